Context: an optimization exercise on an open-source flow, tuned for small area, a short achievable clock period and few clock cycles per item. The choices shown serve that exercise and are no tape-out recipe. RTL that was checked went through simulation tests only; none was proved equivalent to the original. Order is by start time. A run may have started before the one above it ended, and the first run may already hold edits. The series may have gaps, and a smaller design here may also do less where the tests do not look. No functional check of the RTL was part of runs 4, 5, 13, 19 and 20. Power figures rest on the tool's default switching activity, not on a simulated workload.

**flow/run.sh**
```bash
#!/bin/bash
# synth_recipe.tcl (not shown) runs the flow's synth.tcl, then flattens the netlist and writes it again
# the make line also repeats each setting of config.mk as NAME=value (left out here)
make -C /OpenROAD-flow-scripts/flow DESIGN_CONFIG=/design/flow/config.mk WORK_HOME=/design/flow/orfs CLKGATE_MAP_FILE= SYNTH_SCRIPT=/design/flow/synth_recipe.tcl finish
```
**flow/config.mk**
```make
export PLATFORM = sky130hd
export DESIGN_NAME = b62_codec
export DESIGN_NICKNAME = b62_codec
export VERILOG_FILES = /design/flow/design.v
export SDC_FILE = /design/flow/constraint.sdc
export NUM_CORES = 4
export LEC_CHECK = 0
export CAP_MARGIN = 20
export CORE_MARGIN = 2
export CORE_UTILIZATION = 40
export SLEW_MARGIN = 20
```
**flow/constraint.sdc**
```tcl
create_clock -name core_clock -period 9.0 [get_ports {clk}]
set_input_delay 1.8000 -clock core_clock [delete_from_list [all_inputs] [get_ports {clk}]]
set_output_delay 1.8000 -clock core_clock [all_outputs]
set_load 0.01 [all_outputs]
```
**flow/design.v**
```verilog
module b62_enc (
    input  wire         clk,
    input  wire         rst,
    input  wire [495:0] alpha,         
    input  wire         start,
    input  wire [15:0]  len,
    output wire         idle,
    input  wire         in_valid,
    input  wire [7:0]   in_data,
    output wire         in_ready,
    output wire         out_valid,
    output wire [7:0]   out_sym,
    output wire         out_last,
    input  wire         out_ready
);
    reg        running;
    reg [18:0] rem;          
    reg [15:0] bytes_left;   
    reg [12:0] acc;          
    reg [3:0]  have;         
    wire       term = (rem <= 19'd6);
    wire [3:0] need = term ? rem[3:0] : 4'd6;
    wire       load = running && (have < need);
    wire       step = running && !load;
    wire [5:0] v   = acc[5:0];
    wire       cmp = (v[4:1] == 4'hF) && (!term || v[5]);
    wire [5:0] d   = cmp ? {1'b0, v[4:0]} : v;
    wire [3:0] wd  = cmp ? 4'd5 : need;
    assign idle      = !running;
    assign in_ready  = load;
    assign out_valid = step;
    assign out_sym   = alpha[d*8 +: 8];
    assign out_last  = (rem == {15'd0, wd});
    always @(posedge clk) begin
        if (rst) begin
            running    <= 1'b0;
            rem        <= 19'd0;
            bytes_left <= 16'd0;
            acc        <= 13'd0;
            have       <= 4'd0;
        end else if (!running) begin
            if (start && len != 16'd0) begin
                running    <= 1'b1;
                rem        <= {len, 3'b000};
                bytes_left <= len;
                acc        <= 13'd0;
                have       <= 4'd0;
            end
        end else if (load) begin
            if (in_valid) begin
                acc        <= acc | ({5'd0, in_data} << have);
                have       <= have + 4'd8;
                bytes_left <= bytes_left - 16'd1;
            end
        end else if (out_ready) begin
            acc  <= acc >> wd;
            have <= have - wd;
            rem  <= rem - {15'd0, wd};
            if (out_last)
                running <= 1'b0;
        end
    end
endmodule
module b62_dec (
    input  wire         clk,
    input  wire         rst,
    input  wire [495:0] alpha,         
    input  wire         start,
    input  wire [15:0]  len,
    output wire         idle,
    input  wire         in_valid,
    input  wire [7:0]   in_sym,
    output wire         in_ready,
    output wire         out_valid,
    output wire [7:0]   out_data,
    input  wire         out_ready,
    output wire         done,
    output wire         err,
    output wire [15:0]  err_idx,
    output wire [15:0]  olen
);
    localparam S_IDLE  = 3'd0;
    localparam S_RUN   = 3'd1;
    localparam S_DRAIN = 3'd2;
    localparam S_FLUSH = 3'd3;
    localparam S_DONE  = 3'd4;
    reg [2:0]  state;
    reg [15:0] m;            
    reg [15:0] i;            
    reg [6:0]  acc;          
    reg [2:0]  off;          
    reg        outv;
    reg [7:0]  outb;
    reg [15:0] olen_r;
    reg        err_r;
    reg [15:0] err_idx_r;
    reg [5:0] x;
    reg       hit;
    integer k;
    always @(*) begin
        x   = 6'd0;
        hit = 1'b0;
        for (k = 0; k < 62; k = k + 1) begin
            if (alpha[k*8 +: 8] == in_sym) begin
                x   = k[5:0];
                hit = 1'b1;
            end
        end
    end
    function [3:0] bitlen;
        input [5:0] val;
        begin
            if (val[5])      bitlen = 4'd6;
            else if (val[4]) bitlen = 4'd5;
            else if (val[3]) bitlen = 4'd4;
            else if (val[2]) bitlen = 4'd3;
            else if (val[1]) bitlen = 4'd2;
            else if (val[0]) bitlen = 4'd1;
            else             bitlen = 4'd0;
        end
    endfunction
    wire        last = (i == m - 16'd1);
    wire [3:0]  w    = last ? bitlen(x) : ((x[4:1] == 4'hF) ? 4'd5 : 4'd6);
    wire [12:0] sum  = {6'd0, acc} | ({7'd0, x} << off);
    wire [3:0]  off2 = {1'b0, off} + w;
    assign idle      = (state == S_IDLE);
    assign in_ready  = ((state == S_RUN) && !outv) || (state == S_DRAIN);
    assign out_valid = outv;
    assign out_data  = outb;
    assign done      = (state == S_DONE) && !outv;
    assign err       = err_r;
    assign err_idx   = err_idx_r;
    assign olen      = olen_r;
    always @(posedge clk) begin
        if (rst) begin
            state     <= S_IDLE;
            m         <= 16'd0;
            i         <= 16'd0;
            acc       <= 7'd0;
            off       <= 3'd0;
            outv      <= 1'b0;
            outb      <= 8'd0;
            olen_r    <= 16'd0;
            err_r     <= 1'b0;
            err_idx_r <= 16'd0;
        end else begin
            if (outv && out_ready)
                outv <= 1'b0;
            case (state)
                S_IDLE: begin
                    if (start) begin
                        m         <= len;
                        i         <= 16'd0;
                        acc       <= 7'd0;
                        off       <= 3'd0;
                        olen_r    <= 16'd0;
                        err_r     <= 1'b0;
                        err_idx_r <= 16'd0;
                        state     <= (len == 16'd0) ? S_DONE : S_RUN;
                    end
                end
                S_RUN: begin
                    if (!outv && in_valid) begin
                        i <= i + 16'd1;
                        if (!hit) begin
                            err_r     <= 1'b1;
                            err_idx_r <= i;
                            state     <= last ? S_DONE : S_DRAIN;
                        end else begin
                            if (off2 >= 4'd8) begin
                                outv   <= 1'b1;
                                outb   <= sum[7:0];
                                acc    <= {2'b00, sum[12:8]};
                                off    <= off2[2:0];
                                olen_r <= olen_r + 16'd1;
                            end else begin
                                acc <= sum[6:0];
                                off <= off2[2:0];
                            end
                            if (last)
                                state <= S_FLUSH;
                        end
                    end
                end
                S_DRAIN: begin
                    if (in_valid) begin
                        i <= i + 16'd1;
                        if (last)
                            state <= S_DONE;
                    end
                end
                S_FLUSH: begin
                    if (!outv) begin
                        if (off != 3'd0) begin
                            outv   <= 1'b1;
                            outb   <= {1'b0, acc};
                            olen_r <= olen_r + 16'd1;
                        end
                        state <= S_DONE;
                    end
                end
                S_DONE: begin
                    if (!outv)
                        state <= S_IDLE;
                end
                default: state <= S_IDLE;
            endcase
        end
    end
endmodule
module b62_codec (
    input  wire        clk,
    input  wire        rst,
    input  wire        tt_we,
    input  wire [5:0]  tt_addr,
    input  wire [7:0]  tt_data,
    input  wire        enc_start,
    input  wire [15:0] enc_len,
    output wire        enc_idle,
    input  wire        enc_in_valid,
    input  wire [7:0]  enc_in_data,
    output wire        enc_in_ready,
    output wire        enc_out_valid,
    output wire [7:0]  enc_out_sym,
    output wire        enc_out_last,
    input  wire        enc_out_ready,
    input  wire        dec_start,
    input  wire [15:0] dec_len,
    output wire        dec_idle,
    input  wire        dec_in_valid,
    input  wire [7:0]  dec_in_sym,
    output wire        dec_in_ready,
    output wire        dec_out_valid,
    output wire [7:0]  dec_out_data,
    input  wire        dec_out_ready,
    output wire        dec_done,
    output wire        dec_err,
    output wire [15:0] dec_err_idx,
    output wire [15:0] dec_olen
);
    reg [495:0] alpha;
    always @(posedge clk) begin
        if (tt_we && tt_addr < 6'd62)
            alpha[tt_addr*8 +: 8] <= tt_data;
    end
    b62_enc u_enc (
        .clk       (clk),
        .rst       (rst),
        .alpha     (alpha),
        .start     (enc_start),
        .len       (enc_len),
        .idle      (enc_idle),
        .in_valid  (enc_in_valid),
        .in_data   (enc_in_data),
        .in_ready  (enc_in_ready),
        .out_valid (enc_out_valid),
        .out_sym   (enc_out_sym),
        .out_last  (enc_out_last),
        .out_ready (enc_out_ready)
    );
    b62_dec u_dec (
        .clk       (clk),
        .rst       (rst),
        .alpha     (alpha),
        .start     (dec_start),
        .len       (dec_len),
        .idle      (dec_idle),
        .in_valid  (dec_in_valid),
        .in_sym    (dec_in_sym),
        .in_ready  (dec_in_ready),
        .out_valid (dec_out_valid),
        .out_data  (dec_out_data),
        .out_ready (dec_out_ready),
        .done      (dec_done),
        .err       (dec_err),
        .err_idx   (dec_err_idx),
        .olen      (dec_olen)
    );
endmodule
```
==> flow_metrics.tcl, run 1 <==
set metrics [dict create \
    p_per_area_nw_per_um2 184 \
    firstDrtPassIters 6 \
    rsz0062_at_grt "false" \
    antenna_found_initial 4 \
    synth_area_per_cell_um2 11.5 \
    grt_pass1_wl_mm 185 \
    most-common-layout-cells "edfxtp_1 (496), mux2_2 (474), xor2_1 (346)" \
    grt_pass1_vias 28120 \
    clock-sinks 620 \
    final-max-slew-violation-count 0 \
    peakVddDrop_mv 0.135 \
    cts_tree "built" \
    timing.slew.headroom_pct 19.6 \
    dpl_worst_slack_ns 0.311 \
    cts_setup_buffers 0 \
    cellLeakagePower_nw 14.9 \
    gp_congestion 0.967 \
    r2r_cells 19 \
    p_total_mw 8.17 \
    synth-main-ff-cell "edfxtp_1" \
    synth_largest_area_cell "edfxtp_1" \
    num_vias 29202 \
    period_share_pct 90.1 \
    placed_cells 4711 \
    dieArea_um2 102000 \
    timing.hold.ws_ns 0.459 \
    cts_inserted_buffers 75 \
    clk_latency_ns 0.65 \
    endpoint_kind "register" \
    overflow 0 \
    cp.buffers_inverters 2 \
    fin_util_pct 45.2 \
    worstMarginPinSlew_ns 1.20 \
    cp_slowest_cell "o41ai_1" \
    fin_nets 3593 \
    critPathMaxStageDelay_ns 0.71 \
    crit_cells 21 \
    syn_inst 3468 \
    fin_worst_skew_ns 0.0220 \
    status "finished clean" \
    synth_edf_count 496 \
    finalSetupViolations 0 \
    synth_cell_types 97 \
    worstPathCellList "buf_4, buf_4, xor2_1, nor4_1, nand2_1, a21oi_1, o2111ai_1, a221oi_1, o21ai_1, o21ai_0, nand2_1, a31oi_1, ha_1, a21o_1, a21o_1, a21oi_1, o41ai_1, o21ai_1, nor2_1, nand2_1, o311ai_0" \
    placed_area_um2 42100 \
    cts_hold_buf 0 \
    timing.max_cap.violations 0 \
    grt_usage_pct 23.6 \
    detailed_place_hpwl_mm 84.0 \
    die_x_um 320 \
    multiInputGateArea_um2 21100 \
    cts_resized 0 \
    ys_seq_elements 620 \
    clkTransAtPathRegs_ns 0.06 \
    drtIter0Drc 3054 \
    drc 0 \
    hold_class "reg -> reg" \
    synthArstFlopShare_pct 0 \
    port_buffers 127 \
    ant_nets 0 \
    synth_area_um2 39900 \
    final_common_cell "edfxtp_1" \
    synth_area_leaders "edfxtp_1 (37%), mux2_2 (13%), xor2_1 (7.6%), dfxtp_1 (6.2%), mux4_2 (5.7%)" \
    layout_setup_ws_ns 0.890 \
    rows 115 \
    drt_wl_total_mm 123 \
    cts_root_buf "clkbuf_16" \
    crit_type "in -> reg" \
    synth_seq_area_share_pct 43.6 \
    clock.fmax_mhz 123 \
    finalHoldViolations 0 \
    cpMostUsedCell "nand2_1" \
    ios 128 \
    dieHeight_um 320 \
    hold_depth 2 \
    h-tree-depth 3 \
    stdcell_count 4849 \
    fin_setup_tns_ns 0 \
    drive_gt1_share_pct 22.5 \
    coreArea_um2 98600 \
    routedWlPerCell_um 25.3 \
    fin_crit_ns 8.11 \
    synth_warnings 3 \
    required_ns 9.52 \
    clockBufferDepth 3 \
    viasPerCell 6.02 \
    worstPathMaxFanout 32 \
    postLayoutCellArea_um2 44500 \
    grt_max_degree 138 \
    seq_area_um2 17400 \
    fillers 9137 \
    synth_top_area_share_pct 37.4 \
    cp.arrival_ns 8.63 \
    cp_top_family "compound AO/OA/AOI/OAI gates" \
    area_growth_pct 11.7 \
    initial_core_util_pct 40.4 \
    critPathLaunchType "primary input" \
]
==> sequential cells by signal, summed over array words and instances (netlist names) <==
register and cells:
u_dec.outb 8, u_dec.m 16, u_enc.running 1, u_dec.off 3
u_dec.olen_r 16, u_dec.i 16, u_dec.acc 7, u_dec.err_r 1
u_dec.state 3, u_enc.rem 19, u_dec.outv 1, u_dec.err_idx_r 16
u_enc.acc 13, u_enc.have 4, alpha 496
==> layer usage <==
layer	share of wire, %	global-route usage, %	wire [um]	up-vias
li1	-	-	-	13129
met1	44	33.5	54600	14696
met2	45	36.8	55200	1184
met3	7.7	4.14	9420	191
met4	2.9	7.01	3550	2
met5	0.0065	0	8	-
==> tightest hold or removal path, cell delays in order, from the launching register on <==
cell     delay (ns)
dfxtp_1        0.33
nand2_1        0.05
o21ai_0        0.06
==> path summary, 6_finish.rpt <==
check	start	slack, ns	end
setup / recovery	dec_in_sym[5]	0.89	u_dec.outb[7]
hold / removal	u_dec.acc[5]	0.46	u_dec.acc[5]
setup reg to reg	alpha[78]	2.39	u_dec.outb[7]
hold reg to reg	u_dec.acc[5]	0.46	u_dec.acc[5]
==> cell usage after synthesis, types with 15 or more instances <==
master / instances
a22oi_1: 31
buf_4: 32
dfxtp_1: 124
nor2b_1: 16
xor2_1: 346
nor3_1: 38
edfxtp_1: 496
mux2i_1: 108
mux4_2: 101
buf_6: 22
nand4_1: 68
buf_1: 16
or3_1: 24
xnor2_1: 191
and2_1: 29
ha_1: 18
clkbuf_1: 146
a21o_1: 15
o21ai_0: 123
nor2_1: 174
inv_1: 39
a21oi_1: 124
nor4_1: 107
o211ai_1: 19
o22ai_1: 26
nand3_1: 48
mux2_2: 474
a211oi_1: 36
nand2_1: 244
==> power by group <==
group          switching [mW]  total [mW]  leakage, nW  internal [mW]
registers               0.224        3.55         5.84           3.33
logic                   0.918        1.57         7.88          0.657
clock network            1.27        3.04         1.17           1.77
==> layout make-up <==
cell class,count,share of cell area [%]
tap,1287,3.62
timing repair buffer,189,4.06
inverter,43,0.363
multi-input combinational,2572,47.5
clock inverter,39,0.815
sequential,620,39.1
clock buffer,98,4.57
antenna,1,0.00562
==> cells by family (layout without fill, tap and decap cells) <==
kind of cell,Yosys count,after routing,synth area share (%)
multiplexers,684,684,21.8
AND/OR/NAND/NOR,825,825,10.4
buffers and inverters,277,369,3.48
adder cells (fa/ha/maj),21,21,0.716
XOR/XNOR,537,537,11.8
other,1,3,0.00941
AO/OA/AOI/OAI,503,503,8.13
flip-flops,620,620,43.6
Testbench counts, summed over its fixed seeds: cycles 22,482, items 9,181.
==> run 2: changes to the inputs <==
==> flow/design.v (replaced) <==
module b62_enc (
    input  wire         clk,
    input  wire         rst,
    input  wire [495:0] alpha,         
    input  wire         start,
    input  wire [15:0]  len,
    output wire         idle,
    input  wire         in_valid,
    input  wire [7:0]   in_data,
    output wire         in_ready,
    output wire         out_valid,
    output wire [7:0]   out_sym,
    output wire         out_last,
    input  wire         out_ready
);
    reg        running;      
    reg [15:0] bytes_left;   
    reg        blz;          
    reg [18:0] acc;          
    reg [4:0]  have;         
    reg        irdy;         
    reg        idle_r;
    reg        ov;           
    reg [7:0]  osym;
    reg        olast;
    wire       term = blz && (have <= 5'd6);
    wire       can  = running && (blz || (have >= 5'd6));
    wire       adv  = !ov || out_ready;
    wire       step = can && adv;
    wire [5:0] v   = acc[5:0];
    wire       cmp = (v[4:1] == 4'hF) && (!term || v[5]);
    wire [5:0] d   = cmp ? {1'b0, v[4:0]} : v;
    wire       lst = term && !cmp;
    reg [7:0] sym;
    integer k;
    always @(*) begin
        sym = 8'd0;
        for (k = 0; k < 62; k = k + 1)
            if (d == k[5:0])
                sym = sym | alpha[k*8 +: 8];
    end
    wire        ld    = irdy && in_valid;
    wire [18:0] acc_s = !step ? acc : (cmp ? (acc >> 5) : (acc >> 6));
    wire [4:0]  have_s = !step ? have : (cmp ? have - 5'd5 : have - 5'd6);
    wire [18:0] ins   = ld ? ({11'd0, in_data} << have_s) : 19'd0;
    wire [4:0]  have_n = have_s + (ld ? 5'd8 : 5'd0);
    wire [15:0] bl_n  = bytes_left - (ld ? 16'd1 : 16'd0);
    wire        blz_n = blz || (ld && (bytes_left == 16'd1));
    assign idle      = idle_r;
    assign in_ready  = irdy;
    assign out_valid = ov;
    assign out_sym   = osym;
    assign out_last  = olast;
    always @(posedge clk) begin
        if (rst) begin
            running    <= 1'b0;
            bytes_left <= 16'd0;
            blz        <= 1'b1;
            acc        <= 19'd0;
            have       <= 5'd0;
            irdy       <= 1'b0;
            idle_r     <= 1'b1;
            ov         <= 1'b0;
            osym       <= 8'd0;
            olast      <= 1'b0;
        end else if (idle_r) begin
            if (start && len != 16'd0) begin
                running    <= 1'b1;
                bytes_left <= len;
                blz        <= 1'b0;
                acc        <= 19'd0;
                have       <= 5'd0;
                irdy       <= 1'b1;
                idle_r     <= 1'b0;
            end
        end else begin
            if (step) begin
                osym  <= sym;
                olast <= lst;
                ov    <= 1'b1;
            end else if (out_ready) begin
                ov    <= 1'b0;
                if (!running)
                    idle_r <= 1'b1;
            end
            if (step && lst) begin
                running <= 1'b0;
                acc     <= 19'd0;
                have    <= 5'd0;
            end else begin
                acc     <= acc_s | ins;
                have    <= have_n;
            end
            bytes_left <= bl_n;
            blz        <= blz_n;
            irdy       <= !blz_n && (have_n < 5'd12);
        end
    end
endmodule
module b62_dec (
    input  wire         clk,
    input  wire         rst,
    input  wire [495:0] alpha,         
    input  wire         start,
    input  wire [15:0]  len,
    output wire         idle,
    input  wire         in_valid,
    input  wire [7:0]   in_sym,
    output wire         in_ready,
    output wire         out_valid,
    output wire [7:0]   out_data,
    input  wire         out_ready,
    output wire         done,
    output wire         err,
    output wire [15:0]  err_idx,
    output wire [15:0]  olen
);
    reg        idle_r;
    reg        irdy;         
    reg [15:0] rem;          
    reg        sv;
    reg [7:0]  sym;
    reg        slast;
    reg        fin;          
    reg [15:0] i;            
    reg [6:0]  acc;          
    reg [2:0]  off;
    reg        err_r;
    reg [15:0] olen_r;
    reg        done_r;
    reg [1:0]  ocnt;
    reg [7:0]  ob0, ob1;
    reg [5:0] x;
    reg       hit;
    integer k;
    always @(*) begin
        x   = 6'd0;
        hit = 1'b0;
        for (k = 0; k < 62; k = k + 1) begin
            if (alpha[k*8 +: 8] == sym) begin
                x   = x | k[5:0];
                hit = 1'b1;
            end
        end
    end
    function [3:0] bitlen;
        input [5:0] val;
        begin
            if (val[5])      bitlen = 4'd6;
            else if (val[4]) bitlen = 4'd5;
            else if (val[3]) bitlen = 4'd4;
            else if (val[2]) bitlen = 4'd3;
            else if (val[1]) bitlen = 4'd2;
            else if (val[0]) bitlen = 4'd1;
            else             bitlen = 4'd0;
        end
    endfunction
    wire [3:0]  w    = slast ? bitlen(x) : ((x[4:1] == 4'hF) ? 4'd5 : 4'd6);
    wire [12:0] sum  = {6'd0, acc} | ({7'd0, x} << off);
    wire [3:0]  off2 = {1'b0, off} + w;
    wire        full = off2[3];                  
    wire        tail = slast && (off2[2:0] != 3'd0);   
    wire [7:0]  b0   = sum[7:0];
    wire [7:0]  b1   = {3'd0, sum[12:8]};
    wire        good = hit && !err_r;
    wire [1:0]  npush = !good ? 2'd0 : ({1'b0, full} + {1'b0, tail});
    wire        pop   = (ocnt != 2'd0) && out_ready;
    wire [1:0]  left  = ocnt - {1'b0, pop};
    wire        take  = sv && (slast ? (left == 2'd0) : (left != 2'd2));
    wire [1:0]  push  = take ? npush : 2'd0;
    wire [1:0]  ocnt_n = left + push;
    wire        acc_in = in_valid && irdy;
    wire        sv_n   = acc_in || (sv && !take);
    assign idle      = idle_r;
    assign in_ready  = irdy;
    assign out_valid = (ocnt != 2'd0);
    assign out_data  = ob0;
    assign done      = done_r;
    assign err       = err_r;
    assign err_idx   = i;
    assign olen      = olen_r;
    always @(posedge clk) begin
        if (rst) begin
            idle_r <= 1'b1;
            irdy   <= 1'b0;
            rem    <= 16'd0;
            sv     <= 1'b0;
            sym    <= 8'd0;
            slast  <= 1'b0;
            fin    <= 1'b0;
            i      <= 16'd0;
            acc    <= 7'd0;
            off    <= 3'd0;
            err_r  <= 1'b0;
            olen_r <= 16'd0;
            done_r <= 1'b0;
            ocnt   <= 2'd0;
            ob0    <= 8'd0;
            ob1    <= 8'd0;
        end else if (idle_r) begin
            if (start) begin
                idle_r <= 1'b0;
                rem    <= len;
                irdy   <= (len != 16'd0);
                sv     <= 1'b0;
                slast  <= 1'b0;
                fin    <= (len == 16'd0);
                done_r <= (len == 16'd0);
                i      <= 16'd0;
                acc    <= 7'd0;
                off    <= 3'd0;
                err_r  <= 1'b0;
                olen_r <= 16'd0;
                ocnt   <= 2'd0;
            end
        end else if (done_r) begin
            done_r <= 1'b0;
            idle_r <= 1'b1;
        end else begin
            if (acc_in) begin
                sym   <= in_sym;
                slast <= (rem == 16'd1);
                rem   <= rem - 16'd1;
            end
            sv   <= sv_n;
            irdy <= (rem != 16'd0) && !(acc_in && (rem == 16'd1)) &&
                    (!sv_n || (ocnt_n != 2'd2));
            if (take) begin
                if (!err_r) begin
                    if (!hit) begin
                        err_r <= 1'b1;
                    end else begin
                        i <= i + 16'd1;
                        if (full) begin
                            acc <= {2'b00, sum[12:8]};
                            off <= off2[2:0];
                        end else begin
                            acc <= sum[6:0];
                            off <= off2[2:0];
                        end
                    end
                end
                olen_r <= olen_r + {14'd0, push};
                if (slast)
                    fin <= 1'b1;
            end
            if ((fin || (take && slast)) && (ocnt_n == 2'd0))
                done_r <= 1'b1;
            ocnt <= ocnt_n;
            if (left == 2'd0) begin
                if (push != 2'd0) ob0 <= b0;
                if (push == 2'd2) ob1 <= b1;
            end else if (pop) begin      
                ob0 <= ob1;
                if (push != 2'd0) ob1 <= b0;
            end else begin
                if (push != 2'd0) ob1 <= b0;
            end
        end
    end
endmodule
module b62_codec (
    input  wire        clk,
    input  wire        rst,
    input  wire        tt_we,
    input  wire [5:0]  tt_addr,
    input  wire [7:0]  tt_data,
    input  wire        enc_start,
    input  wire [15:0] enc_len,
    output wire        enc_idle,
    input  wire        enc_in_valid,
    input  wire [7:0]  enc_in_data,
    output wire        enc_in_ready,
    output wire        enc_out_valid,
    output wire [7:0]  enc_out_sym,
    output wire        enc_out_last,
    input  wire        enc_out_ready,
    input  wire        dec_start,
    input  wire [15:0] dec_len,
    output wire        dec_idle,
    input  wire        dec_in_valid,
    input  wire [7:0]  dec_in_sym,
    output wire        dec_in_ready,
    output wire        dec_out_valid,
    output wire [7:0]  dec_out_data,
    input  wire        dec_out_ready,
    output wire        dec_done,
    output wire        dec_err,
    output wire [15:0] dec_err_idx,
    output wire [15:0] dec_olen
);
    reg [495:0] alpha;
    always @(posedge clk) begin
        if (tt_we && tt_addr < 6'd62)
            alpha[tt_addr*8 +: 8] <= tt_data;
    end
    b62_enc u_enc (
        .clk       (clk),
        .rst       (rst),
        .alpha     (alpha),
        .start     (enc_start),
        .len       (enc_len),
        .idle      (enc_idle),
        .in_valid  (enc_in_valid),
        .in_data   (enc_in_data),
        .in_ready  (enc_in_ready),
        .out_valid (enc_out_valid),
        .out_sym   (enc_out_sym),
        .out_last  (enc_out_last),
        .out_ready (enc_out_ready)
    );
    b62_dec u_dec (
        .clk       (clk),
        .rst       (rst),
        .alpha     (alpha),
        .start     (dec_start),
        .len       (dec_len),
        .idle      (dec_idle),
        .in_valid  (dec_in_valid),
        .in_sym    (dec_in_sym),
        .in_ready  (dec_in_ready),
        .out_valid (dec_out_valid),
        .out_data  (dec_out_data),
        .out_ready (dec_out_ready),
        .done      (dec_done),
        .err       (dec_err),
        .err_idx   (dec_err_idx),
        .olen      (dec_olen)
    );
endmodule
==> run 2 against run 1 <==
  * Still clean
  * Cell count grew 1.3%
  * Maximum frequency increased by 12%
  * Synthesized cell count rose by 0.46%
  * First-iteration DRC count increased by 83%
  * Sequential share of layout area is 1.6 points higher
  * Via count is 9.4% higher
  * Final area is 1.6% lower
  * Clock-buffer cell count increased by 1
  * Non-clock buffer count grew 15
  * Register-to-register slack worse by 0.63 ns
  * Routed wire length grew 29%
  * Sequential power up 4%
  * Critical path type is now reg -> reg
  * Largest power group unchanged
==> flow_metrics.tcl, run 2 <==
set metrics [dict create \
    layout_setup_ws_ns 1.76 \
    cts_tree "built" \
    ant_nets 0 \
    drive_gt1_share_pct 20.6 \
    drtIter0Drc 5600 \
    port_buffers 127 \
    worstPathCellList "buf_4, xnor2_1, nand4_1, nor2_1, nor4b_1, nand3b_1, or3_1, o21ai_0, a31oi_1, ha_1, a21o_1, a21oi_1, inv_1, ha_1, nor2_1, nor3b_1, o31ai_2, a311oi_2, or2_1, o32ai_1" \
    synthArstFlopShare_pct 0 \
    muxShareOfSynthArea_pct 15.3 \
    peakVddDrop_mv 0.119 \
    fin_worst_skew_ns 0.0340 \
    most-common-layout-cells "mux2_2 (499), edfxtp_1 (496), xnor2_1 (340)" \
    synth_comb_area_leader "multiplexers" \
    final-max-slew-violation-count 0 \
    swShare_pct 27.0 \
    routedWlPerCell_um 32.1 \
    clkTransAtPathRegs_ns 0.06 \
    synth_warnings 3 \
    dieArea_um2 100000 \
    num_vias 31939 \
    firstDrtPassIters 8 \
    synth_area_per_cell_um2 11.2 \
    regMostFlops "alpha" \
    final_common_cell "mux2_2" \
    sequentialPowerShare_pct 48.8 \
    overflow 0 \
    detailed_place_hpwl_mm 113 \
    p_int_mw 5.50 \
    finalSetupViolations 0 \
    clock.fmax_mhz 138 \
    ios 128 \
    synth_top_area_share_pct 38.1 \
    clk_latency_ns 0.66 \
    die_x_um 317 \
    h-tree-depth 3 \
    status "finished clean" \
    cts_setup_buffers 0 \
    timing.rr.start "u_dec.sym[1]" \
    dieHeight_um 317 \
    grt_pass1_vias 29332 \
    timing.hold.ws_ns 0.448 \
    required_ns 9.48 \
    hold_depth 2 \
    syn_inst 3484 \
    grt_usage_pct 30.8 \
    fin_crit_ns 7.24 \
    fin_nets 3669 \
    grt_max_degree 140 \
    cts_inserted_buffers 73 \
    min_delay_worst_endpoint "u_enc.bytes_left[14]" \
    p_per_area_nw_per_um2 172 \
    cellLeakagePower_nw 14.4 \
    grt_pass1_wl_mm 223 \
    power_switching_mw 2.04 \
    synth_seq_area_share_pct 45.5 \
    synth_compound_area_share_pct 11.6 \
    fin_setup_tns_ns 0 \
    viasPerCell 6.50 \
    worstPathMaxFanout 40 \
    largest_reg_flops 496 \
    cp_slowest_cell "dfxtp_4" \
    synth_xor_area_share_pct 11.7 \
    synthMostInstantiatedCell "mux2_2" \
    cts_resized 0 \
    initial_core_util_pct 40.4 \
    crit_type "reg -> reg" \
    coreArea_um2 96900 \
    cp.arrival_ns 7.72 \
    rows 114 \
    largestRegisters "alpha (496), u_enc.acc (19)" \
    timing.slew.headroom_pct 12.1 \
    dpl_worst_slack_ns 2.01 \
    min_from "u_enc.bytes_left[14]" \
    endpoint_kind "register" \
    synth_area_leaders "edfxtp_1 (38%), mux2_2 (14%), xnor2_1 (7.6%), dfxtp_1 (7.4%), xor2_1 (4.0%)" \
    synth_largest_area_cell "edfxtp_1" \
    synth_area_um2 39100 \
    synth-simple-area-share_pct 11.6 \
    synthAdderAreaFrac_pct 0.742 \
    drt_wl_total_mm 158 \
    rsz0062_at_grt "false" \
    critPathMaxStageDelay_ns 0.97 \
    worstMarginPinSlew_ns 1.31 \
    synth_edf_count 496 \
    area_growth_pct 12.0 \
    antenna_found_initial 2 \
    period_share_pct 80.4 \
    gp_congestion 1.01 \
    yosys-top-cells-count "mux2_2 (499), edfxtp_1 (496), xnor2_1 (340), nor2_1 (270), nand2_1 (203)" \
    clockBufferDepth 3 \
    rrSetupSlack_ns 1.76 \
    cp_top_family "simple AND/OR/NAND/NOR gates" \
    clock-sinks 641 \
    cp.buffers_inverters 2 \
    synth-main-ff-cell "edfxtp_1" \
    clkPwrFrac_pct 40.4 \
    hold_class "reg -> reg" \
    critPathLaunchType "register" \
    r2r_cells 20 \
    drc 0 \
    combPwrFrac_pct 10.8 \
    synth_cell_types 96 \
    timing.max_cap.violations 0 \
    worstReg2RegEnd "u_dec.ob0[4]" \
    finalHoldViolations 0 \
    ys_seq_elements 641 \
    cts_hold_buf 0 \
    cts_root_buf "clkbuf_16" \
]
## run 2: worst max-delay path by stage
| stage | start | to | slack (ns) | depth (start not counted) |
|---|---|---|---|---|
| global placement | u_dec.sym[1] | u_dec.ob0[6] | 2.14 | 20 |
| global route | u_dec.sym[1] | u_dec.ob1[6] | 1.49 | 20 |
| floorplan | tt_addr[3] | alpha[0] | 0.20 | 3 |
| CTS | u_dec.sym[1] | u_dec.ob0[4] | 2.00 | 20 |
| finish | u_dec.sym[1] | u_dec.ob0[4] | 1.76 | 20 |
| detailed placement | u_dec.sym[1] | u_dec.ob0[4] | 2.01 | 20 |
## run 2: layout make-up
class	count	area (um2)
timing repair buffer	204	1870
sequential	641	17800
multi-input combinational	2605	20000
inverter	51	191
clock inverter	35	314
clock buffer	99	2060
fill	9117	53000
antenna	1	2.50
tap	1276	1600
## run 2: power by group through the flow
stage                     clock (mW)  combinational [mW]  sequential [mW]
after floorplan                    0               0.584             3.60
after global placement             0               0.797             3.72
after detailed placement           0               0.803             3.72
after CTS                       3.08               0.805             3.66
after global routing            3.19               0.877             3.68
final                           3.04               0.818             3.68
## run 2: cell families after synthesis
kind of cell             Yosys count
AND/OR/NAND/NOR                  921
buffers and inverters            238
XOR/XNOR                         520
flip-flops                       641
adder cells (fa/ha/maj)           22
AO/OA/AOI/OAI                    612
multiplexers                     530
## run 2: layer usage
layer | up-vias | GRT usage (%) | part of all wire [%]
met5 | - | 0 | 0
met4 | 0 | 11.3 | 4.5
met3 | 373 | 8.47 | 13
met2 | 2172 | 43.0 | 41
met1 | 15970 | 45.1 | 42
li1 | 13424 | - | -
## run 2: worst register-to-register path: stages (launching register included)
cell and delay [ns]:
dfxtp_4 0.97, buf_4 0.42, xnor2_1 0.10, nand4_1 0.19, nor2_1 0.14, nor4b_1 0.69, nand3b_1 0.54, or3_1 0.55
o21ai_0 0.31, a31oi_1 0.14, ha_1 0.30, a21o_1 0.18, a21oi_1 0.50, inv_1 0.23, ha_1 0.37, nor2_1 0.06
nor3b_1 0.33, o31ai_2 0.15, a311oi_2 0.55, or2_1 0.25, o32ai_1 0.11
## run 2: stage by stage
stage / util [%] / instances / power [mW] / cell area, um2
6_report: 45.2 / 4912 / 7.54 / 43800
3_3_place_gp: 42.8 / 4777 / 4.52 / 41400
3_5_place_dp: 42.8 / 4777 / 4.52 / 41400
5_1_grt: 45.2 / 4911 / 7.75 / 43800
2_1_floorplan: - / 3484 / 4.18 / 39100
4_1_cts: 45.2 / 4911 / 7.55 / 43800
Testbench counts for the RTL of run 2, summed over its fixed seeds: cycles 13,877, items 9,181.
==> run 3: changes to the inputs <==
--- a/flow/design.v
+++ b/flow/design.v
@@ -292,6 +292,11 @@
     reg [495:0] alpha;
-    always @(posedge clk) begin
-        if (tt_we && tt_addr < 6'd62)
-            alpha[tt_addr*8 +: 8] <= tt_data;
-    end
+    genvar g;
+    generate
+        for (g = 0; g < 62; g = g + 1) begin : g_alpha
+            always @(posedge clk) begin
+                if (tt_we && tt_addr == g)
+                    alpha[g*8 +: 8] <= tt_data;
+            end
+        end
+    endgenerate
     b62_enc u_enc (
==> run 3 against run 2 <==
  * Clock power grew 2%
  * First-iteration DRC count shrank 25%
  * Synthesized cell count shrank 18%
  * Synthesized area shrank 16%
  * Register-to-register slack gained 0.43 ns
  * Still clean
  * Sequential cell count is the same
  * Routed wire length shrank 17%
  * Sequential power shrank 11%
==> flow_metrics.tcl, run 3 <==
set metrics [dict create \
    fin_crit_ns 6.81 \
    firstDrtPassIters 8 \
    cts_resized 0 \
    synth-main-ff-cell "edfxtp_1" \
    cellLeakagePower_nw 11.8 \
    ant_nets 0 \
    num_vias 26568 \
    viasPerCell 6.47 \
    rows 105 \
    finalSetupViolations 0 \
    gp_congestion 1.06 \
    placed_cells 3974 \
    cts_setup_buffers 0 \
    area_growth_pct 13.5 \
    synth_top_area_share_pct 45.3 \
    timing.slew.headroom_pct 16.8 \
    cp.arrival_ns 7.26 \
    synth_xor_area_share_pct 13.9 \
    clock-sinks 641 \
    worstReg2RegEnd "u_dec.olen_r[15]" \
    cts_hold_buf 0 \
    synth-simple-area-share_pct 13.3 \
    worstMarginPinSlew_ns 1.22 \
    synth_comb_area_leader "XOR/XNOR gates" \
    clk_latency_ns 0.64 \
    syn_inst 2845 \
    stdcell_count 4108 \
    synth_area_leaders "edfxtp_1 (45%), xnor2_1 (10%), dfxtp_1 (8.8%), xor2_1 (3.7%), nor2_1 (3.3%)" \
    required_ns 9.46 \
    timing.rr.start "u_dec.sym[5]" \
    overflow 0 \
    cts_root_buf "clkbuf_16" \
    period_share_pct 75.7 \
    largestRegisters "alpha (496), u_enc.acc (19)" \
    synth_area_per_cell_um2 11.6 \
    cp-endpoint "u_dec.olen_r[15]" \
    grt_pass1_wl_mm 186 \
    clockBufferDepth 3 \
    antenna_found_initial 2 \
    drc 0 \
    clock.fmax_mhz 147 \
    coreArea_um2 81700 \
    drtIter0Drc 4174 \
    initial_core_util_pct 40.3 \
    dpl_worst_slack_ns 2.38 \
    dieHeight_um 291 \
    cts_tree "built" \
    synth_compound_area_share_pct 13.3 \
    final_common_cell "edfxtp_1" \
    grt_pass1_vias 25438 \
    finalHoldViolations 0 \
    status "finished clean" \
    detailed_place_hpwl_mm 93.1 \
    grt_usage_pct 30.1 \
    synthMostInstantiatedCell "edfxtp_1" \
    regMostFlops "alpha" \
    final-max-slew-violation-count 0 \
    synth_cell_types 89 \
    synth_edf_count 496 \
    synth_largest_area_cell "edfxtp_1" \
    grt_max_degree 88 \
    peakVddDrop_mv 0.120 \
    fin_setup_tns_ns 0 \
    critPathLaunchType "register" \
    ios 128 \
    synth_seq_area_share_pct 54.1 \
    muxShareOfSynthArea_pct 0.894 \
    dieArea_um2 84500 \
    rsz0062_at_grt "false" \
    hold_class "reg -> reg" \
    routedWlPerCell_um 31.8 \
    yosys-top-cells-count "edfxtp_1 (496), xnor2_1 (383), nor2_1 (287), nand2_1 (151)" \
    fin_worst_skew_ns 0.0330 \
    synth_warnings 3 \
    worstPathMaxFanout 42 \
    drive_gt1_share_pct 7.31 \
    critPathMaxStageDelay_ns 1.00 \
    cp_slowest_cell "dfxtp_4" \
    rrSetupSlack_ns 2.19 \
    p_per_area_nw_per_um2 183 \
    cts_inserted_buffers 72 \
    synthArstFlopShare_pct 0 \
    h-tree-depth 3 \
    largest_reg_flops 496 \
    timing.max_cap.violations 0 \
    crit_path_start "u_dec.sym[5]" \
    r2r_cells 25 \
    fin_nets 3069 \
    crit_type "reg -> reg" \
    most-common-layout-cells "edfxtp_1 (496), xnor2_1 (383), nor2_1 (286)" \
    synthAdderAreaFrac_pct 0.806 \
    fillers 7473 \
    drt_wl_total_mm 131 \
    port_buffers 127 \
    layout_setup_ws_ns 2.19 \
    fin_util_pct 45.7 \
    synth_area_um2 32900 \
    clkTransAtPathRegs_ns 0.07 \
    ys_seq_elements 641 \
    die_x_um 291 \
    endpoint_kind "register" \
]
-- run 3: cell count changes in the layout (fill, tap and decap cells not counted), moves of 10 or more --
| cell | previous run | this run |
|---|---|---|
| buf_4 | 73 | 57 |
| xnor2_1 | 340 | 383 |
| nand4_1 | 134 | 145 |
| nor3_1 | 62 | 52 |
| a22oi_1 | 184 | 119 |
| nor4_1 | 73 | 57 |
| a22o_1 | 35 | 64 |
| nor2_1 | 267 | 286 |
| nand2_1 | 203 | 151 |
| xor2_1 | 178 | 140 |
| mux2_2 | 499 | 3 |
| inv_1 | 50 | 32 |
| a221oi_1 | 41 | 70 |
| and3_1 | 9 | 19 |
-- run 3: how the worst min path moves through the flow --
stage	from	to	slack (ns)	cells past startpoint
3_5_place_dp	u_dec.acc[6]	u_dec.acc[6]	0.46	1
5_1_grt	u_dec.acc[6]	u_dec.acc[6]	0.49	1
2_1_floorplan	u_dec.acc[6]	u_dec.acc[6]	0.44	1
3_3_place_gp	u_enc.olast	u_enc.olast	0.45	2
6_report	u_dec.ocnt[0]	u_dec.ocnt[0]	0.47	2
4_1_cts	u_dec.ob0[1]	u_dec.ob0[1]	0.47	2
-- run 3: kinds of logic (layout without fill, tap and decap cells) --
kind of cell    count (synthesis)  in the layout
fa+ha+maj                      20             20
xor+xnor                      523            523
flops                         641            641
compound gates                589            589
simple gates                  882            882
mux                            29             29
other cells                     0              1
buf+inv                       161            353
-- run 3: report_power, final --
group,internal (mW),leakage [nW],total (mW),switching [mW]
combinational,0.145,4.92,0.430,0.284
sequential,3.22,5.65,3.28,0.0562
clock,1.85,1.19,3.11,1.27
-- run 3: metrics by stage --
stage / power, mW / hold slack (ns) / area [um2]
floorplan: 3.57 / 0.437 / 32900
global placement: 3.75 / 0.448 / 34900
detailed placement: 3.76 / 0.458 / 34900
CTS: 6.84 / 0.474 / 37300
global route: 6.99 / 0.495 / 37300
finish: 6.82 / 0.472 / 37300
-- run 3: area by class of cell --
class	instances	area (um2)	area share, %
Clock inverter	41	487	1.30
Multi-Input combinational cell	2043	13900	37.2
Timing Repair Buffer	184	1680	4.51
Clock buffer	92	1970	5.28
Antenna cell	1	2.50	0.00670
Sequential cell	641	17800	47.7
Inverter	36	135	0.362
Tap cell	1070	1340	3.59
-- run 3: routing by layer --
metal  track usage [%]  routed length [um]  vias to the layer above
li1                  -                   -                    11122
met1              40.5               51200                    13148
met2              45.2               56200                     1897
met3              7.33               15600                      401
met4              15.5                7680                        0
met5                 0                   0                        -
-- run 3: critical path: cells and delay by family, from the launching register on --
family                   cells  cell delay (ns)
XOR/XNOR                     2             0.28
buffers and inverters        3             0.55
flip-flops                   1             1.00
AND/OR/NAND/NOR             10             2.02
adder cells (fa/ha/maj)      4             1.27
AO/OA/AOI/OAI                6             1.41
Testbench counts for the RTL of run 3, summed over its fixed seeds: cycles 13,877, items 9,181.
==> run 4: changes to the inputs <==
--- a/flow/design.v
+++ b/flow/design.v
@@ -42,6 +42,6 @@
     wire        ld    = irdy && in_valid;
-    wire [18:0] acc_s = !step ? acc : (cmp ? (acc >> 5) : (acc >> 6));
-    wire [4:0]  have_s = !step ? have : (cmp ? have - 5'd5 : have - 5'd6);
-    wire [18:0] ins   = ld ? ({11'd0, in_data} << have_s) : 19'd0;
-    wire [4:0]  have_n = have_s + (ld ? 5'd8 : 5'd0);
+    wire [18:0] pre   = acc | (ld ? ({11'd0, in_data} << have) : 19'd0);
+    wire [18:0] acc_n = !step ? pre : (cmp ? (pre >> 5) : (pre >> 6));
+    wire [4:0]  have_l = have + (ld ? 5'd8 : 5'd0);
+    wire [4:0]  have_n = !step ? have_l : (cmp ? have_l - 5'd5 : have_l - 5'd6);
     wire [15:0] bl_n  = bytes_left - (ld ? 16'd1 : 16'd0);
@@ -90,3 +90,3 @@
             end else begin
-                acc     <= acc_s | ins;
+                acc     <= acc_n;
                 have    <= have_n;
@@ -226,3 +226,3 @@
             irdy <= (rem != 16'd0) && !(acc_in && (rem == 16'd1)) &&
-                    (!sv_n || (ocnt_n != 2'd2));
+                    (!sv_n || ({1'b0, left} + {2'd0, take} != 3'd2));
             if (take) begin
@@ -242,3 +242,2 @@
                 end
-                olen_r <= olen_r + {14'd0, push};
                 if (slast)
@@ -246,3 +245,5 @@
             end
-            if ((fin || (take && slast)) && (ocnt_n == 2'd0))
+            if (pop)
+                olen_r <= olen_r + 16'd1;
+            if (fin && (left == 2'd0))
                 done_r <= 1'b1;
--- a/flow/config.mk
+++ b/flow/config.mk
@@ -10,2 +10,3 @@
 export CORE_UTILIZATION = 40
+export SETUP_SLACK_MARGIN = 5
 export SLEW_MARGIN = 20
==> run 4 against run 3 <==
  * First-iteration DRC count grew 7.9%
  * Still clean
  * Critical path type unchanged
  * Critical endpoint is now u_dec.ocnt[1]
  * Die area shrank 0.40%
  * Sequential power is essentially flat
  * Synthesized cell count grew 1.5%
==> flow_metrics.tcl, run 4 <==
set metrics [dict create \
    largest_reg_flops 496 \
    synth_warnings 3 \
    fin_setup_tns_ns 0 \
    dpl_worst_slack_ns 2.63 \
    most-common-layout-cells "edfxtp_1 (496), xnor2_1 (427), nor2_1 (278)" \
    clkPwrFrac_pct 44.1 \
    cp.buffers_inverters 4 \
    die_x_um 290 \
    antenna_found_initial 2 \
    dieArea_um2 84200 \
    initial_core_util_pct 40.5 \
    grt_max_degree 77 \
    rrSetupSlack_ns 3.90 \
    drtIter0Drc 4503 \
    grt_pass1_vias 25958 \
    status "finished clean" \
    cts_inserted_buffers 72 \
    synth_area_per_cell_um2 11.3 \
    p_int_mw 5.12 \
    gp_congestion 1.02 \
    viasPerCell 6.53 \
    worstMarginPinSlew_ns 1.26 \
    rsz0062_at_grt "true" \
    layout_setup_ws_ns 3.90 \
    clockBufferDepth 3 \
    cts_tree "built" \
    synth_area_um2 32800 \
    timing.max_cap.violations 0 \
    finalSetupViolations 0 \
    firstDrtPassIters 6 \
    cellLeakagePower_nw 12.5 \
    ant_nets 0 \
    detailed_place_hpwl_mm 98.5 \
    dieHeight_um 290 \
    routedWlPerCell_um 34.6 \
    timing.slew.headroom_pct 16.0 \
    drive_gt1_share_pct 14.9 \
    power_switching_mw 1.68 \
    ys_seq_elements 641 \
    syn_inst 2888 \
    finalHoldViolations 0 \
    synthArstFlopShare_pct 0 \
    drc 0 \
    port_buffers 127 \
    cp.arrival_ns 5.68 \
    fin_crit_ns 5.10 \
    worstPathCellList "buf_4, buf_12, xnor2_1, nand4_1, o22ai_2, a211oi_1, nand2_2, nor3_4, o41ai_2, nand2_2, o31ai_4, ha_2, inv_2, fa_1, inv_2, o31a_1, ha_4, nor4b_4, ha_2, xnor2_2, or3_1, mux2i_1, a31o_2" \
    antenna_cells 0 \
    period_share_pct 56.7 \
    r2r_cells 23 \
    area_growth_pct 21.0 \
    synth_cell_types 85 \
    synth_edf_count 496 \
    p_per_area_nw_per_um2 172 \
    synth_largest_area_cell "edfxtp_1" \
    cp_top_family "compound AO/OA/AOI/OAI gates" \
    crit_type "reg -> reg" \
    worstPathMaxFanout 15 \
    sequentialPowerShare_pct 48.1 \
    regMostFlops "alpha" \
    cts_root_buf "clkbuf_16" \
    h-tree-depth 3 \
    final_common_cell "edfxtp_1" \
    grt_pass1_wl_mm 201 \
    endpoint_kind "register" \
    synth_seq_area_share_pct 54.3 \
    grt_usage_pct 33.4 \
    clock-sinks 641 \
    rows 104 \
    synth_top_area_share_pct 45.5 \
    cp_slowest_cell "fa_1" \
    synthMostInstantiatedCell "edfxtp_1" \
    critPathMaxStageDelay_ns 0.52 \
    synth_area_leaders "edfxtp_1 (45%), xnor2_1 (12%), dfxtp_1 (8.9%), a22oi_1 (4.6%), nor2_1 (3.5%)" \
    ios 128 \
    peakVddDrop_mv 0.136 \
    crit_cells 23 \
    clkTransAtPathRegs_ns 0.06 \
    timing.hold.ws_ns 0.460 \
    yosys-top-cells-count "edfxtp_1 (496), xnor2_1 (439), nor2_1 (304), a22oi_1 (201), nand2_1 (175)" \
    overflow 0 \
    drt_wl_total_mm 147 \
    largestRegisters "alpha (496), u_enc.acc (19)" \
    fin_worst_skew_ns 0.0295 \
    swShare_pct 24.7 \
    cts_hold_buf 0 \
    hold_depth 2 \
    synth-main-ff-cell "edfxtp_1" \
    hold_class "reg -> reg" \
    critPathLaunchType "register" \
    coreArea_um2 80800 \
    clock.fmax_mhz 196 \
    clk_latency_ns 0.65 \
    final-max-slew-violation-count 0 \
    combPwrFrac_pct 7.8 \
    num_vias 27702 \
    fin_nets 3218 \
    required_ns 9.58 \
]
==> run 4: layout make-up <==
type | instances | area [um2]
Fill cell | 7155 | 41200
Sequential cell | 641 | 17800
Multi-Input combinational cell | 2069 | 14800
Timing Repair Buffer | 305 | 3180
Clock buffer | 94 | 1990
Tap cell | 1060 | 1330
Clock inverter | 38 | 373
Inverter | 38 | 146
==> run 4: final timing paths <==
kind,endpoint,start
worst min-delay path,u_enc.acc[7],u_enc.acc[7]
worst min register to register,u_enc.acc[7],u_enc.acc[7]
worst max register to register,u_dec.ocnt[1],u_dec.sym[0]
worst max-delay path,u_dec.ocnt[1],u_dec.sym[0]
==> run 4: what timing repair did <==
item                       CTS  global route
setup buffers               66            39
pin swaps                   20            50
setup endpoints to repair   53            52
gates cloned                 3             5
resized for setup          112           103
==> run 4: through the flow <==
step                cells  cell area, um2  power, mW  utilization, %
floorplan            2888           32800       3.58               -
global placement     4000           34900       3.78            43.2
detailed placement   4000           34900       3.79            43.2
CTS                  4201           38600       6.77            47.7
global route         4245           39600       6.95            49.1
finish               4245           39600       6.80            49.1
==> run 4: kinds of logic after synthesis <==
| kind of cell | synth area share, % |
|---|---|
| mux | 1.14 |
| xor+xnor | 13.9 |
| compound gates | 12.7 |
| fa+ha+maj | 0.787 |
| buf+inv | 3.58 |
| simple gates | 13.6 |
| flops | 54.3 |
==> run 4: worst min-delay path, stage by stage (launching register included) <==
cell and delay, ns:
dfxtp_1 0.31, nand2_1 0.05, a21oi_1 0.06
==> run 4: routing by layer <==
metal	up-vias	GRT usage, %	part of all wire (%)	wire length, um
met2	2164	48.2	41	60900
met1	13703	45.7	40	58100
met5	-	0	0	0
met4	0	16.4	6.0	8810
met3	450	9.83	13	19100
li1	11385	-	-	-
==> run 4: power groups by stage <==
stage               logic [mW]  clock network (mW)  registers (mW)
floorplan                0.272                   0            3.31
global placement         0.438                   0            3.34
detailed placement       0.442                   0            3.34
CTS                      0.491                3.01            3.27
global route             0.554                3.12            3.27
finish                   0.528                3.00            3.27
==> run 5: changes to the inputs <==
--- a/flow/design.v
+++ b/flow/design.v
@@ -18,2 +18,3 @@
     reg        blz;          
+    reg        bl1;          
     reg [18:0] acc;          
@@ -27,8 +28,5 @@
     wire       can  = running && (blz || (have >= 5'd6));
-    wire       adv  = !ov || out_ready;
-    wire       step = can && adv;
-    wire [5:0] v   = acc[5:0];
-    wire       cmp = (v[4:1] == 4'hF) && (!term || v[5]);
-    wire [5:0] d   = cmp ? {1'b0, v[4:0]} : v;
-    wire       lst = term && !cmp;
+    wire       cmp  = (acc[4:1] == 4'hF) && (!term || acc[5]);
+    wire       lst  = term && !cmp;
+    wire [5:0] d    = {acc[5] && (acc[4:1] != 4'hF), acc[4:0]};
     reg [7:0] sym;
@@ -41,9 +39,34 @@
     end
-    wire        ld    = irdy && in_valid;
-    wire [18:0] pre   = acc | (ld ? ({11'd0, in_data} << have) : 19'd0);
-    wire [18:0] acc_n = !step ? pre : (cmp ? (pre >> 5) : (pre >> 6));
-    wire [4:0]  have_l = have + (ld ? 5'd8 : 5'd0);
-    wire [4:0]  have_n = !step ? have_l : (cmp ? have_l - 5'd5 : have_l - 5'd6);
-    wire [15:0] bl_n  = bytes_left - (ld ? 16'd1 : 16'd0);
-    wire        blz_n = blz || (ld && (bytes_left == 16'd1));
+    wire        ld   = irdy && in_valid;
+    wire        step = can && (!ov || out_ready);
+    wire [18:0] ins  = {11'd0, in_data} << have;
+    wire [18:0] pre  = ld ? (acc | ins) : acc;
+    wire [18:0] sh   = cmp ? (pre >> 5) : (pre >> 6);
+    wire [18:0] acc_n = step ? (lst ? 19'd0 : sh) : pre;
+    function [4:0] addc;
+        input [4:0] h;
+        input integer c;
+        integer t;
+        begin
+            addc = 5'd0;
+            for (t = 0; t < 20; t = t + 1)
+                if (h == t)
+                    addc = t + c;
+        end
+    endfunction
+    wire [4:0]  h_01  = cmp ? addc(have, -5) : addc(have, -6);
+    wire [4:0]  h_11  = cmp ? addc(have, 3) : addc(have, 2);
+    wire [4:0]  have_n = lst && step ? 5'd0 :
+                         {ld, step} == 2'b00 ? have :
+                         {ld, step} == 2'b10 ? addc(have, 8) :
+                         {ld, step} == 2'b01 ? h_01 : h_11;
+    wire        r_00  = (have < 5'd12);
+    wire        r_10  = (have < 5'd4);
+    wire        r_01  = cmp ? (have < 5'd17) : (have < 5'd18);
+    wire        r_11  = cmp ? (have < 5'd9) : (have < 5'd10);
+    wire        blz_n = blz || (ld && bl1);
+    wire        irdy_n = !blz_n && ({ld, step} == 2'b00 ? r_00 :
+                                    {ld, step} == 2'b10 ? r_10 :
+                                    {ld, step} == 2'b01 ? r_01 : r_11);
+    wire [15:0] bl_dec = bytes_left - 16'd1;
     assign idle      = idle_r;
@@ -58,2 +81,3 @@
             blz        <= 1'b1;
+            bl1        <= 1'b0;
             acc        <= 19'd0;
@@ -66,10 +90,11 @@
         end else if (idle_r) begin
-            if (start && len != 16'd0) begin
-                running    <= 1'b1;
+            if (start) begin
+                running    <= (len != 16'd0);
                 bytes_left <= len;
-                blz        <= 1'b0;
+                blz        <= (len == 16'd0);
+                bl1        <= (len == 16'd1);
                 acc        <= 19'd0;
                 have       <= 5'd0;
-                irdy       <= 1'b1;
-                idle_r     <= 1'b0;
+                irdy       <= (len != 16'd0);
+                idle_r     <= (len == 16'd0);
             end
@@ -80,2 +105,4 @@
                 ov    <= 1'b1;
+                if (lst)
+                    running <= 1'b0;
             end else if (out_ready) begin
@@ -85,13 +112,10 @@
             end
-            if (step && lst) begin
-                running <= 1'b0;
-                acc     <= 19'd0;
-                have    <= 5'd0;
-            end else begin
-                acc     <= acc_n;
-                have    <= have_n;
-            end
-            bytes_left <= bl_n;
-            blz        <= blz_n;
-            irdy       <= !blz_n && (have_n < 5'd12);
+            acc  <= acc_n;
+            have <= have_n;
+            if (ld) begin
+                bytes_left <= bl_dec;
+                bl1        <= (bytes_left == 16'd2);
+            end
+            blz  <= blz_n;
+            irdy <= irdy_n;
         end
@@ -118,4 +142,7 @@
     reg        idle_r;
+    reg        done_r;
     reg        irdy;         
     reg [15:0] rem;          
+    reg        rnz;          
+    reg        r1;           
     reg        sv;
@@ -124,2 +151,3 @@
     reg        fin;          
+    reg        tailp;        
     reg [15:0] i;            
@@ -128,5 +156,4 @@
     reg        err_r;
-    reg [15:0] olen_r;
-    reg        done_r;
-    reg [1:0]  ocnt;
+    reg [15:0] olen_r;       
+    reg        v0, v1;
     reg [7:0]  ob0, ob1;
@@ -134,6 +161,8 @@
     reg       hit;
+    reg       cmpc;          
     integer k;
     always @(*) begin
-        x   = 6'd0;
-        hit = 1'b0;
+        x    = 6'd0;
+        hit  = 1'b0;
+        cmpc = 1'b0;
         for (k = 0; k < 62; k = k + 1) begin
@@ -142,2 +171,4 @@
                 hit = 1'b1;
+                if (k == 30 || k == 31)
+                    cmpc = 1'b1;
             end
@@ -145,33 +176,59 @@
     end
-    function [3:0] bitlen;
+    function [2:0] bitlen;
         input [5:0] val;
         begin
-            if (val[5])      bitlen = 4'd6;
-            else if (val[4]) bitlen = 4'd5;
-            else if (val[3]) bitlen = 4'd4;
-            else if (val[2]) bitlen = 4'd3;
-            else if (val[1]) bitlen = 4'd2;
-            else if (val[0]) bitlen = 4'd1;
-            else             bitlen = 4'd0;
+            if (val[5])      bitlen = 3'd6;
+            else if (val[4]) bitlen = 3'd5;
+            else if (val[3]) bitlen = 3'd4;
+            else if (val[2]) bitlen = 3'd3;
+            else if (val[1]) bitlen = 3'd2;
+            else if (val[0]) bitlen = 3'd1;
+            else             bitlen = 3'd0;
         end
     endfunction
-    wire [3:0]  w    = slast ? bitlen(x) : ((x[4:1] == 4'hF) ? 4'd5 : 4'd6);
     wire [12:0] sum  = {6'd0, acc} | ({7'd0, x} << off);
-    wire [3:0]  off2 = {1'b0, off} + w;
-    wire        full = off2[3];                  
-    wire        tail = slast && (off2[2:0] != 3'd0);   
     wire [7:0]  b0   = sum[7:0];
-    wire [7:0]  b1   = {3'd0, sum[12:8]};
     wire        good = hit && !err_r;
-    wire [1:0]  npush = !good ? 2'd0 : ({1'b0, full} + {1'b0, tail});
-    wire        pop   = (ocnt != 2'd0) && out_ready;
-    wire [1:0]  left  = ocnt - {1'b0, pop};
-    wire        take  = sv && (slast ? (left == 2'd0) : (left != 2'd2));
-    wire [1:0]  push  = take ? npush : 2'd0;
-    wire [1:0]  ocnt_n = left + push;
-    wire        acc_in = in_valid && irdy;
-    wire        sv_n   = acc_in || (sv && !take);
+    wire [2:0]  o5   = off + 3'd5;
+    wire [2:0]  o6   = off + 3'd6;
+    wire        f_nl = cmpc ? (off >= 3'd3) : (off >= 3'd2);
+    wire [6:0]  bl;
+    assign bl[6] = x[5];
+    assign bl[5] = !x[5] && x[4];
+    assign bl[4] = !x[5] && !x[4] && x[3];
+    assign bl[3] = !x[5] && !x[4] && !x[3] && x[2];
+    assign bl[2] = !x[5] && !x[4] && !x[3] && !x[2] && x[1];
+    assign bl[1] = !x[5] && !x[4] && !x[3] && !x[2] && !x[1] && x[0];
+    assign bl[0] = (x == 6'd0);
+    reg  [2:0]  o_l;
+    reg         f_l, t_l;
+    integer b;
+    always @(*) begin
+        o_l = 3'd0;
+        f_l = 1'b0;
+        t_l = 1'b0;
+        for (b = 0; b < 7; b = b + 1) begin
+            if (bl[b]) begin
+                o_l = o_l | (off + b[2:0]);
+                f_l = f_l | ({1'b0, off} + b[3:0] >= 4'd8);
+                t_l = t_l | ((off + b[2:0]) != 3'd0);
+            end
+        end
+    end
+    wire [2:0]  off_n = slast ? o_l : (cmpc ? o5 : o6);
+    wire        full  = slast ? f_l : f_nl;      
+    wire        take  = sv && !v1;
+    wire        fpush = tailp && !v1;
+    wire        push  = (take && good && (full || (slast && t_l))) || fpush;
+    wire [7:0]  ob_in  = tailp ? {1'b0, acc} : b0;
+    wire        pop   = v0 && out_ready;
+    wire        v0_n  = pop ? (v1 || push) : (v0 || push);
+    wire        v1_n  = !pop && (v1 || (v0 && push));
+    wire        acc_in  = in_valid && irdy;
+    wire        rnz_n   = rnz && !(acc_in && r1);
+    wire        sv_n    = acc_in || (sv && !take);
+    wire        irdy_n  = rnz_n && (!sv_n || !v1_n);
     assign idle      = idle_r;
     assign in_ready  = irdy;
-    assign out_valid = (ocnt != 2'd0);
+    assign out_valid = v0;
     assign out_data  = ob0;
@@ -184,4 +241,7 @@
             idle_r <= 1'b1;
+            done_r <= 1'b0;
             irdy   <= 1'b0;
             rem    <= 16'd0;
+            rnz    <= 1'b0;
+            r1     <= 1'b0;
             sv     <= 1'b0;
@@ -190,2 +250,3 @@
             fin    <= 1'b0;
+            tailp  <= 1'b0;
             i      <= 16'd0;
@@ -195,4 +256,4 @@
             olen_r <= 16'd0;
-            done_r <= 1'b0;
-            ocnt   <= 2'd0;
+            v0     <= 1'b0;
+            v1     <= 1'b0;
             ob0    <= 8'd0;
@@ -203,2 +264,4 @@
                 rem    <= len;
+                rnz    <= (len != 16'd0);
+                r1     <= (len == 16'd1);
                 irdy   <= (len != 16'd0);
@@ -207,4 +270,5 @@
                 fin    <= (len == 16'd0);
+                tailp  <= 1'b0;
                 done_r <= (len == 16'd0);
-                i      <= 16'd0;
+                i      <= 16'hFFFF;
                 acc    <= 7'd0;
@@ -213,3 +277,4 @@
                 olen_r <= 16'd0;
-                ocnt   <= 2'd0;
+                v0     <= 1'b0;
+                v1     <= 1'b0;
             end
@@ -221,10 +286,12 @@
                 sym   <= in_sym;
-                slast <= (rem == 16'd1);
+                slast <= r1;
                 rem   <= rem - 16'd1;
+                r1    <= (rem == 16'd2);
             end
+            rnz  <= rnz_n;
             sv   <= sv_n;
-            irdy <= (rem != 16'd0) && !(acc_in && (rem == 16'd1)) &&
-                    (!sv_n || ({1'b0, left} + {2'd0, take} != 3'd2));
+            irdy <= irdy_n;
             if (take) begin
                 if (!err_r) begin
+                    i <= i + 16'd1;
                     if (!hit) begin
@@ -232,29 +299,22 @@
                     end else begin
-                        i <= i + 16'd1;
-                        if (full) begin
-                            acc <= {2'b00, sum[12:8]};
-                            off <= off2[2:0];
-                        end else begin
-                            acc <= sum[6:0];
-                            off <= off2[2:0];
-                        end
+                        acc <= full ? {2'b00, sum[12:8]} : sum[6:0];
+                        off <= off_n;
                     end
                 end
-                if (slast)
-                    fin <= 1'b1;
+                if (slast) begin
+                    fin   <= 1'b1;
+                    tailp <= good && f_l && t_l;
+                end
             end
+            if (fpush)
+                tailp <= 1'b0;
             if (pop)
                 olen_r <= olen_r + 16'd1;
-            if (fin && (left == 2'd0))
+            if (fin && !tailp && !v1 && (!v0 || out_ready))
                 done_r <= 1'b1;
-            ocnt <= ocnt_n;
-            if (left == 2'd0) begin
-                if (push != 2'd0) ob0 <= b0;
-                if (push == 2'd2) ob1 <= b1;
-            end else if (pop) begin      
-                ob0 <= ob1;
-                if (push != 2'd0) ob1 <= b0;
-            end else begin
-                if (push != 2'd0) ob1 <= b0;
-            end
+            v0  <= v0_n;
+            v1  <= v1_n;
+            ob0 <= pop ? (v1 ? ob1 : ob_in) : (v0 ? ob0 : ob_in);
+            if (!v1)
+                ob1 <= ob_in;
         end
==> run 5 against run 4 <==
  * Clock power up 3%
  * Synthesized area up 1.2%
  * Register-to-register slack better by 1.0 ns
  * Worst hold slack better by 0.0039 ns
  * Power up 1.3%
  * Critical path type unchanged
  * Global-route usage down 2.1 points
  * Critical endpoint is now u_dec.acc[0]
  * Largest power group unchanged
  * Routed wire length down 6.3%
  * Via count down 0.41%
==> flow_metrics.tcl, run 5 <==
set metrics [dict create \
    status "finished clean" \
    rows 105 \
    synth_warnings 3 \
    p_per_area_nw_per_um2 179 \
    final-max-slew-violation-count 0 \
    synth_top_area_share_pct 44.9 \
    syn_inst 2937 \
    hold_class "reg -> reg" \
    die_x_um 292 \
    regMostFlops "alpha" \
    viasPerCell 6.51 \
    synth_area_um2 33200 \
    synth_area_leaders "edfxtp_1 (45%), xnor2_1 (10%), dfxtp_1 (9.0%), xor2_1 (3.7%), nor2_1 (3.5%)" \
    synth_seq_area_share_pct 53.9 \
    yosys-top-cells-count "edfxtp_1 (496), xnor2_1 (390), nor2_1 (309), nand2_1 (171), dfxtp_1 (149)" \
    port_buffers 127 \
    dieHeight_um 292 \
    cts_root_buf "clkbuf_16" \
    synthArstFlopShare_pct 0 \
    synth_largest_area_cell "edfxtp_1" \
    clk_latency_ns 0.64 \
    cts_hold_buf 0 \
    dieArea_um2 85200 \
    initial_core_util_pct 40.4 \
    fin_util_pct 46.9 \
    grt_pass1_vias 25903 \
    fin_setup_tns_ns 0 \
    largest_reg_flops 496 \
    fin_worst_skew_ns 0.0315 \
    grt_max_degree 88 \
    worstMarginPinSlew_ns 1.11 \
    timing.max_cap.violations 0 \
    cp.arrival_ns 4.56 \
    worstReg2RegEnd "u_dec.acc[0]" \
    clockBufferDepth 3 \
    endpoint_kind "register" \
    synth_cell_types 92 \
    drc 0 \
    rsz0062_at_grt "true" \
    cts_tree "built" \
    rrSetupSlack_ns 4.92 \
    synth-main-ff-cell "edfxtp_1" \
    grt_usage_pct 31.3 \
    cellLeakagePower_nw 12.2 \
    required_ns 9.48 \
    peakVddDrop_mv 0.132 \
    drt_wl_total_mm 138 \
    routedWlPerCell_um 32.5 \
    worstPathMaxFanout 16 \
    timing.slew.headroom_pct 26.0 \
    num_vias 27589 \
    cp-endpoint "u_dec.acc[0]" \
    ios 128 \
    detailed_place_hpwl_mm 95.4 \
    fin_nets 3195 \
    antenna_found_initial 16 \
    fillers 7357 \
    drtIter0Drc 4111 \
    overflow 0 \
    r2r_cells 12 \
    crit_path_start "u_dec.sym[0]" \
    gp_congestion 1.04 \
    h-tree-depth 3 \
    cts_inserted_buffers 73 \
    grt_pass1_wl_mm 193 \
    coreArea_um2 82100 \
    ys_seq_elements 645 \
    area_growth_pct 16.3 \
    cp_slowest_cell "or4_4" \
    worstPathCellList "buf_4, xnor2_1, nand4_1, nor2_1, or3_1, or4_4, or3_4, o31a_1, a2bb2oi_2, a41o_1, a211oi_1, o32ai_1" \
    finalSetupViolations 0 \
    drive_gt1_share_pct 9.83 \
    clkTransAtPathRegs_ns 0.06 \
    synth_edf_count 496 \
    finalHoldViolations 0 \
    critPathMaxStageDelay_ns 0.60 \
    period_share_pct 45.4 \
    final_common_cell "edfxtp_1" \
    crit_type "reg -> reg" \
    critPathLaunchType "register" \
    fin_crit_ns 4.08 \
    most-common-layout-cells "edfxtp_1 (496), xnor2_1 (390), nor2_1 (301)" \
    synthMostInstantiatedCell "edfxtp_1" \
    clock.fmax_mhz 245 \
    clock-sinks 645 \
    hold_depth 2 \
    firstDrtPassIters 9 \
    ant_nets 0 \
    largestRegisters "alpha (496), u_enc.acc (19)" \
    synth_area_per_cell_um2 11.3 \
    timing.rr.start "u_dec.sym[0]" \
]
==> run 5: changes by cell type in the layout (fill, tap and decap cells not counted), sizes merged, moves of 10 or more <==
cell	delta
buf	-70
a22oi	-67
xor2	+59
xnor2	-49
a21oi	+37
a221oi	+35
a22o	+21
nor3	+13
a222oi	+12
nand4	-12
o22ai	-10
==> run 5: repair_timing <==
item | CTS | global route
pin swaps | 9 | 17
endpoints found under the setup margin | 51 | 69
resized for setup | 46 | 34
setup buffers | 28 | 4
cloned | 0 | 2
==> run 5: kinds of logic (layout without fill, tap and decap cells) <==
group,Yosys count,in the layout,synth area share (%)
compound gates,634,634,13.6
xor+xnor,529,529,14.0
fa+ha+maj,19,19,0.717
buf+inv,178,403,3.44
flops,645,645,53.9
mux,26,26,0.902
other cells,0,7,0
simple gates,906,907,13.4
==> run 5: worst min-delay path by stage <==
stage	from	end	slack, ns
after global placement	u_dec.rem[11]	u_dec.rem[11]	0.44
after floorplan	u_dec.rem[11]	u_dec.rem[11]	0.43
after global routing	u_enc.acc[17]	u_enc.acc[17]	0.49
after CTS	u_dec.rem[11]	u_dec.rem[11]	0.47
after detailed placement	u_dec.ob0[3]	u_dec.ob0[3]	0.45
final	u_dec.rem[11]	u_dec.rem[11]	0.46
==> run 5: worst max-delay path: cells and delay by family, from the launching register on <==
kind                      cells  cell delay [ns]
xor gates and xnor gates      1             0.17
buffers and inverters         1             0.33
AOI/OAI and AO/OA             5             1.14
DFF                           1             0.42
and+or+nand+nor               5             1.83
==> run 5: routing by layer <==
| metal | part of all wire [%] | up-vias | track usage [%] |
|---|---|---|---|
| li1 | - | 11481 | - |
| met1 | 39 | 13591 | 42.2 |
| met2 | 42 | 2078 | 46.6 |
| met3 | 13 | 423 | 9.02 |
| met4 | 5.5 | 16 | 14.4 |
| met5 | 0.074 | - | 0 |
==> run 5: stage by stage <==
| step | power, mW | instances | instance area, um2 | hold slack (ns) | worst slack (ns) |
|---|---|---|---|---|---|
| 4_1_cts | 6.89 | 4226 | 38300 | 0.465 | 4.92 |
| 2_1_floorplan | 3.63 | 2937 | 33200 | 0.428 | 5.44 |
| 5_1_grt | 7.07 | 4233 | 38500 | 0.494 | 4.90 |
| 3_5_place_dp | 3.84 | 4065 | 35300 | 0.454 | 3.42 |
| 6_report | 6.89 | 4240 | 38500 | 0.464 | 4.92 |
| 3_3_place_gp | 3.83 | 4065 | 35300 | 0.439 | 3.45 |
==> run 5: power breakdown <==
| part | switching, mW | internal [mW] | leakage [nW] |
|---|---|---|---|
| clock network | 1.28 | 1.80 | 1.19 |
| logic | 0.333 | 0.179 | 5.36 |
| registers | 0.0523 | 3.25 | 5.68 |
==> run 5: cell type report <==
cell class | count | area [um2] | area share (%)
flip-flops and latches | 645 | 17900 | 46.5
repair buffers | 231 | 2250 | 5.83
clock inverters | 37 | 427 | 1.11
multi-input cells | 2115 | 14400 | 37.5
clock buffers | 96 | 2020 | 5.24
well taps | 1070 | 1340 | 3.47
diodes | 7 | 17.5 | 0.0454
inverters | 39 | 150 | 0.389
==> run 6: changes to the inputs <==
--- a/flow/design.v
+++ b/flow/design.v
@@ -26,2 +26,5 @@
     reg        olast;
+    reg        ov1;          
+    reg [7:0]  osym1;
+    reg        olast1;
     wire       term = blz && (have <= 5'd6);
@@ -40,3 +43,4 @@
     wire        ld   = irdy && in_valid;
-    wire        step = can && (!ov || out_ready);
+    wire        step = can && !ov1;
+    wire        pop  = ov && out_ready;
     wire [18:0] ins  = {11'd0, in_data} << have;
@@ -89,2 +93,5 @@
             olast      <= 1'b0;
+            ov1        <= 1'b0;
+            osym1      <= 8'd0;
+            olast1     <= 1'b0;
         end else if (idle_r) begin
@@ -101,13 +108,21 @@
         end else begin
-            if (step) begin
+            if (pop ? ov1 : ov) begin
+                if (pop) begin
+                    osym  <= osym1;
+                    olast <= olast1;
+                end
+            end else begin
                 osym  <= sym;
                 olast <= lst;
-                ov    <= 1'b1;
-                if (lst)
-                    running <= 1'b0;
-            end else if (out_ready) begin
-                ov    <= 1'b0;
-                if (!running)
-                    idle_r <= 1'b1;
             end
+            if (!ov1) begin
+                osym1  <= sym;
+                olast1 <= lst;
+            end
+            ov  <= pop ? (ov1 || step) : (ov || step);
+            ov1 <= !pop && (ov1 || (ov && step));
+            if (step && lst)
+                running <= 1'b0;
+            if (pop && !ov1 && !running)
+                idle_r <= 1'b1;
             acc  <= acc_n;
==> run 6 against run 5 <==
  * Still clean on timing, DRC and antenna
  * Worst setup slack got worse by 0.015 ns
  * Power rose by 0.17%
  * Synthesized area rose by 1.5%
  * Sequential cell count rose by 10
  * Register-to-register slack barely moved
  * Core utilization fell by 0.28 points
  * Critical path type unchanged
  * Largest cell class unchanged
  * Highest routed layer unchanged
==> flow_metrics.tcl, run 6 <==
set metrics [dict create \
    final-max-slew-violation-count 0 \
    synth_xor_area_share_pct 13.7 \
    grt_pass1_wl_mm 186 \
    fin_setup_tns_ns 0 \
    grt_pass1_vias 25346 \
    fin_worst_skew_ns 0.0281 \
    fin_crit_ns 4.10 \
    placed_cells 4145 \
    num_vias 27727 \
    most-common-layout-cells "edfxtp_1 (496), xnor2_1 (411), nor2_1 (357)" \
    cts_root_buf "clkbuf_16" \
    initial_core_util_pct 40.4 \
    synth_seq_area_share_pct 53.7 \
    overflow 0 \
    cellLeakagePower_nw 12.3 \
    antenna_found_initial 1 \
    grt_usage_pct 29.8 \
    drive_gt1_share_pct 8.96 \
    cp.arrival_ns 4.65 \
    gp_congestion 1.05 \
    endpoint_kind "register" \
    drt_wl_total_mm 133 \
    peakVddDrop_mv 0.137 \
    synth_area_per_cell_um2 11.1 \
    synth_area_leaders "edfxtp_1 (44%), xnor2_1 (11%), dfxtp_1 (9.5%), nor2_1 (4.0%), a22oi_1 (3.5%)" \
    synth_cell_types 94 \
    clockBufferDepth 3 \
    fin_nets 3267 \
    h-tree-depth 3 \
    combPwrFrac_pct 7.5 \
    timing.hold.ws_ns 0.455 \
    detailed_place_hpwl_mm 89.7 \
    timing.slew.headroom_pct 19.5 \
    viasPerCell 6.42 \
    clock-sinks 655 \
    required_ns 9.55 \
    area_growth_pct 15.6 \
    power_switching_mw 1.69 \
    dieHeight_um 294 \
    critPathLaunchType "register" \
    yosys-top-cells-count "edfxtp_1 (496), xnor2_1 (411), nor2_1 (362), a22oi_1 (159), dfxtp_1 (159)" \
    muxShareOfSynthArea_pct 0.807 \
    synth-simple-area-share_pct 14.1 \
    rows 106 \
    port_buffers 127 \
    status "finished clean" \
    period_share_pct 45.5 \
    routedWlPerCell_um 30.7 \
    synth_area_um2 33700 \
    dieArea_um2 86500 \
    cts_hold_buf 0 \
    final_common_cell "edfxtp_1" \
    synthAdderAreaFrac_pct 0.706 \
    cts_tree "built" \
    clk_latency_ns 0.64 \
    synthMostInstantiatedCell "edfxtp_1" \
    hold_class "reg -> reg" \
    ant_nets 0 \
    synth_comb_area_leader "simple AND/OR/NAND/NOR gates" \
    clkPwrFrac_pct 43.9 \
    synth_edf_count 496 \
    firstDrtPassIters 6 \
    coreArea_um2 83400 \
    syn_inst 3030 \
    p_per_area_nw_per_um2 177 \
    ios 128 \
    largest_reg_flops 496 \
    timing.max_cap.violations 0 \
    finalHoldViolations 0 \
    largestRegisters "alpha (496), u_enc.acc (19)" \
    drtIter0Drc 4447 \
    crit_type "reg -> reg" \
    clock.fmax_mhz 244 \
    stdcell_count 4316 \
    sequentialPowerShare_pct 48.6 \
    grt_max_degree 82 \
    clkTransAtPathRegs_ns 0.06 \
    synth_largest_area_cell "edfxtp_1" \
    die_x_um 294 \
    cts_inserted_buffers 73 \
    ys_seq_elements 655 \
    p_int_mw 5.21 \
    p_total_mw 6.90 \
    worstMarginPinSlew_ns 1.20 \
    synthArstFlopShare_pct 0 \
    rsz0062_at_grt "false" \
    worstPathMaxFanout 18 \
    synth_warnings 3 \
    synth-main-ff-cell "edfxtp_1" \
    regMostFlops "alpha" \
    synth_top_area_share_pct 44.2 \
    synth_compound_area_share_pct 13.8 \
    swShare_pct 24.5 \
    drc 0 \
    finalSetupViolations 0 \
]
run 6: cell types whose count changed in the layout (fill, tap and decap cells not counted), moves of 16 or more:
| cell | previous run | this run |
|---|---|---|
| a211oi_1 | 24 | 43 |
| nor2_1 | 301 | 357 |
| xor2_1 | 139 | 117 |
| xnor2_1 | 390 | 411 |
| nand2_1 | 171 | 150 |
| a22oi_1 | 133 | 159 |
| buf_4 | 84 | 68 |
run 6: layer usage:
| metal | track usage, % | vias to the layer above | part of all wire [%] | wire, um |
|---|---|---|---|---|
| li1 | - | 11747 | - | - |
| met1 | 41.4 | 13508 | 39 | 52200 |
| met2 | 43.9 | 2094 | 42 | 56100 |
| met3 | 7.33 | 376 | 13 | 17200 |
| met4 | 13.1 | 2 | 5.3 | 6970 |
| met5 | 0 | - | 0.0091 | 12 |
run 6: what timing repair did:
| item | in CTS | in global routing |
|---|---|---|
| gates cloned | 0 | 1 |
| setup endpoints to repair | 40 | 37 |
| setup buffers | 30 | 6 |
| resized for setup | 45 | 15 |
| pin swaps | 0 | 1 |
run 6: cells by family (layout without fill, tap and decap cells):
family,count (synthesis),in the layout
adder cells (fa/ha/maj),19,19
other,0,1
XOR/XNOR,528,528
AO/OA/AOI/OAI,668,668
flip-flops,655,655
AND/OR/NAND/NOR,958,958
buffers and inverters,176,381
multiplexers,26,26
run 6: cell type report:
cell class	count	area, um2
Clock inverter	47	433
Multi-Input combinational cell	2199	14700
Antenna cell	1	2.50
Sequential cell	655	18100
Clock buffer	86	1970
Inverter	30	113
Fill cell	7661	44500
Tap cell	1080	1350
Timing Repair Buffer	218	2270
run 6: per-stage QoR:
stage	area [um2]	worst slack (ns)	util, %
6_report	38900	4.90	46.7
5_1_grt	38900	5.00	46.7
4_1_cts	38800	5.01	46.5
3_5_place_dp	35700	4.30	42.8
3_3_place_gp	35700	4.30	42.8
2_1_floorplan	33700	5.61	-
run 6: critical path: stages, from the launching register on:
cell,delay (ns)
dfxtp_1,0.72
or4bb_1,0.68
nor2_1,0.94
a22oi_1,0.20
nand4_1,0.25
a221o_1,0.28
nor4_2,0.10
and4_1,0.32
a211oi_1,0.34
a21oi_1,0.07
nor2_1,0.08
run 6: path summary, 6_finish.rpt:
kind / slack (ns) / from / to / depth (start not counted)
hold reg to reg: 0.46 / u_dec.acc[4] / u_dec.acc[4] / 1
setup reg to reg: 4.90 / u_enc.acc[2] / u_enc.osym[2] / 10
setup / recovery: 4.90 / u_enc.acc[2] / u_enc.osym[2] / 10
hold / removal: 0.46 / u_dec.acc[4] / u_dec.acc[4] / 1
run 6: power groups by stage:
stage	sequential [mW]	combinational, mW	clock, mW
2_1_floorplan	3.40	0.293	0
3_3_place_gp	3.43	0.479	0
3_5_place_dp	3.43	0.481	0
4_1_cts	3.35	0.503	3.06
5_1_grt	3.36	0.553	3.17
6_report	3.36	0.515	3.03
Testbench counts for the RTL of run 6, summed over its fixed seeds: cycles 13,877, items 9,181.
==> run 7: changes to the inputs <==
==> flow/flow/run.sh (new file) <==
#!/bin/bash
set -euo pipefail
bash standard.sh SETUP_SLACK_MARGIN=6 finish > make.log 2>&1
==> flow/standard.sh (new file) <==
#!/bin/bash
# synth_recipe.tcl (not shown) runs the flow's synth.tcl, then flattens the netlist and writes it again
# the make line also repeats each setting of config.mk as NAME=value (left out here)
make -C /OpenROAD-flow-scripts/flow DESIGN_CONFIG=/design/flow/config.mk WORK_HOME=/design/flow/orfs CLKGATE_MAP_FILE= SYNTH_SCRIPT=/design/flow/synth_recipe.tcl "${@:-finish}"
removed: flow/run.sh
==> run 7 against run 6 <==
  * Non-clock buffer count rose by 286
  * Critical path depth up 5
  * Sequential power hardly changed
  * Synthesized area unchanged
  * Via count up 7.8%
  * Critical endpoint is now u_dec.acc[4]
==> flow_metrics.tcl, run 7 <==
set metrics [dict create \
    status "finished clean" \
    final_common_cell "edfxtp_1" \
    clk_latency_ns 0.66 \
    min_delay_worst_endpoint "u_dec.ob0[0]" \
    busiest_layer "met2" \
    hold_depth 2 \
    worstPathCellList "buf_6, buf_12, buf_12, xnor2_2, nand4_1, nor2_2, nor4_2, nand4_1, or3_4, a41o_1, a211oi_4, buf_6, a21oi_4, mux2_4, o2bb2ai_2" \
    min_from "u_dec.ob0[0]" \
    r2r_cells 15 \
    cp.arrival_ns 4.21 \
    synth-simple-area-share_pct 14.1 \
    synth_area_um2 33700 \
    use_met1_pct 42.8 \
    clock.fmax_mhz 274 \
    synth_top_area_share_pct 44.2 \
    timing.rr.start "u_dec.sym[6]" \
    use_met2_pct 46.9 \
    fin_worst_skew_ns 0.0433 \
    period_share_pct 40.6 \
    ys_seq_elements 655 \
    endpoint_kind "register" \
    timing.slew.headroom_pct 28.6 \
    synth_xor_area_share_pct 13.7 \
    synthAdderAreaFrac_pct 0.706 \
    finalSetupViolations 0 \
    coreArea_um2 83400 \
    synth-main-ff-cell "edfxtp_1" \
    fin_util_pct 53.8 \
    clockBufferDepth 3 \
    synthArstFlopShare_pct 0 \
    drtIter0Drc 4321 \
    largestRegisters "alpha (496), u_enc.acc (19)" \
    num_vias 29885 \
    required_ns 9.56 \
    crit_type "reg -> reg" \
    rrSetupSlack_ns 5.35 \
    cp_top_family "simple AND/OR/NAND/NOR gates" \
    synth_comb_area_leader "simple AND/OR/NAND/NOR gates" \
    dieHeight_um 294 \
    port_buffers 127 \
    rows 106 \
    synthMostInstantiatedCell "edfxtp_1" \
    synth_seq_area_share_pct 53.7 \
    regMostFlops "alpha" \
    fillers 7037 \
    drt_wl_total_mm 147 \
    finalHoldViolations 0 \
    cts_hold_buf 0 \
    synth_area_leaders "edfxtp_1 (44%), xnor2_1 (11%), dfxtp_1 (9.5%), nor2_1 (4.0%), a22oi_1 (3.5%)" \
    dieArea_um2 86500 \
    antenna_found_initial 1 \
    grt_pass1_wl_mm 203 \
    peakVddDrop_mv 0.128 \
    cp.buffers_inverters 4 \
    h-tree-depth 3 \
    synth_cell_types 94 \
    rsz0062_at_grt "true" \
    p_total_mw 7.14 \
    drive_gt1_share_pct 31.6 \
    critPathLaunchType "register" \
    cellLeakagePower_nw 14.9 \
    gp_congestion 1.03 \
    initial_core_util_pct 40.4 \
    cts_root_buf "clkbuf_16" \
    synth_area_per_cell_um2 11.1 \
    firstDrtPassIters 12 \
    cp_slowest_cell "dfxtp_4" \
    grt_usage_pct 32.6 \
    hold_class "reg -> reg" \
    cts_tree "built" \
    yosys-top-cells-count "edfxtp_1 (496), xnor2_1 (411), nor2_1 (362), a22oi_1 (159), dfxtp_1 (159)" \
    p_per_area_nw_per_um2 159 \
    viasPerCell 6.50 \
    synth_edf_count 496 \
    largest_reg_flops 496 \
    fin_setup_tns_ns 0 \
    fin_nets 3557 \
    clock-sinks 655 \
    detailed_place_hpwl_mm 90.8 \
    drc 0 \
    most-common-layout-cells "edfxtp_1 (496), xnor2_1 (400), buf_4 (260)" \
    grtUsageMet3_pct 11.6 \
    fin_crit_ns 3.65 \
    muxShareOfSynthArea_pct 0.807 \
    cts_inserted_buffers 73 \
    synth_compound_area_share_pct 13.8 \
    timing.max_cap.violations 0 \
    synth_largest_area_cell "edfxtp_1" \
    ant_nets 0 \
    worstReg2RegEnd "u_dec.acc[4]" \
    syn_inst 3030 \
    grt_pass1_vias 27434 \
    antenna_cells 0 \
    critPathMaxStageDelay_ns 0.43 \
    clkTransAtPathRegs_ns 0.06 \
    routedWlPerCell_um 31.9 \
    worstMarginPinSlew_ns 1.07 \
    grt_max_degree 85 \
    overflow 0 \
    timing.hold.ws_ns 0.452 \
    final-max-slew-violation-count 0 \
    ios 128 \
    synth_warnings 3 \
    area_growth_pct 33.4 \
    die_x_um 294 \
    worstPathMaxFanout 7 \
]
[run 7: what timing repair did]
action                     4_1_cts  5_1_grt
setup buffers                  224       91
setup endpoints to repair      679      582
resized for setup              810      250
pin swaps                      109      130
cloned                          18        3
[run 7: cell families after synthesis]
kind of cell,Yosys count
AO/OA/AOI/OAI,668
XOR/XNOR,528
adder cells (fa/ha/maj),19
buffers and inverters,176
flip-flops,655
multiplexers,26
AND/OR/NAND/NOR,958
[run 7: metal layers]
metal	up-vias	routed length (um)	share of wire [%]
met2	2375	60700	41
met1	14560	54200	37
met3	609	21300	15
met4	2	10300	7.0
met5	-	12	0.0082
li1	12339	-	-
[run 7: per-stage QoR]
stage | cell area, um2 | setup WS [ns] | instances
6_report | 44900 | 5.35 | 4599
3_5_place_dp | 35900 | 4.23 | 4136
3_3_place_gp | 35900 | 4.23 | 4136
2_1_floorplan | 34000 | 5.82 | 3030
5_1_grt | 44900 | 5.36 | 4599
4_1_cts | 43000 | 5.54 | 4505
[run 7: how the worst max path moves through the flow]
| stage | start | to | slack [ns] | cells past startpoint |
|---|---|---|---|---|
| after floorplan | enc_in_data[1] | u_enc.acc[6] | 5.82 | 10 |
| after global placement | u_dec.sym[3] | u_dec.acc[3] | 4.23 | 12 |
| after detailed placement | u_dec.sym[6] | u_dec.acc[3] | 4.23 | 12 |
| after CTS | u_dec.sym[6] | u_dec.acc[4] | 5.54 | 14 |
| after global routing | u_dec.sym[6] | u_dec.tailp | 5.36 | 14 |
| final | u_dec.sym[6] | u_dec.acc[4] | 5.35 | 15 |
[run 7: cell type report]
| type | instances | area (um2) | area share [%] |
|---|---|---|---|
| flip-flops and latches | 655 | 18200 | 40.6 |
| clock inverters | 46 | 518 | 1.15 |
| multi-input cells | 2203 | 17600 | 39.2 |
| well taps | 1080 | 1350 | 3.01 |
| inverters | 30 | 118 | 0.262 |
| clock buffers | 81 | 1940 | 4.32 |
| repair buffers | 504 | 5130 | 11.4 |
[run 7: power by group]
part | internal, mW | leakage, nW | switching, mW
Combinational | 0.255 | 7.88 | 0.404
Sequential | 3.29 | 5.80 | 0.0526
Clock | 1.84 | 1.20 | 1.29
Total | 5.39 | 14.9 | 1.75
[run 7: tightest hold or removal path: stages (launching register included)]
cell and delay [ns]:
dfxtp_1 0.31, nand2_1 0.05, a21oi_1 0.05
==> run 8: changes to the inputs <==
--- a/flow/design.v
+++ b/flow/design.v
@@ -21,2 +21,3 @@
     reg [4:0]  have;         
+    reg        d5;           
     reg        irdy;         
@@ -33,3 +34,3 @@
     wire       lst  = term && !cmp;
-    wire [5:0] d    = {acc[5] && (acc[4:1] != 4'hF), acc[4:0]};
+    wire [5:0] d    = {d5, acc[4:0]};
     reg [7:0] sym;
@@ -88,2 +89,3 @@
             have       <= 5'd0;
+            d5         <= 1'b0;
             irdy       <= 1'b0;
@@ -104,2 +106,3 @@
                 have       <= 5'd0;
+                d5         <= 1'b0;
                 irdy       <= (len != 16'd0);
@@ -129,2 +132,3 @@
             have <= have_n;
+            d5   <= acc_n[5] && (acc_n[4:1] != 4'hF);
             if (ld) begin
@@ -162,4 +166,9 @@
     reg        r1;           
-    reg        sv;
+    reg        sv1;
     reg [7:0]  sym;
+    reg        slast1;
+    reg        sv;
+    reg [5:0]  xr;
+    reg        hitr;
+    reg        cmpcr;
     reg        slast;
@@ -174,16 +183,16 @@
     reg [7:0]  ob0, ob1;
-    reg [5:0] x;
-    reg       hit;
-    reg       cmpc;          
+    reg [5:0] xl;
+    reg       hitl;
+    reg       cmpcl;         
     integer k;
     always @(*) begin
-        x    = 6'd0;
-        hit  = 1'b0;
-        cmpc = 1'b0;
+        xl    = 6'd0;
+        hitl  = 1'b0;
+        cmpcl = 1'b0;
         for (k = 0; k < 62; k = k + 1) begin
             if (alpha[k*8 +: 8] == sym) begin
-                x   = x | k[5:0];
-                hit = 1'b1;
+                xl   = xl | k[5:0];
+                hitl = 1'b1;
                 if (k == 30 || k == 31)
-                    cmpc = 1'b1;
+                    cmpcl = 1'b1;
             end
@@ -191,2 +200,5 @@
     end
+    wire [5:0] x    = xr;
+    wire       hit  = hitr;
+    wire       cmpc = cmpcr;
     function [2:0] bitlen;
@@ -243,4 +255,6 @@
     wire        rnz_n   = rnz && !(acc_in && r1);
-    wire        sv_n    = acc_in || (sv && !take);
-    wire        irdy_n  = rnz_n && (!sv_n || !v1_n);
+    wire        adv2    = sv1 && (!sv || take);
+    wire        sv_n    = adv2 || (sv && !take);
+    wire        sv1_n   = acc_in || (sv1 && !adv2);
+    wire        irdy_n  = rnz_n && (!sv1_n || !sv_n || !v1_n);
     assign idle      = idle_r;
@@ -261,4 +275,9 @@
             r1     <= 1'b0;
-            sv     <= 1'b0;
+            sv1    <= 1'b0;
             sym    <= 8'd0;
+            slast1 <= 1'b0;
+            sv     <= 1'b0;
+            xr     <= 6'd0;
+            hitr   <= 1'b0;
+            cmpcr  <= 1'b0;
             slast  <= 1'b0;
@@ -282,2 +301,4 @@
                 irdy   <= (len != 16'd0);
+                sv1    <= 1'b0;
+                slast1 <= 1'b0;
                 sv     <= 1'b0;
@@ -300,4 +321,4 @@
             if (acc_in) begin
-                sym   <= in_sym;
-                slast <= r1;
+                sym    <= in_sym;
+                slast1 <= r1;
                 rem   <= rem - 16'd1;
@@ -306,3 +327,10 @@
             rnz  <= rnz_n;
+            sv1  <= sv1_n;
             sv   <= sv_n;
+            if (adv2) begin
+                xr    <= xl;
+                hitr  <= hitl;
+                cmpcr <= cmpcl;
+                slast <= slast1;
+            end
             irdy <= irdy_n;
==> flow/run.sh (new file) <==
#!/bin/bash
# synth_recipe.tcl (not shown) runs the flow's synth.tcl, then flattens the netlist and writes it again
# the make line also repeats each setting of config.mk as NAME=value (left out here)
make -C /OpenROAD-flow-scripts/flow DESIGN_CONFIG=/design/flow/config.mk WORK_HOME=/design/flow/orfs CLKGATE_MAP_FILE= SYNTH_SCRIPT=/design/flow/synth_recipe.tcl finish
removed: flow/flow/run.sh
removed: flow/standard.sh
==> run 8 against run 7 <==
  * Core utilization shrank 8.0 points
  * Maximum frequency shrank 9.0%
  * Clock power is essentially flat
  * Combinational power shrank 12%
  * Sequential share of layout area grew 5.3 points
  * Clock-buffer cell count grew 10
  * Routed wire length grew 0.68%
  * Synthesized area grew 4.7%
  * Critical endpoint is now u_enc.osym[4]
  * Largest cell class unchanged
  * Largest power group unchanged
==> flow_metrics.tcl, run 8 <==
set metrics [dict create \
    synthAdderAreaFrac_pct 0.710 \
    drc 0 \
    cpMostUsedCell "nand4_1" \
    clk_latency_ns 0.65 \
    synth-simple-area-share_pct 21.3 \
    period_share_pct 44.6 \
    synth_cell_types 86 \
    timing.rr.start "u_enc.acc[4]" \
    synth_edf_count 496 \
    clkTransAtPathRegs_ns 0.06 \
    antenna_found_initial 7 \
    fin_worst_skew_ns 0.0374 \
    port_buffers 127 \
    cts_root_buf "clkbuf_16" \
    most-common-layout-cells "nand3_1 (540), edfxtp_1 (496), xnor2_1 (354)" \
    worstMarginPinSlew_ns 1.27 \
    timing.max_cap.violations 0 \
    gp_congestion 1.06 \
    min_from "u_enc.osym[2]" \
    peakVddDrop_mv 0.151 \
    status "finished clean" \
    p_per_area_nw_per_um2 179 \
    grtUsageMet3_pct 8.77 \
    largest_reg_flops 496 \
    largestRegisters "alpha (496), u_enc.acc (19)" \
    overflow 0 \
    dieHeight_um 301 \
    seq_area_um2 18300 \
    multiInputGateArea_um2 15800 \
    cts_inserted_buffers 74 \
    synth_xor_area_share_pct 13.1 \
    synth_area_leaders "edfxtp_1 (42%), dfxtp_1 (9.7%), xnor2_1 (8.8%), nand3_1 (7.7%), xor2_1 (4.3%)" \
    ys_seq_elements 666 \
    crit_cells 8 \
    cts_setup_buffers 0 \
    yosys-top-cells-count "nand3_1 (541), edfxtp_1 (496), xnor2_1 (354), nor2_1 (274), nand4_1 (227)" \
    cts_tree "built" \
    synthArstFlopShare_pct 0 \
    clock-sinks 666 \
    cp_slowest_cell "dfxtp_1" \
    cp.buffers_inverters 1 \
    grt_usage_pct 31.8 \
    crit_path_start "u_enc.acc[4]" \
    rows 108 \
    fin_setup_tns_ns 0 \
    use_met1_pct 42.5 \
    postLayoutCellArea_um2 39900 \
    grt_pass1_wl_mm 207 \
    viasPerCell 6.43 \
    placed_cells 4534 \
    worstPathCellList "nor4bb_4, buf_4, nand3_1, nand4_1, nor4_1, nand4_1, o221ai_1, nand2_1" \
    muxShareOfSynthArea_pct 1.34 \
    ios 128 \
    regMostFlops "alpha" \
    stdcell_count 4667 \
    synth_area_um2 35300 \
    critPathLaunchType "register" \
    timing.slew.headroom_pct 14.8 \
    placed_area_um2 37400 \
    area_growth_pct 13.2 \
    cp.arrival_ns 4.52 \
    synth_warnings 3 \
    use_met2_pct 45.9 \
    dieArea_um2 90500 \
    synth_compound_area_share_pct 7.88 \
    drtIter0Drc 4863 \
    hold_depth 2 \
    cp_top_family "simple AND/OR/NAND/NOR gates" \
    fin_crit_ns 4.01 \
    h-tree-depth 3 \
    grt_max_degree 129 \
    worstPathMaxFanout 32 \
    clock.fmax_mhz 249 \
    grt_pass1_vias 27230 \
    finalSetupViolations 0 \
    ant_nets 0 \
    r2r_cells 8 \
    initial_core_util_pct 40.5 \
    critPathMaxStageDelay_ns 0.97 \
    drt_wl_total_mm 148 \
    detailed_place_hpwl_mm 101 \
    synth_comb_area_leader "simple AND/OR/NAND/NOR gates" \
    fin_nets 3546 \
    required_ns 9.51 \
    drive_gt1_share_pct 6.81 \
    firstDrtPassIters 6 \
    coreArea_um2 87000 \
    rsz0062_at_grt "false" \
    die_x_um 301 \
    crit_type "reg -> reg" \
    hold_class "reg -> reg" \
    routedWlPerCell_um 31.6 \
    cellLeakagePower_nw 12.8 \
    fillers 8142 \
    synth-main-ff-cell "edfxtp_1" \
    syn_inst 3452 \
    synth_largest_area_cell "edfxtp_1" \
    clockBufferDepth 3 \
    fin_util_pct 45.8 \
    final_common_cell "nand3_1" \
    synthMostInstantiatedCell "nand3_1" \
    synth_top_area_share_pct 42.2 \
    synth_seq_area_share_pct 51.9 \
    p_total_mw 7.13 \
    busiest_layer "met2" \
    final-max-slew-violation-count 0 \
    num_vias 30029 \
    finalHoldViolations 0 \
    synth_area_per_cell_um2 10.2 \
    endpoint_kind "register" \
]
==> run 8: cell types whose count changed in the layout (fill, tap and decap cells not counted), sizes merged, moves of 14 or more <==
cell / delta
a22o: -47
xnor2: -57
buf: -372
clkdlybuf4s50: +79
a22oi: -140
a221oi: -46
nand4: +75
and3: -14
nor2: -88
nor4: +44
nand3: +482
a211oi: -15
xor2: +56
==> run 8: per-stage QoR <==
stage	setup WS, ns	hold WS (ns)
3_3_place_gp	4.72	0.434
2_1_floorplan	5.48	0.432
4_1_cts	5.02	0.448
6_report	4.99	0.442
3_5_place_dp	4.71	0.439
5_1_grt	5.01	0.463
==> run 8: what timing repair did <==
action | in CTS | in global routing
resized for setup | 1 | 2
pin swaps | 0 | 0
endpoints found under the hold margin | 0 | 0
hold buffers | 0 | 0
endpoints found under the setup margin | 1 | 2
==> run 8: layout make-up <==
cell class              instances  share of cell area (%)
clock buffers                  91                    5.06
diodes                          1                 0.00627
multi-input cells            2495                    39.6
inverters                      26                   0.245
clock inverters                41                    1.10
repair buffers                192                    4.40
flip-flops and latches        666                    46.0
well taps                    1155                    3.62
==> run 8: power by group <==
group | leakage [nW] | internal [mW] | switching (mW)
clock network | 1.21 | 1.83 | 1.31
registers | 5.86 | 3.35 | 0.0604
logic | 5.69 | 0.185 | 0.393
==> run 8: worst register-to-register path, cell delays in order, from the launching register on <==
cell and delay [ns]:
dfxtp_1 0.97, nor4bb_4 0.11, buf_4 0.29, nand3_1 0.28, nand4_1 0.40, nor4_1 0.90, nand4_1 0.56, o221ai_1 0.33
nand2_1 0.07
==> run 8: worst paths after layout <==
check | endpoint | slack (ns)
worst max-delay path | u_enc.osym[4] | 4.99
worst min-delay path | u_enc.osym[2] | 0.44
worst max register to register | u_enc.osym[4] | 4.99
worst min register to register | u_enc.osym[2] | 0.44
==> run 8: per-layer routing <==
metal / vias to the layer above / share of wire, %
li1: 12810 / -
met1: 14564 / 38
met2: 2208 / 42
met3: 439 / 13
met4: 8 / 7.2
met5: - / 0.035
==> run 8: cell families (layout without fill, tap and decap cells) <==
group / count (synthesis) / count (layout)
other cells: 0 / 1
mux: 38 / 38
fa+ha+maj: 20 / 20
flops: 666 / 666
xor+xnor: 527 / 527
buf+inv: 291 / 350
compound gates: 434 / 434
simple gates: 1476 / 1476
Testbench counts for the RTL of run 8, summed over its fixed seeds: cycles 14,069, items 9,181.
==> run 9: changes to the inputs <==
==> flow/flow/run.sh (new file) <==
#!/bin/bash
set -euo pipefail
bash standard.sh SETUP_SLACK_MARGIN=5.7 finish > make.log 2>&1
==> flow/standard.sh (new file) <==
#!/bin/bash
# synth_recipe.tcl (not shown) runs the flow's synth.tcl, then flattens the netlist and writes it again
# the make line also repeats each setting of config.mk as NAME=value (left out here)
make -C /OpenROAD-flow-scripts/flow DESIGN_CONFIG=/design/flow/config.mk WORK_HOME=/design/flow/orfs CLKGATE_MAP_FILE= SYNTH_SCRIPT=/design/flow/synth_recipe.tcl "${@:-finish}"
removed: flow/run.sh
==> run 9 against run 8 <==
  * Still clean on timing, DRC and antenna
  * Sequential share of layout area decreased by 1.1 points
  * Non-clock buffer count rose by 10
  * Sequential cell count is the same
  * Worst setup slack better by 0.51 ns
  * Final area grew 2.7%
  * Critical path depth shrank 4
  * Clock skew about the same
  * Maximum frequency grew 14%
  * Global-route usage up 0.093 points
  * Synthesized area is the same
  * Worst hold slack lost 0.0025 ns
  * Cell count increased by 0.43%
  * Largest cell class unchanged
==> flow_metrics.tcl, run 9 <==
set metrics [dict create \
    fin_nets 3560 \
    timing.max_cap.violations 0 \
    seq_area_um2 18400 \
    critPathMaxStageDelay_ns 0.64 \
    cts_tree "built" \
    status "finished clean" \
    rows 108 \
    critPathLaunchType "primary input" \
    final_common_cell "nand3_1" \
    rrSetupSlack_ns 5.57 \
    finalHoldViolations 0 \
    synth-main-ff-cell "edfxtp_1" \
    endpoint_kind "register" \
    min_delay_worst_endpoint "u_enc.osym[7]" \
    clk_latency_ns 0.66 \
    fin_worst_skew_ns 0.0371 \
    most-common-layout-cells "nand3_1 (534), edfxtp_1 (496), xnor2_1 (354)" \
    fillers 8115 \
    dieHeight_um 301 \
    regMostFlops "alpha" \
    synth_largest_area_cell "edfxtp_1" \
    antenna_found_initial 6 \
    synth_area_leaders "edfxtp_1 (42%), dfxtp_1 (9.7%), xnor2_1 (8.8%), nand3_1 (7.7%), xor2_1 (4.3%)" \
    p_per_area_nw_per_um2 182 \
    ant_nets 0 \
    detailed_place_hpwl_mm 101 \
    grt_max_degree 129 \
    crit_type "in -> reg" \
    rsz0062_at_grt "true" \
    timing.slew.headroom_pct 21.1 \
    multiInputGateArea_um2 16500 \
    cp.arrival_ns 3.81 \
    worstPathMaxFanout 8 \
    min_from "u_enc.osym[7]" \
    clockBufferDepth 3 \
    ys_seq_elements 666 \
    peakVddDrop_mv 0.240 \
    synth_xor_area_share_pct 13.1 \
    synthArstFlopShare_pct 0 \
    postLayoutCellArea_um2 41000 \
    cts_hold_buf 0 \
    clock.fmax_mhz 285 \
    synth_cell_types 86 \
    finalSetupViolations 0 \
    r2r_cells 8 \
    ios 128 \
    muxShareOfSynthArea_pct 1.34 \
    synthAdderAreaFrac_pct 0.710 \
    grt_pass1_vias 27764 \
    area_growth_pct 16.2 \
    required_ns 9.31 \
    drc 0 \
    synthMostInstantiatedCell "nand3_1" \
    synth_comb_area_leader "simple AND/OR/NAND/NOR gates" \
    grt_pass1_wl_mm 207 \
    yosys-top-cells-count "nand3_1 (541), edfxtp_1 (496), xnor2_1 (354), nor2_1 (274), nand4_1 (227)" \
    hold_depth 2 \
    hold_class "reg -> reg" \
    initial_core_util_pct 40.5 \
    drt_wl_total_mm 148 \
    firstDrtPassIters 6 \
    synth_warnings 3 \
    synth_area_per_cell_um2 10.2 \
    overflow 0 \
    largestRegisters "alpha (496), u_enc.acc (19)" \
    num_vias 30300 \
    timing.hold.ws_ns 0.440 \
    port_buffers 127 \
    cts_inserted_buffers 77 \
    worstPathCellList "clkdlybuf4s50_1, nor2b_1, nand2_1, nor2_4" \
    synth-simple-area-share_pct 21.3 \
    worstReg2RegEnd "u_dec.xr[0]" \
    coreArea_um2 87000 \
    die_x_um 301 \
    largest_reg_flops 496 \
    fin_crit_ns 3.51 \
    drtIter0Drc 4986 \
    cp_slowest_cell "clkdlybuf4s50_1" \
    worstMarginPinSlew_ns 1.18 \
    clkTransAtPathRegs_ns 0.06 \
    placed_area_um2 37400 \
    drive_gt1_share_pct 10.9 \
    h-tree-depth 3 \
    grt_usage_pct 31.8 \
    fin_setup_tns_ns 0 \
    synth_top_area_share_pct 42.2 \
    cellLeakagePower_nw 13.3 \
    cts_root_buf "clkbuf_16" \
    final-max-slew-violation-count 0 \
    synth_area_um2 35300 \
    period_share_pct 38.9 \
    syn_inst 3452 \
    routedWlPerCell_um 31.6 \
    synth_edf_count 496 \
    clock-sinks 666 \
    dieArea_um2 90500 \
    synth_compound_area_share_pct 7.88 \
    viasPerCell 6.46 \
    gp_congestion 1.12 \
    synth_seq_area_share_pct 51.9 \
    timing.rr.start "u_dec.sym[1]" \
]
run 9: layout make-up:
class,instances,area share [%]
diodes,3,0.0183
repair buffers,202,4.53
multi-input cells,2496,40.2
clock buffers,92,5.12
clock inverters,47,1.56
flip-flops and latches,666,44.8
well taps,1155,3.53
inverters,26,0.238
run 9: how the worst max path moves through the flow:
stage,startpoint,end,cells past startpoint
after CTS,u_enc.idle_r,enc_idle,2
after floorplan,enc_in_data[2],u_enc.acc[7],7
after global placement,dec_start,u_dec.i[15],8
after global routing,tt_addr[3],alpha[336],4
after detailed placement,dec_start,u_dec.olen_r[13],8
final,tt_addr[1],alpha[22],4
run 9: power by group:
part / internal [mW] / switching, mW
Clock: 2.09 / 1.34
Combinational: 0.191 / 0.411
Sequential: 3.35 / 0.0587
run 9: worst max-delay path: cells and delay by family:
kind | cells | cell delay (ns)
buffers and inverters | 1 | 0.64
AND/OR/NAND/NOR | 3 | 1.35
run 9: through the flow:
step           setup slack [ns]  instances  power [mW]  util (%)
3_3_place_gp               4.64       4532        4.03      43.0
3_5_place_dp               4.58       4532        4.03      43.0
4_1_cts                    5.46       4679        7.43      46.6
2_1_floorplan              5.54       3452        3.77         -
5_1_grt                    5.46       4685        7.62      47.1
6_report                   5.49       4687        7.45      47.1
run 9: layer usage:
metal / routed length [um] / track usage, % / up-vias
li1: - / - / 12855
met2: 62200 / 46.6 / 2283
met3: 19400 / 8.85 / 494
met4: 11100 / 20.0 / 6
met1: 55500 / 41.6 / 14662
met5: 32 / 0 / -
run 9: kinds of logic (layout without fill, tap and decap cells):
kind of cell / Yosys count / after routing
AND/OR/NAND/NOR: 1476 / 1477
flip-flops: 666 / 666
XOR/XNOR: 527 / 527
AO/OA/AOI/OAI: 434 / 434
buffers and inverters: 291 / 367
multiplexers: 38 / 38
adder cells (fa/ha/maj): 20 / 20
other: 0 / 3
run 9: timing repair:
action	CTS	global route
setup buffers	6	4
cloned	2	1
endpoints found under the hold margin	0	0
setup endpoints to repair	591	482
pin swaps	1	7
resized for setup	190	90
==> run 10: changes to the inputs <==
==> flow/design.v: back to that of run 6 <==
==> flow/run.sh (new file) <==
#!/bin/bash
# synth_recipe.tcl (not shown) runs the flow's synth.tcl, then flattens the netlist and writes it again
# the make line also repeats each setting of config.mk as NAME=value (left out here)
make -C /OpenROAD-flow-scripts/flow DESIGN_CONFIG=/design/flow/config.mk WORK_HOME=/design/flow/orfs CLKGATE_MAP_FILE= SYNTH_SCRIPT=/design/flow/synth_recipe.tcl finish
--- a/flow/config.mk
+++ b/flow/config.mk
@@ -10,2 +10,4 @@
 export CORE_UTILIZATION = 40
+export CTS_BUF_LIST = sky130_fd_sc_hd__clkbuf_8
+export CTS_CLUSTER_SIZE = 25
 export SETUP_SLACK_MARGIN = 5
removed: flow/flow/run.sh
removed: flow/standard.sh
==> run 10 against run 9 <==
  * Still clean
  * Via count shrank 8.4%
  * Synthesized cell count shrank 12%
  * Routed wire length shrank 11%
  * Final area shrank 5.5%
  * Global-route usage shrank 2.1 points
  * Critical endpoint is now u_enc.osym[6]
  * Highest routed layer is now met4
==> flow_metrics.tcl, run 10 <==
set metrics [dict create \
    dieArea_um2 86500 \
    grt_max_degree 82 \
    synth_area_leaders "edfxtp_1 (44%), xnor2_1 (11%), dfxtp_1 (9.5%), nor2_1 (4.0%), a22oi_1 (3.5%)" \
    drt_wl_total_mm 132 \
    rrSetupSlack_ns 4.88 \
    firstDrtPassIters 6 \
    layout_setup_ws_ns 4.88 \
    synth_top_area_share_pct 44.2 \
    wl_met2_mm 55.7 \
    clk_latency_ns 0.75 \
    crit_type "reg -> reg" \
    cts_tree "built" \
    endpoint_kind "register" \
    viasPerCell 6.35 \
    synth_cell_types 94 \
    fin_nets 3292 \
    dpl_worst_slack_ns 4.30 \
    postLayoutCellArea_um2 38700 \
    ys_seq_elements 655 \
    final-max-slew-violation-count 0 \
    initial_core_util_pct 40.4 \
    hold_depth 2 \
    r2r_cells 11 \
    peakVddDrop_mv 0.0968 \
    grt_pass1_wl_mm 186 \
    drc 0 \
    synth_largest_area_cell "edfxtp_1" \
    fin_setup_tns_ns 0 \
    clock-sinks 655 \
    synth_area_um2 33700 \
    worstPathMaxFanout 16 \
    worstMarginPinSlew_ns 1.20 \
    wl_met3_mm 17.2 \
    gp_congestion 1.05 \
    min_delay_worst_endpoint "u_dec.ob0[3]" \
    finalSetupViolations 0 \
    synthArstFlopShare_pct 0 \
    m1WireLength_mm 52.1 \
    ios 128 \
    min_from "u_dec.ob0[3]" \
    port_buffers 127 \
    topRoutingLayerUsed "met4" \
    die_x_um 294 \
    cts_inserted_buffers 108 \
    drive_gt1_share_pct 9.87 \
    fin_worst_skew_ns 0.0495 \
    timing.slew.headroom_pct 19.6 \
    synthMostInstantiatedCell "edfxtp_1" \
    cellLeakagePower_nw 12.3 \
    overflow 0 \
    num_vias 27747 \
    h-tree-depth 3 \
    synth_edf_count 496 \
    critPathLaunchType "register" \
    fillers 7728 \
    p_per_area_nw_per_um2 173 \
    cts_hold_buf 0 \
    antenna_found_initial 1 \
    dieHeight_um 294 \
    routedWlPerCell_um 30.2 \
    crit_path_start "u_enc.acc[5]" \
    worstReg2RegEnd "u_enc.osym[6]" \
    synth_area_per_cell_um2 11.1 \
    finalHoldViolations 0 \
    coreArea_um2 83400 \
    detailed_place_hpwl_mm 89.7 \
    cp.arrival_ns 4.68 \
    grt_usage_pct 29.8 \
    rsz0062_at_grt "true" \
    largest_reg_flops 496 \
    synth_warnings 3 \
    clockBufferDepth 3 \
    largestRegisters "alpha (496), u_enc.acc (19)" \
    synth_seq_area_share_pct 53.7 \
    clkTransAtPathRegs_ns 0.07 \
    cts_root_buf "clkbuf_8" \
    grt_pass1_vias 25673 \
    required_ns 9.56 \
    period_share_pct 45.8 \
    placed_area_um2 35700 \
    status "finished clean" \
    yosys-top-cells-count "edfxtp_1 (496), xnor2_1 (411), nor2_1 (362), a22oi_1 (159), dfxtp_1 (159)" \
    final_common_cell "edfxtp_1" \
    syn_inst 3030 \
    drtIter0Drc 4194 \
    fin_crit_ns 4.12 \
    clock.fmax_mhz 243 \
    rows 106 \
    ant_nets 0 \
    timing.rr.start "u_enc.acc[5]" \
    timing.hold.ws_ns 0.458 \
    regMostFlops "alpha" \
    area_growth_pct 15.0 \
    hold_class "reg -> reg" \
    synth-main-ff-cell "edfxtp_1" \
    timing.max_cap.violations 0 \
    most-common-layout-cells "edfxtp_1 (496), xnor2_1 (411), nor2_1 (358)" \
]
## run 10: worst max-delay path by stage
stage,end,slack (ns),depth (start not counted)
final,u_enc.osym[6],4.88,11
after global routing,u_enc.osym[3],4.90,12
after CTS,u_dec.acc[4],4.97,12
after detailed placement,u_dec.acc[3],4.30,12
after global placement,u_dec.i[13],4.30,8
after floorplan,alpha[10],5.61,4
## run 10: area by class of cell
| class | instances | area, um2 | share of cell area, % |
|---|---|---|---|
| antenna | 1 | 2.50 | 0.00646 |
| clock buffer | 119 | 1640 | 4.23 |
| clock inverter | 81 | 682 | 1.76 |
| inverter | 30 | 113 | 0.291 |
| multi-input combinational | 2199 | 14700 | 37.9 |
| sequential | 655 | 18100 | 46.8 |
| tap | 1080 | 1350 | 3.49 |
| timing repair buffer | 208 | 2150 | 5.56 |
## run 10: per-stage QoR
step | cells | utilization [%] | power, mW
6_report | 4373 | 46.4 | 6.71
5_1_grt | 4372 | 46.4 | 6.92
4_1_cts | 4368 | 46.3 | 6.72
3_5_place_dp | 4145 | 42.8 | 3.91
3_3_place_gp | 4145 | 42.8 | 3.91
2_1_floorplan | 3030 | - | 3.69
## run 10: cell families (layout without fill, tap and decap cells)
group	after synthesis	after routing	synth area share [%]
buf+inv	176	438	3.13
mux	26	26	0.807
simple gates	958	958	14.1
flops	655	655	53.7
fa+ha+maj	19	19	0.706
xor+xnor	528	528	13.7
compound gates	668	668	13.8
other cells	0	1	0
## run 10: timing repair
item | in CTS | in global routing
setup endpoints to repair | 39 | 41
gates resized for setup | 45 | 12
endpoints found under the hold margin | 0 | 0
setup buffers | 23 | 4
## run 10: critical path, cell delays in order (launching register included)
cell and delay (ns):
dfxtp_1 0.63, or2_2 0.46, nor2_1 0.08, buf_4 0.20, a22oi_1 0.35, nand4_1 0.28, a2111oi_1 0.64, nand4_1 0.25
nor3_1 0.63, a211oi_1 0.19, a21oi_1 0.16, nor2_1 0.05
## run 10: power breakdown
part           internal, mW  leakage [nW]  switching (mW)
clock network          1.55          1.24            1.30
logic                 0.183          5.27           0.327
registers              3.30          5.77          0.0587
## run 10: per-layer routing
metal | vias up | track usage [%]
met3 | 366 | 8.43
met5 | - | 0
met1 | 13555 | 40.8
li1 | 11794 | -
met4 | 0 | 14.3
met2 | 2032 | 43.3
Testbench counts for the RTL of run 10, summed over its fixed seeds: cycles 13,877, items 9,181.
==> run 11: changes to the inputs <==
==> flow/design.v: back to that of run 8 <==
==> flow/flow/run.sh (new file) <==
#!/bin/bash
set -euo pipefail
bash standard.sh SETUP_SLACK_MARGIN=6.2 \
    "BUFFER_PORTS_ARGS=-buffer_cell sky130_fd_sc_hd__buf_2" finish > make.log 2>&1
==> flow/standard.sh (new file) <==
#!/bin/bash
# synth_recipe.tcl (not shown) runs the flow's synth.tcl, then flattens the netlist and writes it again
# the make line also repeats each setting of config.mk as NAME=value (left out here)
make -C /OpenROAD-flow-scripts/flow DESIGN_CONFIG=/design/flow/config.mk WORK_HOME=/design/flow/orfs CLKGATE_MAP_FILE= SYNTH_SCRIPT=/design/flow/synth_recipe.tcl "${@:-finish}"
--- a/flow/config.mk
+++ b/flow/config.mk
@@ -10,4 +10,2 @@
 export CORE_UTILIZATION = 40
-export CTS_BUF_LIST = sky130_fd_sc_hd__clkbuf_8
-export CTS_CLUSTER_SIZE = 25
 export SETUP_SLACK_MARGIN = 5
removed: flow/run.sh
==> run 11 against run 10 <==
  * Critical endpoint is now u_enc.d5
  * Clock skew is 0.033 ns lower
  * Core utilization grew 2.0 points
  * Sequential cell count rose by 11
  * Largest cell class unchanged
  * Critical path depth down 3
==> flow_metrics.tcl, run 11 <==
set metrics [dict create \
    firstDrtPassIters 7 \
    crit_type "in -> reg" \
    grt_pass1_vias 29030 \
    worstMarginPinSlew_ns 1.14 \
    cts_tree "built" \
    synthMostInstantiatedCell "nand3_1" \
    detailed_place_hpwl_mm 100 \
    synth_edf_count 496 \
    cellLeakagePower_nw 13.8 \
    dieHeight_um 301 \
    clock.fmax_mhz 325 \
    rows 108 \
    clockBufferDepth 3 \
    cpMostUsedCell "a211oi_2" \
    timing.slew.headroom_pct 23.8 \
    ys_seq_elements 666 \
    topRoutingLayerUsed "met5" \
    most-common-layout-cells "nand3_1 (523), edfxtp_1 (496), xnor2_1 (354)" \
    synth-main-ff-cell "edfxtp_1" \
    clk_latency_ns 0.64 \
    regMostFlops "alpha" \
    largestRegisters "alpha (496), u_enc.acc (19)" \
    die_x_um 301 \
    period_share_pct 34.2 \
    clkTransAtPathRegs_ns 0.05 \
    synth_area_per_cell_um2 10.2 \
    clock-sinks 666 \
    viasPerCell 6.59 \
    cp_slowest_cell "mux4_2" \
    gp_congestion 1.10 \
    synthArstFlopShare_pct 0 \
    drive_gt1_share_pct 19.1 \
    m1WireLength_mm 55.9 \
    hold_class "reg -> reg" \
    overflow 0 \
    finalSetupViolations 0 \
    final-max-slew-violation-count 0 \
    largest_reg_flops 496 \
    p_total_mw 7.14 \
    synth_largest_area_cell "edfxtp_1" \
    routedWlPerCell_um 32.5 \
    drt_wl_total_mm 155 \
    finalHoldViolations 0 \
    synth_cell_types 86 \
    grt_pass1_wl_mm 216 \
    port_buffers 127 \
    r2r_cells 9 \
    cp.buffers_inverters 1 \
    syn_inst 3452 \
    rsz0062_at_grt "true" \
    wl_met3_mm 22.1 \
    ios 128 \
    timing.max_cap.violations 0 \
    dieArea_um2 90500 \
    cts_root_buf "clkbuf_16" \
    grt_usage_pct 33.1 \
    synth_area_um2 35300 \
    drtIter0Drc 5267 \
    critPathLaunchType "primary input" \
    placed_area_um2 37400 \
    p_per_area_nw_per_um2 169 \
    ant_nets 0 \
    required_ns 9.55 \
    yosys-top-cells-count "nand3_1 (541), edfxtp_1 (496), xnor2_1 (354), nor2_1 (274), nand4_1 (227)" \
    final_common_cell "nand3_1" \
    synth_seq_area_share_pct 51.9 \
    drc 0 \
    peakVddDrop_mv 0.149 \
    initial_core_util_pct 40.5 \
    h-tree-depth 3 \
    fin_worst_skew_ns 0.0167 \
    endpoint_kind "register" \
    critPathMaxStageDelay_ns 0.55 \
    grt_max_degree 129 \
    synth_area_leaders "edfxtp_1 (42%), dfxtp_1 (9.7%), xnor2_1 (8.8%), nand3_1 (7.7%), xor2_1 (4.3%)" \
    fin_crit_ns 3.08 \
    area_growth_pct 19.6 \
    timing.hold.ws_ns 0.448 \
    num_vias 31434 \
    postLayoutCellArea_um2 42200 \
    worstPathMaxFanout 4 \
    cts_inserted_buffers 75 \
    antenna_found_initial 13 \
    fin_nets 3648 \
    synth_top_area_share_pct 42.2 \
    worstPathCellList "buf_8, mux2_4, mux4_2, a2bb2o_4, a211oi_2, nor2_1, and4_4, a211oi_2" \
    synth_warnings 3 \
    status "finished clean" \
    cp_top_family "multiplexers" \
    cp.arrival_ns 3.62 \
    coreArea_um2 87000 \
    hold_depth 2 \
    crit_cells 8 \
    wl_met2_mm 64.4 \
    fin_setup_tns_ns 0 \
]
-- run 11: cell types whose count changed after synthesis, moves of 57 or more --
cell / change
clkbuf_1: +91
nor2_1: -88
nand3_1: +482
nand4_1: +75
xnor2_1: -57
a22oi_1: -141
-- run 11: final timing paths --
check                               startpoint       endpoint  slack (ns)
worst min-delay path             u_enc.osym[7]  u_enc.osym[7]        0.45
worst min register to register   u_enc.osym[7]  u_enc.osym[7]        0.45
worst max register to register    u_enc.acc[1]  u_enc.osym[6]        6.13
worst max-delay path            enc_in_data[4]       u_enc.d5        5.92
-- run 11: repair_timing --
action / 4_1_cts / 5_1_grt
setup buffers: 68 / 38
cloned: 4 / 2
endpoints found under the setup margin: 287 / 294
hold buffers: 0 / 0
pin swaps: 17 / 34
resized for setup: 242 / 65
-- run 11: cell type report --
type	instances	area, um2
clock buffers	106	2140
multi-input cells	2496	16900
fillers	7972	44900
well taps	1155	1450
flip-flops and latches	666	18500
diodes	2	5.00
repair buffers	292	2820
inverters	26	97.6
clock inverters	30	256
-- run 11: cell families after synthesis --
group	share of synthesized area (%)
AO/OA/AOI/OAI	7.88
AND/OR/NAND/NOR	21.3
flip-flops	51.9
adder cells (fa/ha/maj)	0.710
buffers and inverters	3.74
XOR/XNOR	13.1
multiplexers	1.34
-- run 11: worst register-to-register path, cell delays in order (launching register included) --
cell and delay (ns):
dfxtp_2 0.53, nor2_4 0.08, buf_12 0.23, nand3_1 0.47, nand4_1 0.25, nor4_1 0.56, nand4_1 0.16, buf_4 0.21
o221ai_1 0.17, nand2_1 0.07
-- run 11: routing by layer --
metal	up-vias	track usage (%)
met2	2486	47.9
met5	-	0
li1	13035	-
met1	15249	42.1
met4	16	20.8
met3	648	11.8
-- run 11: where the power goes --
| group | switching [mW] | internal (mW) |
|---|---|---|
| Combinational | 0.445 | 0.227 |
| Sequential | 0.0542 | 3.35 |
| Clock | 1.30 | 1.77 |
-- run 11: metrics by stage --
| step | std cells | worst slack (ns) | utilization [%] |
|---|---|---|---|
| 2_1_floorplan | 3452 | 5.54 | - |
| 3_3_place_gp | 4523 | 5.19 | 43.0 |
| 3_5_place_dp | 4523 | 5.18 | 43.0 |
| 4_1_cts | 4731 | 5.95 | 47.7 |
| 5_1_grt | 4772 | 5.88 | 48.4 |
| 6_report | 4773 | 5.92 | 48.5 |
Testbench counts for the RTL of run 11, summed over its fixed seeds: cycles 14,069, items 9,181.
==> run 12: changes to the inputs <==
==> flow/flow/run.sh (replaced) <==
#!/bin/bash
set -euo pipefail
bash standard.sh SETUP_SLACK_MARGIN=5.7 \
    "BUFFER_PORTS_ARGS=-buffer_cell sky130_fd_sc_hd__buf_2" finish > make.log 2>&1
==> run 12 against run 11 <==
  * Maximum frequency is 14% lower
  * Non-clock buffer count fell by 102
  * Worst hold slack got worse by 0.0031 ns
  * Cell count fell by 2.1%
  * Final area decreased by 6.0%
  * Via count shrank 2.5%
  * Sequential cell count unchanged
  * Core utilization is 2.9 points lower
  * Combinational power down 17%
  * Power increased by 0.88%
  * Register-to-register slack worse by 0.69 ns
  * Die area unchanged
==> flow_metrics.tcl, run 12 <==
set metrics [dict create \
    status "finished clean" \
    critPathMaxStageDelay_ns 0.81 \
    crit_path_start "u_dec.sym[6]" \
    timing.hold.ws_ns 0.445 \
    cp.arrival_ns 4.08 \
    fin_nets 3544 \
    finalSetupViolations 0 \
    synth_largest_area_cell "edfxtp_1" \
    synth_cell_types 86 \
    rrSetupSlack_ns 5.44 \
    crit_type "reg -> reg" \
    largest_reg_flops 496 \
    wl_met3_mm 20.0 \
    die_x_um 301 \
    synth_warnings 3 \
    placed_area_um2 36800 \
    synth_edf_count 496 \
    grt_usage_pct 32.5 \
    drt_wl_total_mm 151 \
    num_vias 30646 \
    area_growth_pct 12.4 \
    synth_area_per_cell_um2 10.2 \
    drive_gt1_share_pct 11.0 \
    synth-main-ff-cell "edfxtp_1" \
    drtIter0Drc 5421 \
    clk_latency_ns 0.66 \
    final-max-slew-violation-count 0 \
    synth_area_um2 35300 \
    worstReg2RegEnd "u_dec.xr[1]" \
    regMostFlops "alpha" \
    fillers 8243 \
    endpoint_kind "register" \
    port_buffers 127 \
    period_share_pct 39.5 \
    viasPerCell 6.56 \
    clock.fmax_mhz 281 \
    rsz0062_at_grt "true" \
    largestRegisters "alpha (496), u_enc.acc (19)" \
    synth_area_leaders "edfxtp_1 (42%), dfxtp_1 (9.7%), xnor2_1 (8.8%), nand3_1 (7.7%), xor2_1 (4.3%)" \
    ys_seq_elements 666 \
    cpMostUsedCell "nand4_1" \
    h-tree-depth 3 \
    worstPathCellList "buf_6, xnor2_1, nand4_1, o22ai_1, nor4_1, nand4_1, o31a_1" \
    ios 128 \
    antenna_found_initial 10 \
    gp_congestion 1.09 \
    ant_nets 0 \
    most-common-layout-cells "nand3_1 (540), edfxtp_1 (496), xnor2_1 (354)" \
    synthArstFlopShare_pct 0 \
    dieArea_um2 90500 \
    postLayoutCellArea_um2 39600 \
    p_per_area_nw_per_um2 182 \
    cts_hold_buf 0 \
    cts_inserted_buffers 73 \
    cp-endpoint "u_dec.xr[1]" \
    seq_area_um2 18300 \
    cp.buffers_inverters 1 \
    timing.max_cap.violations 0 \
    routedWlPerCell_um 32.3 \
    required_ns 9.52 \
    fin_setup_tns_ns 0 \
    r2r_cells 7 \
    hold_class "reg -> reg" \
    fin_worst_skew_ns 0.0278 \
    critPathLaunchType "register" \
    timing.slew.headroom_pct 22.3 \
    detailed_place_hpwl_mm 101 \
    peakVddDrop_mv 0.141 \
    grt_pass1_vias 27890 \
    clkTransAtPathRegs_ns 0.06 \
    firstDrtPassIters 8 \
    clock-sinks 666 \
    cellLeakagePower_nw 12.9 \
    cts_tree "built" \
    cts_root_buf "clkbuf_16" \
    multiInputGateArea_um2 15900 \
    p_total_mw 7.20 \
    worstPathMaxFanout 27 \
    fin_crit_ns 3.56 \
    coreArea_um2 87000 \
    synthMostInstantiatedCell "nand3_1" \
    worstMarginPinSlew_ns 1.16 \
    cp_top_family "simple AND/OR/NAND/NOR gates" \
    drc 0 \
    final_common_cell "nand3_1" \
    synth_seq_area_share_pct 51.9 \
    cp_slowest_cell "dfxtp_4" \
    yosys-top-cells-count "nand3_1 (541), edfxtp_1 (496), xnor2_1 (354), nor2_1 (274), nand4_1 (227)" \
    initial_core_util_pct 40.5 \
    grt_pass1_wl_mm 210 \
    timing.rr.start "u_dec.sym[6]" \
    topRoutingLayerUsed "met5" \
    wl_met2_mm 63.3 \
    rows 108 \
    m1WireLength_mm 57.4 \
    crit_cells 7 \
    clockBufferDepth 3 \
    synth_top_area_share_pct 42.2 \
    dieHeight_um 301 \
    overflow 0 \
    grt_max_degree 129 \
    syn_inst 3452 \
    finalHoldViolations 0 \
]
run 12: metrics by stage:
stage | std cells | setup WS, ns | utilization [%]
final | 4672 | 5.44 | 45.5
after global routing | 4663 | 5.57 | 45.5
after CTS | 4660 | 5.62 | 45.4
after detailed placement | 4524 | 5.01 | 42.2
after global placement | 4524 | 5.04 | 42.2
after floorplan | 3452 | 5.54 | -
run 12: repair_timing:
item	4_1_cts	5_1_grt
gates resized for setup	25	24
endpoints found under the setup margin	31	142
cloned	0	2
pin swaps	0	1
setup buffers	6	1
run 12: worst min-delay path by stage:
stage                              from             to  slack, ns  depth (start not counted)
after global routing       u_dec.ob0[0]   u_dec.ob0[0]       0.48                          2
after detailed placement  u_enc.osym[2]  u_enc.osym[2]       0.44                          2
after CTS                  u_dec.ob0[2]   u_dec.ob0[2]       0.45                          2
final                     u_enc.osym[2]  u_enc.osym[2]       0.44                          2
after floorplan           u_enc.acc[18]  u_enc.acc[18]       0.43                          2
after global placement     u_dec.ob0[3]   u_dec.ob0[3]       0.44                          2
run 12: final cells by class:
cell class | instances | share of cell area [%]
well taps | 1155 | 3.65
diodes | 9 | 0.0568
flip-flops and latches | 666 | 46.3
clock buffers | 84 | 4.85
inverters | 26 | 0.246
repair buffers | 190 | 3.35
multi-input cells | 2496 | 40.1
clock inverters | 46 | 1.46
run 12: power by group:
part           switching (mW)  internal (mW)
registers              0.0625           3.35
clock network            1.32           1.91
logic                   0.395          0.164
run 12: logic make-up after synthesis:
| kind of cell | share of synthesized area [%] |
|---|---|
| compound gates | 7.88 |
| buf+inv | 3.74 |
| xor+xnor | 13.1 |
| simple gates | 21.3 |
| flops | 51.9 |
| fa+ha+maj | 0.710 |
| mux | 1.34 |
run 12: tightest hold or removal path, stage by stage, from the launching register on:
cell,delay (ns)
dfxtp_1,0.31
nand2_1,0.05
nand2_1,0.04
run 12: metal layers:
layer | global-route usage (%) | vias to the layer above
met2 | 47.5 | 2340
met1 | 43.0 | 14977
met5 | 0 | -
met3 | 9.75 | 496
met4 | 17.6 | 6
li1 | - | 12827
==> run 13: changes to the inputs <==
--- a/flow/design.v
+++ b/flow/design.v
@@ -21,3 +21,4 @@
     reg [4:0]  have;         
-    reg        d5;           
+    reg [7:0]  dlo;          
+    reg [7:0]  dhi;          
     reg        irdy;         
@@ -34,10 +35,15 @@
     wire       lst  = term && !cmp;
-    wire [5:0] d    = {d5, acc[4:0]};
-    reg [7:0] sym;
-    integer k;
+    reg  [7:0] grp;
+    reg  [7:0] sym;
+    integer g, j;
     always @(*) begin
         sym = 8'd0;
-        for (k = 0; k < 62; k = k + 1)
-            if (d == k[5:0])
-                sym = sym | alpha[k*8 +: 8];
+        for (g = 0; g < 8; g = g + 1) begin
+            grp = 8'd0;
+            for (j = 0; j < 8; j = j + 1)
+                if (g * 8 + j < 62 && dlo[j])
+                    grp = grp | alpha[(g*8+j)*8 +: 8];
+            if (dhi[g])
+                sym = sym | grp;
+        end
     end
@@ -89,3 +95,4 @@
             have       <= 5'd0;
-            d5         <= 1'b0;
+            dlo        <= 8'd1;
+            dhi        <= 8'd1;
             irdy       <= 1'b0;
@@ -106,3 +113,4 @@
                 have       <= 5'd0;
-                d5         <= 1'b0;
+                dlo        <= 8'd1;
+                dhi        <= 8'd1;
                 irdy       <= (len != 16'd0);
@@ -132,3 +140,4 @@
             have <= have_n;
-            d5   <= acc_n[5] && (acc_n[4:1] != 4'hF);
+            dlo  <= 8'd1 << acc_n[2:0];
+            dhi  <= 8'd1 << {acc_n[5] && (acc_n[4:1] != 4'hF), acc_n[4:3]};
             if (ld) begin
@@ -167,3 +176,4 @@
     reg        sv1;
-    reg [7:0]  sym;
+    reg [7:0]  sym;          
+    reg [7:0]  symn;         
     reg        slast1;
@@ -192,3 +202,3 @@
         for (k = 0; k < 62; k = k + 1) begin
-            if (alpha[k*8 +: 8] == sym) begin
+            if (k < 31 ? (alpha[k*8 +: 8] == sym) : (alpha[k*8 +: 8] == ~symn)) begin
                 xl   = xl | k[5:0];
@@ -277,2 +287,3 @@
             sym    <= 8'd0;
+            symn   <= 8'hFF;
             slast1 <= 1'b0;
@@ -322,2 +333,3 @@
                 sym    <= in_sym;
+                symn   <= ~in_sym;
                 slast1 <= r1;
@@ -395,2 +407,10 @@
 );
+    reg         wr_we;
+    reg  [5:0]  wr_addr;
+    reg  [7:0]  wr_data;
+    always @(posedge clk) begin
+        wr_we   <= tt_we;
+        wr_addr <= tt_addr;
+        wr_data <= tt_data;
+    end
     reg [495:0] alpha;
@@ -400,4 +420,4 @@
             always @(posedge clk) begin
-                if (tt_we && tt_addr == g)
-                    alpha[g*8 +: 8] <= tt_data;
+                if (wr_we && wr_addr == g)
+                    alpha[g*8 +: 8] <= wr_data;
             end
==> run 13 against run 12 <==
  * Synthesized cell count fell by 8.5%
  * Largest cell class unchanged
  * Power rose by 1.2%
  * Maximum frequency rose by 9.7%
  * Still clean
  * Worst hold slack improved by 0.0063 ns
  * Sequential power rose by 5%
  * Highest routed layer unchanged
  * Sequential cell count rose by 38
  * Critical path type unchanged
  * Critical path depth rose by 1
  * Worst setup slack improved by 0.31 ns
==> flow_metrics.tcl, run 13 <==
set metrics [dict create \
    ys_seq_elements 704 \
    cts_tree "built" \
    cts_inserted_buffers 76 \
    most-common-layout-cells "edfxtp_1 (496), xor2_1 (333), a22oi_1 (257)" \
    synth_xor_area_share_pct 13.3 \
    gp_congestion 0.936 \
    antenna_found_initial 2 \
    swShare_pct 24.3 \
    cp_slowest_cell "or4_1" \
    drc 0 \
    drive_gt1_share_pct 12.1 \
    status "finished clean" \
    cp.arrival_ns 3.73 \
    dpl_worst_slack_ns 4.45 \
    final_common_cell "edfxtp_1" \
    grt_pass1_vias 25230 \
    final-max-slew-violation-count 0 \
    drtIter0Drc 3521 \
    port_buffers 127 \
    dieArea_um2 90100 \
    multiInputGateArea_um2 15100 \
    synth_area_leaders "edfxtp_1 (42%), dfxtp_1 (12%), xor2_1 (8.3%), a22oi_1 (5.5%), xnor2_1 (4.9%)" \
    detailed_place_hpwl_mm 74.3 \
    largestRegisters "alpha (496), u_enc.acc (19)" \
    ios 128 \
    clkTransAtPathRegs_ns 0.06 \
    cp_top_family "simple AND/OR/NAND/NOR gates" \
    clock-sinks 704 \
    synth_seq_area_share_pct 54.3 \
    fillers 8031 \
    cp.buffers_inverters 1 \
    syn_inst 3158 \
    grt_max_degree 78 \
    peakVddDrop_mv 0.168 \
    p_per_area_nw_per_um2 186 \
    critPathLaunchType "register" \
    viasPerCell 6.13 \
    layout_setup_ws_ns 5.76 \
    cellLeakagePower_nw 12.9 \
    clockBufferDepth 3 \
    required_ns 9.49 \
    overflow 0 \
    dieHeight_um 300 \
    initial_core_util_pct 40.4 \
    largest_reg_flops 496 \
    synth_area_per_cell_um2 11.1 \
    num_vias 26951 \
    clock.fmax_mhz 308 \
    routedWlPerCell_um 26.3 \
    muxShareOfSynthArea_pct 1.57 \
    synth_largest_area_cell "edfxtp_1" \
    p_int_mw 5.52 \
    synth_area_um2 35100 \
    cts_hold_buf 0 \
    fin_setup_tns_ns 0 \
    crit_type "reg -> reg" \
    synthMostInstantiatedCell "edfxtp_1" \
    synth-main-ff-cell "edfxtp_1" \
    firstDrtPassIters 6 \
    fin_worst_skew_ns 0.0202 \
    coreArea_um2 86900 \
    combPwrFrac_pct 7.3 \
    worstMarginPinSlew_ns 1.15 \
    synth_edf_count 496 \
    rsz0062_at_grt "false" \
    area_growth_pct 11.7 \
    seq_area_um2 19100 \
    synth_cell_types 89 \
    sequentialPowerShare_pct 49.2 \
    endpoint_kind "register" \
    yosys-top-cells-count "edfxtp_1 (496), xor2_1 (333), a22oi_1 (257), nor2_1 (239), dfxtp_1 (208)" \
    fin_nets 3270 \
    finalHoldViolations 0 \
    synth_warnings 5 \
    synthArstFlopShare_pct 0 \
    drt_wl_total_mm 116 \
    ant_nets 0 \
    power_switching_mw 1.77 \
    antenna_cells 0 \
    fin_util_pct 45.1 \
    synth-simple-area-share_pct 12.6 \
    timing.slew.headroom_pct 23.5 \
    period_share_pct 36.0 \
    worstPathCellList "buf_4, xor2_1, nand4_1, o22ai_1, or4_1, nand4b_1, nor3_1, a31oi_1" \
    synth_comb_area_leader "compound AO/OA/AOI/OAI gates" \
    finalSetupViolations 0 \
    synth_compound_area_share_pct 14.4 \
    timing.max_cap.violations 0 \
    die_x_um 300 \
    synth_top_area_share_pct 42.5 \
    grt_pass1_wl_mm 169 \
    fin_crit_ns 3.24 \
    h-tree-depth 3 \
    synthAdderAreaFrac_pct 0.713 \
    rows 108 \
    grt_usage_pct 24.9 \
    hold_class "reg -> reg" \
    cts_root_buf "clkbuf_16" \
    clk_latency_ns 0.64 \
    clkPwrFrac_pct 43.4 \
    regMostFlops "alpha" \
    critPathMaxStageDelay_ns 0.67 \
    worstPathMaxFanout 32 \
]
-- run 13: cell type report --
cell class	instances	area share, %
Clock inverter	30	0.785
Timing Repair Buffer	168	2.51
Sequential cell	704	48.8
Tap cell	1155	3.69
Multi-Input combinational cell	2199	38.4
Clock buffer	110	5.54
Inverter	30	0.303
-- run 13: path summary, 6_finish.rpt --
check                                    end  cells after the start          start  slack (ns)
worst max-delay path              u_dec.hitr                      8  u_dec.symn[3]        5.76
worst min-delay path            u_dec.ob0[5]                      2   u_dec.ob0[5]        0.45
worst max register to register    u_dec.hitr                      8  u_dec.symn[3]        5.76
worst min register to register  u_dec.ob0[5]                      2   u_dec.ob0[5]        0.45
-- run 13: what timing repair did --
item | 4_1_cts | 5_1_grt
resized for setup | 13 | 13
setup buffers | 0 | 0
setup endpoints to repair | 55 | 34
gates cloned | 0 | 1
endpoints found under the hold margin | 0 | 0
pin swaps | 0 | 0
-- run 13: kinds of logic after synthesis --
group | count (synthesis)
simple gates | 881
compound gates | 723
flops | 704
xor+xnor | 531
buf+inv | 255
mux | 44
fa+ha+maj | 20
-- run 13: metrics by stage --
stage | std cells | total power, mW | area (um2) | hold slack [ns]
after floorplan | 3158 | 3.97 | 35100 | 0.422
after global placement | 4255 | 4.17 | 36600 | 0.439
after detailed placement | 4255 | 4.17 | 36600 | 0.444
after CTS | 4395 | 7.31 | 39100 | 0.452
after global routing | 4396 | 7.50 | 39200 | 0.463
final | 4396 | 7.29 | 39200 | 0.451
-- run 13: per-layer routing --
layer | wire length, um | vias to the layer above | track usage, %
met5 | 13 | - | 0
met4 | 4160 | 2 | 8.55
met3 | 11800 | 245 | 5.25
met2 | 51100 | 1527 | 37.8
met1 | 48500 | 13263 | 35.2
li1 | - | 11914 | -
-- run 13: worst register-to-register path, cell delays in order, from the launching register on --
cell	delay, ns
dfxtp_2	0.31
buf_4	0.59
xor2_1	0.16
nand4_1	0.23
o22ai_1	0.26
or4_1	0.67
nand4b_1	0.39
nor3_1	0.37
a31oi_1	0.12
-- run 13: power by group through the flow --
stage	registers [mW]	logic (mW)	clock network (mW)
CTS	3.58	0.524	3.20
global route	3.59	0.577	3.33
floorplan	3.65	0.323	0
detailed placement	3.65	0.521	0
finish	3.59	0.536	3.17
global placement	3.65	0.517	0
==> run 14: changes to the inputs <==
--- a/flow/design.v
+++ b/flow/design.v
@@ -19,6 +19,5 @@
     reg        bl1;          
-    reg [18:0] acc;          
-    reg [4:0]  have;         
-    reg [7:0]  dlo;          
-    reg [7:0]  dhi;          
+    reg [13:0] acc;          
+    reg [3:0]  have;         
+    reg        d5;           
     reg        irdy;         
@@ -31,6 +30,9 @@
     reg        olast1;
-    wire       term = blz && (have <= 5'd6);
-    wire       can  = running && (blz || (have >= 5'd6));
+    wire       term = blz && (have <= 4'd6);
+    wire       can  = running && (blz || (have >= 4'd6));
     wire       cmp  = (acc[4:1] == 4'hF) && (!term || acc[5]);
     wire       lst  = term && !cmp;
+    wire [5:0] d    = {d5, acc[4:0]};
+    wire [7:0] dlo  = 8'd1 << d[2:0];
+    wire [7:0] dhi  = 8'd1 << d[5:3];
     reg  [7:0] grp;
@@ -52,8 +54,8 @@
     wire        pop  = ov && out_ready;
-    wire [18:0] ins  = {11'd0, in_data} << have;
-    wire [18:0] pre  = ld ? (acc | ins) : acc;
-    wire [18:0] sh   = cmp ? (pre >> 5) : (pre >> 6);
-    wire [18:0] acc_n = step ? (lst ? 19'd0 : sh) : pre;
-    function [4:0] addc;
-        input [4:0] h;
+    wire [13:0] base  = !step ? acc : lst ? 14'd0 : cmp ? (acc >> 5) : (acc >> 6);
+    wire [3:0]  pos   = !step ? have : cmp ? addc(have, -5) : addc(have, -6);
+    wire [13:0] ins   = {6'd0, in_data} << pos;
+    wire [13:0] acc_n = ld ? (base | ins) : base;
+    function [3:0] addc;
+        input [3:0] h;
         input integer c;
@@ -61,5 +63,5 @@
         begin
-            addc = 5'd0;
-            for (t = 0; t < 20; t = t + 1)
-                if (h == t)
+            addc = 4'd0;
+            for (t = 0; t < 15; t = t + 1)
+                if (h == t && t + c >= 0 && t + c < 15)
                     addc = t + c;
@@ -67,5 +69,17 @@
     endfunction
-    wire [4:0]  h_01  = cmp ? addc(have, -5) : addc(have, -6);
-    wire [4:0]  h_11  = cmp ? addc(have, 3) : addc(have, 2);
-    wire [4:0]  have_n = lst && step ? 5'd0 :
+    function cmpc_le;
+        input [3:0] h;
+        input integer c;
+        input integer bound;
+        integer t;
+        begin
+            cmpc_le = 1'b0;
+            for (t = 0; t < 15; t = t + 1)
+                if (h == t && t + c <= bound)
+                    cmpc_le = 1'b1;
+        end
+    endfunction
+    wire [3:0]  h_01  = cmp ? addc(have, -5) : addc(have, -6);
+    wire [3:0]  h_11  = cmp ? addc(have, 3) : addc(have, 2);
+    wire [3:0]  have_n = lst && step ? 4'd0 :
                          {ld, step} == 2'b00 ? have :
@@ -73,10 +87,24 @@
                          {ld, step} == 2'b01 ? h_01 : h_11;
-    wire        r_00  = (have < 5'd12);
-    wire        r_10  = (have < 5'd4);
-    wire        r_01  = cmp ? (have < 5'd17) : (have < 5'd18);
-    wire        r_11  = cmp ? (have < 5'd9) : (have < 5'd10);
-    wire        blz_n = blz || (ld && bl1);
-    wire        irdy_n = !blz_n && ({ld, step} == 2'b00 ? r_00 :
-                                    {ld, step} == 2'b10 ? r_10 :
-                                    {ld, step} == 2'b01 ? r_01 : r_11);
+    function le_n;
+        input [1:0] ls;      
+        input       cm;      
+        input [3:0] h;       
+        input integer bound;
+        begin
+            case (ls)
+                2'b00: le_n = cmpc_le(h, 0, bound);
+                2'b10: le_n = cmpc_le(h, 8, bound);
+                2'b01: le_n = cm ? cmpc_le(h, -5, bound) : cmpc_le(h, -6, bound);
+                default: le_n = cm ? cmpc_le(h, 3, bound) : cmpc_le(h, 2, bound);
+            endcase
+        end
+    endfunction
+    wire        blz_n  = blz || (ld && bl1);
+    wire        run_n  = running && !(step && lst);
+    wire        ov1_n  = !pop && (ov1 || (ov && step));
+    wire        le5_n  = le_n({ld, step}, cmp, have, 5);
+    wire        le6_n  = le_n({ld, step}, cmp, have, 6);
+    wire        le11_n = le_n({ld, step}, cmp, have, 11);
+    wire        step_n = run_n && (blz_n || !le5_n) && !ov1_n;
+    wire        irdy_n = run_n && !blz_n && (step_n ? le11_n : le6_n);
     wire [15:0] bl_dec = bytes_left - 16'd1;
@@ -93,6 +121,5 @@
             bl1        <= 1'b0;
-            acc        <= 19'd0;
-            have       <= 5'd0;
-            dlo        <= 8'd1;
-            dhi        <= 8'd1;
+            acc        <= 14'd0;
+            have       <= 4'd0;
+            d5         <= 1'b0;
             irdy       <= 1'b0;
@@ -111,6 +138,5 @@
                 bl1        <= (len == 16'd1);
-                acc        <= 19'd0;
-                have       <= 5'd0;
-                dlo        <= 8'd1;
-                dhi        <= 8'd1;
+                acc        <= 14'd0;
+                have       <= 4'd0;
+                d5         <= 1'b0;
                 irdy       <= (len != 16'd0);
@@ -140,4 +166,3 @@
             have <= have_n;
-            dlo  <= 8'd1 << acc_n[2:0];
-            dhi  <= 8'd1 << {acc_n[5] && (acc_n[4:1] != 4'hF), acc_n[4:3]};
+            d5   <= acc_n[5] && (acc_n[4:1] != 4'hF);
             if (ld) begin
@@ -176,4 +201,3 @@
     reg        sv1;
-    reg [7:0]  sym;          
-    reg [7:0]  symn;         
+    reg [7:0]  sym;
     reg        slast1;
@@ -202,3 +226,3 @@
         for (k = 0; k < 62; k = k + 1) begin
-            if (k < 31 ? (alpha[k*8 +: 8] == sym) : (alpha[k*8 +: 8] == ~symn)) begin
+            if (alpha[k*8 +: 8] == sym) begin
                 xl   = xl | k[5:0];
@@ -287,3 +311,2 @@
             sym    <= 8'd0;
-            symn   <= 8'hFF;
             slast1 <= 1'b0;
@@ -333,3 +356,2 @@
                 sym    <= in_sym;
-                symn   <= ~in_sym;
                 slast1 <= r1;
@@ -407,10 +429,2 @@
 );
-    reg         wr_we;
-    reg  [5:0]  wr_addr;
-    reg  [7:0]  wr_data;
-    always @(posedge clk) begin
-        wr_we   <= tt_we;
-        wr_addr <= tt_addr;
-        wr_data <= tt_data;
-    end
     reg [495:0] alpha;
@@ -420,4 +434,4 @@
             always @(posedge clk) begin
-                if (wr_we && wr_addr == g)
-                    alpha[g*8 +: 8] <= wr_data;
+                if (tt_we && tt_addr == g)
+                    alpha[g*8 +: 8] <= tt_data;
             end
==> flow/flow/run.sh (replaced) <==
#!/bin/bash
set -euo pipefail
bash standard.sh SETUP_SLACK_MARGIN=6.2 \
    "BUFFER_PORTS_ARGS=-buffer_cell sky130_fd_sc_hd__buf_2" finish > make.log 2>&1
==> run 14 against run 13 <==
  * Clock power shrank 2%
  * Clock-buffer cell count shrank 14
  * Synthesized area shrank 2.6%
  * Worst hold slack gained 0.011 ns
  * Synthesized cell count shrank 1.9%
  * Via count grew 3.6%
  * Routed wire length grew 6.0%
  * Combinational power grew 25%
  * Final area grew 7.9%
  * Still clean
  * Non-clock buffer count grew 186
==> flow_metrics.tcl, run 14 <==
set metrics [dict create \
    status "finished clean" \
    synth_edf_count 496 \
    ys_seq_elements 660 \
    routedWlPerCell_um 27.0 \
    cts_inserted_buffers 74 \
    port_buffers 127 \
    p_total_mw 7.17 \
    antenna_found_initial 3 \
    dieArea_um2 87800 \
    clockBufferDepth 3 \
    synthArstFlopShare_pct 0 \
    yosys-top-cells-count "edfxtp_1 (496), xor2_1 (268), xnor2_1 (264), nor2_1 (259), a22oi_1 (169)" \
    fin_setup_tns_ns 0 \
    fin_nets 3418 \
    drive_gt1_share_pct 23.2 \
    placed_cells 4206 \
    finalHoldViolations 0 \
    ios 128 \
    detailed_place_hpwl_mm 74.2 \
    synth_area_um2 34200 \
    seq_area_um2 18400 \
    critPathLaunchType "register" \
    coreArea_um2 84900 \
    synth_cell_types 88 \
    finalSetupViolations 0 \
    multiInputGateArea_um2 16400 \
    cp.arrival_ns 1.22 \
    regMostFlops "alpha" \
    viasPerCell 6.16 \
    die_x_um 296 \
    worstPathMaxFanout 2 \
    synth_area_leaders "edfxtp_1 (44%), dfxtp_1 (9.6%), xor2_1 (6.9%), xnor2_1 (6.8%), a22oi_1 (3.7%)" \
    final_common_cell "edfxtp_1" \
    clk_latency_ns 0.65 \
    grt_pass1_wl_mm 174 \
    period_share_pct 33.6 \
    num_vias 27919 \
    required_ns 7.20 \
    clock-sinks 660 \
    fin_worst_skew_ns 0.0240 \
    gp_congestion 0.934 \
    muxShareOfSynthArea_pct 2.76 \
    cellLeakagePower_nw 14.3 \
    fin_crit_ns 3.02 \
    drt_wl_total_mm 123 \
    stdcell_count 4531 \
    crit_type "reg -> out" \
    hold_class "reg -> reg" \
    overflow 0 \
    area_growth_pct 23.7 \
    initial_core_util_pct 40.3 \
    largest_reg_flops 496 \
    synthAdderAreaFrac_pct 0.820 \
    timing.slew.headroom_pct 33.9 \
    synth_area_per_cell_um2 11.0 \
    fillers 7574 \
    cts_tree "built" \
    clock.fmax_mhz 331 \
    grt_max_degree 72 \
    synth_seq_area_share_pct 53.2 \
    rows 107 \
    clkTransAtPathRegs_ns 0.06 \
    synth-simple-area-share_pct 12.4 \
    firstDrtPassIters 9 \
    cts_root_buf "clkbuf_16" \
    synth_top_area_share_pct 43.6 \
    synth_xor_area_share_pct 13.6 \
    grt_usage_pct 26.6 \
    final-max-slew-violation-count 0 \
    dieHeight_um 296 \
    synth_comb_area_leader "compound AO/OA/AOI/OAI gates" \
    most-common-layout-cells "edfxtp_1 (496), xor2_1 (268), xnor2_1 (264)" \
    synth_largest_area_cell "edfxtp_1" \
    synth_warnings 5 \
    grt_pass1_vias 26184 \
    synthMostInstantiatedCell "edfxtp_1" \
    endpoint_kind "output port" \
    rsz0062_at_grt "true" \
    ant_nets 0 \
    syn_inst 3097 \
    drc 0 \
    p_per_area_nw_per_um2 169 \
    synth_compound_area_share_pct 14.3 \
    h-tree-depth 3 \
    worstMarginPinSlew_ns 0.992 \
    timing.max_cap.violations 0 \
    peakVddDrop_mv 0.165 \
    drtIter0Drc 3376 \
    synth-main-ff-cell "edfxtp_1" \
]
run 14: changes by cell type after synthesis, moves of 13 or more:
cell / change
a221oi_1: +20
xnor2_1: +66
nor3_1: -13
nor2_1: +20
dfxtp_1: -44
nand2_1: -30
o21ai_0: +29
a22oi_1: -88
nand4_1: -38
nor4_1: +14
a211oi_1: +21
xor2_1: -65
mux2i_1: +30
nand3_1: +14
run 14: layer usage:
| metal | GRT usage, % | wire length, um |
|---|---|---|
| met5 | 0 | 17 |
| met4 | 10.3 | 5350 |
| met3 | 5.28 | 11900 |
| met2 | 42.4 | 55900 |
| met1 | 35.6 | 49300 |
run 14: stage by stage:
stage	instance area (um2)	hold slack (ns)	util, %	setup WS (ns)
3_3_place_gp	36400	0.443	42.9	4.93
5_1_grt	42300	0.485	49.8	5.96
4_1_cts	41100	0.457	48.5	5.95
3_5_place_dp	36400	0.450	42.9	4.87
6_report	42300	0.462	49.8	5.98
2_1_floorplan	34900	0.432	-	5.78
run 14: kinds of logic (layout without fill, tap and decap cells):
family                   count (synthesis)  count (layout)
XOR/XNOR                               532             532
other                                    0               2
multiplexers                            78              78
adder cells (fa/ha/maj)                 23              23
AND/OR/NAND/NOR                        852             857
flip-flops                             660             660
buffers and inverters                  243             525
AO/OA/AOI/OAI                          709             710
run 14: what timing repair did:
action | 4_1_cts | 5_1_grt
pin swaps | 22 | 56
hold buffers | 0 | 0
resized for setup | 283 | 100
endpoints found under the setup margin | 311 | 198
setup buffers | 102 | 66
cloned | 12 | 9
run 14: cell type report:
cell class	instances	area share, %
multi-input combinational	2200	38.7
sequential	660	43.4
inverter	37	0.346
timing repair buffer	354	8.29
clock buffer	96	4.67
antenna	2	0.0118
clock inverter	38	1.14
tap	1144	3.38
run 14: path summary, 6_finish.rpt:
| check | startpoint | endpoint | slack, ns | cells after the start |
|---|---|---|---|---|
| max | u_dec.idle_r | dec_idle | 5.98 | 2 |
| min reg2reg | u_dec.slast1 | u_dec.slast | 0.46 | 2 |
| max reg2reg | u_enc.acc[1] | u_enc.d5 | 6.12 | 11 |
| min | u_dec.slast1 | u_dec.slast | 0.46 | 2 |
run 14: critical path: stages, from the launching register on:
cell     delay (ns)
dfxtp_4        0.35
buf_12         0.12
buf_6          0.11
run 14: report_power, final:
group	internal, mW	switching [mW]
clock	1.80	1.32
sequential	3.32	0.0552
combinational	0.249	0.423
total	5.37	1.80
Testbench counts for the RTL of run 14, summed over its fixed seeds: cycles 14,069, items 9,181.
==> run 15: changes to the inputs <==
--- a/flow/config.mk
+++ b/flow/config.mk
@@ -10,2 +10,4 @@
 export CORE_UTILIZATION = 40
+export CTS_CLUSTER_DIAMETER = 70
+export CTS_CLUSTER_SIZE = 30
 export SETUP_SLACK_MARGIN = 5
==> run 15 against run 14 <==
  * Synthesized area stayed put
  * Critical endpoint unchanged
  * First-iteration DRC count is 1.7% lower
  * Core utilization is 1.1 points lower
  * Clock-buffer cell count is 49 lower
  * Final area is 2.2% lower
  * Still clean
==> flow_metrics.tcl, run 15 <==
set metrics [dict create \
    status "finished clean" \
    cts_tree "built" \
    drtIter0Drc 3319 \
    regMostFlops "alpha" \
    fin_crit_ns 3.01 \
    grt_max_degree 72 \
    postLayoutCellArea_um2 41400 \
    clkPwrFrac_pct 36.3 \
    use_met1_pct 35.8 \
    placed_area_um2 36400 \
    required_ns 7.20 \
    dieHeight_um 296 \
    overflow 0 \
    use_met2_pct 42.3 \
    most-common-layout-cells "edfxtp_1 (496), xor2_1 (268), xnor2_1 (264)" \
    clockBufferDepth 3 \
    num_vias 27355 \
    p_per_area_nw_per_um2 153 \
    worstPathMaxFanout 2 \
    grt_usage_pct 26.5 \
    h-tree-depth 2 \
    synth_edf_count 496 \
    port_buffers 127 \
    cts_root_buf "clkbuf_16" \
    fin_setup_tns_ns 0 \
    largest_reg_flops 496 \
    busiest_layer "met2" \
    synth_area_um2 34200 \
    final-max-slew-violation-count 0 \
    final_common_cell "edfxtp_1" \
    synth_seq_area_share_pct 53.2 \
    p_int_mw 4.58 \
    grt_pass1_vias 25773 \
    rsz0062_at_grt "true" \
    cts_hold_buf 0 \
    synthArstFlopShare_pct 0 \
    timing.max_cap.violations 0 \
    synth_compound_area_share_pct 14.3 \
    grt_pass1_wl_mm 173 \
    finalHoldViolations 0 \
    drc 0 \
    firstDrtPassIters 6 \
    muxShareOfSynthArea_pct 2.76 \
    synth_area_per_cell_um2 11.0 \
    synth_cell_types 88 \
    gp_congestion 0.934 \
    area_growth_pct 21.0 \
    synth_warnings 5 \
    finalSetupViolations 0 \
    dieArea_um2 87800 \
    sequentialPowerShare_pct 53.1 \
    ant_nets 0 \
    clk_latency_ns 0.65 \
    syn_inst 3097 \
    synth_area_leaders "edfxtp_1 (44%), dfxtp_1 (9.6%), xor2_1 (6.9%), xnor2_1 (6.8%), a22oi_1 (3.7%)" \
    die_x_um 296 \
    viasPerCell 6.12 \
    synth-simple-area-share_pct 12.4 \
    rows 107 \
    clock.fmax_mhz 332 \
    critPathLaunchType "register" \
    hold_class "reg -> reg" \
    peakVddDrop_mv 0.123 \
    ios 128 \
    synth_largest_area_cell "edfxtp_1" \
    synth_top_area_share_pct 43.6 \
    drt_wl_total_mm 122 \
    routedWlPerCell_um 27.3 \
    synth_xor_area_share_pct 13.6 \
    grtUsageMet3_pct 4.86 \
    initial_core_util_pct 40.3 \
    clkTransAtPathRegs_ns 0.08 \
    detailed_place_hpwl_mm 74.2 \
    power_switching_mw 1.76 \
    coreArea_um2 84900 \
    combPwrFrac_pct 10.5 \
    endpoint_kind "output port" \
    timing.hold.ws_ns 0.465 \
    synth-main-ff-cell "edfxtp_1" \
    fillers 7631 \
    cp.arrival_ns 1.21 \
    fin_worst_skew_ns 0.0397 \
    synthAdderAreaFrac_pct 0.820 \
    swShare_pct 27.8 \
    ys_seq_elements 660 \
    period_share_pct 33.5 \
    clock-sinks 660 \
    synthMostInstantiatedCell "edfxtp_1" \
    yosys-top-cells-count "edfxtp_1 (496), xor2_1 (268), xnor2_1 (264), nor2_1 (259), a22oi_1 (169)" \
    cts_inserted_buffers 43 \
    drive_gt1_share_pct 22.1 \
    fin_nets 3378 \
    cellLeakagePower_nw 13.8 \
    timing.slew.headroom_pct 30.8 \
    synth_comb_area_leader "compound AO/OA/AOI/OAI gates" \
    crit_type "reg -> out" \
    worstMarginPinSlew_ns 1.04 \
    antenna_found_initial 1 \
]
[run 15: cell counts after synthesis]
No cell type changed its count.
[run 15: cells by family (layout without fill, tap and decap cells)]
family / count (synthesis) / after routing
AO/OA/AOI/OAI: 709 / 711
XOR/XNOR: 532 / 532
adder cells (fa/ha/maj): 23 / 23
buffers and inverters: 243 / 462
flip-flops: 660 / 660
multiplexers: 78 / 78
other: 0 / 2
AND/OR/NAND/NOR: 852 / 856
[run 15: layout make-up]
class	instances	area, um2	share of cell area [%]
sequential	660	18400	44.4
multi-input combinational	2200	16300	39.5
timing repair buffer	345	3480	8.41
tap	1144	1430	3.46
clock buffer	47	1130	2.74
clock inverter	33	455	1.10
inverter	37	146	0.354
antenna	2	5.00	0.0121
[run 15: path summary, 6_finish.rpt]
path / start / endpoint / slack (ns) / depth (start not counted)
max: u_dec.idle_r / dec_idle / 5.99 / 2
min reg2reg: u_dec.rnz / u_dec.rnz / 0.46 / 2
max reg2reg: u_dec.sym[7] / u_dec.xr[3] / 6.00 / 9
min: u_dec.rnz / u_dec.rnz / 0.46 / 2
[run 15: metal layers]
layer  wire, um  vias to the layer above
met2      56100                     1568
met3      12500                      310
met1      48200                    13433
met4       5150                        2
met5         13                        -
li1           -                    12042
[run 15: power groups by stage]
stage	logic (mW)	clock network (mW)	registers, mW
2_1_floorplan	0.335	0	3.43
3_3_place_gp	0.534	0	3.45
3_5_place_dp	0.537	0	3.45
4_1_cts	0.628	2.33	3.37
5_1_grt	0.712	2.44	3.38
6_report	0.669	2.31	3.37
[run 15: what timing repair did]
action	in CTS	in global routing
resized for setup	282	88
gates cloned	13	10
setup buffers	106	51
endpoints found under the hold margin	0	0
pin swaps	24	45
setup endpoints to repair	314	174
[run 15: stage by stage]
step                power, mW  worst slack [ns]  instances  util (%)
floorplan                3.77              5.78       3097         -
global placement         3.98              4.93       4206      42.9
detailed placement       3.99              4.87       4206      42.9
CTS                      6.32              5.96       4405      47.5
global route             6.52              5.96       4466      48.7
finish                   6.34              5.99       4468      48.7
[run 15: worst max-delay path, stage by stage (launching register included)]
cell	delay, ns
dfxtp_4	0.36
buf_12	0.12
buf_6	0.11
==> run 16: changes to the inputs <==
--- a/flow/design.v
+++ b/flow/design.v
@@ -24,2 +24,3 @@
     reg        idle_r;
+    reg        busy_o;       
     reg        ov;           
@@ -110,3 +111,3 @@
     wire [15:0] bl_dec = bytes_left - 16'd1;
-    assign idle      = idle_r;
+    assign idle      = !busy_o;
     assign in_ready  = irdy;
@@ -116,2 +117,10 @@
     always @(posedge clk) begin
+        if (rst)
+            busy_o <= 1'b0;
+        else if (idle_r)
+            busy_o <= start && (len != 16'd0);
+        else if (pop && !ov1 && !running)
+            busy_o <= 1'b0;
+    end
+    always @(posedge clk) begin
         if (rst) begin
@@ -195,2 +204,3 @@
     reg        idle_r;
+    reg        busy_o;       
     reg        done_r;
@@ -293,3 +303,3 @@
     wire        irdy_n  = rnz_n && (!sv1_n || !sv_n || !v1_n);
-    assign idle      = idle_r;
+    assign idle      = !busy_o;
     assign in_ready  = irdy;
@@ -302,2 +312,10 @@
     always @(posedge clk) begin
+        if (rst)
+            busy_o <= 1'b0;
+        else if (idle_r)
+            busy_o <= start;
+        else if (done_r)
+            busy_o <= 1'b0;
+    end
+    always @(posedge clk) begin
         if (rst) begin
--- a/flow/config.mk
+++ b/flow/config.mk
@@ -10,4 +10,2 @@
 export CORE_UTILIZATION = 40
-export CTS_CLUSTER_DIAMETER = 70
-export CTS_CLUSTER_SIZE = 30
 export SETUP_SLACK_MARGIN = 5
==> run 16 against run 15 <==
  * Still clean
  * Core utilization hardly changed
  * Worst hold slack got worse by 0.0030 ns
  * Worst setup slack got worse by 0.097 ns
  * Via count fell by 0.39%
  * Sequential share of layout area up 0.56 points
  * Clock-buffer cell count grew 38
  * Sequential cell count rose by 2
  * Sequential power about the same
  * Clock skew down 0.0070 ns
  * Cell count decreased by 0.63%
  * Synthesized area shrank 0.72%
  * Critical endpoint is now alpha[93]
  * Largest cell class unchanged
==> flow_metrics.tcl, run 16 <==
set metrics [dict create \
    critPathMaxStageDelay_ns 0.54 \
    yosys-top-cells-count "edfxtp_1 (496), xor2_1 (299), nor2_1 (277), a22oi_1 (248), xnor2_1 (233)" \
    cp.arrival_ns 3.41 \
    largest_reg_flops 496 \
    dieHeight_um 295 \
    gp_congestion 0.939 \
    synth_top_area_share_pct 43.9 \
    cts_hold_buf 0 \
    synthAdderAreaFrac_pct 0.796 \
    dieArea_um2 87200 \
    synth_area_leaders "edfxtp_1 (44%), dfxtp_1 (9.8%), xor2_1 (7.7%), xnor2_1 (6.0%), a22oi_1 (5.5%)" \
    routedWlPerCell_um 27.1 \
    period_share_pct 34.5 \
    timing.slew.headroom_pct 28.8 \
    fin_nets 3339 \
    ios 128 \
    cellLeakagePower_nw 13.7 \
    synth_comb_area_leader "compound AO/OA/AOI/OAI gates" \
    drtIter0Drc 3735 \
    finalHoldViolations 0 \
    overflow 0 \
    synth-main-ff-cell "edfxtp_1" \
    clock-sinks 662 \
    drive_gt1_share_pct 20.0 \
    coreArea_um2 83800 \
    port_buffers 127 \
    finalSetupViolations 0 \
    synth_area_per_cell_um2 11.0 \
    cp_slowest_cell "nand3_2" \
    p_per_area_nw_per_um2 172 \
    timing.max_cap.violations 0 \
    cp_top_family "simple AND/OR/NAND/NOR gates" \
    cts_inserted_buffers 73 \
    synth-simple-area-share_pct 12.5 \
    drt_wl_total_mm 120 \
    required_ns 9.30 \
    clock.fmax_mhz 322 \
    peakVddDrop_mv 0.130 \
    cts_tree "built" \
    area_growth_pct 20.4 \
    clkTransAtPathRegs_ns 0.06 \
    synth_edf_count 496 \
    synth_seq_area_share_pct 53.7 \
    fin_worst_skew_ns 0.0327 \
    endpoint_kind "register" \
    rsz0062_at_grt "true" \
    antenna_found_initial 5 \
    muxShareOfSynthArea_pct 0.811 \
    synth_warnings 5 \
    p_total_mw 7.05 \
    synth_cell_types 91 \
    cts_root_buf "clkbuf_16" \
    cp.buffers_inverters 1 \
    viasPerCell 6.14 \
    regMostFlops "alpha" \
    clk_latency_ns 0.64 \
    detailed_place_hpwl_mm 72.0 \
    final_common_cell "edfxtp_1" \
    h-tree-depth 3 \
    synth_compound_area_share_pct 15.4 \
    worstPathMaxFanout 8 \
    final-max-slew-violation-count 0 \
    drc 0 \
    grt_max_degree 99 \
    clockBufferDepth 3 \
    firstDrtPassIters 7 \
    critPathLaunchType "primary input" \
    fin_crit_ns 3.11 \
    num_vias 27249 \
    rows 106 \
    synth_xor_area_share_pct 13.7 \
    syn_inst 3096 \
    status "finished clean" \
    worstMarginPinSlew_ns 1.06 \
    grt_pass1_vias 25199 \
    synth_area_um2 33900 \
    synth_largest_area_cell "edfxtp_1" \
    ant_nets 0 \
    grt_pass1_wl_mm 169 \
    grt_usage_pct 26.1 \
    fin_setup_tns_ns 0 \
    dpl_worst_slack_ns 4.85 \
    synthArstFlopShare_pct 0 \
    synthMostInstantiatedCell "edfxtp_1" \
    crit_type "in -> reg" \
    worstPathCellList "buf_2, nor2b_1, nand3_2, nor2_4" \
    most-common-layout-cells "edfxtp_1 (496), xor2_1 (299), a22oi_1 (243)" \
    layout_setup_ws_ns 5.89 \
    hold_class "reg -> reg" \
    die_x_um 295 \
    ys_seq_elements 662 \
    initial_core_util_pct 40.5 \
]
run 16: cell types whose count changed after synthesis, moves of 17 or more:
cell and change:
a22oi_1 +79, mux2i_1 -35, xnor2_1 -31, xor2_1 +31
a41oi_1 +30, o21ai_0 -24, nand3_1 -20, a221oi_1 -19
buf_1 -18, nor2_1 +18, clkbuf_1 +17
run 16: kinds of logic after synthesis:
kind of cell    Yosys count
xor+xnor                532
fa+ha+maj                22
simple gates            853
compound gates          757
mux                      27
buf+inv                 243
flops                   662
run 16: worst min-delay path, delay by kind of cell (launching register included):
kind / cells / cell delay (ns)
AO/OA/AOI/OAI: 1 / 0.05
flip-flops: 1 / 0.31
AND/OR/NAND/NOR: 1 / 0.05
run 16: metrics by stage:
step	instance area, um2	std cells	hold WS, ns	utilization, %
2_1_floorplan	34300	3096	0.427	-
3_3_place_gp	35700	4184	0.440	42.6
3_5_place_dp	35700	4184	0.451	42.6
4_1_cts	40000	4398	0.460	47.7
5_1_grt	40900	4438	0.482	48.8
6_report	40900	4440	0.462	48.8
run 16: cell type report:
cell class | count | area [um2]
Timing Repair Buffer | 290 | 2920
Sequential cell | 662 | 18400
Fill cell | 7460 | 42900
Antenna cell | 2 | 5.00
Clock buffer | 85 | 1910
Inverter | 29 | 114
Tap cell | 1134 | 1420
Clock inverter | 46 | 482
Multi-Input combinational cell | 2192 | 15600
run 16: power breakdown:
part	switching (mW)	internal, mW	leakage [nW]
combinational	0.401	0.229	6.64
sequential	0.0518	3.33	5.86
clock	1.30	1.74	1.16
run 16: repair_timing:
item                                    CTS  global route
resized for setup                       288           103
gates cloned                              2             9
hold endpoints to repair                  0             0
setup buffers                            81            31
endpoints found under the setup margin  486           528
pin swaps                                11            15
run 16: final timing paths:
check	from	endpoint	slack [ns]	depth (start not counted)
max	tt_addr[3]	alpha[93]	5.89	4
min	u_enc.olast1	u_enc.olast1	0.46	2
max reg2reg	u_enc.acc[3]	u_enc.d5	6.17	8
min reg2reg	u_enc.olast1	u_enc.olast1	0.46	2
run 16: per-layer routing:
| layer | part of all wire, % | GRT usage [%] |
|---|---|---|
| met1 | 41 | 36.5 |
| met2 | 44 | 40.3 |
| met3 | 10 | 4.71 |
| met4 | 4.7 | 10.2 |
| met5 | 0.030 | 0 |
Testbench counts for the RTL of run 16, summed over its fixed seeds: cycles 14,069, items 9,181.
==> run 17: changes to the inputs <==
--- a/flow/config.mk
+++ b/flow/config.mk
@@ -9,3 +9,5 @@
 export CORE_MARGIN = 2
-export CORE_UTILIZATION = 40
+export CORE_UTILIZATION = 55
+export CTS_CLUSTER_DIAMETER = 70
+export CTS_CLUSTER_SIZE = 30
 export SETUP_SLACK_MARGIN = 5
==> run 17 against run 16 <==
  * Critical endpoint is now alpha[180]
  * First-iteration DRC count grew 1.2%
  * Synthesized cell count is the same
  * Clock-buffer cell count decreased by 41
  * Sequential power hardly changed
  * Final area fell by 1.1%
  * Clock skew fell by 0.0077 ns
  * Combinational power grew 5.4%
  * Core utilization rose by 17 points
  * Worst hold slack better by 0.00060 ns
  * Power fell by 11%
==> flow_metrics.tcl, run 17 <==
set metrics [dict create \
    initial_core_util_pct 55.3 \
    required_ns 9.27 \
    multiInputGateArea_um2 16000 \
    grt_pass1_vias 26006 \
    seq_area_um2 18400 \
    largest_reg_flops 496 \
    p_total_mw 6.29 \
    drc 0 \
    firstDrtPassIters 6 \
    timing.max_cap.violations 0 \
    fin_nets 3362 \
    grt_usage_pct 35.7 \
    crit_type "in -> reg" \
    routedWlPerCell_um 29.8 \
    yosys-top-cells-count "edfxtp_1 (496), xor2_1 (299), nor2_1 (277), a22oi_1 (248), xnor2_1 (233)" \
    synthArstFlopShare_pct 0 \
    synth_area_per_cell_um2 11.0 \
    cts_tree "built" \
    cts_inserted_buffers 42 \
    cp_slowest_cell "nand2_1" \
    rrSetupSlack_ns 6.05 \
    peakVddDrop_mv 0.185 \
    detailed_place_hpwl_mm 74.2 \
    endpoint_kind "register" \
    stdcell_count 4096 \
    placed_area_um2 35300 \
    drtIter0Drc 3779 \
    finalSetupViolations 0 \
    ios 128 \
    postLayoutCellArea_um2 40400 \
    worstPathCellList "buf_2, nor2b_1, nand2_1, nor2_2" \
    ant_nets 0 \
    cts_hold_buf 0 \
    regMostFlops "alpha" \
    port_buffers 127 \
    synth_warnings 5 \
    critPathLaunchType "primary input" \
    fin_crit_ns 3.11 \
    synthMostInstantiatedCell "edfxtp_1" \
    cp.arrival_ns 3.38 \
    min_from "u_enc.olast1" \
    grt_pass1_wl_mm 168 \
    worstReg2RegEnd "u_enc.osym[7]" \
    finalHoldViolations 0 \
    synth_seq_area_share_pct 53.7 \
    dieHeight_um 252 \
    synth_top_area_share_pct 43.9 \
    timing.rr.start "u_enc.acc[1]" \
    drive_gt1_share_pct 21.6 \
    r2r_cells 11 \
    synth_cell_types 91 \
    final_common_cell "edfxtp_1" \
    viasPerCell 6.78 \
    drt_wl_total_mm 122 \
    gp_congestion 1.01 \
    overflow 0 \
    syn_inst 3096 \
    antenna_found_initial 4 \
    dieArea_um2 63700 \
    hold_class "reg -> reg" \
    num_vias 27786 \
    coreArea_um2 61400 \
    synth-main-ff-cell "edfxtp_1" \
    timing.slew.headroom_pct 31.4 \
    fillers 4654 \
    ys_seq_elements 662 \
    critPathMaxStageDelay_ns 0.54 \
    rsz0062_at_grt "true" \
    status "finished clean" \
    worstMarginPinSlew_ns 1.03 \
    cts_root_buf "clkbuf_16" \
    p_per_area_nw_per_um2 155 \
    final-max-slew-violation-count 0 \
    grt_max_degree 78 \
    fin_setup_tns_ns 0 \
    synth_area_leaders "edfxtp_1 (44%), dfxtp_1 (9.8%), xor2_1 (7.7%), xnor2_1 (6.0%), a22oi_1 (5.5%)" \
    h-tree-depth 2 \
    synth_area_um2 33900 \
    placed_cells 3839 \
    rows 91 \
    clk_latency_ns 0.62 \
    most-common-layout-cells "edfxtp_1 (496), xor2_1 (299), a22oi_1 (236)" \
    min_delay_worst_endpoint "u_enc.olast1" \
    fin_util_pct 65.9 \
    die_x_um 252 \
    fin_worst_skew_ns 0.0250 \
    cellLeakagePower_nw 13.6 \
    clockBufferDepth 3 \
    clock.fmax_mhz 322 \
    worstPathMaxFanout 8 \
    synth_edf_count 496 \
    clkTransAtPathRegs_ns 0.10 \
    period_share_pct 34.5 \
    hold_depth 2 \
    area_growth_pct 19.1 \
    clock-sinks 662 \
    synth_largest_area_cell "edfxtp_1" \
]
run 17: changes by cell type in the layout (fill, tap and decap cells not counted), moves of 8 or more:
cell / delta
clkbuf_1: -9
clkinv_1: -8
clkbuf_16: -29
a41oi_2: +8
clkinv_2: -12
buf_4: +50
a41oi_1: -9
run 17: worst max path at each step:
stage	cells after the start	start	end
after floorplan	4	tt_addr[5]	alpha[0]
after global placement	9	u_enc.acc[0]	u_enc.osym[7]
after detailed placement	6	dec_start	u_dec.rem[14]
after CTS	4	tt_addr[0]	alpha[141]
after global routing	4	tt_addr[1]	alpha[16]
final	4	tt_addr[2]	alpha[180]
run 17: metrics by stage:
stage	setup slack (ns)	hold WS [ns]
after floorplan	5.96	0.427
after global routing	5.93	0.485
after CTS	6.04	0.464
after global placement	4.88	0.442
after detailed placement	4.89	0.447
final	5.89	0.462
run 17: report_power, final:
group	switching [mW]	total, mW	internal [mW]
registers	0.0521	3.38	3.33
logic	0.421	0.664	0.243
clock network	1.22	2.24	1.03
total	1.69	6.29	4.60
run 17: layer usage:
layer	wire (um)	share of wire [%]	track usage, %
met5	22	0.018	0
met4	7840	6.4	17.6
met3	14200	12	6.98
met2	53900	44	56.0
met1	46100	38	47.4
run 17: logic make-up after synthesis:
| logic type | after synthesis | synth area share, % |
|---|---|---|
| and+or+nand+nor | 853 | 12.5 |
| xor gates and xnor gates | 532 | 13.7 |
| muxes | 27 | 0.811 |
| DFF | 662 | 53.7 |
| buffers and inverters | 243 | 3.04 |
| AOI/OAI and AO/OA | 757 | 15.4 |
| adders and majority gates | 22 | 0.796 |
run 17: timing repair:
| item | 4_1_cts | 5_1_grt |
|---|---|---|
| cloned | 3 | 13 |
| setup buffers | 93 | 69 |
| gates resized for setup | 326 | 136 |
| endpoints found under the setup margin | 516 | 551 |
| pin swaps | 10 | 34 |
run 17: area by class of cell:
cell class              count  share of cell area, %
flip-flops and latches    662                   45.5
multi-input cells        2193                   39.6
repair buffers            343                   8.40
clock inverters            33                   1.10
inverters                  29                  0.282
clock buffers              44                   2.70
well taps                 790                   2.44
diodes                      2                 0.0124
run 17: critical path: cells and delay by family:
| family | cells | cell delay, ns |
|---|---|---|
| and+or+nand+nor | 3 | 1.42 |
| buffers and inverters | 1 | 0.16 |
==> run 18: changes to the inputs <==
==> flow/flow/run.sh (replaced) <==
#!/bin/bash
set -euo pipefail
bash standard.sh SETUP_SLACK_MARGIN=6.0 \
    "BUFFER_PORTS_ARGS=-buffer_cell sky130_fd_sc_hd__buf_2" finish > make.log 2>&1
--- a/flow/config.mk
+++ b/flow/config.mk
@@ -9,3 +9,3 @@
 export CORE_MARGIN = 2
-export CORE_UTILIZATION = 55
+export CORE_UTILIZATION = 40
 export CTS_CLUSTER_DIAMETER = 70
==> run 18 against run 17 <==
  * Cell count increased by 5.2%
  * Critical endpoint is now alpha[92]
  * Worst setup slack got worse by 0.049 ns
  * Sequential cell count unchanged
  * Combinational power decreased by 17%
  * Power decreased by 4.9%
  * Synthesized area unchanged
  * Clock skew decreased by 0.0055 ns
==> flow_metrics.tcl, run 18 <==
set metrics [dict create \
    grt_pass1_wl_mm 166 \
    synth_warnings 5 \
    fin_worst_skew_ns 0.0195 \
    final-max-slew-violation-count 0 \
    dpl_worst_slack_ns 4.73 \
    finalSetupViolations 0 \
    fillers 7818 \
    required_ns 9.25 \
    status "finished clean" \
    detailed_place_hpwl_mm 72.9 \
    peakVddDrop_mv 0.163 \
    ios 128 \
    grt_pass1_vias 24615 \
    synth_area_um2 33900 \
    worstPathCellList "buf_2, nor2b_1, nand3_1, nor2_2" \
    period_share_pct 35.1 \
    rrSetupSlack_ns 6.00 \
    synth_cell_types 91 \
    drtIter0Drc 3004 \
    drt_wl_total_mm 115 \
    ant_nets 0 \
    drc 0 \
    worstMarginPinSlew_ns 1.06 \
    cp.arrival_ns 3.40 \
    area_growth_pct 12.1 \
    cp_slowest_cell "nor2_2" \
    final_common_cell "edfxtp_1" \
    die_x_um 295 \
    synthMostInstantiatedCell "edfxtp_1" \
    syn_inst 3096 \
    regMostFlops "alpha" \
    min_from "u_dec.busy_o" \
    fin_crit_ns 3.16 \
    critPathLaunchType "primary input" \
    synth_top_area_share_pct 43.9 \
    stdcell_count 4308 \
    viasPerCell 6.10 \
    drive_gt1_share_pct 14.9 \
    crit_type "in -> reg" \
    placed_cells 4184 \
    synth-simple-area-share_pct 12.5 \
    worstPathMaxFanout 8 \
    synth_comb_area_leader "compound AO/OA/AOI/OAI gates" \
    yosys-top-cells-count "edfxtp_1 (496), xor2_1 (299), nor2_1 (277), a22oi_1 (248), xnor2_1 (233)" \
    fin_nets 3232 \
    layout_setup_ws_ns 5.84 \
    synth_area_per_cell_um2 11.0 \
    most-common-layout-cells "edfxtp_1 (496), xor2_1 (299), a22oi_1 (246)" \
    clock-sinks 662 \
    muxShareOfSynthArea_pct 0.811 \
    overflow 0 \
    dieArea_um2 87200 \
    grt_max_degree 78 \
    clock.fmax_mhz 317 \
    synth_xor_area_share_pct 13.7 \
    largest_reg_flops 496 \
    rows 106 \
    clk_latency_ns 0.61 \
    cts_root_buf "clkbuf_16" \
    port_buffers 127 \
    timing.slew.headroom_pct 29.5 \
    ys_seq_elements 662 \
    rsz0062_at_grt "true" \
    firstDrtPassIters 5 \
    synthAdderAreaFrac_pct 0.796 \
    clkTransAtPathRegs_ns 0.09 \
    cts_inserted_buffers 38 \
    synth_seq_area_share_pct 53.7 \
    crit_path_start "tt_addr[3]" \
    synth-main-ff-cell "edfxtp_1" \
    grt_usage_pct 25.6 \
    finalHoldViolations 0 \
    critPathMaxStageDelay_ns 0.66 \
    synth_largest_area_cell "edfxtp_1" \
    antenna_found_initial 3 \
    timing.max_cap.violations 0 \
    clockBufferDepth 3 \
    synthArstFlopShare_pct 0 \
    h-tree-depth 2 \
    initial_core_util_pct 40.5 \
    synth_edf_count 496 \
    dieHeight_um 295 \
    coreArea_um2 83800 \
    timing.rr.start "u_enc.acc[0]" \
    cts_tree "built" \
    synth_area_leaders "edfxtp_1 (44%), dfxtp_1 (9.8%), xor2_1 (7.7%), xnor2_1 (6.0%), a22oi_1 (5.5%)" \
    fin_setup_tns_ns 0 \
    synth_compound_area_share_pct 15.4 \
    hold_class "reg -> reg" \
    routedWlPerCell_um 26.6 \
    gp_congestion 0.931 \
    p_per_area_nw_per_um2 157 \
    cellLeakagePower_nw 12.5 \
    endpoint_kind "register" \
    num_vias 26269 \
]
[run 18: cells by family (layout without fill, tap and decap cells)]
kind of cell	Yosys count	in the layout
muxes	27	27
xor gates and xnor gates	532	532
other	0	3
AOI/OAI and AO/OA	757	757
and+or+nand+nor	853	853
DFF	662	662
adders and majority gates	22	22
buffers and inverters	243	318
[run 18: final cells by class]
class / count / area [um2] / share of cell area (%)
sequential: 662 / 18300 / 48.1
multi-input combinational: 2191 / 15200 / 40.1
timing repair buffer: 219 / 1640 / 4.31
tap: 1134 / 1420 / 3.73
clock buffer: 46 / 1050 / 2.77
clock inverter: 24 / 260 / 0.684
inverter: 29 / 116 / 0.306
antenna: 3 / 7.51 / 0.0197
[run 18: metal layers]
| metal | part of all wire [%] | vias up | wire, um | GRT usage (%) |
|---|---|---|---|---|
| met4 | 4.2 | 4 | 4800 | 10.4 |
| met2 | 45 | 1429 | 51300 | 40.0 |
| li1 | - | 11727 | - | - |
| met1 | 41 | 12875 | 46900 | 35.4 |
| met3 | 10 | 234 | 11500 | 4.48 |
| met5 | 0.024 | - | 27 | 0 |
[run 18: path summary, 6_finish.rpt]
check	end	depth (start not counted)
min	u_dec.busy_o	2
max reg2reg	u_enc.osym[2]	9
min reg2reg	u_dec.busy_o	2
max	alpha[92]	4
[run 18: critical path: cells and delay by family]
kind	cells	cell delay, ns
buffers and inverters	1	0.17
and+or+nand+nor	3	1.43
[run 18: timing repair]
action,CTS,global route
hold buffers,0,0
gates cloned,1,0
hold endpoints to repair,0,0
resized for setup,121,69
pin swaps,4,5
endpoints found under the setup margin,387,272
setup buffers,21,28
[run 18: stage by stage]
step | utilization [%] | hold slack [ns] | total power, mW | instance area (um2)
2_1_floorplan | - | 0.427 | 3.76 | 34100
3_3_place_gp | 42.4 | 0.439 | 3.97 | 35600
3_5_place_dp | 42.4 | 0.443 | 3.97 | 35600
4_1_cts | 44.8 | 0.455 | 5.99 | 37600
5_1_grt | 45.4 | 0.497 | 6.15 | 38000
6_report | 45.4 | 0.455 | 5.98 | 38100
[run 18: power breakdown]
group          internal (mW)  switching [mW]
clock network          0.899            1.14
registers               3.33          0.0574
logic                  0.183           0.369
==> run 19: changes to the inputs <==
--- a/flow/design.v
+++ b/flow/design.v
@@ -447,2 +447,10 @@
 );
+    reg         wr_we;
+    reg  [5:0]  wr_addr;
+    reg  [7:0]  wr_data;
+    always @(posedge clk) begin
+        wr_we   <= tt_we;
+        wr_addr <= tt_addr;
+        wr_data <= tt_data;
+    end
     reg [495:0] alpha;
@@ -452,4 +460,4 @@
             always @(posedge clk) begin
-                if (tt_we && tt_addr == g)
-                    alpha[g*8 +: 8] <= tt_data;
+                if (wr_we && wr_addr == g)
+                    alpha[g*8 +: 8] <= wr_data;
             end
==> run 19 against run 18 <==
  * Cell count is 0.97% higher
  * Still clean on timing, DRC and antenna
  * Worst setup slack better by 0.047 ns
  * Core utilization is 0.077 points higher
  * Sequential share of layout area is 0.16 points lower
  * Highest routed layer unchanged
  * Synthesized area is 1.8% higher
  * Clock-buffer cell count is 2 higher
  * Non-clock buffer count is 15 higher
  * Sequential power is 2% higher
  * Synthesized cell count is 0.39% higher
  * Critical endpoint is now u_dec.hitr
  * Die area is 1.8% higher
  * Routed wire length is 0.76% lower
==> flow_metrics.tcl, run 19 <==
set metrics [dict create \
    status "finished clean" \
    worstReg2RegEnd "u_dec.hitr" \
    drtIter0Drc 3170 \
    muxShareOfSynthArea_pct 2.35 \
    synth_comb_area_leader "compound AO/OA/AOI/OAI gates" \
    ys_seq_elements 677 \
    grt_pass1_wl_mm 165 \
    largest_reg_flops 496 \
    fin_crit_ns 3.11 \
    fin_nets 3267 \
    rows 107 \
    min_delay_worst_endpoint "u_enc.osym[5]" \
    power_switching_mw 1.66 \
    antenna_found_initial 4 \
    synth_area_per_cell_um2 11.1 \
    swShare_pct 26.7 \
    grt_usage_pct 24.5 \
    drc 0 \
    initial_core_util_pct 40.5 \
    cp.arrival_ns 3.60 \
    overflow 0 \
    final_common_cell "edfxtp_1" \
    endpoint_kind "register" \
    cts_root_buf "clkbuf_16" \
    m1WireLength_mm 47.7 \
    timing.rr.start "u_dec.sym[7]" \
    clock-sinks 677 \
    synth_xor_area_share_pct 13.5 \
    dieHeight_um 298 \
    gp_congestion 0.904 \
    hold_depth 2 \
    fin_worst_skew_ns 0.0351 \
    synthAdderAreaFrac_pct 0.782 \
    synth-main-ff-cell "edfxtp_1" \
    synth_compound_area_share_pct 14.7 \
    firstDrtPassIters 6 \
    fin_setup_tns_ns 0 \
    coreArea_um2 85400 \
    fillers 7970 \
    cts_inserted_buffers 40 \
    syn_inst 3108 \
    clkPwrFrac_pct 34.6 \
    required_ns 9.49 \
    detailed_place_hpwl_mm 71.6 \
    ios 128 \
    rrSetupSlack_ns 5.89 \
    finalSetupViolations 0 \
    critPathMaxStageDelay_ns 0.64 \
    num_vias 26486 \
    combPwrFrac_pct 9.7 \
    clockBufferDepth 3 \
    worstPathCellList "buf_8, xor2_1, nor4_2, a22oi_2, nor3b_2, and2_1, nand4_1, nor4bb_1, a31oi_1" \
    yosys-top-cells-count "edfxtp_1 (496), xnor2_1 (276), nor2_1 (267), xor2_1 (256), dfxtp_1 (181)" \
    synth_area_leaders "edfxtp_1 (43%), dfxtp_1 (10%), xnor2_1 (7.0%), xor2_1 (6.5%), a22oi_1 (3.6%)" \
    timing.max_cap.violations 0 \
    wl_met3_mm 11.0 \
    worstMarginPinSlew_ns 1.05 \
    synth_edf_count 496 \
    synthMostInstantiatedCell "edfxtp_1" \
    wl_met2_mm 51.0 \
    synthArstFlopShare_pct 0 \
    topRoutingLayerUsed "met5" \
    clk_latency_ns 0.63 \
    die_x_um 298 \
    cellLeakagePower_nw 13.0 \
    most-common-layout-cells "edfxtp_1 (496), xnor2_1 (276), nor2_1 (264)" \
    critPathLaunchType "register" \
    antenna_cells 0 \
    cp_slowest_cell "dfxtp_4" \
    grt_max_degree 64 \
    ant_nets 0 \
    timing.slew.headroom_pct 29.7 \
    cp.buffers_inverters 1 \
    synth_area_um2 34600 \
    fin_util_pct 45.5 \
    p_per_area_nw_per_um2 160 \
    synth_top_area_share_pct 43.1 \
    area_growth_pct 12.4 \
    dieArea_um2 88800 \
    clock.fmax_mhz 322 \
    peakVddDrop_mv 0.170 \
    rsz0062_at_grt "true" \
    hold_class "reg -> reg" \
    cts_tree "built" \
    synth_seq_area_share_pct 53.6 \
    synth_largest_area_cell "edfxtp_1" \
    clkTransAtPathRegs_ns 0.10 \
    p_int_mw 4.55 \
    period_share_pct 34.5 \
    synth-simple-area-share_pct 11.9 \
    port_buffers 127 \
    crit_type "reg -> reg" \
    viasPerCell 6.09 \
    worstPathMaxFanout 31 \
    timing.hold.ws_ns 0.445 \
    regMostFlops "alpha" \
    sequentialPowerShare_pct 55.7 \
    r2r_cells 9 \
    synth_warnings 5 \
    h-tree-depth 2 \
    drt_wl_total_mm 114 \
    grt_pass1_vias 24821 \
    finalHoldViolations 0 \
    p_total_mw 6.21 \
    routedWlPerCell_um 26.1 \
    min_from "u_enc.osym[5]" \
    synth_cell_types 95 \
    drive_gt1_share_pct 14.3 \
    final-max-slew-violation-count 0 \
    cp_top_family "simple AND/OR/NAND/NOR gates" \
]
==> run 19: cell types whose count changed after synthesis, sizes merged, moves of 18 or more <==
cell	change
a22oi	-82
a41oi	-21
buf	+25
clkbuf	-30
mux2i	+22
o22ai	+18
xnor2	+43
xor2	-43
==> run 19: repair_timing <==
item,in CTS,in global routing
hold buffers,0,0
gates resized for setup,112,45
setup buffers,34,24
gates cloned,5,4
pin swaps,11,13
endpoints found under the setup margin,112,62
==> run 19: per-stage QoR <==
stage / setup WS [ns] / area [um2] / std cells
after floorplan: 5.96 / 34600 / 3108
after global placement: 4.85 / 36100 / 4211
after detailed placement: 4.89 / 36100 / 4211
after CTS: 5.82 / 38400 / 4322
after global routing: 5.82 / 38800 / 4350
final: 5.89 / 38800 / 4350
==> run 19: worst min-delay path: cells and delay by family, from the launching register on <==
| family | cells | cell delay, ns |
|---|---|---|
| AND/OR/NAND/NOR | 2 | 0.09 |
| flip-flops | 1 | 0.32 |
==> run 19: per-layer routing <==
| layer | global-route usage (%) | vias up |
|---|---|---|
| met4 | 7.62 | 4 |
| met2 | 38.8 | 1383 |
| met3 | 3.86 | 220 |
| met1 | 34.4 | 13072 |
| li1 | - | 11807 |
| met5 | 0 | - |
==> run 19: area by class of cell <==
cell class | count | area [um2] | share of cell area, %
multi-input combinational | 2181 | 15300 | 39.4
tap | 1144 | 1430 | 3.69
clock buffer | 48 | 1080 | 2.79
sequential | 677 | 18600 | 48.0
timing repair buffer | 234 | 1920 | 4.95
inverter | 42 | 158 | 0.406
clock inverter | 24 | 318 | 0.818
==> run 19: how the worst max path moves through the flow <==
| stage | start | to | slack [ns] | cells past startpoint |
|---|---|---|---|---|
| after floorplan | enc_in_valid | u_enc.d5 | 5.96 | 7 |
| after global placement | u_dec.sym[3] | u_dec.hitr | 4.85 | 9 |
| after detailed placement | u_dec.sym[3] | u_dec.hitr | 4.89 | 10 |
| after CTS | u_dec.sym[1] | u_dec.hitr | 5.82 | 9 |
| after global routing | u_dec.sym[0] | u_dec.hitr | 5.82 | 9 |
| final | u_dec.sym[7] | u_dec.hitr | 5.89 | 9 |
==> run 19: kinds of logic after synthesis <==
logic type	Yosys count
simple gates	837
compound gates	722
flops	677
xor+xnor	532
buf+inv	251
mux	67
fa+ha+maj	22
==> run 19: power groups by stage <==
stage          Sequential (mW)  Combinational (mW)  Clock [mW]
2_1_floorplan             3.53               0.344           0
3_3_place_gp              3.53               0.544           0
3_5_place_dp              3.53               0.546           0
4_1_cts                   3.46               0.578        2.17
5_1_grt                   3.47               0.645        2.27
6_report                  3.46               0.603        2.15
==> run 20: changes to the inputs <==
==> flow/flow/run.sh (replaced) <==
#!/bin/bash
set -euo pipefail
bash standard.sh SETUP_SLACK_MARGIN=5.8 \
    "BUFFER_PORTS_ARGS=-buffer_cell sky130_fd_sc_hd__buf_2" finish > make.log 2>&1
==> run 20 against run 19 <==
  * Final area decreased by 1.6%
  * Core utilization decreased by 0.72 points
  * Highest routed layer unchanged
  * Critical path depth decreased by 8
  * Via count decreased by 0.92%
  * Synthesized cell count unchanged
  * Critical endpoint is now dec_err
  * Sequential share of layout area increased by 0.64 points
  * Combinational power decreased by 3.6%
  * Critical path type is now reg -> out
  * Die area unchanged
==> flow_metrics.tcl, run 20 <==
set metrics [dict create \
    status "finished clean" \
    synth_edf_count 496 \
    hold_class "reg -> reg" \
    synth_area_um2 34600 \
    fin_setup_tns_ns 0 \
    fin_crit_ns 3.20 \
    cts_inserted_buffers 41 \
    min_from "u_enc.osym[5]" \
    finalHoldViolations 0 \
    worstPathCellList "buf_2" \
    synthArstFlopShare_pct 0 \
    worstMarginPinSlew_ns 1.01 \
    grt_pass1_wl_mm 163 \
    die_x_um 298 \
    drc 0 \
    clk_latency_ns 0.64 \
    cp.buffers_inverters 1 \
    cp.arrival_ns 1.40 \
    synth_cell_types 95 \
    viasPerCell 6.09 \
    cts_tree "built" \
    fillers 8075 \
    cellLeakagePower_nw 12.7 \
    gp_congestion 0.951 \
    ant_nets 0 \
    yosys-top-cells-count "edfxtp_1 (496), xnor2_1 (276), nor2_1 (267), xor2_1 (256), dfxtp_1 (181)" \
    synth_seq_area_share_pct 53.6 \
    timing.max_cap.violations 0 \
    critPathLaunchType "register" \
    regMostFlops "alpha" \
    worstPathMaxFanout 7 \
    synth_warnings 5 \
    grt_max_degree 66 \
    final_common_cell "edfxtp_1" \
    most-common-layout-cells "edfxtp_1 (496), xnor2_1 (276), nor2_1 (267)" \
    firstDrtPassIters 6 \
    drt_wl_total_mm 111 \
    dieHeight_um 298 \
    crit_type "reg -> out" \
    cts_hold_buf 0 \
    p_per_area_nw_per_um2 164 \
    p_total_mw 6.28 \
    syn_inst 3108 \
    ios 128 \
    use_met1_pct 33.8 \
    antenna_found_initial 5 \
    grt_usage_pct 24.0 \
    grt_pass1_vias 24598 \
    area_growth_pct 10.6 \
    drive_gt1_share_pct 11.6 \
    ys_seq_elements 677 \
    clockBufferDepth 3 \
    initial_core_util_pct 40.5 \
    largest_reg_flops 496 \
    clkTransAtPathRegs_ns 0.10 \
    port_buffers 127 \
    cp_slowest_cell "dfxtp_1" \
    num_vias 26243 \
    dieArea_um2 88800 \
    clock.fmax_mhz 313 \
    endpoint_kind "output port" \
    synthMostInstantiatedCell "edfxtp_1" \
    crit_path_start "u_dec.err_r" \
    synth_area_per_cell_um2 11.1 \
    required_ns 7.20 \
    drtIter0Drc 2951 \
    stdcell_count 4312 \
    peakVddDrop_mv 0.203 \
    grtUsageMet3_pct 3.49 \
    finalSetupViolations 0 \
    clock-sinks 677 \
    synth_area_leaders "edfxtp_1 (43%), dfxtp_1 (10%), xnor2_1 (7.0%), xor2_1 (6.5%), a22oi_1 (3.6%)" \
    busiest_layer "met2" \
    routedWlPerCell_um 25.8 \
    fin_nets 3229 \
    overflow 0 \
    timing.rr.start "u_enc.acc[2]" \
    use_met2_pct 37.9 \
    final-max-slew-violation-count 0 \
    fin_worst_skew_ns 0.0428 \
    timing.slew.headroom_pct 32.5 \
    detailed_place_hpwl_mm 72.2 \
    cts_root_buf "clkbuf_16" \
    placed_cells 4210 \
    synth_top_area_share_pct 43.1 \
    cp_top_family "flip-flops" \
    synth_largest_area_cell "edfxtp_1" \
    period_share_pct 35.5 \
    coreArea_um2 85400 \
    critPathMaxStageDelay_ns 0.56 \
    antenna_cells 0 \
    timing.hold.ws_ns 0.446 \
    rows 107 \
    rsz0062_at_grt "true" \
    h-tree-depth 2 \
    synth-main-ff-cell "edfxtp_1" \
]
run 20: path summary, 6_finish.rpt:
path	cells after the start	slack (ns)	end
setup / recovery	1	5.80	dec_err
setup reg to reg	10	5.84	u_enc.osym[3]
hold reg to reg	2	0.45	u_enc.osym[5]
hold / removal	2	0.45	u_enc.osym[5]
run 20: logic make-up after synthesis:
group                      after synthesis  synth area share [%]
muxes                                   67                  2.35
xor gates and xnor gates               532                  13.5
buffers and inverters                  251                  3.21
DFF                                    677                  53.6
adders and majority gates               22                 0.782
and+or+nand+nor                        837                  11.9
AOI/OAI and AO/OA                      722                  14.7
run 20: routing by layer:
layer | share of wire [%] | vias up
met5 | 0.045 | -
met4 | 3.6 | 8
met1 | 42 | 12981
met2 | 45 | 1320
met3 | 8.9 | 225
li1 | - | 11709
run 20: layout make-up:
| class | instances | area (um2) | area share (%) |
|---|---|---|---|
| Clock buffer | 45 | 1060 | 2.78 |
| Inverter | 42 | 161 | 0.422 |
| Sequential cell | 677 | 18600 | 48.6 |
| Timing Repair inverter | 1 | 7.51 | 0.0196 |
| Clock inverter | 28 | 439 | 1.15 |
| Tap cell | 1144 | 1430 | 3.74 |
| Timing Repair Buffer | 195 | 1440 | 3.75 |
| Multi-Input combinational cell | 2180 | 15100 | 39.5 |
run 20: timing repair:
action | 4_1_cts | 5_1_grt
cloned | 2 | 0
setup buffers | 13 | 14
setup endpoints to repair | 55 | 49
gates resized for setup | 51 | 24
pin swaps | 2 | 8
run 20: power by group:
part / internal [mW] / switching [mW]
clock: 1.02 / 1.22
combinational: 0.197 / 0.384
sequential: 3.40 / 0.0620
total: 4.62 / 1.67
run 20: metrics by stage:
step	utilization (%)	area [um2]	worst slack (ns)
after global placement	42.2	36100	4.96
after CTS	44.4	37900	5.60
after detailed placement	42.2	36100	4.91
after global routing	44.8	38200	5.79
after floorplan	-	34600	5.92
final	44.8	38200	5.80
==> run 21: changes to the inputs <==
--- a/flow/design.v
+++ b/flow/design.v
@@ -447,10 +447,2 @@
 );
-    reg         wr_we;
-    reg  [5:0]  wr_addr;
-    reg  [7:0]  wr_data;
-    always @(posedge clk) begin
-        wr_we   <= tt_we;
-        wr_addr <= tt_addr;
-        wr_data <= tt_data;
-    end
     reg [495:0] alpha;
@@ -460,4 +452,4 @@
             always @(posedge clk) begin
-                if (wr_we && wr_addr == g)
-                    alpha[g*8 +: 8] <= wr_data;
+                if (tt_we && tt_addr == g)
+                    alpha[g*8 +: 8] <= tt_data;
             end
==> flow/flow/run.sh (replaced) <==
#!/bin/bash
set -euo pipefail
bash standard.sh SETUP_SLACK_MARGIN=6.0 \
    "BUFFER_PORTS_ARGS=-buffer_cell sky130_fd_sc_hd__buf_2" finish > make.log 2>&1
--- a/flow/config.mk
+++ b/flow/config.mk
@@ -14 +14,2 @@
 export SLEW_MARGIN = 20
+export TNS_END_PERCENT = 20
==> run 21 against run 20 <==
  * Sequential power is 2% lower
  * Power down 1.5%
  * Clock-buffer cell count decreased by 3
  * Die area decreased by 1.8%
  * Via count down 0.12%
  * Sequential cell count down 15
  * Still clean on timing, DRC and antenna
  * Critical path type is now in -> reg
  * First-iteration DRC count is 1.6% higher
==> flow_metrics.tcl, run 21 <==
set metrics [dict create \
    initial_core_util_pct 40.5 \
    routedWlPerCell_um 26.2 \
    most-common-layout-cells "edfxtp_1 (496), xor2_1 (299), a22oi_1 (244)" \
    coreArea_um2 83800 \
    viasPerCell 6.08 \
    grt_pass1_vias 24728 \
    ys_seq_elements 662 \
    p_per_area_nw_per_um2 162 \
    muxShareOfSynthArea_pct 0.811 \
    cellLeakagePower_nw 12.6 \
    peakVddDrop_mv 0.119 \
    rsz0062_at_grt "true" \
    fillers 7787 \
    worstMarginPinSlew_ns 1.03 \
    timing.max_cap.violations 0 \
    antenna_found_initial 4 \
    overflow 0 \
    dieHeight_um 295 \
    cts_tree "built" \
    drtIter0Drc 2999 \
    seq_area_um2 18300 \
    timing.rr.start "u_enc.have[1]" \
    multiInputGateArea_um2 15100 \
    fin_nets 3234 \
    r2r_cells 8 \
    largest_reg_flops 496 \
    synth_area_per_cell_um2 11.0 \
    min_from "u_enc.osym[3]" \
    synth_comb_area_leader "compound AO/OA/AOI/OAI gates" \
    required_ns 9.26 \
    status "finished clean" \
    firstDrtPassIters 8 \
    synth_largest_area_cell "edfxtp_1" \
    worstPathMaxFanout 8 \
    finalHoldViolations 0 \
    hold_class "reg -> reg" \
    ant_nets 0 \
    synth_area_leaders "edfxtp_1 (44%), dfxtp_1 (9.8%), xor2_1 (7.7%), xnor2_1 (6.0%), a22oi_1 (5.5%)" \
    timing.slew.headroom_pct 30.4 \
    postLayoutCellArea_um2 38100 \
    final_common_cell "edfxtp_1" \
    synth_seq_area_share_pct 53.7 \
    critPathMaxStageDelay_ns 0.68 \
    area_growth_pct 12.3 \
    grt_pass1_wl_mm 164 \
    stdcell_count 4311 \
    dieArea_um2 87200 \
    cp_top_family "simple AND/OR/NAND/NOR gates" \
    period_share_pct 35.9 \
    gp_congestion 0.915 \
    hold_depth 2 \
    grt_max_degree 93 \
    synth_area_um2 33900 \
    cts_root_buf "clkbuf_16" \
    placed_cells 4181 \
    grt_usage_pct 25.2 \
    fin_setup_tns_ns 0 \
    worstPathCellList "buf_2, nor2b_1, nand3_1, nor2_2" \
    detailed_place_hpwl_mm 72.0 \
    yosys-top-cells-count "edfxtp_1 (496), xor2_1 (299), nor2_1 (277), a22oi_1 (248), xnor2_1 (233)" \
    synth_edf_count 496 \
    synthArstFlopShare_pct 0 \
    regMostFlops "alpha" \
    critPathLaunchType "primary input" \
    finalSetupViolations 0 \
    synth_xor_area_share_pct 13.7 \
    synth_compound_area_share_pct 15.4 \
    fin_crit_ns 3.23 \
    final-max-slew-violation-count 0 \
    h-tree-depth 2 \
    min_delay_worst_endpoint "u_enc.osym[3]" \
    clk_latency_ns 0.62 \
    cp_slowest_cell "nor2_2" \
    synth-main-ff-cell "edfxtp_1" \
    drt_wl_total_mm 113 \
    drc 0 \
    drive_gt1_share_pct 13.9 \
    synth_cell_types 91 \
    die_x_um 295 \
    layout_setup_ws_ns 5.77 \
    p_total_mw 6.19 \
    clkTransAtPathRegs_ns 0.11 \
    clockBufferDepth 3 \
    synthAdderAreaFrac_pct 0.796 \
    clock-sinks 662 \
    synth_top_area_share_pct 43.9 \
    cp.buffers_inverters 1 \
    placed_area_um2 35500 \
    rrSetupSlack_ns 5.93 \
    crit_type "in -> reg" \
    rows 106 \
    num_vias 26212 \
    synth-simple-area-share_pct 12.5 \
    ios 128 \
    syn_inst 3096 \
    synth_warnings 5 \
    cts_inserted_buffers 41 \
    fin_worst_skew_ns 0.0366 \
    dpl_worst_slack_ns 4.90 \
    clock.fmax_mhz 310 \
    endpoint_kind "register" \
    port_buffers 127 \
    worstReg2RegEnd "u_enc.acc[9]" \
    cp.arrival_ns 3.48 \
    synthMostInstantiatedCell "edfxtp_1" \
]
-- run 21: cell types whose count changed after synthesis, sizes merged, moves of 21 or more --
cell	before	now
xor2	256	299
xnor2	276	233
mux2i	45	23
a41oi	12	33
clkbuf	98	128
buf	111	86
a22oi	166	248
-- run 21: how the worst max path moves through the flow --
stage                            start            to  depth (start not counted)
after global routing      u_dec.idle_r   u_dec.i[15]                          8
after global placement      tt_addr[4]    alpha[358]                          3
after CTS                 u_dec.off[1]  u_dec.acc[4]                          9
after detailed placement    tt_addr[4]    alpha[381]                          3
after floorplan           enc_in_valid    u_enc.irdy                          7
final                       tt_addr[3]     alpha[91]                          4
-- run 21: final cells by class --
type	instances	area share, %
Multi-Input combinational cell	2191	39.7
Tap cell	1134	3.72
Timing Repair Buffer	218	4.26
Clock buffer	42	2.76
Inverter	29	0.295
Antenna cell	2	0.0131
Sequential cell	662	48.0
Clock inverter	33	1.28
-- run 21: cells by family after synthesis --
group / Yosys count
compound gates: 757
xor+xnor: 532
fa+ha+maj: 22
buf+inv: 243
flops: 662
mux: 27
simple gates: 853
-- run 21: timing repair --
item                       in CTS  in global routing
setup buffers                  41                 12
pin swaps                       0                  4
resized for setup              82                 56
setup endpoints to repair     477                392
hold buffers                    0                  0
-- run 21: power breakdown --
part	internal, mW	switching (mW)
combinational	0.184	0.371
clock	1.01	1.24
sequential	3.33	0.0544
-- run 21: through the flow --
stage          util, %  hold slack, ns
3_5_place_dp      42.4           0.443
4_1_cts           45.1           0.460
3_3_place_gp      42.4           0.438
5_1_grt           45.5           0.472
2_1_floorplan        -           0.427
6_report          45.5           0.456
-- run 21: layer usage --
metal / share of wire [%] / up-vias / track usage [%]
met3: 8.9 / 237 / 3.92
met5: 0.012 / - / 0
li1: - / 11747 / -
met1: 42 / 12862 / 34.7
met2: 44 / 1364 / 39.2
met4: 4.8 / 2 / 11.8
-- run 21: worst register-to-register path: stages, from the launching register on --
cell and delay, ns:
dfxtp_4 0.53, a31oi_4 0.19, a211oi_4 0.42, mux2i_1 0.38, nand2_2 0.24, mux2i_1 0.26, a2111oi_0 0.53, o21ai_0 0.15
a221oi_1 0.29
Testbench counts for the RTL of run 21, summed over its fixed seeds: cycles 14,069, items 9,181.
==> run 22: changes to the inputs <==
--- a/flow/config.mk
+++ b/flow/config.mk
@@ -14,2 +14,2 @@
 export SLEW_MARGIN = 20
-export TNS_END_PERCENT = 20
+export TNS_END_PERCENT = 5
==> run 22 against run 21 <==
  * Worst hold slack got worse by 0.00097 ns
  * Synthesized cell count did not move
  * Global-route usage barely moved
  * Die area did not move
  * Clock power barely moved
  * Sequential power barely moved
  * Non-clock buffer count fell by 12
  * Cell count fell by 0.28%
  * Register-to-register slack got worse by 0.17 ns
  * Critical endpoint is now u_enc.osym[7]
  * Routed wire length barely moved
  * Largest cell class unchanged
==> flow_metrics.tcl, run 22 <==
set metrics [dict create \
    status "finished clean" \
    grt_pass1_vias 24685 \
    drt_wl_total_mm 113 \
    syn_inst 3096 \
    rrSetupSlack_ns 5.76 \
    timing.slew.headroom_pct 28.3 \
    coreArea_um2 83800 \
    worstPathCellList "and3b_2, buf_6, buf_6, a22oi_1, a41oi_1, o21ai_0, nor4bb_4, a21oi_1, a21oi_1, nor2_1" \
    area_growth_pct 11.7 \
    drc 0 \
    fin_nets 3222 \
    synth_area_leaders "edfxtp_1 (44%), dfxtp_1 (9.8%), xor2_1 (7.7%), xnor2_1 (6.0%), a22oi_1 (5.5%)" \
    clk_latency_ns 0.62 \
    synth_area_per_cell_um2 11.0 \
    clkTransAtPathRegs_ns 0.11 \
    synth_largest_area_cell "edfxtp_1" \
    cts_inserted_buffers 41 \
    num_vias 26119 \
    firstDrtPassIters 7 \
    viasPerCell 6.08 \
    dieHeight_um 295 \
    synth_warnings 5 \
    finalHoldViolations 0 \
    gp_congestion 0.915 \
    cp.arrival_ns 3.73 \
    die_x_um 295 \
    worstMarginPinSlew_ns 1.07 \
    finalSetupViolations 0 \
    layout_setup_ws_ns 5.76 \
    grt_max_degree 93 \
    drive_gt1_share_pct 13.2 \
    most-common-layout-cells "edfxtp_1 (496), xor2_1 (299), a22oi_1 (246)" \
    worstPathMaxFanout 30 \
    cts_tree "built" \
    clockBufferDepth 3 \
    clock-sinks 662 \
    final_common_cell "edfxtp_1" \
    p_per_area_nw_per_um2 163 \
    required_ns 9.49 \
    yosys-top-cells-count "edfxtp_1 (496), xor2_1 (299), nor2_1 (277), a22oi_1 (248), xnor2_1 (233)" \
    timing.max_cap.violations 0 \
    period_share_pct 36.0 \
    routedWlPerCell_um 26.2 \
    regMostFlops "alpha" \
    crit_type "reg -> reg" \
    ios 128 \
    port_buffers 127 \
    synth_area_um2 33900 \
    synth_edf_count 496 \
    synth-main-ff-cell "edfxtp_1" \
    cp.buffers_inverters 2 \
    fin_crit_ns 3.24 \
    largest_reg_flops 496 \
    hold_class "reg -> reg" \
    synth_cell_types 91 \
    detailed_place_hpwl_mm 72.0 \
    cp_top_family "compound AO/OA/AOI/OAI gates" \
    cp_slowest_cell "o21ai_0" \
    dpl_worst_slack_ns 4.90 \
    fin_setup_tns_ns 0 \
    drtIter0Drc 3030 \
    h-tree-depth 2 \
    critPathMaxStageDelay_ns 0.56 \
    ys_seq_elements 662 \
    cts_root_buf "clkbuf_16" \
    dieArea_um2 87200 \
    synth_seq_area_share_pct 53.7 \
    synthMostInstantiatedCell "edfxtp_1" \
    grt_usage_pct 25.2 \
    cellLeakagePower_nw 12.5 \
    endpoint_kind "register" \
    antenna_found_initial 4 \
    clock.fmax_mhz 308 \
    synthArstFlopShare_pct 0 \
    final-max-slew-violation-count 0 \
    ant_nets 0 \
    rows 106 \
    critPathLaunchType "register" \
    grt_pass1_wl_mm 164 \
    rsz0062_at_grt "true" \
    p_total_mw 6.18 \
    initial_core_util_pct 40.5 \
    peakVddDrop_mv 0.119 \
    overflow 0 \
    synth_top_area_share_pct 43.9 \
    cts_hold_buf 0 \
    fin_worst_skew_ns 0.0358 \
]
## run 22: cell types whose count changed in the layout (fill, tap and decap cells not counted), moves of 2 or more
| cell | previous run | this run |
|---|---|---|
| a2111oi_1 | 1 | 3 |
| a22oi_1 | 244 | 246 |
| a22oi_2 | 4 | 2 |
| buf_4 | 63 | 54 |
| buf_6 | 7 | 5 |
| nand3_1 | 49 | 51 |
| nand3_2 | 3 | 1 |
| nor2_2 | 51 | 54 |
| nor2_4 | 13 | 10 |
## run 22: cell families after synthesis
kind of cell,count (synthesis),synth area share (%)
AOI/OAI and AO/OA,757,15.4
xor gates and xnor gates,532,13.7
adders and majority gates,22,0.796
buffers and inverters,243,3.04
DFF,662,53.7
muxes,27,0.811
and+or+nand+nor,853,12.5
## run 22: area by class of cell
cell class,count,area [um2]
multi-input cells,2191,15100
flip-flops and latches,662,18300
diodes,2,5.00
inverters,29,109
clock inverters,33,488
fillers,7807,45900
repair buffers,206,1510
well taps,1134,1420
clock buffers,42,1050
## run 22: worst register-to-register path: cells and delay by family (launching register included)
family | cells | cell delay, ns
AO/OA/AOI/OAI | 5 | 1.22
AND/OR/NAND/NOR | 3 | 0.95
buffers and inverters | 2 | 0.48
flip-flops | 1 | 0.50
## run 22: through the flow
stage	instances	util [%]	hold slack [ns]	area, um2
finish	4299	45.2	0.455	37900
global route	4298	45.2	0.472	37900
CTS	4296	45.1	0.460	37800
detailed placement	4181	42.4	0.443	35500
global placement	4181	42.4	0.438	35500
floorplan	3096	-	0.427	34100
## run 22: what timing repair did
item                                    in CTS  in global routing
gates resized for setup                     75                 43
pin swaps                                    0                  1
cloned                                       0                  0
endpoints found under the setup margin     477                415
setup buffers                               40                  1
## run 22: final timing paths
kind | to | from | depth (start not counted)
setup / recovery | u_enc.osym[7] | u_enc.acc[1] | 10
hold / removal | u_enc.osym[3] | u_enc.osym[3] | 2
hold reg to reg | u_enc.osym[3] | u_enc.osym[3] | 2
setup reg to reg | u_enc.osym[7] | u_enc.acc[1] | 10
## run 22: power by group
group,switching [mW],total (mW),internal (mW)
Sequential,0.0554,3.38,3.33
Combinational,0.368,0.549,0.181
Clock,1.24,2.25,1.01
## run 22: layer usage
layer,GRT usage [%],up-vias,routed length (um)
li1,-,11721,-
met1,34.8,12787,47300
met2,39.1,1358,49900
met3,3.73,251,9880
met4,11.7,2,5680
met5,0,-,13

[afterwards: timing with drivers on the ports]
In the flow no input, the clock included, has a driving cell. The finished layouts below were timed again as built, in two steps.
Step 1 sets driving cells, clkbuf_16 on the clock port and buf_2 on the other inputs (assumed; they add their load-dependent delay and slew).
Step 2 adds t to the input delays and takes it off the output delays; t is the mean of the earliest and latest rising clock arrival at the registers after step 1. Input paths then give back, and output paths get back, about the clock's delay inside the block.
a / b / c = ideal / step 1 / step 2; a / b = the first two.
| run | t, ns | setup slack, ns | hold WS [ns] | worst setup path after step 2 | clock arrival spread, ns |
|---|---|---|---|---|---|
| run 1 | 0.706 | 0.890 / 0.843 / 0.137 | 0.459 / 0.459 / 0.459 | input to register | 0.026 / 0.027 |
| run 2 | 0.716 | 1.760 / 1.760 / 1.760 | 0.448 / 0.448 / 0.448 | register to register | 0.038 / 0.039 |
| run 3 | 0.693 | 2.191 / 2.191 / 2.191 | 0.472 / 0.472 / 0.472 | register to register | 0.033 / 0.033 |
| run 4 | 0.703 | 3.897 / 3.897 / 3.897 | 0.460 / 0.460 / 0.460 | register to register | 0.032 / 0.032 |
| run 5 | 0.695 | 4.916 / 4.916 / 4.331 | 0.464 / 0.464 / 0.464 | input to register | 0.038 / 0.038 |
| run 6 | 0.697 | 4.902 / 4.902 / 4.372 | 0.455 / 0.455 / 0.455 | input to register | 0.028 / 0.028 |
| run 7 | 0.705 | 5.350 / 5.350 / 5.196 | 0.452 / 0.452 / 0.452 | input to register | 0.044 / 0.044 |
| run 8 | 0.695 | 4.988 / 4.988 / 4.563 | 0.442 / 0.442 / 0.442 | input to register | 0.038 / 0.037 |
| run 9 | 0.705 | 5.495 / 5.492 / 4.787 | 0.440 / 0.440 / 0.440 | input to register | 0.038 / 0.038 |
| run 10 | 0.789 | 4.882 / 4.882 / 4.432 | 0.458 / 0.458 / 0.458 | input to register | 0.051 / 0.051 |
| run 11 | 0.698 | 5.924 / 5.928 / 5.253 | 0.448 / 0.448 / 0.448 | input to register | 0.019 / 0.020 |
| run 12 | 0.711 | 5.443 / 5.443 / 4.946 | 0.445 / 0.445 / 0.445 | input to register | 0.031 / 0.030 |
| run 13 | 0.697 | 5.756 / 5.756 / 5.083 | 0.451 / 0.451 / 0.451 | input to register | 0.022 / 0.023 |
| run 14 | 0.708 | 5.979 / 5.910 / 5.479 | 0.462 / 0.462 / 0.462 | input to register | 0.026 / 0.025 |
| run 15 | 0.698 | 5.987 / 5.920 / 5.554 | 0.465 / 0.465 / 0.465 | input to register | 0.040 / 0.040 |
| run 16 | 0.689 | 5.891 / 5.842 / 5.154 | 0.462 / 0.462 / 0.462 | input to register | 0.034 / 0.035 |
| run 17 | 0.677 | 5.892 / 5.938 / 5.261 | 0.462 / 0.462 / 0.462 | input to register | 0.028 / 0.028 |
| run 18 | 0.663 | 5.843 / 5.838 / 5.175 | 0.455 / 0.455 / 0.455 | input to register | 0.026 / 0.026 |
| run 19 | 0.682 | 5.891 / 5.891 / 5.460 | 0.445 / 0.445 / 0.445 | input to register | 0.036 / 0.036 |
| run 20 | 0.684 | 5.802 / 5.734 / 5.280 | 0.446 / 0.446 / 0.446 | input to register | 0.044 / 0.043 |
| run 21 | 0.672 | 5.773 / 5.778 / 5.106 | 0.456 / 0.456 / 0.456 | input to register | 0.048 / 0.048 |
| run 22 | 0.673 | 5.756 / 5.756 / 5.176 | 0.455 / 0.455 / 0.455 | input to register | 0.045 / 0.045 |
After both steps setup and hold are still met in every run listed. The setup slack of run 1, which loses most, moves by -0.047 ns with the drivers and by -0.753 ns with both steps.
